Context: an optimization exercise on an open-source flow, tuned for small area and a short achievable clock period. The choices shown serve that exercise and are no tape-out recipe.
RTL that was checked went through simulation tests only; none was proved equivalent to the original.
The runs stand in the order in which they began. Some may have run side by side, so a run need not build on the results above it, and the first need not be the original design.
Not every run is shown, and edits may drop behaviour that the tests do not exercise.
No functional check of the RTL was part of runs 2 to 4, 6, 8 to 14 and 20.
No activity file was given, so power comes from the tool's default toggle rates.

**flow/design.v**
```verilog
module pwm_sched (
    input  wire        clk,
    input  wire        rst,         
    input  wire        tick,        
    input  wire        fault,       
    input  wire        cmd_valid,
    input  wire [31:0] cmd,
    output reg         rsp_valid,
    output reg         rsp_err,
    output reg  [31:0] rsp_data,
    output wire [17:0] pwm_out
);
    localparam integer NCH          = 18;
    localparam [19:0]  TIMER_CLK_HZ = 20'd1000000;
    localparam [15:0]  OUTPUT_TRIM  = 16'd5;
    localparam [15:0]  HELD         = 16'hFFFF;
    reg        initialized, running, disable_req, lock, fault_flag;
    reg [15:0] period_ticks;
    reg [15:0] counter;
    reg [15:0] compare;
    reg [4:0]  cursor;
    reg [31:0] period_count;
    reg [17:0] out;
    reg [16*NCH-1:0] shadow;             
    reg [21*NCH-1:0] active;             
    assign pwm_out = out;
    reg        n_initialized, n_running, n_disable_req, n_lock, n_fault;
    reg [15:0] n_period_ticks, n_counter, n_compare;
    reg [4:0]  n_cursor;
    reg [31:0] n_period_count;
    reg [17:0] n_out;
    reg [16*NCH-1:0] n_shadow;
    reg [21*NCH-1:0] n_active;
    reg        n_rsp_err;
    reg [31:0] n_rsp_data;
    reg [21*NCH-1:0] srt;
    reg [20:0]       ka, kb;
    reg [4:0]        c;
    reg [15:0]       t;
    reg              do_period_start;
    reg [3:0]        op;
    reg [15:0]       hz;
    reg [19:0]       pdiv;
    reg [4:0]        wch;
    reg [15:0]       wv;
    reg [7:0]        rn;
    integer i, j, s;
    function [20:0] sort_key;
        input [20:0] e;
        sort_key = {e[15:0], e[20:16]};
    endfunction
    always @* begin
        n_initialized  = initialized;
        n_running      = running;
        n_disable_req  = disable_req;
        n_lock         = lock;
        n_fault        = fault_flag;
        n_period_ticks = period_ticks;
        n_counter      = counter;
        n_compare      = compare;
        n_cursor       = cursor;
        n_period_count = period_count;
        n_out          = out;
        n_shadow       = shadow;
        n_active       = active;
        n_rsp_err      = 1'b0;
        n_rsp_data     = 32'd0;
        srt            = active;
        ka             = 21'd0;
        kb             = 21'd0;
        c              = 5'd0;
        t              = 16'd0;
        do_period_start = 1'b0;
        op   = cmd[31:28];
        hz   = cmd[15:0];
        pdiv = 20'd0;
        wch  = cmd[20:16];
        wv   = cmd[15:0];
        rn   = cmd[23:16];
        if (fault) begin
            n_fault       = 1'b1;
            n_running     = 1'b0;
            n_disable_req = 1'b0;
            n_cursor      = 5'd18;
            n_out         = 18'd0;
        end
        if (tick && n_running) begin
            if (n_counter == n_period_ticks - 16'd1) begin
                n_counter = 16'd0;
                do_period_start = 1'b1;
            end else begin
                n_counter = n_counter + 16'd1;
            end
            if (do_period_start) begin
                if (n_disable_req) begin
                    n_running     = 1'b0;
                    n_disable_req = 1'b0;
                    n_cursor      = 5'd18;
                end else begin
                    if (!n_lock) begin
                        for (i = 0; i < NCH; i = i + 1)
                            srt[21*i +: 21] = {i[4:0], n_shadow[16*i +: 16]};
                    end else begin
                        srt = n_active;
                    end
                    for (s = 0; s < NCH; s = s + 1) begin
                        for (j = (s % 2); j + 1 < NCH; j = j + 2) begin
                            ka = srt[21*j +: 21];
                            kb = srt[21*(j+1) +: 21];
                            if (sort_key(ka) > sort_key(kb)) begin
                                srt[21*j +: 21]     = kb;
                                srt[21*(j+1) +: 21] = ka;
                            end
                        end
                    end
                    n_active       = srt;
                    n_out          = {NCH{1'b1}};
                    n_period_count = n_period_count + 32'd1;
                    n_cursor       = 5'd0;
                    n_compare      = srt[15:0];
                end
            end
            if (n_running && n_cursor < 5'd18 && n_counter == n_compare) begin
                t = n_compare;
                c = n_cursor;
                for (j = 0; j < NCH; j = j + 1) begin
                    if (c == j[4:0] && n_active[21*j +: 16] == t) begin
                        n_out[n_active[21*j+16 +: 5]] = 1'b0;
                        c = c + 5'd1;
                    end
                end
                n_cursor = c;
                if (c < 5'd18) begin
                    for (j = 0; j < NCH; j = j + 1)
                        if (c == j[4:0]) n_compare = n_active[21*j +: 16];
                end
            end
        end
        if (cmd_valid) begin
            case (op)
            4'h0: begin  
                if (cmd[27:0] != 28'd0) n_rsp_err = 1'b1;
            end
            4'h1: begin  
                pdiv = TIMER_CLK_HZ / {4'd0, hz};
                if (cmd[27:16] != 12'd0 || n_running || n_fault || hz == 16'd0 ||
                    pdiv == 20'd0 || pdiv > 20'hFFFF) begin
                    n_rsp_err = 1'b1;
                end else begin
                    n_period_ticks = pdiv[15:0];
                    n_initialized  = 1'b1;
                    n_lock         = 1'b0;
                    n_disable_req  = 1'b0;
                    for (i = 0; i < NCH; i = i + 1) begin
                        n_shadow[16*i +: 16] = HELD;
                        n_active[21*i +: 21] = {i[4:0], HELD};
                    end
                    n_counter      = 16'd0;
                    n_compare      = 16'd0;
                    n_cursor       = 5'd18;
                    n_period_count = 32'd0;
                    n_rsp_data     = {16'd0, pdiv[15:0]};
                end
            end
            4'h2: begin  
                if (cmd[27:0] != 28'd0 || n_fault || !n_initialized) begin
                    n_rsp_err = 1'b1;
                end else if (n_running) begin
                    n_disable_req = 1'b0;
                end else begin
                    n_running     = 1'b1;
                    n_disable_req = 1'b0;
                    n_counter     = n_period_ticks - 16'd1;
                    n_cursor      = 5'd18;
                end
            end
            4'h3: begin  
                if (cmd[27:0] != 28'd0) n_rsp_err = 1'b1;
                else if (n_running) n_disable_req = 1'b1;
            end
            4'h4: begin  
                if (cmd[27:1] != 27'd0) n_rsp_err = 1'b1;
                else n_lock = cmd[0];
            end
            4'h5: begin  
                if (cmd[27:21] != 7'd0 || wch > 5'd17) begin
                    n_rsp_err = 1'b1;
                end else begin
                    if (wv == HELD)
                        wv = HELD;
                    else if (wv > OUTPUT_TRIM)
                        wv = wv - OUTPUT_TRIM;
                    else
                        wv = 16'd0;
                    n_shadow[16*wch +: 16] = wv;
                    n_rsp_data = {16'd0, wv};
                end
            end
            4'hC: begin  
                if (cmd[27:24] != 4'd0 || cmd[15:0] != 16'd0) begin
                    n_rsp_err = 1'b1;
                end else if (rn == 8'h00) begin
                    n_rsp_data = {27'd0, n_fault, n_lock, n_disable_req, n_running, n_initialized};
                end else if (rn == 8'h01) begin
                    n_rsp_data = {16'd0, n_period_ticks};
                end else if (rn == 8'h02) begin
                    n_rsp_data = {16'd0, n_counter};
                end else if (rn == 8'h03) begin
                    n_rsp_data = {16'd0, n_compare};
                end else if (rn == 8'h04) begin
                    n_rsp_data = {27'd0, n_cursor};
                end else if (rn == 8'h05) begin
                    n_rsp_data = {14'd0, n_out};
                end else if (rn == 8'h06) begin
                    n_rsp_data = n_period_count;
                end else if (rn >= 8'h10 && rn <= 8'h21) begin
                    for (i = 0; i < NCH; i = i + 1)
                        if (rn == 8'h10 + i[7:0]) n_rsp_data = {16'd0, n_shadow[16*i +: 16]};
                end else if (rn >= 8'h30 && rn <= 8'h41) begin
                    for (i = 0; i < NCH; i = i + 1)
                        if (rn == 8'h30 + i[7:0]) n_rsp_data = {11'd0, n_active[21*i +: 21]};
                end else begin
                    n_rsp_err = 1'b1;
                end
            end
            default: begin  
                n_rsp_err = 1'b1;
            end
            endcase
        end
    end
    always @(posedge clk) begin
        if (rst) begin
            initialized  <= 1'b0;
            running      <= 1'b0;
            disable_req  <= 1'b0;
            lock         <= 1'b0;
            fault_flag   <= 1'b0;
            period_ticks <= 16'd0;
            counter      <= 16'd0;
            compare      <= 16'd0;
            cursor       <= 5'd18;
            period_count <= 32'd0;
            out          <= 18'd0;
            for (i = 0; i < NCH; i = i + 1) begin
                shadow[16*i +: 16] <= HELD;
                active[21*i +: 21] <= {i[4:0], HELD};
            end
            rsp_valid    <= 1'b0;
            rsp_err      <= 1'b0;
            rsp_data     <= 32'd0;
        end else begin
            initialized  <= n_initialized;
            running      <= n_running;
            disable_req  <= n_disable_req;
            lock         <= n_lock;
            fault_flag   <= n_fault;
            period_ticks <= n_period_ticks;
            counter      <= n_counter;
            compare      <= n_compare;
            cursor       <= n_cursor;
            period_count <= n_period_count;
            out          <= n_out;
            shadow       <= n_shadow;
            active       <= n_active;
            rsp_valid    <= cmd_valid;
            rsp_err      <= cmd_valid & n_rsp_err;
            rsp_data     <= cmd_valid ? n_rsp_data : 32'd0;
        end
    end
endmodule
```
**flow/run.sh**
```bash
#!/bin/bash
# synth_recipe.tcl (not shown) runs the flow's synth.tcl, then flattens the netlist and writes it again
# the make line also repeats each setting of config.mk as NAME=value (left out here)
make -C /OpenROAD-flow-scripts/flow DESIGN_CONFIG=/design/flow/config.mk WORK_HOME=/design/flow/orfs CLKGATE_MAP_FILE= SYNTH_SCRIPT=/design/flow/synth_recipe.tcl finish
```
**flow/config.mk**
```make
export PLATFORM = sky130hd
export DESIGN_NAME = pwm_sched
export DESIGN_NICKNAME = pwm_sched
export VERILOG_FILES = /design/flow/design.v
export SDC_FILE = /design/flow/constraint.sdc
export NUM_CORES = 8
export LEC_CHECK = 0
export CAP_MARGIN = 20
export CORE_MARGIN = 2
export CORE_UTILIZATION = 25
export PLACE_DENSITY = 0.45
export SLEW_MARGIN = 20
```
**flow/constraint.sdc**
```tcl
create_clock -name core_clock -period 100.0 [get_ports {clk}]
set_input_delay 20.0000 -clock core_clock [delete_from_list [all_inputs] [get_ports {clk}]]
set_output_delay 20.0000 -clock core_clock [all_outputs]
set_load 0.01 [all_outputs]
```
==> results.cfg, run 1 <==
[sta]
rsz0062_at_grt = no
skew_ns = 0.0773
hold_viol_final = 0
max-slew-margin-rel_pct = 4.79
fin_crit_sh_pct = 96.1
worst_slack_ns = 3.85
fmax_mhz = 10.4
tns_ns = 0
maxSlewViolCount = 0
period_minus_slack_ns = 96.15
setup-violations-final = 0
worst_slew_pin_slew_ns = 1.42
whs_ns = 0.499

[worst_hold_path]
hold_end = shadow[153]
min_path_cells = 2
min_path_type = register to register
hold_start = shadow[153]

[die]
ios = 89
die_h_um = 1020
die_area_mm2 = 1.03
start_util_pct = 25.1
dieWidth_um = 1020
core_area_mm2 = 1.02
rows = 371

[drt]
wl_per_cell_um = 48.3
dr.first_iter.drc_count = 62300
drcViolationCount = 0
num_vias = 366000
viasPerCell = 6.64
ant_nets = 0
drt_wl_total_um = 2660000
dr.pass1.iters = 10

[place]
routabilityCongestion = 1.13
io_buffers = 88
dp_hpwl_um = 2270000
dpl_worst_slack_ns = 7.60
place_inst = 54800

[clock_tree]
max-clock-path-buffers = 3
cts_tree = built
cts_buffers = 85
htreeDepth = 3
clockRootBuffer = clkbuf_16
cts.sinks = 808
cts.repair.resized = 0
hold_buffers = 0
clk-insertion-delay-late_ns = 0.84
cts_setup_buffers = 0
path_clk_slew_ns = 0.07

[global_routing]
grt_pass1_vias = 334000
track_usage_pct = 48.6
grt_pass1_wl_um = 3370000
grt_start_max_net_pins = 127
grt_overflow = 0
antenna_found_initial = 328

[synthesis]
ys_ff_latch = 808
syn_area_per_cell_um2 = 6.83
synth_edf_count = 0
synth.most_common_cell = nand2_1
yosys_most_used_dff = dfxtp_1
seq_area_frac_synth_pct = 6.32
yosysUniqueCellTypes = 152
yosysWarnings = 1
synth-async-reset-ratio_pct = 0
synth_top_area_cell = ha_1
synth_area_mm2 = 0.256
yosysTopAreaCellShare_pct = 17.0
ys_top_cells_by_count = nand2_1 (3643), ha_1 (3485), nor2_1 (3255)
ys_top_cells_by_area = ha_1 (17%), mux2i_1 (9.1%), dfxtp_1 (6.3%), a21oi_1 (6.2%), nand2_1 (5.3%)
synthCells = 37500

[critical_path]
crit_type = register to register
cpMaxStageDelayCell = a21oi_1
reg2reg_from = lock
end_kind = register
start_kind = register
r2r-end = rsp_data[12]
critPathRequiredTime_ns = 100.74
reg2reg_setup_slack_ns = 3.85
cpMostUsedCell = buf_4
r2r_cells = 365
worstPathMaxFanout = 100
cp.arrival_ns = 96.89
cp_slowest_stage_delay_ns = 1.10

[final_layout]
drive_above_1_share_pct = 19.1
fin_cells = 55200
num-fill-cells = 113000
areaGrowthSynthToFinish_pct = 24.7
fin_nets = 44800

[status]
outcome = timing/DRC/antenna clean

[flow_run]
cap_violations = 0
sequential cells by signal, indices dropped and copies added (netlist names), 5 cells and up:
register / cells
active: 378
compare: 16
counter: 16
cursor: 5
out: 18
period_count: 32
period_ticks: 16
rsp_data: 32
shadow: 288
critical path: cells and delay by family (launching register included):
| kind | cells | cell delay (ns) |
|---|---|---|
| AO/OA/AOI/OAI | 137 | 33.63 |
| buffers and inverters | 60 | 14.14 |
| multiplexers | 9 | 5.47 |
| adder cells (fa/ha/maj) | 30 | 8.18 |
| AND/OR/NAND/NOR | 127 | 32.89 |
| flip-flops | 1 | 0.61 |
| XOR/XNOR | 2 | 0.40 |
area by class of cell:
| type | count | area [um2] | share of cell area, % |
|---|---|---|---|
| multi-input combinational | 32100 | 227000 | 71.2 |
| timing repair buffer | 5839 | 46100 | 14.5 |
| inverter | 2456 | 9220 | 2.89 |
| clock buffer | 112 | 2350 | 0.737 |
| sequential | 808 | 16200 | 5.07 |
| antenna | 183 | 458 | 0.144 |
| clock inverter | 42 | 617 | 0.193 |
| tap | 13600 | 17000 | 5.34 |
metrics by stage:
step / utilization, % / cell area, um2
2_1_floorplan: - / 256000
3_3_place_gp: 30.8 / 314000
3_5_place_dp: 30.9 / 315000
4_1_cts: 31.2 / 318000
5_1_grt: 31.2 / 319000
6_report: 31.3 / 319000
logic make-up after synthesis:
family	share of synthesized area, %
AOI/OAI and AO/OA	33.2
and+or+nand+nor	23.0
buffers and inverters	6.96
adders and majority gates	17.0
muxes	11.4
DFF	6.32
xor gates and xnor gates	2.12
metal layers:
layer  global-route usage [%]  up-vias  share of wire (%)
met4                     28.7      156                7.5
met1                     63.1   182000                 41
met5                    0.372        -               0.11
met2                     66.0    28300                 38
met3                     20.6     6664                 14
li1                         -   149000                  -
cells in the final DEF, fill, tap and decap left out, drive strengths merged, types with 290 or more instances in the layout:
cell       n
mux2     485
a21o    1038
buf     5746
a31oi    333
o211ai   453
dfxtp    808
nand4    865
mux2i   2333
ha      3485
o21a     565
a22oi    361
nor4     447
nand3    964
o22ai    763
a221oi   290
a21oi   3187
o21ai   2892
o31ai    293
nor2    3262
xnor2    352
nor3     889
a211oi   681
nand2   3648
nand2b   601
and2     334
inv     2454
worst max-delay path by stage:
stage	from	endpoint	depth (start not counted)
after floorplan	lock	rsp_data[14]	401
final	lock	rsp_data[12]	365
after global routing	lock	rsp_data[12]	367
after CTS	lock	rsp_data[12]	373
after detailed placement	lock	rsp_data[12]	373
after global placement	lock	rsp_data[12]	375
Power of run 1 is not shown: default switching activity piles up to over one toggle a cycle in this logic, so the estimate is an artifact.
==> inputs of run 2 (changes only) <==
==> flow/design.v (replaced) <==
module pwm_sched (
    input  wire        clk,
    input  wire        rst,         
    input  wire        tick,        
    input  wire        fault,       
    input  wire        cmd_valid,
    input  wire [31:0] cmd,
    output reg         rsp_valid,
    output reg         rsp_err,
    output wire [31:0] rsp_data,
    output wire [17:0] pwm_out
);
    localparam integer NCH   = 18;
    localparam integer DSPLIT = 8;              
    localparam [19:0]  NUM   = 20'd1000000;     
    localparam [15:0]  HELD  = 16'hFFFF;
    reg        initialized, running, disable_req, lock, fault_flag;
    reg [15:0] period_ticks;
    reg [15:0] counter;
    reg [15:0] compare;
    reg [4:0]  cursor;
    reg [31:0] period_count;
    reg [17:0] out;
    reg [31:0] rsp_q;                           
    reg        pend;                            
    reg [4:0]  pch;                             
    reg        ipend;                           
    reg [15-DSPLIT:0] dv_q;                     
    reg [16*NCH-1:0] sh;                        
    reg [5*NCH-1:0]  sr;                        
    reg [16*NCH-1:0] ap;                        
    reg [5*NCH-1:0]  ar;                        
    assign pwm_out = out;
    integer i, k;
    function [31:0] div_head;                   
        input [15:0] d;
        reg [15:0] r; reg [16:0] x, t; reg [15:0] q; integer s;
        begin
            r = {12'd0, NUM[19:16]}; q = 16'd0;
            for (s = 15; s >= DSPLIT; s = s - 1) begin
                x = {r, NUM[s]};
                t = x - {1'b0, d};
                q[s] = ~t[16];
                r = t[16] ? x[15:0] : t[15:0];
            end
            div_head = {r, q};
        end
    endfunction
    function [15:0] div_tail;                   
        input [15:0] rin;
        input [15:0] d;
        reg [15:0] r; reg [16:0] x, t; reg [15:0] q; integer s;
        begin
            r = rin; q = 16'd0;
            for (s = DSPLIT - 1; s >= 0; s = s - 1) begin
                x = {r, NUM[s]};
                t = x - {1'b0, d};
                q[s] = ~t[16];
                r = t[16] ? x[15:0] : t[15:0];
            end
            div_tail = q;
        end
    endfunction
    wire [31:0] dh    = div_head(cmd[15:0]);
    wire [15:0] dt    = div_tail(rsp_q[31:16], rsp_q[15:0]);
    wire [15:0] p_new = {dv_q, dt[DSPLIT-1:0]};
    wire [15:0] p_eff = ipend ? p_new : period_ticks;    
    assign rsp_data = ipend ? {16'd0, p_new} : rsp_q;
    wire [15:0] pv = rsp_q[15:0];
    reg  [4:0]  ro;                             
    reg  [NCH-1:0] lt;                          
    reg  [5*NCH-1:0] sr_eff;
    reg  [4:0]  nlo;
    always @* begin
        ro = 5'd0;
        for (k = 0; k < NCH; k = k + 1)
            if (pch == k[4:0]) ro = sr[5*k +: 5];
        nlo = 5'd0;
        for (k = 0; k < NCH; k = k + 1) begin
            lt[k] = (pv < sh[16*k +: 16]) || (pv == sh[16*k +: 16] && pch < k[4:0]);
            if (pch != k[4:0] && !lt[k]) nlo = nlo + 5'd1;
        end
        for (k = 0; k < NCH; k = k + 1) begin
            if (!pend)
                sr_eff[5*k +: 5] = sr[5*k +: 5];
            else if (pch == k[4:0])
                sr_eff[5*k +: 5] = nlo;
            else
                sr_eff[5*k +: 5] = sr[5*k +: 5] + {4'd0, lt[k]} - {4'd0, (ro < sr[5*k +: 5])};
        end
    end
    wire [15:0] counter_inc = counter + 16'd1;
    wire        wrap     = (counter_inc == period_ticks);
    wire        run1     = running & ~fault;
    wire        tk       = tick & run1;
    wire        ps       = tk & wrap;                   
    wire        ps_dis   = ps & disable_req;
    wire        ps_go    = ps & ~disable_req;
    wire        ps_copy  = ps_go & ~lock;
    wire [16*NCH-1:0] ap1 = ps_copy ? sh : ap;
    wire [5*NCH-1:0]  ar1 = ps_copy ? sr_eff : ar;
    reg  [NCH-1:0] eqm;
    reg  [4:0]  neq;
    reg  [4:0]  cur2;
    reg  [4:0]  rq;
    reg  [15:0] pr;                              
    reg         match;
    reg  [15:0] target;
    always @* begin
        target = ps ? 16'd0 : compare;
        for (k = 0; k < NCH; k = k + 1)
            eqm[k] = (ap1[16*k +: 16] == target);
        match = ps ? (|eqm) : ((cursor < 5'd18) && (counter_inc == compare));
        neq = 5'd0;
        for (k = 0; k < NCH; k = k + 1)
            neq = neq + {4'd0, eqm[k]};
        cur2 = (ps ? 5'd0 : cursor) + neq;
        rq   = match ? cur2 : 5'd0;
        pr = 16'd0;
        for (k = 0; k < NCH; k = k + 1)
            if (ar1[5*k +: 5] == rq) pr = pr | ap1[16*k +: 16];
    end
    reg        n_running, n_disable_req, n_fault;
    reg [15:0] n_counter, n_compare;
    reg [4:0]  n_cursor;
    reg [31:0] n_period_count;
    reg [17:0] n_out;
    always @* begin
        n_fault        = fault_flag | fault;
        n_running      = run1;
        n_disable_req  = disable_req & ~fault;
        n_counter      = counter;
        n_compare      = compare;
        n_cursor       = fault ? 5'd18 : cursor;
        n_period_count = period_count;
        n_out          = fault ? 18'd0 : out;
        if (tk) begin
            n_counter = ps ? 16'd0 : counter_inc;
            if (ps_dis) begin
                n_running     = 1'b0;
                n_disable_req = 1'b0;
                n_cursor      = 5'd18;
            end else begin
                if (ps) begin
                    n_out          = {NCH{1'b1}};
                    n_period_count = period_count + 32'd1;
                    n_cursor       = 5'd0;
                end
                if (match) begin
                    n_out    = n_out & ~eqm;
                    n_cursor = cur2;
                end
                if (ps || match)
                    n_compare = (rq < 5'd18) ? pr : target;
            end
        end
    end
    wire [3:0]  op  = cmd[31:28];
    wire [4:0]  wch = cmd[20:16];
    wire [15:0] w   = cmd[15:0];
    wire [7:0]  rn  = cmd[23:16];
    wire [15:0] wv  = (w == HELD) ? HELD : (w > 16'd5) ? (w - 16'd5) : 16'd0;
    wire c_nop   = cmd_valid && op == 4'h0;
    wire c_init  = cmd_valid && op == 4'h1;
    wire c_en    = cmd_valid && op == 4'h2;
    wire c_dis   = cmd_valid && op == 4'h3;
    wire c_lock  = cmd_valid && op == 4'h4;
    wire c_width = cmd_valid && op == 4'h5;
    wire c_read  = cmd_valid && op == 4'hC;
    wire init_ok  = c_init && cmd[27:16] == 12'd0 && !n_running && !n_fault && cmd[15:4] != 12'd0;
    wire en_ok    = c_en && cmd[27:0] == 28'd0 && !n_fault && initialized;
    wire dis_ok   = c_dis && cmd[27:0] == 28'd0;
    wire lock_ok  = c_lock && cmd[27:1] == 27'd0;
    wire width_ok = c_width && cmd[27:21] == 7'd0 && wch < 5'd18;
    reg        rd_ok;
    reg [31:0] rd_data;
    always @* begin
        rd_ok   = c_read && cmd[27:24] == 4'd0 && cmd[15:0] == 16'd0;
        rd_data = 32'd0;
        if (rn == 8'h00)
            rd_data = {27'd0, n_fault, lock, n_disable_req, n_running, initialized};
        else if (rn == 8'h01)
            rd_data = {16'd0, p_eff};
        else if (rn == 8'h02)
            rd_data = {16'd0, n_counter};
        else if (rn == 8'h03)
            rd_data = {16'd0, n_compare};
        else if (rn == 8'h04)
            rd_data = {27'd0, n_cursor};
        else if (rn == 8'h05)
            rd_data = {14'd0, n_out};
        else if (rn == 8'h06)
            rd_data = n_period_count;
        else if (rn >= 8'h10 && rn <= 8'h21) begin
            for (k = 0; k < NCH; k = k + 1)
                if (rn[4:0] == k[4:0] + 5'd16) rd_data[15:0] = sh[16*k +: 16];
        end else if (rn >= 8'h30 && rn <= 8'h41) begin
            for (k = 0; k < NCH; k = k + 1)
                if (ar1[5*k +: 5] == rn[4:0] + 5'd16)
                    rd_data[20:0] = rd_data[20:0] | {k[4:0], ap1[16*k +: 16]};
        end else
            rd_ok = 1'b0;
    end
    wire cmd_ok = init_ok | en_ok | dis_ok | lock_ok | width_ok | rd_ok |
                  (c_nop && cmd[27:0] == 28'd0);
    wire clr = rst | init_ok;                   
    always @(posedge clk) begin
        if (rst) begin
            initialized  <= 1'b0;
            running      <= 1'b0;
            disable_req  <= 1'b0;
            lock         <= 1'b0;
            fault_flag   <= 1'b0;
            period_ticks <= 16'd0;
            counter      <= 16'd0;
            compare      <= 16'd0;
            cursor       <= 5'd18;
            period_count <= 32'd0;
            out          <= 18'd0;
            rsp_valid    <= 1'b0;
            rsp_err      <= 1'b0;
            rsp_q        <= 32'd0;
            pend         <= 1'b0;
            pch          <= 5'd0;
            ipend        <= 1'b0;
            dv_q         <= {(16-DSPLIT){1'b0}};
        end else begin
            fault_flag   <= n_fault;
            period_ticks <= p_eff;
            period_count <= n_period_count;
            out          <= n_out;
            rsp_valid    <= cmd_valid;
            rsp_err      <= cmd_valid & ~cmd_ok;
            pend         <= width_ok;
            pch          <= wch;
            ipend        <= init_ok;
            dv_q         <= dh[15:DSPLIT];
            if (init_ok)
                rsp_q <= {dh[31:16], cmd[15:0]};
            else if (width_ok)
                rsp_q <= {16'd0, wv};
            else if (rd_ok)
                rsp_q <= rd_data;
            else
                rsp_q <= 32'd0;
            initialized <= initialized | init_ok;
            lock        <= init_ok ? 1'b0 : lock_ok ? cmd[0] : lock;
            if (init_ok)
                disable_req <= 1'b0;
            else if (en_ok)
                disable_req <= 1'b0;
            else if (dis_ok && n_running)
                disable_req <= 1'b1;
            else
                disable_req <= n_disable_req;
            running <= n_running | (en_ok & ~n_running);
            if (init_ok) begin
                counter <= 16'd0;
                compare <= 16'd0;
                cursor  <= 5'd18;
                period_count <= 32'd0;
            end else if (en_ok && !n_running) begin
                counter <= p_eff - 16'd1;
                compare <= n_compare;
                cursor  <= 5'd18;
            end else begin
                counter <= n_counter;
                compare <= n_compare;
                cursor  <= n_cursor;
            end
        end
    end
    genvar g;
    generate
        for (g = 0; g < NCH; g = g + 1) begin : gch
            always @(posedge clk) begin
                if (clr) begin
                    sh[16*g +: 16] <= HELD;
                    sr[5*g +: 5]   <= g;
                    ap[16*g +: 16] <= HELD;
                    ar[5*g +: 5]   <= g;
                end else begin
                    if (width_ok && wch == g)
                        sh[16*g +: 16] <= wv;
                    sr[5*g +: 5]   <= sr_eff[5*g +: 5];
                    ap[16*g +: 16] <= ap1[16*g +: 16];
                    ar[5*g +: 5]   <= ar1[5*g +: 5];
                end
            end
        end
    endgenerate
endmodule
==> flow/flow/run.sh (new file) <==
#!/bin/bash
# Own layout flow: the standard layout (standard.sh) with the synthesis
# step of flow/synth.tcl. Each tool's output is in orfs/logs; make's own
# output goes to flow_make.log in the work folder.
set -euo pipefail
W=$(cd "$(dirname "$0")/.." && pwd)
D=9000
printf 'strash\ndch\nmap -D %s\ntopo\nstime -c\nbuffer -c\nupsize -c -D %s\ndnsize -c -D %s\nstime -c\n' $D $D $D > "$W/abc.script"
export MY_ABC_SCRIPT="$W/abc.script"
export MY_ABC_D=$D
bash "$W/standard.sh" SYNTH_SCRIPT="$W/flow/synth.tcl" ADDER_MAP_FILE= finish > "$W/flow_make.log" 2>&1
==> flow/flow/synth.tcl (new file) <==
proc synth {args} { yosys synth -nofsm -noshare {*}$args }
proc abc {args} {
  set rest {}
  set i 0
  while {$i < [llength $args]} {
    set a [lindex $args $i]
    if {$a eq "-script" || $a eq "-D"} { incr i 2; continue }
    lappend rest $a
    incr i
  }
  yosys abc -script $::env(MY_ABC_SCRIPT) -D $::env(MY_ABC_D) {*}$rest
}
source $::env(SCRIPTS_DIR)/synth.tcl
# left out here: clear keep_hierarchy, flatten, clean up, hide names made inside functions, write 1_2_yosys.v
==> flow/standard.sh (new file) <==
#!/bin/bash
# synth_recipe.tcl (not shown) runs the flow's synth.tcl, then flattens the netlist and writes it again
# the make line also repeats each setting of config.mk as NAME=value (left out here)
make -C /OpenROAD-flow-scripts/flow DESIGN_CONFIG=/design/flow/config.mk WORK_HOME=/design/flow/orfs CLKGATE_MAP_FILE= SYNTH_SCRIPT=/design/flow/synth_recipe.tcl "${@:-finish}"
removed: flow/run.sh
==> run 2 against run 1 <==
Still clean on timing, DRC and antenna. First-iteration DRC count shrank 82%. Hold slack lost 0.030 ns. Flip-flop and latch count grew 105. Clock skew shrank 0.021 ns. Die area shrank 73%. Sequential share of layout area grew 18 points. Synthesized area shrank 73%. Non-clock buffer count shrank 5439. Global-route usage shrank 19 points. Fmax grew to 2.6 times the previous value. Critical path depth shrank 288.
==> results.cfg, run 2 <==
[clock_tree]
cts_tree = built
cts.repair.resized = 0
path_clk_slew_ns = 0.06
cts_setup_buffers = 0
cts_buffers = 112
max-clock-path-buffers = 3
clockRootBuffer = clkbuf_16
hold_buffers = 0
clk-insertion-delay-late_ns = 0.86
cts.sinks = 913
htreeDepth = 3

[die]
rows = 193
core_area_mm2 = 0.276
start_util_pct = 25.1
dieWidth_um = 531
die_area_mm2 = 0.282
die_h_um = 531
ios = 89

[flow_run]
cap_violations = 0

[drt]
dr.pass1.iters = 6
wl_per_cell_um = 29.0
drcViolationCount = 0
viasPerCell = 5.47
dr.first_iter.drc_count = 11000
ant_nets = 0
drt_wl_total_um = 434000
num_vias = 82000

[critical_path]
critical-path-top-delay-family = simple AND/OR/NAND/NOR gates
cpMaxStageDelayCell = dfxtp_2
cpMostUsedCell = nand2_1
end_kind = output pin
cp.arrival_ns = 17.69
start_kind = register
path_buf_inv = 8
critPathRequiredTime_ns = 80.00
worstPathMaxFanout = 33
reg2reg_setup_slack_ns = 83.13
crit_type = register to output pin
cp_slowest_stage_delay_ns = 0.92

[sta]
hold_viol_final = 0
rsz0062_at_grt = no
maxSlewViolCount = 0
worst_slew_pin_slew_ns = 1.33
setup-violations-final = 0
tns_ns = 0
fmax_mhz = 26.5
skew_ns = 0.0560
fin_crit_sh_pct = 37.7
period_minus_slack_ns = 37.69
max-slew-margin-rel_pct = 10.3

[final_layout]
fin_nets = 11200
final_common_cell = nand2_1
drive_above_1_share_pct = 7.75
areaGrowthSynthToFinish_pct = 14.0
num-fill-cells = 31300
top_regs = ap: 288 flops, sh: 288 flops
most-common-layout-cells = nand2_1 (2244), nor2_1 (1547), inv_1 (1335)

[synthesis]
synth.most_common_cell = nand2_1
seq_area_frac_synth_pct = 26.4
ys_top_cells_by_count = nand2_1 (2247), nor2_1 (1585), inv_1 (1337)
yosysTopAreaCellShare_pct = 26.4
synthCells = 11200
ys_top_cells_by_area = dfxtp_1 (26%), nand2_1 (12%), nor2_1 (8.6%), inv_1 (7.2%), o21ai_0 (6.7%)
synth_area_mm2 = 0.0693
yosysUniqueCellTypes = 97
yosys_most_used_dff = dfxtp_1
syn_area_per_cell_um2 = 6.18
synth-async-reset-ratio_pct = 0
synth_edf_count = 0
ys_ff_latch = 913
yosysWarnings = 1
synth_top_area_cell = dfxtp_1

[global_routing]
grt_pass1_vias = 74700
track_usage_pct = 29.7
antenna_found_initial = 36
grt_start_max_net_pins = 135
grt_overflow = 0
grt_pass1_wl_um = 596000

[status]
outcome = timing/DRC/antenna clean

[place]
io_buffers = 88
dp_hpwl_um = 334000
routabilityCongestion = 1.10

[worst_hold_path]
min_path_type = register to register
## run 2: routing by layer
layer | track usage (%) | up-vias | wire, um | share of wire (%)
met1 | 38.0 | 38800 | 177000 | 41
met2 | 44.2 | 4517 | 180000 | 42
met4 | 18.3 | 24 | 31200 | 7.2
met3 | 7.65 | 1122 | 45100 | 10
met5 | 0 | - | 155 | 0.036
li1 | - | 37500 | - | -
## run 2: final cells by class
type	instances	area, um2	share of cell area [%]
diodes	20	50.0	0.0633
clock buffers	148	3100	3.92
clock inverters	60	932	1.18
inverters	1431	5390	6.82
multi-input cells	8299	43400	54.9
flip-flops and latches	913	18300	23.2
well taps	3705	4640	5.87
repair buffers	400	3230	4.09
## run 2: final timing paths
kind                 endpoint     start  depth (start not counted)
hold reg to reg        ar[78]    ar[78]                          2
hold / removal         ar[78]    ar[78]                          2
setup reg to reg  counter[14]  rsp_q[7]                         75
setup / recovery  rsp_data[0]  rsp_q[7]                         77
## run 2: logic make-up after synthesis
| kind of cell | synth area share (%) |
|---|---|
| XOR/XNOR | 7.13 |
| buffers and inverters | 11.6 |
| adder cells (fa/ha/maj) | 0.144 |
| multiplexers | 0.0144 |
| flip-flops | 26.4 |
| AND/OR/NAND/NOR | 28.6 |
| AO/OA/AOI/OAI | 26.2 |
## run 2: worst min-delay path, stage by stage (launching register included)
cell,delay [ns]
dfxtp_1,0.31
nand2_1,0.06
nand3_1,0.07
## run 2: through the flow
step                utilization, %  setup slack [ns]  hold slack, ns  area [um2]  instances
finish                        28.6             62.31           0.469       79000      15000
CTS                           28.6             62.58           0.471       79000      15000
floorplan                        -             69.74           0.437       69300      11200
global route                  28.6             60.67           0.493       79000      15000
global placement              27.1             63.74           0.449       74900      14700
detailed placement            27.1             63.50           0.455       74900      14700
Power of run 2 is not shown: the default activity estimate is doubtful for this run.
==> inputs of run 3 (changes only) <==
--- a/flow/design.v
+++ b/flow/design.v
@@ -33,14 +33,44 @@
     assign pwm_out = out;
     integer i, k;
+    function [15:0] div_step;                  
+        input [15:0] r;
+        input [1:0]  nb;
+        input [15:0] d;
+        input [17:0] d3;
+        reg [18:0] x, t1, t2, t3;
+        begin
+            x  = {1'b0, r, nb};
+            t1 = x - {3'b0, d};
+            t2 = x - {2'b0, d, 1'b0};
+            t3 = x - {1'b0, d3};
+            if (!t3[18])      div_step = t3[15:0];
+            else if (!t2[18]) div_step = t2[15:0];
+            else if (!t1[18]) div_step = t1[15:0];
+            else              div_step = x[15:0];
+        end
+    endfunction
+    function [1:0] div_qd;                     
+        input [15:0] r;
+        input [1:0]  nb;
+        input [15:0] d;
+        input [17:0] d3;
+        reg [18:0] x, t1, t2, t3;
+        begin
+            x  = {1'b0, r, nb};
+            t1 = x - {3'b0, d};
+            t2 = x - {2'b0, d, 1'b0};
+            t3 = x - {1'b0, d3};
+            div_qd = !t3[18] ? 2'd3 : !t2[18] ? 2'd2 : !t1[18] ? 2'd1 : 2'd0;
+        end
+    endfunction
     function [31:0] div_head;                   
         input [15:0] d;
-        reg [15:0] r; reg [16:0] x, t; reg [15:0] q; integer s;
+        reg [15:0] r; reg [15:0] q; reg [17:0] d3; integer s;
         begin
+            d3 = {2'b0, d} + {1'b0, d, 1'b0};
             r = {12'd0, NUM[19:16]}; q = 16'd0;
-            for (s = 15; s >= DSPLIT; s = s - 1) begin
-                x = {r, NUM[s]};
-                t = x - {1'b0, d};
-                q[s] = ~t[16];
-                r = t[16] ? x[15:0] : t[15:0];
+            for (s = 14; s >= DSPLIT; s = s - 2) begin
+                q[s+1 -: 2] = div_qd(r, NUM[s+1 -: 2], d, d3);
+                r = div_step(r, NUM[s+1 -: 2], d, d3);
             end
             div_head = {r, q};
@@ -50,12 +80,11 @@
         input [15:0] rin;
         input [15:0] d;
-        reg [15:0] r; reg [16:0] x, t; reg [15:0] q; integer s;
+        reg [15:0] r; reg [15:0] q; reg [17:0] d3; integer s;
         begin
+            d3 = {2'b0, d} + {1'b0, d, 1'b0};
             r = rin; q = 16'd0;
-            for (s = DSPLIT - 1; s >= 0; s = s - 1) begin
-                x = {r, NUM[s]};
-                t = x - {1'b0, d};
-                q[s] = ~t[16];
-                r = t[16] ? x[15:0] : t[15:0];
+            for (s = DSPLIT - 2; s >= 0; s = s - 2) begin
+                q[s+1 -: 2] = div_qd(r, NUM[s+1 -: 2], d, d3);
+                r = div_step(r, NUM[s+1 -: 2], d, d3);
             end
             div_tail = q;
--- a/flow/config.mk
+++ b/flow/config.mk
@@ -8,5 +8,5 @@
 export CAP_MARGIN = 20
 export CORE_MARGIN = 2
-export CORE_UTILIZATION = 25
-export PLACE_DENSITY = 0.45
+export CORE_UTILIZATION = 35
+export PLACE_DENSITY = 0.5
 export SLEW_MARGIN = 20
==> run 3 against run 2 <==
Wire length up 11%. Utilization up 11 points. Critical path type is now input pin to register. Critical endpoint is now rsp_q[4]. Synthesized area up 1.9%. Worst setup slack better by 2.2 ns. Still clean.
==> results.cfg, run 3 <==
[status]
outcome = timing/DRC/antenna clean

[clock_tree]
max-clock-path-buffers = 3
cts.sinks = 913
htreeDepth = 3
cts_setup_buffers = 0
clk-insertion-delay-late_ns = 0.85
cts.repair.resized = 0
cts_tree = built
clockRootBuffer = clkbuf_16
cts_buffers = 114
hold_buffers = 0
path_clk_slew_ns = 0.06

[critical_path]
reg2reg_setup_slack_ns = 83.93
reg2reg_from = rsp_q[12]
cpMostUsedCell = nand2_1
cpMaxStageDelayCell = nor4_1
start_kind = input pin
end_kind = register
r2r_cells = 67
critPathRequiredTime_ns = 100.64
cp.arrival_ns = 36.11
crit_type = input pin to register
r2r-end = rsp_q[4]
worstPathMaxFanout = 103
cp_slowest_stage_delay_ns = 0.97

[die]
ios = 89
rows = 164
dieWidth_um = 453
die_h_um = 453
start_util_pct = 35.3
core_area_mm2 = 0.200
die_area_mm2 = 0.206

[synthesis]
ys_ff_latch = 913
synth_top_area_cell = dfxtp_1
synthCells = 11500
syn_area_per_cell_um2 = 6.13
ys_top_cells_by_count = nor2_1 (2104), nand2_1 (1910), inv_1 (1401)
seq_area_frac_synth_pct = 25.9
ys_top_cells_by_area = dfxtp_1 (26%), nor2_1 (11%), nand2_1 (10%), inv_1 (7.4%), o21ai_0 (7.2%)
yosysWarnings = 1
synth-async-reset-ratio_pct = 0
yosysUniqueCellTypes = 100
synth.most_common_cell = nor2_1
yosys_most_used_dff = dfxtp_1
yosysTopAreaCellShare_pct = 25.9
synth_edf_count = 0
synth_area_mm2 = 0.0707

[global_routing]
grt_pass1_vias = 79500
grt_start_max_net_pins = 189
grt_overflow = 0
antenna_found_initial = 56
grt_pass1_wl_um = 649000
track_usage_pct = 45.0

[place]
place_area_mm2 = 0.0753
io_buffers = 88
routabilityCongestion = 1.09
dp_hpwl_um = 371000

[final_layout]
final_area_mm2 = 0.0796
most-common-layout-cells = nor2_1 (2075), nand2_1 (1905), inv_1 (1390)
drive_above_1_share_pct = 7.81
final_common_cell = nor2_1
fin_nets = 11500
areaGrowthSynthToFinish_pct = 12.6
top_regs = ap: 288 flops, sh: 288 flops
post-route-util_pct = 39.7

[sta]
skew_ns = 0.103
tns_ns = 0
rsz0062_at_grt = no
period_minus_slack_ns = 35.47
worst_slew_pin_slew_ns = 1.29
max-slew-margin-rel_pct = 14.0
fin_crit_sh_pct = 35.5
fmax_mhz = 28.2
setup-violations-final = 0
whs_ns = 0.498
hold_viol_final = 0
maxSlewViolCount = 0

[drt]
wl_per_cell_um = 33.7
drt_wl_total_um = 481000
num_vias = 87700
dr.pass1.iters = 7
dr.first_iter.drc_count = 13100
drcViolationCount = 0
viasPerCell = 6.15
ant_nets = 0

[power_and_ir_drop]
power.share.clock_pct = 48.5
power.density_mw_per_mm2 = 12.0
pwr-share-seq_pct = 38.2
switchingPower_mw = 0.292
p_leak_nw = 35.7
combPwrFrac_pct = 13.3
p_int_mw = 0.661
peakVddDrop_mv = 0.0155
swShare_pct = 30.6

[worst_hold_path]
min_path_type = register to register
min_path_cells = 2
hold_start = period_count[31]
hold_end = period_count[31]

[flow_run]
cap_violations = 0
[run 3: cell count changes after synthesis, sizes merged, moves of 31 or more]
| cell | delta |
|---|---|
| a21oi | +76 |
| a221oi | -36 |
| a22oi | +42 |
| inv | +49 |
| nand2 | -340 |
| nand3 | -93 |
| nand4 | -40 |
| nor2 | +502 |
| nor4 | +31 |
| or2 | +38 |
[run 3: per-layer routing]
layer	vias up	GRT usage (%)	routed length (um)
li1	38600	-	-
met2	5751	67.4	201000
met3	1388	11.5	51100
met5	-	0.163	219
met4	34	31.6	40400
met1	42000	56.0	188000
[run 3: cell type report]
type                       instances  area (um2)
antenna                           39        97.6
multi-input combinational       8544       44800
fill                           21800      121000
timing repair buffer             420        3390
tap                             2656        3320
clock buffer                     161        3280
sequential                       913       18300
inverter                        1481        5570
clock inverter                    54         795
[run 3: how the worst max path moves through the flow]
stage              from     endpoint  slack, ns
2_1_floorplan    cmd[1]    rsp_q[20]      71.04
4_1_cts        rsp_q[2]  rsp_data[0]      65.09
5_1_grt           fault     rsp_q[4]      63.71
3_3_place_gp      fault    rsp_q[12]      64.56
3_5_place_dp      fault     rsp_q[4]      64.31
6_report          fault     rsp_q[4]      64.53
[run 3: critical path: cells and delay by family]
kind / cells / cell delay (ns)
xor+xnor: 4 / 0.72
simple gates: 32 / 9.32
compound gates: 12 / 2.85
buf+inv: 8 / 2.97
[run 3: power by group through the flow]
stage / clock [mW] / sequential (mW) / combinational [mW]
finish: 0.463 / 0.364 / 0.127
global route: 0.475 / 0.364 / 0.130
CTS: 0.462 / 0.364 / 0.120
detailed placement: 0 / 0.372 / 0.119
global placement: 0 / 0.372 / 0.119
floorplan: 0 / 0.372 / 0.0678
[run 3: through the flow]
step           power [mW]  setup slack, ns  std cells
2_1_floorplan       0.440            71.04      11500
3_3_place_gp        0.491            64.56      14000
3_5_place_dp        0.492            64.31      14000
4_1_cts             0.946            65.09      14200
5_1_grt             0.969            63.71      14200
6_report            0.953            64.53      14300
[run 3: cells by family after synthesis]
logic type,count (synthesis),share of synthesized area (%)
adders and majority gates,4,0.0567
AOI/OAI and AO/OA,3072,26.9
xor gates and xnor gates,605,7.55
and+or+nand+nor,4863,28.4
buffers and inverters,2079,11.2
DFF,913,25.9
==> inputs of run 4 (changes only) <==
--- a/flow/design.v
+++ b/flow/design.v
@@ -26,4 +26,5 @@
     reg [4:0]  pch;                             
     reg        ipend;                           
+    reg        rdp;                             
     reg [15-DSPLIT:0] dv_q;                     
     reg [16*NCH-1:0] sh;                        
@@ -95,5 +96,5 @@
     wire [15:0] p_new = {dv_q, dt[DSPLIT-1:0]};
     wire [15:0] p_eff = ipend ? p_new : period_ticks;    
-    assign rsp_data = ipend ? {16'd0, p_new} : rsp_q;
+    assign rsp_data = ipend ? {16'd0, p_new} : rdp ? rd_data : rsp_q;
     wire [15:0] pv = rsp_q[15:0];
     reg  [4:0]  ro;                             
@@ -120,33 +121,42 @@
     end
     wire [15:0] counter_inc = counter + 16'd1;
-    wire        wrap     = (counter_inc == period_ticks);
+    wire        wrap     = (counter_inc == period_ticks);   
     wire        run1     = running & ~fault;
     wire        tk       = tick & run1;
     wire        ps       = tk & wrap;                   
     wire        ps_dis   = ps & disable_req;
-    wire        ps_go    = ps & ~disable_req;
-    wire        ps_copy  = ps_go & ~lock;
-    wire [16*NCH-1:0] ap1 = ps_copy ? sh : ap;
-    wire [5*NCH-1:0]  ar1 = ps_copy ? sr_eff : ar;
+    wire        ld       = ps & ~disable_req & ~lock;   
     reg  [NCH-1:0] eqm;
     reg  [4:0]  neq;
     reg  [4:0]  cur2;
     reg  [4:0]  rq;
-    reg  [15:0] pr;                              
+    reg  [15:0] pr_sh, pr_ap, pr;
     reg         match;
     reg  [15:0] target;
+    reg  [15:0] cmp_w;
     always @* begin
-        target = ps ? 16'd0 : compare;
-        for (k = 0; k < NCH; k = k + 1)
-            eqm[k] = (ap1[16*k +: 16] == target);
-        match = ps ? (|eqm) : ((cursor < 5'd18) && (counter_inc == compare));
+        target = wrap ? 16'd0 : compare;
+        for (k = 0; k < NCH; k = k + 1) begin
+            if (!wrap)
+                eqm[k] = (ap[16*k +: 16] == compare);
+            else if (lock)
+                eqm[k] = (ap[16*k +: 16] == 16'd0);
+            else
+                eqm[k] = (sh[16*k +: 16] == 16'd0);
+        end
+        match = wrap ? (|eqm) : ((cursor < 5'd18) && (counter_inc == compare));
         neq = 5'd0;
         for (k = 0; k < NCH; k = k + 1)
             neq = neq + {4'd0, eqm[k]};
-        cur2 = (ps ? 5'd0 : cursor) + neq;
+        cur2 = (wrap ? 5'd0 : cursor) + neq;
         rq   = match ? cur2 : 5'd0;
-        pr = 16'd0;
-        for (k = 0; k < NCH; k = k + 1)
-            if (ar1[5*k +: 5] == rq) pr = pr | ap1[16*k +: 16];
+        pr_sh = 16'd0;
+        pr_ap = 16'd0;
+        for (k = 0; k < NCH; k = k + 1) begin
+            if (sr_eff[5*k +: 5] == rq) pr_sh = pr_sh | sh[16*k +: 16];
+            if (ar[5*k +: 5] == rq)     pr_ap = pr_ap | ap[16*k +: 16];
+        end
+        pr = (wrap && !lock) ? pr_sh : pr_ap;
+        cmp_w = (rq < 5'd18) ? pr : target;
     end
     reg        n_running, n_disable_req, n_fault;
@@ -165,5 +175,5 @@
         n_out          = fault ? 18'd0 : out;
         if (tk) begin
-            n_counter = ps ? 16'd0 : counter_inc;
+            n_counter = wrap ? 16'd0 : counter_inc;
             if (ps_dis) begin
                 n_running     = 1'b0;
@@ -171,5 +181,5 @@
                 n_cursor      = 5'd18;
             end else begin
-                if (ps) begin
+                if (wrap) begin
                     n_out          = {NCH{1'b1}};
                     n_period_count = period_count + 32'd1;
@@ -180,6 +190,6 @@
                     n_cursor = cur2;
                 end
-                if (ps || match)
-                    n_compare = (rq < 5'd18) ? pr : target;
+                if (wrap || match)
+                    n_compare = cmp_w;
             end
         end
@@ -202,32 +212,32 @@
     wire lock_ok  = c_lock && cmd[27:1] == 27'd0;
     wire width_ok = c_width && cmd[27:21] == 7'd0 && wch < 5'd18;
-    reg        rd_ok;
+    wire rn_ok    = rn <= 8'h06 || (rn >= 8'h10 && rn <= 8'h21) || (rn >= 8'h30 && rn <= 8'h41);
+    wire rd_ok    = c_read && cmd[27:24] == 4'd0 && cmd[15:0] == 16'd0 && rn_ok;
+    wire [7:0] qn = rsp_q[7:0];
     reg [31:0] rd_data;
     always @* begin
-        rd_ok   = c_read && cmd[27:24] == 4'd0 && cmd[15:0] == 16'd0;
         rd_data = 32'd0;
-        if (rn == 8'h00)
-            rd_data = {27'd0, n_fault, lock, n_disable_req, n_running, initialized};
-        else if (rn == 8'h01)
-            rd_data = {16'd0, p_eff};
-        else if (rn == 8'h02)
-            rd_data = {16'd0, n_counter};
-        else if (rn == 8'h03)
-            rd_data = {16'd0, n_compare};
-        else if (rn == 8'h04)
-            rd_data = {27'd0, n_cursor};
-        else if (rn == 8'h05)
-            rd_data = {14'd0, n_out};
-        else if (rn == 8'h06)
-            rd_data = n_period_count;
-        else if (rn >= 8'h10 && rn <= 8'h21) begin
+        if (qn == 8'h00)
+            rd_data = {27'd0, fault_flag, lock, disable_req, running, initialized};
+        else if (qn == 8'h01)
+            rd_data = {16'd0, period_ticks};
+        else if (qn == 8'h02)
+            rd_data = {16'd0, counter};
+        else if (qn == 8'h03)
+            rd_data = {16'd0, compare};
+        else if (qn == 8'h04)
+            rd_data = {27'd0, cursor};
+        else if (qn == 8'h05)
+            rd_data = {14'd0, out};
+        else if (qn == 8'h06)
+            rd_data = period_count;
+        else if (qn < 8'h30) begin
             for (k = 0; k < NCH; k = k + 1)
-                if (rn[4:0] == k[4:0] + 5'd16) rd_data[15:0] = sh[16*k +: 16];
-        end else if (rn >= 8'h30 && rn <= 8'h41) begin
+                if (qn[4:0] == k[4:0] + 5'd16) rd_data[15:0] = sh[16*k +: 16];
+        end else begin
             for (k = 0; k < NCH; k = k + 1)
-                if (ar1[5*k +: 5] == rn[4:0] + 5'd16)
-                    rd_data[20:0] = rd_data[20:0] | {k[4:0], ap1[16*k +: 16]};
-        end else
-            rd_ok = 1'b0;
+                if (ar[5*k +: 5] == qn[4:0] + 5'd16)
+                    rd_data[20:0] = rd_data[20:0] | {k[4:0], ap[16*k +: 16]};
+        end
     end
     wire cmd_ok = init_ok | en_ok | dis_ok | lock_ok | width_ok | rd_ok |
@@ -253,4 +263,5 @@
             pch          <= 5'd0;
             ipend        <= 1'b0;
+            rdp          <= 1'b0;
             dv_q         <= {(16-DSPLIT){1'b0}};
         end else begin
@@ -264,4 +275,5 @@
             pch          <= wch;
             ipend        <= init_ok;
+            rdp          <= rd_ok;
             dv_q         <= dh[15:DSPLIT];
             if (init_ok)
@@ -270,5 +282,5 @@
                 rsp_q <= {16'd0, wv};
             else if (rd_ok)
-                rsp_q <= rd_data;
+                rsp_q <= {24'd0, rn};
             else
                 rsp_q <= 32'd0;
@@ -313,6 +325,8 @@
                         sh[16*g +: 16] <= wv;
                     sr[5*g +: 5]   <= sr_eff[5*g +: 5];
-                    ap[16*g +: 16] <= ap1[16*g +: 16];
-                    ar[5*g +: 5]   <= ar1[5*g +: 5];
+                    if (ld) begin
+                        ap[16*g +: 16] <= sh[16*g +: 16];
+                        ar[5*g +: 5]   <= sr_eff[5*g +: 5];
+                    end
                 end
             end
==> flow/flow/run.sh (replaced) <==
#!/bin/bash
# Own layout flow: the standard layout (standard.sh) with the synthesis
# step of flow/synth.tcl, and the port buffers made of buf_4 cells.
# Each tool's output is in orfs/logs; make's own output goes to
# flow_make.log in the work folder.
set -euo pipefail
W=$(cd "$(dirname "$0")/.." && pwd)
D=9000
printf 'strash\ndch\nmap -D %s\ntopo\nstime -c\nbuffer -c\nupsize -c -D %s\ndnsize -c -D %s\nstime -c\n' $D $D $D > "$W/abc.script"
export MY_ABC_SCRIPT="$W/abc.script"
export MY_ABC_D=$D
bash "$W/standard.sh" SYNTH_SCRIPT="$W/flow/synth.tcl" ADDER_MAP_FILE= \
  BUFFER_PORTS_ARGS="-buffer_cell sky130_fd_sc_hd__buf_4" finish > "$W/flow_make.log" 2>&1
--- a/flow/config.mk
+++ b/flow/config.mk
@@ -6,7 +6,8 @@
 export NUM_CORES = 8
 export LEC_CHECK = 0
-export CAP_MARGIN = 20
+export CAP_MARGIN = 50
 export CORE_MARGIN = 2
 export CORE_UTILIZATION = 35
+export CTS_BUF_LIST = sky130_fd_sc_hd__clkbuf_8
 export PLACE_DENSITY = 0.5
-export SLEW_MARGIN = 20
+export SLEW_MARGIN = 80
==> run 4 against run 3 <==
Still clean. First-iteration DRC count grew 20%. Clock power shrank 2%. Synthesized cell count grew 2.5%. Utilization rose by 10 points. Sequential share of layout area decreased by 5.0 points. Via count increased by 17%. Flip-flop and latch count rose by 1. Wire length rose by 19%. Critical path depth up 18. Hold slack lost 0.0036 ns. Design area increased by 31%. Critical endpoint is now rsp_data[0]. Largest power group unchanged. Highest routed layer unchanged.
==> results.cfg, run 4 <==
[die]
die_h_um = 464
die_area_mm2 = 0.215
start_util_pct = 35.3
core_area_mm2 = 0.210
ios = 89
rows = 168
dieWidth_um = 464

[worst_hold_path]
min_path_cells = 2
hold_start = ar[72]
hold_end = ar[72]
min_path_type = register to register

[synthesis]
synthCells = 11800
syn_area_per_cell_um2 = 6.27
synth_edf_count = 0
yosysTopAreaCellShare_pct = 24.7
synth_area_mm2 = 0.0741
ys_top_cells_by_area = dfxtp_1 (25%), nor2_1 (10%), nand2_1 (8.2%), inv_1 (7.4%), o211ai_1 (6.7%)
synth-async-reset-ratio_pct = 0
ys_top_cells_by_count = nor2_1 (2006), nand2_1 (1615), inv_1 (1460)
yosysUniqueCellTypes = 99
seq_area_frac_synth_pct = 24.7
yosysWarnings = 1
synth_top_area_cell = dfxtp_1
ys_ff_latch = 914
synth.most_common_cell = nor2_1
yosys_most_used_dff = dfxtp_1

[sta]
rsz0062_at_grt = no
maxSlewViolCount = 0
fmax_mhz = 30.1
whs_ns = 0.495
tns_ns = 0
fin_crit_sh_pct = 33.2
skew_ns = 0.0947
setup-violations-final = 0
worst_slew_pin_slew_ns = 0.514
max-slew-margin-rel_pct = 65.8
worst_slack_ns = 66.80
hold_viol_final = 0
period_minus_slack_ns = 33.20

[critical_path]
r2r_cells = 83
end_kind = output pin
cp_slowest_stage_delay_ns = 0.58
reg2reg_from = rsp_q[2]
start_kind = register
reg2reg_setup_slack_ns = 84.46
cpMostUsedCell = inv_1
r2r-end = compare[8]
crit_start = rsp_q[9]
cpMaxStageDelayCell = clkdlybuf4s50_1
critPathRequiredTime_ns = 80.00
crit_type = register to output pin
cp.arrival_ns = 13.20
worstPathMaxFanout = 20

[global_routing]
grt_start_max_net_pins = 37
grt_pass1_wl_um = 769000
grt_pass1_vias = 93900
antenna_found_initial = 46
track_usage_pct = 50.7
grt_overflow = 0

[place]
routabilityCongestion = 1.14
dp_hpwl_um = 451000
io_buffers = 88
dpl_worst_slack_ns = 68.26

[drt]
dr.pass1.iters = 9
drcViolationCount = 0
wl_per_cell_um = 36.6
ant_nets = 0
dr.first_iter.drc_count = 15700
viasPerCell = 6.56
drt_wl_total_um = 571000
num_vias = 102000

[clock_tree]
cts.sinks = 914
path_clk_slew_ns = 0.07
hold_buffers = 0
htreeDepth = 4
cts_buffers = 187
cts_tree = built
cts_setup_buffers = 0
clk-insertion-delay-late_ns = 1.08
max-clock-path-buffers = 3
cts.repair.resized = 0
clockRootBuffer = clkbuf_8

[power_and_ir_drop]
peakVddDrop_mv = 0.0159
power.density_mw_per_mm2 = 9.52
p_leak_nw = 41.8

[final_layout]
post-route-util_pct = 49.8
fin_nets = 12700
final_common_cell = nor2_1
top_regs = ap: 288 flops, sh: 288 flops
most-common-layout-cells = nor2_1 (1754), nand2_1 (1473), inv_1 (1282)
drive_above_1_share_pct = 26.3
areaGrowthSynthToFinish_pct = 41.2

[flow_run]
cap_violations = 0

[status]
outcome = timing/DRC/antenna clean
-- run 4: changes by cell type in the layout (fill, tap and decap cells not counted), sizes merged, moves of 96 or more --
cell / delta
o21ai: -257
o22ai: +120
o211ai: +338
nor4: +111
buf: +726
or2: -99
inv: +96
nand2: -298
-- run 4: how the worst max path moves through the flow --
| stage | endpoint | slack (ns) | cells past startpoint |
|---|---|---|---|
| after floorplan | rsp_q[25] | 71.72 | 61 |
| after global placement | rsp_q[22] | 67.93 | 59 |
| after global routing | rsp_data[0] | 65.95 | 74 |
| after detailed placement | rsp_data[0] | 68.26 | 78 |
| final | rsp_data[0] | 66.80 | 74 |
| after CTS | rsp_data[0] | 67.07 | 78 |
-- run 4: cells by family after synthesis --
family                     Yosys count  synth area share (%)
AOI/OAI and AO/OA                 3446                  29.9
buffers and inverters             2185                  11.5
other                                1               0.00506
muxes                                3                0.0422
adders and majority gates           15                 0.203
DFF                                914                  24.7
xor gates and xnor gates           591                  7.02
and+or+nand+nor                   4665                  26.6
-- run 4: area by class of cell --
class	instances	area [um2]
Tap cell	2805	3510
Inverter	1543	6130
Timing Repair Buffer	1253	13100
Antenna cell	33	82.6
Fill cell	20800	105000
Sequential cell	914	18800
Clock buffer	227	3120
Clock inverter	116	953
Multi-Input combinational cell	8724	58900
-- run 4: report_power, final --
group / switching [mW] / internal (mW)
sequential: 0.000390 / 0.363
combinational: 0.123 / 0.0567
clock: 0.212 / 0.241
-- run 4: per-stage QoR --
stage / power (mW) / std cells / cell area, um2
finish: 0.996 / 15600 / 105000
global route: 1.02 / 15600 / 105000
CTS: 0.982 / 15500 / 101000
detailed placement: 0.539 / 15200 / 97100
global placement: 0.517 / 14400 / 78400
floorplan: 0.470 / 11800 / 74100
-- run 4: metal layers --
metal	share of wire, %	global-route usage (%)	wire length (um)
met3	13	19.1	74000
met1	36	58.5	203000
met2	40	72.4	228000
met4	12	45.4	65800
met5	0.035	0.579	199
-- run 4: critical path, delay by kind of cell, from the launching register on --
family,cells,cell delay [ns]
AO/OA/AOI/OAI,22,3.27
buffers and inverters,26,4.74
XOR/XNOR,1,0.18
flip-flops,1,0.33
AND/OR/NAND/NOR,25,3.57
==> inputs of run 5 (changes only) <==
--- a/flow/design.v
+++ b/flow/design.v
@@ -12,5 +12,5 @@
 );
     localparam integer NCH   = 18;
-    localparam integer DSPLIT = 8;              
+    localparam integer DSPLIT = 6;              
     localparam [19:0]  NUM   = 20'd1000000;     
     localparam [15:0]  HELD  = 16'hFFFF;
@@ -28,4 +28,5 @@
     reg        rdp;                             
     reg [15-DSPLIT:0] dv_q;                     
+    reg [17:0] dv_d3;                           
     reg [16*NCH-1:0] sh;                        
     reg [5*NCH-1:0]  sr;                        
@@ -34,44 +35,42 @@
     assign pwm_out = out;
     integer i, k;
-    function [15:0] div_step;                  
-        input [15:0] r;
-        input [1:0]  nb;
+    function [17:0] div_step;                   
+        input [15:0] r;                         
+        input integer s;                        
         input [15:0] d;
-        input [17:0] d3;
-        reg [18:0] x, t1, t2, t3;
-        begin
-            x  = {1'b0, r, nb};
-            t1 = x - {3'b0, d};
-            t2 = x - {2'b0, d, 1'b0};
-            t3 = x - {1'b0, d3};
-            if (!t3[18])      div_step = t3[15:0];
-            else if (!t2[18]) div_step = t2[15:0];
-            else if (!t1[18]) div_step = t1[15:0];
-            else              div_step = x[15:0];
-        end
-    endfunction
-    function [1:0] div_qd;                     
-        input [15:0] r;
-        input [1:0]  nb;
-        input [15:0] d;
-        input [17:0] d3;
-        reg [18:0] x, t1, t2, t3;
+        input [17:0] d3;                        
+        integer w;                              
+        reg [17:0] x, m1, m2, m3, t1, t2, t3;
+        reg g1, g2, g3;
         begin
-            x  = {1'b0, r, nb};
-            t1 = x - {3'b0, d};
-            t2 = x - {2'b0, d, 1'b0};
-            t3 = x - {1'b0, d3};
-            div_qd = !t3[18] ? 2'd3 : !t2[18] ? 2'd2 : !t1[18] ? 2'd1 : 2'd0;
+            w  = (22 - s < 18) ? 22 - s : 18;
+            x  = {r, NUM[s+1], NUM[s]} & ((18'd1 << w) - 18'd1);
+            m1 = {2'b0, d};
+            m2 = {1'b0, d, 1'b0};
+            m3 = d3;
+            g1 = ((m1 >> w) == 18'd0) && (x >= (m1 & ((18'd1 << w) - 18'd1)));
+            g2 = ((m2 >> w) == 18'd0) && (x >= (m2 & ((18'd1 << w) - 18'd1)));
+            g3 = ((m3 >> w) == 18'd0) && (x >= (m3 & ((18'd1 << w) - 18'd1)));
+            t1 = x - m1;
+            t2 = x - m2;
+            t3 = x - m3;
+            if (g3)      div_step = {2'd3, t3[15:0]};
+            else if (g2) div_step = {2'd2, t2[15:0]};
+            else if (g1) div_step = {2'd1, t1[15:0]};
+            else         div_step = {2'd0, x[15:0]};
+            if (20 - s < 16)
+                div_step[15:0] = div_step[15:0] & ((16'd1 << (20 - s)) - 16'd1);
         end
     endfunction
     function [31:0] div_head;                   
         input [15:0] d;
-        reg [15:0] r; reg [15:0] q; reg [17:0] d3; integer s;
+        input [17:0] d3;
+        reg [15:0] r; reg [15:0] q; reg [17:0] st; integer s;
         begin
-            d3 = {2'b0, d} + {1'b0, d, 1'b0};
             r = {12'd0, NUM[19:16]}; q = 16'd0;
             for (s = 14; s >= DSPLIT; s = s - 2) begin
-                q[s+1 -: 2] = div_qd(r, NUM[s+1 -: 2], d, d3);
-                r = div_step(r, NUM[s+1 -: 2], d, d3);
+                st = div_step(r, s, d, d3);
+                q[s+1 -: 2] = st[17:16];
+                r = st[15:0];
             end
             div_head = {r, q};
@@ -81,17 +80,19 @@
         input [15:0] rin;
         input [15:0] d;
-        reg [15:0] r; reg [15:0] q; reg [17:0] d3; integer s;
+        input [17:0] d3;
+        reg [15:0] r; reg [15:0] q; reg [17:0] st; integer s;
         begin
-            d3 = {2'b0, d} + {1'b0, d, 1'b0};
             r = rin; q = 16'd0;
             for (s = DSPLIT - 2; s >= 0; s = s - 2) begin
-                q[s+1 -: 2] = div_qd(r, NUM[s+1 -: 2], d, d3);
-                r = div_step(r, NUM[s+1 -: 2], d, d3);
+                st = div_step(r, s, d, d3);
+                q[s+1 -: 2] = st[17:16];
+                r = st[15:0];
             end
             div_tail = q;
         end
     endfunction
-    wire [31:0] dh    = div_head(cmd[15:0]);
-    wire [15:0] dt    = div_tail(rsp_q[31:16], rsp_q[15:0]);
+    wire [17:0] hz3   = {2'b0, cmd[15:0]} + {1'b0, cmd[15:0], 1'b0};
+    wire [31:0] dh    = div_head(cmd[15:0], hz3);
+    wire [15:0] dt    = div_tail(rsp_q[31:16], rsp_q[15:0], dv_d3);
     wire [15:0] p_new = {dv_q, dt[DSPLIT-1:0]};
     wire [15:0] p_eff = ipend ? p_new : period_ticks;    
@@ -265,4 +266,5 @@
             rdp          <= 1'b0;
             dv_q         <= {(16-DSPLIT){1'b0}};
+            dv_d3        <= 18'd0;
         end else begin
             fault_flag   <= n_fault;
@@ -277,4 +279,5 @@
             rdp          <= rd_ok;
             dv_q         <= dh[15:DSPLIT];
+            dv_d3        <= hz3;
             if (init_ok)
                 rsp_q <= {dh[31:16], cmd[15:0]};
--- a/flow/flow/run.sh
+++ b/flow/flow/run.sh
@@ -6,5 +6,5 @@
 set -euo pipefail
 W=$(cd "$(dirname "$0")/.." && pwd)
-D=9000
+D=7000
 printf 'strash\ndch\nmap -D %s\ntopo\nstime -c\nbuffer -c\nupsize -c -D %s\ndnsize -c -D %s\nstime -c\n' $D $D $D > "$W/abc.script"
 export MY_ABC_SCRIPT="$W/abc.script"
--- a/flow/config.mk
+++ b/flow/config.mk
@@ -6,8 +6,9 @@
 export NUM_CORES = 8
 export LEC_CHECK = 0
-export CAP_MARGIN = 50
+export CAP_MARGIN = 20
 export CORE_MARGIN = 2
 export CORE_UTILIZATION = 35
 export CTS_BUF_LIST = sky130_fd_sc_hd__clkbuf_8
+export GPL_TIMING_DRIVEN = 0
 export PLACE_DENSITY = 0.5
-export SLEW_MARGIN = 80
+export SLEW_MARGIN = 20
==> run 5 against run 4 <==
Via count is 0.77% lower. Worst setup slack got worse by 0.92 ns. Combinational power fell by 24%. Non-clock buffer count decreased by 462. Design area down 20%. Total power fell by 2.9%. Clock skew is 0.0099 ns lower. Critical path type unchanged.
==> results.cfg, run 5 <==
[final_layout]
num-fill-cells = 22800
final_common_cell = nand2_1
most-common-layout-cells = nand2_1 (1815), nor2_1 (1778), inv_1 (1336)
fin_nets = 11900
top_regs = ap: 288 flops, sh: 288 flops
post-route-util_pct = 40.2
drive_above_1_share_pct = 7.74
areaGrowthSynthToFinish_pct = 14.0

[place]
io_buffers = 82
routabilityCongestion = 1.20
dpl_worst_slack_ns = 67.75
dp_hpwl_um = 497000

[drt]
viasPerCell = 6.84
drt_wl_total_um = 612000
drcViolationCount = 0
dr.first_iter.drc_count = 19200
ant_nets = 0
dr.pass1.iters = 7
wl_per_cell_um = 41.2
num_vias = 102000

[power_and_ir_drop]
combPwrFrac_pct = 14.0
power.density_mw_per_mm2 = 11.6
swShare_pct = 32.6
power.share.clock_pct = 47.3
total_power_mw = 0.967
p_leak_nw = 36.7
pwr-share-seq_pct = 38.7
p_int_mw = 0.652
switchingPower_mw = 0.315
peakVddDrop_mv = 0.0155

[global_routing]
grt_pass1_vias = 89700
grt_pass1_wl_um = 795000
grt_start_max_net_pins = 17
grt_overflow = 0
antenna_found_initial = 86
track_usage_pct = 55.1

[critical_path]
cp_slowest_stage_delay_ns = 1.07
r2r_cells = 56
cpMaxStageDelayCell = a2111oi_1
cpMostUsedCell = nor2_1
critPathRequiredTime_ns = 80.00
cp.arrival_ns = 14.12
crit_type = register to output pin
reg2reg_setup_slack_ns = 84.62
start_kind = register
end_kind = output pin
reg2reg_from = pch[4]
worstPathMaxFanout = 10
r2r-end = compare[3]

[sta]
period_minus_slack_ns = 34.12
fin_crit_sh_pct = 34.1
tns_ns = 0
skew_ns = 0.0849
setup-violations-final = 0
hold_viol_final = 0
maxSlewViolCount = 0
worst_slew_pin_slew_ns = 1.46
fmax_mhz = 29.3
worst_slack_ns = 65.88
rsz0062_at_grt = no
max-slew-margin-rel_pct = 2.69

[die]
rows = 167
start_util_pct = 35.2
ios = 89
die_h_um = 461
dieWidth_um = 461
die_area_mm2 = 0.212
core_area_mm2 = 0.207

[synthesis]
yosysTopAreaCellShare_pct = 25.6
yosysWarnings = 1
yosysUniqueCellTypes = 100
synth_top_area_cell = dfxtp_1
ys_top_cells_by_area = dfxtp_1 (26%), nand2_1 (9.3%), nor2_1 (9.2%), o211ai_1 (6.9%), inv_1 (6.6%)
yosys_most_used_dff = dfxtp_1
ys_ff_latch = 932
synth_area_mm2 = 0.0730
synth-async-reset-ratio_pct = 0
seq_area_frac_synth_pct = 25.6
synthCells = 11500
synth.most_common_cell = nand2_1
synth_edf_count = 0
syn_area_per_cell_um2 = 6.35
ys_top_cells_by_count = nand2_1 (1815), nor2_1 (1790), inv_1 (1290)

[clock_tree]
htreeDepth = 4
path_clk_slew_ns = 0.05
hold_buffers = 0
clockRootBuffer = clkbuf_8
max-clock-path-buffers = 3
cts_buffers = 184
cts_setup_buffers = 0
cts_tree = built
cts.sinks = 932
clk-insertion-delay-late_ns = 1.06
cts.repair.resized = 0

[worst_hold_path]
hold_start = cursor[0]
min_path_type = register to register
hold_end = cursor[0]
min_path_cells = 2

[status]
outcome = timing/DRC/antenna clean

[flow_run]
cap_violations = 0
run 5: cell types whose count changed after synthesis, sizes merged, moves of 24 or more:
cell   previous run  this run
nor2           2042      1816
nand2          1626      1831
inv            1504      1342
o22ai           490       370
o21ai           812       748
a22oi            64       117
nor4            258       214
a21oi           726       692
nand3           227       256
xor2            460       436
run 5: worst max path at each step:
stage          startpoint           to  slack [ns]  cells after the start
5_1_grt          rsp_q[6]  rsp_data[0]       66.12                     43
6_report        rsp_q[13]  rsp_data[0]       65.88                     40
3_3_place_gp     rsp_q[8]  rsp_data[0]       66.69                     43
2_1_floorplan      cmd[2]    rsp_q[19]       72.25                     68
3_5_place_dp       cmd[3]    rsp_q[27]       67.75                     62
4_1_cts         rsp_q[13]  rsp_data[0]       67.15                     40
run 5: cell families (layout without fill, tap and decap cells):
| group | Yosys count | in the layout | synth area share [%] |
|---|---|---|---|
| AND/OR/NAND/NOR | 4587 | 4587 | 26.4 |
| AO/OA/AOI/OAI | 3378 | 3378 | 30.4 |
| buffers and inverters | 1999 | 2504 | 10.5 |
| flip-flops | 932 | 932 | 25.6 |
| XOR/XNOR | 582 | 582 | 6.99 |
| adder cells (fa/ha/maj) | 16 | 16 | 0.219 |
| multiplexers | 1 | 1 | 0.0137 |
| other | 0 | 69 | 0 |
run 5: worst max-delay path, delay by kind of cell (launching register included):
kind	cells	cell delay (ns)
buffers and inverters	12	4.54
DFF	1	0.85
and+or+nand+nor	15	2.91
AOI/OAI and AO/OA	13	4.72
run 5: layout make-up:
| type | count | area (um2) | share of cell area [%] |
|---|---|---|---|
| Clock buffer | 240 | 3300 | 3.97 |
| Sequential cell | 932 | 18700 | 22.4 |
| Tap cell | 2788 | 3490 | 4.19 |
| Clock inverter | 95 | 798 | 0.959 |
| Buffer | 621 | 2600 | 3.12 |
| Timing Repair Buffer | 170 | 1800 | 2.17 |
| Antenna cell | 69 | 173 | 0.207 |
| Inverter | 1378 | 5170 | 6.21 |
| Multi-Input combinational cell | 8564 | 47300 | 56.8 |
run 5: metrics by stage:
stage	area, um2	cells	hold slack [ns]
global placement	77100	14400	0.473
floorplan	73000	11500	0.450
detailed placement	78700	14400	0.476
finish	83300	14900	0.486
CTS	82800	14800	0.485
global route	83100	14800	0.516
run 5: metal layers:
layer,global-route usage (%),up-vias,wire (um)
met3,27.8,2715,96300
li1,-,41000,-
met1,63.0,48600,216000
met5,0.436,-,498
met4,49.6,52,67900
met2,74.1,9351,231000
run 5: power groups by stage:
stage / combinational [mW] / clock [mW] / sequential [mW]
after floorplan: 0.0757 / 0 / 0.381
after global placement: 0.121 / 0 / 0.382
after detailed placement: 0.126 / 0 / 0.382
after CTS: 0.127 / 0.447 / 0.374
after global routing: 0.140 / 0.462 / 0.374
final: 0.136 / 0.457 / 0.374
==> inputs of run 6 (changes only) <==
--- a/flow/design.v
+++ b/flow/design.v
@@ -33,4 +33,5 @@
     reg [16*NCH-1:0] ap;                        
     reg [5*NCH-1:0]  ar;                        
+    reg              aclr;                      
     assign pwm_out = out;
     integer i, k;
@@ -41,15 +42,19 @@
         input [17:0] d3;                        
         integer w;                              
-        reg [17:0] x, m1, m2, m3, t1, t2, t3;
+        reg [17:0] x, m1, m2, m3, t1, t2, t3, msk;
         reg g1, g2, g3;
         begin
-            w  = (22 - s < 18) ? 22 - s : 18;
-            x  = {r, NUM[s+1], NUM[s]} & ((18'd1 << w) - 18'd1);
-            m1 = {2'b0, d};
-            m2 = {1'b0, d, 1'b0};
-            m3 = d3;
-            g1 = ((m1 >> w) == 18'd0) && (x >= (m1 & ((18'd1 << w) - 18'd1)));
-            g2 = ((m2 >> w) == 18'd0) && (x >= (m2 & ((18'd1 << w) - 18'd1)));
-            g3 = ((m3 >> w) == 18'd0) && (x >= (m3 & ((18'd1 << w) - 18'd1)));
+            w   = (22 - s < 18) ? 22 - s : 18;
+            msk = (18'd1 << w) - 18'd1;
+            x   = {r, NUM[s+1], NUM[s]} & msk;
+            m1  = {2'b0, d} & msk;
+            m2  = {1'b0, d, 1'b0} & msk;
+            if (w < 18)
+                m3 = (({2'b0, d} & msk) + ({1'b0, d, 1'b0} & msk)) & msk;
+            else
+                m3 = d3;
+            g1 = ({2'b0, d} <= msk)      && (x >= m1);
+            g2 = ({2'b0, d} <= msk / 2)  && (x >= m2);
+            g3 = ({2'b0, d} <= msk / 3)  && (x >= m3);
             t1 = x - m1;
             t2 = x - m2;
@@ -140,7 +145,7 @@
         for (k = 0; k < NCH; k = k + 1) begin
             if (!wrap)
-                eqm[k] = (ap[16*k +: 16] == compare);
+                eqm[k] = aclr ? (compare == HELD) : (ap[16*k +: 16] == compare);
             else if (lock)
-                eqm[k] = (ap[16*k +: 16] == 16'd0);
+                eqm[k] = !aclr && (ap[16*k +: 16] == 16'd0);
             else
                 eqm[k] = (sh[16*k +: 16] == 16'd0);
@@ -158,5 +163,5 @@
             if (ar[5*k +: 5] == rq)     pr_ap = pr_ap | ap[16*k +: 16];
         end
-        pr = (wrap && !lock) ? pr_sh : pr_ap;
+        pr = (wrap && !lock) ? pr_sh : aclr ? HELD : pr_ap;
         cmp_w = (rq < 5'd18) ? pr : target;
     end
@@ -236,4 +241,6 @@
             for (k = 0; k < NCH; k = k + 1)
                 if (qn[4:0] == k[4:0] + 5'd16) rd_data[15:0] = sh[16*k +: 16];
+        end else if (aclr) begin
+            rd_data[20:0] = {qn[4:0] + 5'd16, HELD};
         end else begin
             for (k = 0; k < NCH; k = k + 1)
@@ -245,4 +252,5 @@
                   (c_nop && cmd[27:0] == 28'd0);
     wire clr = rst | init_ok;                   
+    wire [15:0] sh_d = wv | {16{clr}};          
     always @(posedge clk) begin
         if (rst) begin
@@ -260,11 +268,8 @@
             rsp_valid    <= 1'b0;
             rsp_err      <= 1'b0;
-            rsp_q        <= 32'd0;
             pend         <= 1'b0;
-            pch          <= 5'd0;
             ipend        <= 1'b0;
             rdp          <= 1'b0;
-            dv_q         <= {(16-DSPLIT){1'b0}};
-            dv_d3        <= 18'd0;
+            aclr         <= 1'b1;
         end else begin
             fault_flag   <= n_fault;
@@ -275,17 +280,7 @@
             rsp_err      <= cmd_valid & ~cmd_ok;
             pend         <= width_ok;
-            pch          <= wch;
             ipend        <= init_ok;
             rdp          <= rd_ok;
-            dv_q         <= dh[15:DSPLIT];
-            dv_d3        <= hz3;
-            if (init_ok)
-                rsp_q <= {dh[31:16], cmd[15:0]};
-            else if (width_ok)
-                rsp_q <= {16'd0, wv};
-            else if (rd_ok)
-                rsp_q <= {24'd0, rn};
-            else
-                rsp_q <= 32'd0;
+            aclr         <= init_ok | (aclr & ~ld);
             initialized <= initialized | init_ok;
             lock        <= init_ok ? 1'b0 : lock_ok ? cmd[0] : lock;
@@ -315,21 +310,30 @@
         end
     end
+    always @(posedge clk) begin
+        pch   <= wch;
+        dv_q  <= dh[15:DSPLIT];
+        dv_d3 <= hz3;
+        if (init_ok)
+            rsp_q <= {dh[31:16], cmd[15:0]};
+        else if (width_ok)
+            rsp_q <= {16'd0, wv};
+        else if (rd_ok)
+            rsp_q <= {24'd0, rn};
+        else
+            rsp_q <= 32'd0;
+    end
     genvar g;
     generate
         for (g = 0; g < NCH; g = g + 1) begin : gch
             always @(posedge clk) begin
-                if (clr) begin
-                    sh[16*g +: 16] <= HELD;
+                if (clr || (width_ok && wch == g))
+                    sh[16*g +: 16] <= sh_d;
+                if (clr)
                     sr[5*g +: 5]   <= g;
-                    ap[16*g +: 16] <= HELD;
-                    ar[5*g +: 5]   <= g;
-                end else begin
-                    if (width_ok && wch == g)
-                        sh[16*g +: 16] <= wv;
+                else
                     sr[5*g +: 5]   <= sr_eff[5*g +: 5];
-                    if (ld) begin
-                        ap[16*g +: 16] <= sh[16*g +: 16];
-                        ar[5*g +: 5]   <= sr_eff[5*g +: 5];
-                    end
+                if (ld) begin
+                    ap[16*g +: 16] <= sh[16*g +: 16];
+                    ar[5*g +: 5]   <= sr_eff[5*g +: 5];
                 end
             end
==> flow/flow/run.sh (replaced) <==
#!/bin/bash
# Own layout flow: the standard layout (standard.sh) with the synthesis
# step of flow/synth.tcl (ABC script below, adders left to ABC), and the
# port buffers made of buf_4 cells. Each tool's output is in orfs/logs;
# make's own output goes to flow_make.log in the work folder.
set -euo pipefail
W=$(cd "$(dirname "$0")/.." && pwd)
D=7000
printf 'strash\ndch\nmap -D %s\nstrash\ndch\nmap -D %s\ntopo\nstime -c\nbuffer -c\nupsize -c -D %s\ndnsize -c -D %s\nstime -c\n' $D $D $D $D > "$W/abc.script"
export MY_ABC_SCRIPT="$W/abc.script"
export MY_ABC_D=$D
bash "$W/standard.sh" SYNTH_SCRIPT="$W/flow/synth.tcl" ADDER_MAP_FILE= \
  BUFFER_PORTS_ARGS="-buffer_cell sky130_fd_sc_hd__buf_4" finish > "$W/flow_make.log" 2>&1
--- a/flow/config.mk
+++ b/flow/config.mk
@@ -10,5 +10,4 @@
 export CORE_UTILIZATION = 35
 export CTS_BUF_LIST = sky130_fd_sc_hd__clkbuf_8
-export GPL_TIMING_DRIVEN = 0
 export PLACE_DENSITY = 0.5
 export SLEW_MARGIN = 20
==> run 6 against run 5 <==
Non-clock buffer count shrank 332. Sequential power increased by 24%. Combinational power shrank 12%. Via count shrank 13%. Total power rose by 2.6%. Critical path depth rose by 11.
==> results.cfg, run 6 <==
[drt]
drcViolationCount = 0
dr.pass1.iters = 17
viasPerCell = 7.06
wl_per_cell_um = 44.6
dr.first_iter.drc_count = 17400
ant_nets = 0
drt_wl_total_um = 562000
num_vias = 88800

[final_layout]
drive_above_1_share_pct = 11.4
fin_nets = 9751
final_common_cell = nor2_1
top_regs = ap: 288 flops, sh: 288 flops
final_area_mm2 = 0.0793
num-fill-cells = 20700
most-common-layout-cells = nor2_1 (1426), inv_1 (1305), nand2_1 (978)
areaGrowthSynthToFinish_pct = 13.4

[sta]
hold_viol_final = 0
maxSlewViolCount = 0
whs_ns = 0.452
skew_ns = 0.0795
period_minus_slack_ns = 31.38
tns_ns = 0
worst_slack_ns = 68.62
fin_crit_sh_pct = 31.4
fmax_mhz = 31.9
rsz0062_at_grt = no
worst_slew_pin_slew_ns = 1.38
max-slew-margin-rel_pct = 7.46
setup-violations-final = 0

[clock_tree]
htreeDepth = 4
cts_setup_buffers = 0
cts_buffers = 179
clockRootBuffer = clkbuf_8
cts.sinks = 933
cts.repair.resized = 0
hold_buffers = 0
clk-insertion-delay-late_ns = 1.03
max-clock-path-buffers = 3
path_clk_slew_ns = 0.06
cts_tree = built

[critical_path]
cpMostUsedCell = nor2_1
cp_num_cells = 51
worstPathMaxFanout = 31
critical-path-top-delay-family = compound AO/OA/AOI/OAI gates
r2r_cells = 64
cpMaxStageDelayCell = o21ai_1
end_kind = output pin
crit_type = register to output pin
start_kind = register
path_buf_inv = 7
cp.arrival_ns = 11.38
critPathRequiredTime_ns = 80.00
cp_slowest_stage_delay_ns = 0.81
reg2reg_setup_slack_ns = 84.84

[global_routing]
track_usage_pct = 53.1
grt_overflow = 0
antenna_found_initial = 69
grt_pass1_wl_um = 729000
grt_pass1_vias = 79100
grt_start_max_net_pins = 165

[synthesis]
synth.most_common_cell = nor2_1
syn_area_per_cell_um2 = 7.39
synthCells = 9460
synth-simple-area-share_pct = 21.7
ys_ff_latch = 933
synthXorXnorAreaFrac_pct = 4.73
ys_top_cells_by_count = nor2_1 (1439), inv_1 (1265), nand2_1 (983)
synth-async-reset-ratio_pct = 0
synth_fa_ha_area_share_pct = 0.0143
synth_edf_count = 666
muxShareOfSynthArea_pct = 0
yosysWarnings = 1
synth_comb_area_leader = compound AO/OA/AOI/OAI gates
synth_area_mm2 = 0.0699
synth_top_area_cell = edfxtp_1
yosysUniqueCellTypes = 101
synth-compound-area-share_pct = 27.4
ys_top_cells_by_area = edfxtp_1 (29%), nor2_1 (7.7%), dfxtp_1 (7.6%), inv_1 (6.8%), o22ai_1 (5.4%)
yosysTopAreaCellShare_pct = 28.6
yosys_most_used_dff = edfxtp_1
seq_area_frac_synth_pct = 36.3

[die]
dieWidth_um = 451
ios = 89
die_h_um = 451
die_area_mm2 = 0.203
rows = 164
core_area_mm2 = 0.199
start_util_pct = 35.1

[place]
dp_hpwl_um = 436000
io_buffers = 88
place_area_mm2 = 0.0753
dpl_worst_slack_ns = 69.78
routabilityCongestion = 1.21

[power_and_ir_drop]
p_leak_nw = 30.7
power.density_mw_per_mm2 = 12.5
peakVddDrop_mv = 0.0132

[worst_hold_path]
min_path_cells = 0
min_path_type = register to register

[flow_run]
cap_violations = 0

[status]
outcome = timing/DRC/antenna clean
## run 6: changes by cell type after synthesis, sizes merged, moves of 178 or more
| cell | change |
|---|---|
| nand2 | -802 |
| edfxtp | +666 |
| dfxtp | -665 |
| o211ai | -588 |
| nor2 | -332 |
| clkbuf | -252 |
| o22ai | +235 |
| xor2 | -178 |
## run 6: through the flow
| step | total power [mW] | utilization [%] | cells |
|---|---|---|---|
| 3_3_place_gp | 0.577 | 37.8 | 12200 |
| 2_1_floorplan | 0.507 | - | 9460 |
| 6_report | 0.992 | 39.8 | 12600 |
| 4_1_cts | 0.974 | 39.6 | 12500 |
| 5_1_grt | 1.00 | 39.7 | 12500 |
| 3_5_place_dp | 0.577 | 37.8 | 12200 |
## run 6: routing by layer
| layer | routed length, um | track usage, % | up-vias |
|---|---|---|---|
| met5 | 328 | 0.0947 | - |
| met4 | 59400 | 43.1 | 24 |
| met3 | 90400 | 26.7 | 2563 |
| met2 | 217000 | 72.7 | 9015 |
| met1 | 195000 | 61.7 | 42700 |
| li1 | - | - | 34500 |
## run 6: kinds of logic (layout without fill, tap and decap cells)
logic type / count (synthesis) / after routing
AND/OR/NAND/NOR: 3440 / 3440
XOR/XNOR: 376 / 376
buffers and inverters: 1752 / 2156
flip-flops: 933 / 933
adder cells (fa/ha/maj): 1 / 1
other: 0 / 67
AO/OA/AOI/OAI: 2958 / 2958
## run 6: area by class of cell
class | count | area (um2) | share of cell area (%)
multi-input combinational | 6775 | 38100 | 48.1
antenna | 67 | 168 | 0.212
sequential | 933 | 25400 | 32.0
timing repair buffer | 459 | 3510 | 4.43
clock buffer | 192 | 2640 | 3.33
clock inverter | 139 | 980 | 1.24
tap | 2656 | 3320 | 4.19
inverter | 1366 | 5140 | 6.49
## run 6: final timing paths
path / start / endpoint
min reg2reg: sh[215] / ap[215]
min: sh[215] / ap[215]
max reg2reg: counter[0] / compare[14]
max: rsp_q[2] / rsp_data[0]
## run 6: power by group
group | internal [mW] | switching, mW
Combinational | 0.0288 | 0.0913
Sequential | 0.428 | 0.0353
Clock | 0.208 | 0.201
Total | 0.664 | 0.328
==> inputs of run 7 (changes only) <==
==> flow/design.v: back to that of run 5 <==
==> flow/flow/run.sh (replaced) <==
#!/bin/bash
# Own layout flow: the standard layout (standard.sh) with the synthesis
# step of flow/synth.tcl, and the port buffers made of buf_4 cells.
# Each tool's output is in orfs/logs; make's own output goes to
# flow_make.log in the work folder.
set -euo pipefail
W=$(cd "$(dirname "$0")/.." && pwd)
D=7000
printf 'strash\ndch\nmap -D %s\ntopo\nstime -c\nbuffer -c\nupsize -c -D %s\ndnsize -c -D %s\nstime -c\n' $D $D $D > "$W/abc.script"
export MY_ABC_SCRIPT="$W/abc.script"
export MY_ABC_D=$D
bash "$W/standard.sh" SYNTH_SCRIPT="$W/flow/synth.tcl" ADDER_MAP_FILE= \
  BUFFER_PORTS_ARGS="-buffer_cell sky130_fd_sc_hd__buf_4" finish > "$W/flow_make.log" 2>&1
==> run 7 against run 6 <==
Synthesized cell count increased by 22%. Register-to-register slack better by 1.3 ns. Worst setup slack better by 0.37 ns. Count of clock-buffer cells in the layout grew 37. Largest power group is now the clock network. Critical path depth grew 1. Final cell count grew 15%. Highest routed layer unchanged. Critical path type unchanged. Fmax increased by 1.2%. Synthesized area increased by 4.5%. Utilization is 0.21 points lower. First-iteration DRC count is 8.8% lower. Combinational power hardly changed. Wire length fell by 6.6%.
==> results.cfg, run 7 <==
[status]
outcome = timing/DRC/antenna clean

[synthesis]
synth-compound-area-share_pct = 30.4
synth-simple-area-share_pct = 26.4
yosysWarnings = 1
syn_area_per_cell_um2 = 6.35
yosysTopAreaCellShare_pct = 25.6
synthCells = 11500
synth_comb_area_leader = compound AO/OA/AOI/OAI gates
muxShareOfSynthArea_pct = 0.0137
ys_top_cells_by_area = dfxtp_1 (26%), nand2_1 (9.3%), nor2_1 (9.2%), o211ai_1 (6.9%), inv_1 (6.6%)
synth_fa_ha_area_share_pct = 0.219
synth.most_common_cell = nand2_1
synth-async-reset-ratio_pct = 0
ys_top_cells_by_count = nand2_1 (1815), nor2_1 (1790), inv_1 (1290)
synth_area_mm2 = 0.0730
ys_ff_latch = 932
seq_area_frac_synth_pct = 25.6
synth_edf_count = 0
synthXorXnorAreaFrac_pct = 6.99
yosysUniqueCellTypes = 100
yosys_most_used_dff = dfxtp_1
synth_top_area_cell = dfxtp_1

[critical_path]
cp_slowest_stage_delay_ns = 1.04
critical-path-top-delay-family = compound AO/OA/AOI/OAI gates
start_kind = register
worstPathMaxFanout = 20
end_kind = output pin
path_buf_inv = 8
crit_type = register to output pin
critPathRequiredTime_ns = 80.00
reg2reg_setup_slack_ns = 86.09
cp.arrival_ns = 11.01
cpMaxStageDelayCell = dfxtp_2

[sta]
whs_ns = 0.485
maxSlewViolCount = 0
tns_ns = 0
max-slew-margin-rel_pct = 5.79
setup-violations-final = 0
worst_slack_ns = 69.00
fin_crit_sh_pct = 31.0
worst_slew_pin_slew_ns = 1.41
period_minus_slack_ns = 31.00
fmax_mhz = 32.3
rsz0062_at_grt = no
skew_ns = 0.0746
hold_viol_final = 0

[clock_tree]
cts_setup_buffers = 0
cts.repair.resized = 0
clockRootBuffer = clkbuf_8
cts_buffers = 185
path_clk_slew_ns = 0.06
htreeDepth = 4
hold_buffers = 0
max-clock-path-buffers = 3
clk-insertion-delay-late_ns = 1.01
cts_tree = built
cts.sinks = 932

[global_routing]
grt_pass1_wl_um = 703000
track_usage_pct = 47.5
grt_start_max_net_pins = 207
grt_pass1_vias = 83800
grt_overflow = 0
antenna_found_initial = 54

[place]
place_area_mm2 = 0.0779
io_buffers = 88
dp_hpwl_um = 406000
place_inst = 14100
routabilityCongestion = 1.10
dpl_worst_slack_ns = 68.73

[drt]
drt_wl_total_um = 525000
wl_per_cell_um = 36.2
dr.first_iter.drc_count = 15900
drcViolationCount = 0
dr.pass1.iters = 10
num_vias = 94400
viasPerCell = 6.52
ant_nets = 0

[final_layout]
drive_above_1_share_pct = 9.04
final_area_mm2 = 0.0821
top_regs = ap: 288 flops, sh: 288 flops
fin_cells = 14500
fin_nets = 11500
post-route-util_pct = 39.6
most-common-layout-cells = nand2_1 (1815), nor2_1 (1772), inv_1 (1333)
num-fill-cells = 22600
final_common_cell = nand2_1
areaGrowthSynthToFinish_pct = 12.4

[die]
die_area_mm2 = 0.212
core_area_mm2 = 0.207
ios = 89
rows = 167
start_util_pct = 35.2
die_h_um = 461
dieWidth_um = 461

[power_and_ir_drop]
power.density_mw_per_mm2 = 11.5
total_power_mw = 0.942
p_leak_nw = 36.6
peakVddDrop_mv = 0.0150

[flow_run]
cap_violations = 0

[worst_hold_path]
min_path_type = register to register
[run 7: cell types whose count changed in the layout (fill, tap and decap cells not counted), moves of 60 or more]
cell	change
nand2_1	+837
edfxtp_1	-666
dfxtp_1	+660
o211ai_1	+591
nor2_1	+346
o22ai_1	-236
xor2_1	+180
a21oi_1	+110
a22oi_1	-60
[run 7: layout make-up]
cell class / count / area, um2 / share of cell area [%]
inverters: 1378 / 5180 / 6.31
well taps: 2788 / 3490 / 4.25
clock buffers: 229 / 3150 / 3.84
clock inverters: 110 / 908 / 1.11
repair buffers: 436 / 3380 / 4.12
diodes: 49 / 123 / 0.149
flip-flops and latches: 932 / 18700 / 22.7
multi-input cells: 8564 / 47200 / 57.5
[run 7: path summary, 6_finish.rpt]
| kind | start | end | cells past startpoint |
|---|---|---|---|
| setup / recovery | rsp_q[2] | rsp_data[0] | 52 |
| hold / removal | period_count[30] | period_count[30] | 2 |
| setup reg to reg | counter[0] | compare[1] | 54 |
| hold reg to reg | period_count[30] | period_count[30] | 2 |
[run 7: cells by family (layout without fill, tap and decap cells)]
kind of cell,count (synthesis),in the layout
and+or+nand+nor,4587,4587
AOI/OAI and AO/OA,3378,3378
buffers and inverters,1999,2153
DFF,932,932
xor gates and xnor gates,582,582
adders and majority gates,16,16
muxes,1,1
other,0,49
[run 7: report_power, final]
group	switching (mW)	internal [mW]
clock	0.206	0.238
sequential	0.00233	0.372
combinational	0.0912	0.0320
total	0.299	0.643
[run 7: worst reg2reg max path: cells and delay by family, from the launching register on]
kind                      cells  cell delay [ns]
AOI/OAI and AO/OA             6             2.27
xor gates and xnor gates      7             1.42
buffers and inverters        13             4.01
DFF                           1             0.44
and+or+nand+nor              28             5.63
[run 7: metal layers]
layer | GRT usage, % | vias up | part of all wire [%]
li1 | - | 40200 | -
met1 | 60.3 | 45100 | 39
met2 | 64.7 | 7450 | 39
met3 | 18.4 | 1661 | 14
met4 | 33.9 | 32 | 8.3
met5 | 0 | - | 0.046
==> inputs of run 8 (changes only) <==
==> flow/design.v: back to that of run 6 <==
==> flow/flow/run.sh (replaced) <==
#!/bin/bash
# Own layout flow: the standard layout (standard.sh) with the synthesis
# step of flow/synth.tcl (ABC script below, adders left to ABC), and the
# port buffers made of buf_4 cells. Each tool's output is in orfs/logs;
# make's own output goes to flow_make.log in the work folder.
set -euo pipefail
W=$(cd "$(dirname "$0")/.." && pwd)
D=6000
printf 'strash\ndch\nmap -D %s\nstrash\ndch\nmap -D %s\ntopo\nstime -c\nbuffer -c\nupsize -c -D %s\ndnsize -c -D %s\nstime -c\n' $D $D $D $D > "$W/abc.script"
export MY_ABC_SCRIPT="$W/abc.script"
export MY_ABC_D=$D
bash "$W/standard.sh" SYNTH_SCRIPT="$W/flow/synth.tcl" ADDER_MAP_FILE= \
  BUFFER_PORTS_ARGS="-buffer_cell sky130_fd_sc_hd__buf_4" finish > "$W/flow_make.log" 2>&1
--- a/flow/config.mk
+++ b/flow/config.mk
@@ -10,4 +10,6 @@
 export CORE_UTILIZATION = 35
 export CTS_BUF_LIST = sky130_fd_sc_hd__clkbuf_8
+export CTS_CLUSTER_DIAMETER = 60
+export CTS_CLUSTER_SIZE = 12
 export PLACE_DENSITY = 0.5
 export SLEW_MARGIN = 20
==> run 8 against run 7 <==
Register-to-register slack worse by 1.2 ns. Final cell count is 9.4% lower. Worst setup slack worse by 0.36 ns. Sequential power is 25% higher. Synthesized area is 1.1% lower. Clock skew is 0.0043 ns higher. Flip-flop and latch count is 1 higher. Total power is 3.1% higher. Global-route usage is 7.9 points higher. Wire length is 15% higher. Synthesized cell count is 13% lower. Utilization hardly changed.
==> results.cfg, run 8 <==
[drt]
dr.pass1.iters = 13
drt_wl_total_um = 606000
wl_per_cell_um = 46.2
viasPerCell = 7.28
ant_nets = 0
num_vias = 95600
dr.first_iter.drc_count = 19700
drcViolationCount = 0

[place]
place_inst = 12800
io_buffers = 88
place_area_mm2 = 0.0778
routabilityCongestion = 1.20
dp_hpwl_um = 468000

[power_and_ir_drop]
power.share.clock_pct = 37.6
pwr-share-seq_pct = 48.2
p_leak_nw = 31.8
power.density_mw_per_mm2 = 12.0
combPwrFrac_pct = 14.2
peakVddDrop_mv = 0.0154
switchingPower_mw = 0.346
p_int_mw = 0.625
swShare_pct = 35.6

[clock_tree]
clk-insertion-delay-late_ns = 1.05
cts_tree = built
htreeDepth = 4
cts.repair.resized = 0
hold_buffers = 0
max-clock-path-buffers = 3
cts_buffers = 133
path_clk_slew_ns = 0.08
cts_setup_buffers = 0
cts.sinks = 933
clockRootBuffer = clkbuf_8

[sta]
max-slew-margin-rel_pct = 8.77
skew_ns = 0.0789
rsz0062_at_grt = no
hold_viol_final = 0
maxSlewViolCount = 0
period_minus_slack_ns = 31.37
tns_ns = 0
setup-violations-final = 0
worst_slew_pin_slew_ns = 1.36
fin_crit_sh_pct = 31.4
fmax_mhz = 31.9

[synthesis]
synth_edf_count = 666
synth_fa_ha_area_share_pct = 0.0139
ys_top_cells_by_count = nor2_1 (1542), inv_1 (1379), nand2_1 (1163)
yosysTopAreaCellShare_pct = 27.7
yosysUniqueCellTypes = 106
synth-simple-area-share_pct = 24.6
synth-async-reset-ratio_pct = 0
yosys_most_used_dff = edfxtp_1
synth.most_common_cell = nor2_1
ys_ff_latch = 933
muxShareOfSynthArea_pct = 0
synth_comb_area_leader = compound AO/OA/AOI/OAI gates
synthCells = 10000
syn_area_per_cell_um2 = 7.21
synthXorXnorAreaFrac_pct = 4.02
synth-compound-area-share_pct = 26.3
seq_area_frac_synth_pct = 35.1
ys_top_cells_by_area = edfxtp_1 (28%), nor2_1 (8.0%), dfxtp_1 (7.4%), inv_1 (7.2%), nand2_1 (6.0%)
synth_top_area_cell = edfxtp_1
synth_area_mm2 = 0.0722
yosysWarnings = 1

[final_layout]
final_area_mm2 = 0.0811
post-route-util_pct = 39.6
fin_cells = 13100
areaGrowthSynthToFinish_pct = 12.3
drive_above_1_share_pct = 10.2
num-fill-cells = 21300
final_common_cell = nor2_1
most-common-layout-cells = nor2_1 (1532), inv_1 (1403), nand2_1 (1153)
fin_nets = 10300
top_regs = ap: 288 flops, sh: 288 flops

[critical_path]
cpMostUsedCell = nor2_1
cpMaxStageDelayCell = dfxtp_2
crit_type = register to output pin
worstPathMaxFanout = 18
cp_slowest_stage_delay_ns = 1.02
cp.arrival_ns = 11.37
start_kind = register
critPathRequiredTime_ns = 80.00
end_kind = output pin

[worst_hold_path]
min_path_type = register to register

[global_routing]
grt_start_max_net_pins = 78
grt_pass1_vias = 84700
grt_pass1_wl_um = 783000
grt_overflow = 0
track_usage_pct = 55.4
antenna_found_initial = 96

[die]
ios = 89
core_area_mm2 = 0.205
rows = 166
dieWidth_um = 458
die_area_mm2 = 0.210
start_util_pct = 35.3
die_h_um = 458

[status]
outcome = timing/DRC/antenna clean

[flow_run]
cap_violations = 0
[run 8: kinds of logic (layout without fill, tap and decap cells)]
| family | Yosys count | count (layout) |
|---|---|---|
| other | 0 | 105 |
| AND/OR/NAND/NOR | 3982 | 3982 |
| flip-flops | 933 | 933 |
| buffers and inverters | 1856 | 2177 |
| XOR/XNOR | 330 | 330 |
| AO/OA/AOI/OAI | 2914 | 2914 |
| adder cells (fa/ha/maj) | 1 | 1 |
[run 8: area by class of cell]
class | count | area [um2] | share of cell area [%]
timing repair buffer | 490 | 3730 | 4.60
clock buffer | 138 | 1900 | 2.34
clock inverter | 103 | 1020 | 1.26
tap | 2688 | 3360 | 4.15
multi-input combinational | 7227 | 40000 | 49.3
sequential | 933 | 25400 | 31.3
inverter | 1446 | 5440 | 6.71
antenna | 105 | 263 | 0.324
[run 8: path summary, 6_finish.rpt]
kind / slack (ns) / from / cells after the start / endpoint
worst min-delay path: 0.49 / cursor[3] / 2 / cursor[3]
worst max register to register: 84.86 / pch[4] / 51 / compare[4]
worst max-delay path: 68.63 / rsp_q[2] / 42 / rsp_data[1]
worst min register to register: 0.49 / cursor[3] / 2 / cursor[3]
[run 8: critical path: cells and delay by family (launching register included)]
kind / cells / cell delay [ns]
simple gates: 20 / 4.54
flops: 1 / 1.02
compound gates: 15 / 3.05
buf+inv: 7 / 1.71
[run 8: layer usage]
layer / vias up / wire (um) / part of all wire [%] / GRT usage [%]
li1: 36500 / - / - / -
met1: 45500 / 200000 / 33 / 60.6
met2: 10300 / 236000 / 39 / 76.8
met3: 3167 / 96000 / 16 / 28.4
met4: 34 / 73200 / 12 / 51.7
met5: - / 398 / 0.066 / 0.735
[run 8: through the flow]
step	setup slack [ns]	hold slack, ns	total power, mW
2_1_floorplan	62.22	0.414	0.512
3_3_place_gp	69.91	0.438	0.596
3_5_place_dp	69.76	0.446	0.596
4_1_cts	69.09	0.489	0.947
5_1_grt	67.99	0.523	0.974
6_report	68.63	0.487	0.971
[run 8: power groups by stage]
| stage | clock, mW | sequential (mW) | combinational (mW) |
|---|---|---|---|
| after floorplan | 0 | 0.445 | 0.0669 |
| after global placement | 0 | 0.469 | 0.127 |
| after detailed placement | 0 | 0.469 | 0.127 |
| after CTS | 0.359 | 0.460 | 0.127 |
| after global routing | 0.373 | 0.462 | 0.139 |
| final | 0.365 | 0.468 | 0.138 |
==> inputs of run 9 (changes only) <==
--- a/flow/design.v
+++ b/flow/design.v
@@ -12,5 +12,5 @@
 );
     localparam integer NCH   = 18;
-    localparam integer DSPLIT = 6;              
+    localparam integer DSPLIT = 5;              
     localparam [19:0]  NUM   = 20'd1000000;     
     localparam [15:0]  HELD  = 16'hFFFF;
@@ -68,36 +68,47 @@
         end
     endfunction
-    function [31:0] div_head;                   
+    function [16:0] div_step2;                  
+        input [15:0] r;                         
+        input integer s;                        
         input [15:0] d;
-        input [17:0] d3;
-        reg [15:0] r; reg [15:0] q; reg [17:0] st; integer s;
+        integer w;
+        reg [16:0] x, msk, t;
+        reg g;
         begin
-            r = {12'd0, NUM[19:16]}; q = 16'd0;
-            for (s = 14; s >= DSPLIT; s = s - 2) begin
-                st = div_step(r, s, d, d3);
-                q[s+1 -: 2] = st[17:16];
-                r = st[15:0];
-            end
-            div_head = {r, q};
+            w   = (21 - s < 17) ? 21 - s : 17;
+            msk = (17'd1 << w) - 17'd1;
+            x   = {r, NUM[s]} & msk;
+            g   = ({1'b0, d} <= msk) && (x >= ({1'b0, d} & msk));
+            t   = x - {1'b0, d};
+            div_step2 = g ? {1'b1, t[15:0]} : {1'b0, x[15:0]};
+            if (20 - s < 16)
+                div_step2[15:0] = div_step2[15:0] & ((16'd1 << (20 - s)) - 16'd1);
         end
     endfunction
-    function [15:0] div_tail;                   
+    function [31:0] div_run;                    
         input [15:0] rin;
+        input integer hi;
+        input integer lo;
         input [15:0] d;
         input [17:0] d3;
-        reg [15:0] r; reg [15:0] q; reg [17:0] st; integer s;
+        reg [15:0] r; reg [15:0] q; reg [17:0] st; reg [16:0] st2; integer s;
         begin
             r = rin; q = 16'd0;
-            for (s = DSPLIT - 2; s >= 0; s = s - 2) begin
+            for (s = hi - 1; s >= lo; s = s - 2) begin
                 st = div_step(r, s, d, d3);
                 q[s+1 -: 2] = st[17:16];
                 r = st[15:0];
             end
-            div_tail = q;
+            if ((hi - lo) % 2 == 0) begin
+                st2 = div_step2(r, lo, d);
+                q[lo] = st2[16];
+                r = st2[15:0];
+            end
+            div_run = {r, q};
         end
     endfunction
     wire [17:0] hz3   = {2'b0, cmd[15:0]} + {1'b0, cmd[15:0], 1'b0};
-    wire [31:0] dh    = div_head(cmd[15:0], hz3);
-    wire [15:0] dt    = div_tail(rsp_q[31:16], rsp_q[15:0], dv_d3);
+    wire [31:0] dh    = div_run({12'd0, NUM[19:16]}, 15, DSPLIT, cmd[15:0], hz3);
+    wire [31:0] dt    = div_run(rsp_q[31:16], DSPLIT - 1, 0, rsp_q[15:0], dv_d3);
     wire [15:0] p_new = {dv_q, dt[DSPLIT-1:0]};
     wire [15:0] p_eff = ipend ? p_new : period_ticks;    
--- a/flow/flow/run.sh
+++ b/flow/flow/run.sh
@@ -6,5 +6,5 @@
 set -euo pipefail
 W=$(cd "$(dirname "$0")/.." && pwd)
-D=6000
+D=7000
 printf 'strash\ndch\nmap -D %s\nstrash\ndch\nmap -D %s\ntopo\nstime -c\nbuffer -c\nupsize -c -D %s\ndnsize -c -D %s\nstime -c\n' $D $D $D $D > "$W/abc.script"
 export MY_ABC_SCRIPT="$W/abc.script"
==> run 9 against run 8 <==
Die area fell by 2.3%. Hold slack lost 0.036 ns. Critical endpoint is now rsp_data[0]. Global-route usage decreased by 3.0 points. Synthesized cell count decreased by 2.9%. Largest cell class unchanged. Non-clock buffer count shrank 39. Count of clock-buffer cells in the layout decreased by 1. Wire length shrank 7.9%. Critical path type unchanged. Total power decreased by 0.20%. Still clean on timing, DRC and antenna. Clock power decreased by 2%. Fmax down 3.0%. Critical path depth grew 9. Combinational power grew 6%.
==> results.cfg, run 9 <==
[synthesis]
syn_area_per_cell_um2 = 7.25
synth.most_common_cell = nor2_1
seq_area_frac_synth_pct = 36.0
yosys_most_used_dff = edfxtp_1
ys_top_cells_by_area = edfxtp_1 (28%), dfxtp_1 (7.6%), nor2_1 (7.6%), inv_1 (7.3%), nand2_1 (6.0%)
yosysUniqueCellTypes = 100
synth_edf_count = 666
yosysTopAreaCellShare_pct = 28.4
synthCells = 9728
synth_area_mm2 = 0.0705
ys_top_cells_by_count = nor2_1 (1433), inv_1 (1378), nand2_1 (1136)
synth_top_area_cell = edfxtp_1
synth-async-reset-ratio_pct = 0
yosysWarnings = 1
ys_ff_latch = 935

[clock_tree]
clockRootBuffer = clkbuf_8
cts_tree = built
cts_buffers = 130
hold_buffers = 0
cts.repair.resized = 0
max-clock-path-buffers = 3
clk-insertion-delay-late_ns = 1.00
path_clk_slew_ns = 0.08
htreeDepth = 4
cts.sinks = 935
cts_setup_buffers = 0

[final_layout]
multi_input_area_mm2 = 0.0384
most-common-layout-cells = nor2_1 (1415), inv_1 (1401), nand2_1 (1128)
drive_above_1_share_pct = 9.72
post-route-util_pct = 39.6
areaGrowthSynthToFinish_pct = 12.2
fin_nets = 9945
fin_cells = 12800
seq_area_mm2 = 0.0254
top_regs = ap: 288 flops, sh: 288 flops
final_common_cell = nor2_1
num-fill-cells = 20900

[critical_path]
critPathRequiredTime_ns = 80.00
start_kind = register
cpMostUsedCell = a21oi_1
critical-path-top-delay-family = compound AO/OA/AOI/OAI gates
cpMaxStageDelayCell = clkinv_1
crit_type = register to output pin
end_kind = output pin
path_buf_inv = 8
worstPathMaxFanout = 22
cp.arrival_ns = 12.34
cp_slowest_stage_delay_ns = 0.75

[global_routing]
track_usage_pct = 52.4
grt_pass1_vias = 79300
grt_start_max_net_pins = 158
grt_pass1_wl_um = 725000
antenna_found_initial = 104
grt_overflow = 0

[worst_hold_path]
min_path_type = register to register

[sta]
period_minus_slack_ns = 32.34
fin_crit_sh_pct = 32.3
rsz0062_at_grt = no
hold_viol_final = 0
skew_ns = 0.0864
maxSlewViolCount = 0
max-slew-margin-rel_pct = 10.2
tns_ns = 0
worst_slew_pin_slew_ns = 1.34
fmax_mhz = 30.9
setup-violations-final = 0

[drt]
drcViolationCount = 0
viasPerCell = 7.09
dr.first_iter.drc_count = 17400
ant_nets = 0
wl_per_cell_um = 43.7
dr.pass1.iters = 13
drt_wl_total_um = 558000
num_vias = 90500

[power_and_ir_drop]
total_power_mw = 0.969
p_leak_nw = 31.5
power.density_mw_per_mm2 = 12.2
peakVddDrop_mv = 0.0134

[place]
io_buffers = 88
place_inst = 12400
dp_hpwl_um = 426000
routabilityCongestion = 1.20

[die]
rows = 164
core_area_mm2 = 0.200
die_h_um = 453
die_area_mm2 = 0.205
start_util_pct = 35.3
dieWidth_um = 453
ios = 89

[status]
outcome = timing/DRC/antenna clean

[flow_run]
cap_violations = 0
run 9: cell count changes in the layout (fill, tap and decap cells not counted), moves of 32 or more:
cell / delta
a21oi_1: -32
a221oi_1: +61
o22ai_1: +48
o2111ai_1: -38
xor2_1: +45
nand4_1: -151
buf_4: -39
o21ai_0: +88
nor2_1: -117
o221ai_1: -36
run 9: cell families (layout without fill, tap and decap cells):
group	count (synthesis)	after routing	synth area share [%]
fa+ha+maj	2	2	0.0284
flops	935	935	36.0
buf+inv	1862	2146	10.2
simple gates	3599	3599	22.1
compound gates	2971	2971	27.1
xor+xnor	359	359	4.51
other cells	0	97	0
run 9: layout make-up:
type	count	share of cell area [%]
diodes	97	0.307
clock buffers	137	2.38
clock inverters	99	1.25
inverters	1459	6.92
multi-input cells	6931	48.5
flip-flops and latches	935	32.1
well taps	2656	4.20
repair buffers	451	4.33
run 9: final timing paths:
kind / to / depth (start not counted) / startpoint / slack, ns
worst min-delay path: ap[272] / 0 / sh[272] / 0.45
worst max-delay path: rsp_data[0] / 51 / rsp_q[1] / 67.66
worst min register to register: ap[272] / 0 / sh[272] / 0.45
worst max register to register: compare[13] / 59 / rsp_q[6] / 84.59
run 9: report_power, final:
group	leakage [nW]	internal (mW)	switching, mW	total, mW
Clock	1.54	0.166	0.192	0.358
Sequential	8.39	0.428	0.0367	0.465
Combinational	21.6	0.0358	0.110	0.146
run 9: layer usage:
metal / track usage [%] / up-vias / share of wire [%]
met4: 42.2 / 52 / 9.9
met3: 29.0 / 2589 / 16
li1: - / 35300 / -
met2: 69.5 / 9078 / 38
met1: 60.9 / 43500 / 35
met5: 4.34 / - / 0.22
run 9: per-stage QoR:
step | hold slack, ns | cell area, um2 | setup slack [ns]
after floorplan | 0.426 | 70500 | 62.37
after global placement | 0.441 | 75900 | 67.76
after detailed placement | 0.455 | 75900 | 67.89
after CTS | 0.446 | 78800 | 68.19
after global routing | 0.467 | 78900 | 67.11
final | 0.451 | 79200 | 67.66
==> inputs of run 10 (changes only) <==
==> flow/design.v: back to that of run 6 <==
==> run 10 against run 9 <==
Still clean. Total power shrank 4.7%. Final cell count is 2.2% lower. Design area is 1.2% lower. Wire length increased by 0.30%. Worst setup slack gained 1.1 ns. Sequential power hardly changed. Hold slack better by 0.0095 ns. Via count is 2.5% lower.
==> results.cfg, run 10 <==
[synthesis]
yosysWarnings = 1
synth_area_mm2 = 0.0699
ys_top_cells_by_area = edfxtp_1 (29%), nor2_1 (7.7%), dfxtp_1 (7.6%), inv_1 (6.8%), o22ai_1 (5.4%)
ys_ff_latch = 933
synth_edf_count = 666
ys_top_cells_by_count = nor2_1 (1439), inv_1 (1265), nand2_1 (983)
syn_area_per_cell_um2 = 7.39
synthCells = 9460
synth.most_common_cell = nor2_1
synth-async-reset-ratio_pct = 0
yosysUniqueCellTypes = 101
yosysTopAreaCellShare_pct = 28.6
synth_top_area_cell = edfxtp_1
yosys_most_used_dff = edfxtp_1
seq_area_frac_synth_pct = 36.3

[sta]
rsz0062_at_grt = no
whs_ns = 0.461
maxSlewViolCount = 0
skew_ns = 0.0844
fin_crit_sh_pct = 31.3
period_minus_slack_ns = 31.27
hold_viol_final = 0
fmax_mhz = 32.0
tns_ns = 0
setup-violations-final = 0
worst_slew_pin_slew_ns = 1.36
worst_slack_ns = 68.73
max-slew-margin-rel_pct = 9.24

[critical_path]
cp.arrival_ns = 11.27
r2r_cells = 64
cpMaxStageDelayCell = o21ai_1
reg2reg_from = counter[0]
start_kind = register
cp_slowest_stage_delay_ns = 0.76
r2r-end = compare[14]
critPathRequiredTime_ns = 80.00
worstPathMaxFanout = 31
reg2reg_setup_slack_ns = 84.79
crit_type = register to output pin
end_kind = output pin

[final_layout]
fin_cells = 12500
drive_above_1_share_pct = 10.9
post-route-util_pct = 39.3
most-common-layout-cells = nor2_1 (1427), inv_1 (1284), nand2_1 (978)
areaGrowthSynthToFinish_pct = 12.0
fin_nets = 9698
num-fill-cells = 20800
final_area_mm2 = 0.0783
top_regs = ap: 288 flops, sh: 288 flops
final_common_cell = nor2_1

[place]
dpl_worst_slack_ns = 69.78
dp_hpwl_um = 436000
place_area_mm2 = 0.0753
io_buffers = 88
routabilityCongestion = 1.21
place_inst = 12200

[die]
start_util_pct = 35.1
core_area_mm2 = 0.199
die_area_mm2 = 0.203
rows = 164
die_h_um = 451
dieWidth_um = 451
ios = 89

[clock_tree]
cts.repair.resized = 0
cts_tree = built
clockRootBuffer = clkbuf_8
cts_buffers = 131
max-clock-path-buffers = 3
cts_setup_buffers = 0
htreeDepth = 4
path_clk_slew_ns = 0.08
clk-insertion-delay-late_ns = 1.02
cts.sinks = 933
hold_buffers = 0

[power_and_ir_drop]
peakVddDrop_mv = 0.0118
p_leak_nw = 30.1
power.density_mw_per_mm2 = 11.8
total_power_mw = 0.923

[flow_run]
cap_violations = 0

[drt]
drcViolationCount = 0
ant_nets = 0
dr.pass1.iters = 13
viasPerCell = 7.07
dr.first_iter.drc_count = 17300
drt_wl_total_um = 560000
num_vias = 88300
wl_per_cell_um = 44.8

[global_routing]
grt_overflow = 0
track_usage_pct = 53.0
antenna_found_initial = 69
grt_start_max_net_pins = 165
grt_pass1_vias = 78800
grt_pass1_wl_um = 727000

[worst_hold_path]
min_path_type = register to register
hold_end = ap[215]
hold_start = sh[215]
min_path_cells = 0

[status]
outcome = timing/DRC/antenna clean
run 10: where the power goes:
group / switching [mW] / internal (mW)
clock network: 0.195 / 0.146
logic: 0.0913 / 0.0287
registers: 0.0352 / 0.427
run 10: logic make-up after synthesis:
logic type,after synthesis,share of synthesized area (%)
compound gates,2958,27.4
xor+xnor,376,4.73
fa+ha+maj,1,0.0143
buf+inv,1752,9.80
flops,933,36.3
simple gates,3440,21.7
run 10: how the worst max path moves through the flow:
stage / from / endpoint / slack [ns] / cells past startpoint
floorplan: fault / aclr / 61.57 / 9
global placement: cmd[2] / rsp_q[27] / 69.73 / 71
detailed placement: cmd[2] / rsp_q[27] / 69.78 / 68
CTS: rsp_q[2] / rsp_data[0] / 69.00 / 43
global route: rsp_q[2] / rsp_data[0] / 68.20 / 46
finish: rsp_q[2] / rsp_data[0] / 68.73 / 46
run 10: worst max-delay path: cells and delay by family (launching register included):
family	cells	cell delay, ns
compound gates	28	5.95
flops	1	0.67
simple gates	13	1.98
buf+inv	5	1.63
run 10: cell type report:
type	count	area [um2]	share of cell area, %
Antenna cell	65	163	0.208
Clock buffer	136	1870	2.39
Clock inverter	98	816	1.04
Inverter	1366	5140	6.57
Multi-Input combinational cell	6775	38100	48.7
Sequential cell	933	25400	32.4
Tap cell	2656	3320	4.25
Timing Repair Buffer	454	3450	4.41
run 10: per-layer routing:
layer	up-vias	wire length [um]	GRT usage, %
li1	34400	-	-
met3	2460	89300	27.0
met2	8907	217000	72.6
met4	26	57500	42.5
met5	-	171	0.284
met1	42400	196000	61.3
==> inputs of run 11 (changes only) <==
==> flow/flow/run.sh (replaced) <==
#!/bin/bash
# Own layout flow: the standard layout (standard.sh) with the synthesis
# step of flow/synth.tcl (ABC script below, adders left to ABC, gate sizing
# against a wire-load model with realistic wire capacitance), and the port
# buffers made of buf_4 cells. Each tool's output is in orfs/logs; make's own
# output goes to flow_make.log in the work folder.
set -euo pipefail
W=$(cd "$(dirname "$0")/.." && pwd)
D=7000
printf 'strash\ndch\nmap -D %s\nstrash\ndch\nmap -D %s\ntopo\nstime -c\nbuffer -c\nupsize -c -D %s\ndnsize -c -D %s\nstime -c\n' $D $D $D $D > "$W/abc.script"
LIB="$FLOW_HOME/platforms/sky130hd/lib/sky130_fd_sc_hd__tt_025C_1v80.lib"
sed -e 's/^\(\s*capacitance : \)1.42e-05;/\11.5e-04;/' "$LIB" > "$W/abc_wl.lib"
export MY_ABC_SCRIPT="$W/abc.script"
export MY_ABC_D=$D
export MY_ABC_LIB="$W/abc_wl.lib"
bash "$W/standard.sh" SYNTH_SCRIPT="$W/flow/synth.tcl" ADDER_MAP_FILE= \
  BUFFER_PORTS_ARGS="-buffer_cell sky130_fd_sc_hd__buf_4" finish > "$W/flow_make.log" 2>&1
--- a/flow/flow/synth.tcl
+++ b/flow/flow/synth.tcl
@@ -6,4 +6,9 @@
     set a [lindex $args $i]
     if {$a eq "-script" || $a eq "-D"} { incr i 2; continue }
+    if {$a eq "-liberty" && [info exists ::env(MY_ABC_LIB)]} {
+      lappend rest -liberty $::env(MY_ABC_LIB)
+      incr i 2
+      continue
+    }
     lappend rest $a
     incr i
==> run 11 against run 10 <==
Still clean on timing, DRC and antenna. Combinational power is 7% higher. Design area is 4.8% higher. Sequential share of layout area is 1.5 points lower. Non-clock buffer count is 58 lower. Utilization is 2.0 points lower. Largest cell class unchanged. Largest power group unchanged.
==> results.cfg, run 11 <==
[sta]
max-slew-margin-rel_pct = 10.8
worst_slew_pin_slew_ns = 1.32
skew_ns = 0.0950
tns_ns = 0
maxSlewViolCount = 0
rsz0062_at_grt = no
hold_viol_final = 0
fmax_mhz = 32.8
period_minus_slack_ns = 30.45
fin_crit_sh_pct = 30.5
setup-violations-final = 0

[final_layout]
fin_cells = 12700
areaGrowthSynthToFinish_pct = 6.06
drive_above_1_share_pct = 17.4
final_common_cell = nor2_1
top_regs = ap: 288 flops, sh: 288 flops
fin_nets = 9647
most-common-layout-cells = nor2_1 (1318), inv_1 (1053), nand2_1 (843)
num-fill-cells = 22900
seq_area_mm2 = 0.0254
multi_input_area_mm2 = 0.0414

[clock_tree]
cts.repair.resized = 0
cts_tree = built
clockRootBuffer = clkbuf_8
hold_buffers = 0
max-clock-path-buffers = 3
cts.sinks = 933
cts_buffers = 138
path_clk_slew_ns = 0.08
cts_setup_buffers = 0
htreeDepth = 4
clk-insertion-delay-late_ns = 1.03

[global_routing]
grt_overflow = 0
grt.busiest_layer = met2
antenna_found_initial = 84
met3_usage_pct = 25.6
grt_use_met1_pct = 60.7
grt_start_max_net_pins = 140
met2_usage_pct = 63.4
grt_pass1_vias = 76600
grt_pass1_wl_um = 727000
track_usage_pct = 48.3

[place]
dp_hpwl_um = 436000
place_inst = 12400
io_buffers = 88
routabilityCongestion = 1.13

[synthesis]
ys_ff_latch = 933
ys_top_cells_by_count = nor2_1 (1325), inv_1 (1044), nand2_1 (855)
yosysUniqueCellTypes = 139
yosysWarnings = 1
yosysTopAreaCellShare_pct = 25.9
synth_area_mm2 = 0.0773
syn_area_per_cell_um2 = 7.83
yosys_most_used_dff = edfxtp_1
synthCells = 9873
synth-async-reset-ratio_pct = 0
synth_edf_count = 666
ys_top_cells_by_area = edfxtp_1 (26%), dfxtp_1 (6.9%), nor2_1 (6.4%), inv_1 (5.1%), o22ai_1 (4.8%)
synth.most_common_cell = nor2_1
seq_area_frac_synth_pct = 32.8
synth_top_area_cell = edfxtp_1

[drt]
num_vias = 86200
dr.pass1.iters = 12
dr.first_iter.drc_count = 16400
viasPerCell = 6.78
drt_wl_total_um = 563000
drcViolationCount = 0
ant_nets = 0
wl_per_cell_um = 44.2

[power_and_ir_drop]
power.density_mw_per_mm2 = 11.9
total_power_mw = 0.972
p_leak_nw = 30.5
peakVddDrop_mv = 0.0123

[critical_path]
end_kind = output pin
start_kind = register
worstPathMaxFanout = 21
crit_type = register to output pin
cp_slowest_stage_delay_ns = 1.00
cp.arrival_ns = 10.45
cpMostUsedCell = nor2_4
critPathRequiredTime_ns = 80.00
cpMaxStageDelayCell = dfxtp_2

[flow_run]
cap_violations = 0

[die]
dieWidth_um = 474
die_h_um = 474
die_area_mm2 = 0.225
ios = 89
start_util_pct = 35.2
rows = 172
core_area_mm2 = 0.220

[worst_hold_path]
min_path_type = register to register

[status]
outcome = timing/DRC/antenna clean
## run 11: kinds of logic (layout without fill, tap and decap cells)
group / count (synthesis) / count (layout) / share of synthesized area, %
compound gates: 2958 / 2958 / 26.5
xor+xnor: 376 / 376 / 4.36
fa+ha+maj: 1 / 1 / 0.0129
buf+inv: 2165 / 2005 / 14.2
flops: 933 / 933 / 32.8
other cells: 0 / 48 / 0
simple gates: 3440 / 3440 / 22.1
## run 11: power breakdown
part | switching (mW) | internal [mW] | total (mW)
clock | 0.203 | 0.177 | 0.379
sequential | 0.0383 | 0.427 | 0.465
combinational | 0.0965 | 0.0312 | 0.128
total | 0.338 | 0.635 | 0.972
## run 11: layer usage
metal | wire length [um] | part of all wire, %
met5 | 815 | 0.14
met4 | 43900 | 7.8
met3 | 91100 | 16
met2 | 211000 | 37
met1 | 216000 | 38
## run 11: final timing paths
kind                       to  slack [ns]  startpoint  depth (start not counted)
hold / removal         ap[42]        0.46      sh[42]                          0
setup reg to reg   compare[6]       85.97    rsp_q[2]                         51
setup / recovery  rsp_data[1]       69.55    rsp_q[2]                         45
hold reg to reg        ap[42]        0.46      sh[42]                          0
## run 11: area by class of cell
cell class / instances / share of cell area [%]
tap: 2958 / 4.51
antenna: 48 / 0.146
multi-input combinational: 6775 / 50.4
sequential: 933 / 30.9
clock buffer: 140 / 2.35
timing repair buffer: 396 / 3.69
clock inverter: 103 / 1.39
inverter: 1366 / 6.55
## run 11: metrics by stage
step                hold slack [ns]  setup slack, ns  util [%]  area (um2)
finish                        0.456            69.55      37.3       82000
global route                  0.466            69.18      37.3       81900
CTS                           0.448            69.77      37.2       81700
detailed placement            0.481            70.19      35.8       78600
global placement              0.469            70.31      35.8       78600
floorplan                     0.421            61.89         -       77300
## run 11: critical path: cells and delay by family, from the launching register on
family                    cells  cell delay [ns]
and+or+nand+nor              18             2.20
xor gates and xnor gates      1             0.32
DFF                           1             1.00
AOI/OAI and AO/OA            20             4.79
buffers and inverters         6             1.13
==> inputs of run 12 (changes only) <==
--- a/flow/flow/run.sh
+++ b/flow/flow/run.sh
@@ -10,5 +10,5 @@
 printf 'strash\ndch\nmap -D %s\nstrash\ndch\nmap -D %s\ntopo\nstime -c\nbuffer -c\nupsize -c -D %s\ndnsize -c -D %s\nstime -c\n' $D $D $D $D > "$W/abc.script"
 LIB="$FLOW_HOME/platforms/sky130hd/lib/sky130_fd_sc_hd__tt_025C_1v80.lib"
-sed -e 's/^\(\s*capacitance : \)1.42e-05;/\11.5e-04;/' "$LIB" > "$W/abc_wl.lib"
+sed -e 's/^\(\s*capacitance : \)1.42e-05;/\17e-05;/' "$LIB" > "$W/abc_wl.lib"
 export MY_ABC_SCRIPT="$W/abc.script"
 export MY_ABC_D=$D
==> run 12 against run 11 <==
Now fails the layout checks on capacitance limit, slew limit. Worst setup slack got worse by 0.98 ns. First-iteration DRC count rose by 2.7%. Non-clock buffer count rose by 39. Critical path depth rose by 4. Combinational power fell by 4%. Register-to-register slack got worse by 0.20 ns. Synthesized cell count fell by 3.5%. Sequential share of layout area rose by 0.92 points. Sequential power rose by 0.9%. Largest cell class unchanged.
==> results.cfg, run 12 <==
[drt]
num_vias = 88000
dr.pass1.iters = 20
dr.first_iter.drc_count = 16800
wl_per_cell_um = 44.7
drt_wl_total_um = 559000
ant_nets = 0
drcViolationCount = 0
viasPerCell = 7.04

[critical_path]
cp.arrival_ns = 11.43
cpMostUsedCell = nor2_1
worstPathMaxFanout = 27
cpMaxStageDelayCell = o21ai_2
start_kind = register
end_kind = output pin
critPathRequiredTime_ns = 80.00
cp_slowest_stage_delay_ns = 0.69
critical-path-top-delay-family = compound AO/OA/AOI/OAI gates
crit_type = register to output pin
path_buf_inv = 5

[status]
outcome = failed layout checks
so.violations = capacitance limit, slew limit

[clock_tree]
cts_buffers = 138
hold_buffers = 0
clockRootBuffer = clkbuf_8
max-clock-path-buffers = 3
clk-insertion-delay-late_ns = 1.07
path_clk_slew_ns = 0.08
cts_setup_buffers = 0
cts_tree = built
htreeDepth = 4
cts.repair.resized = 0
cts.sinks = 933

[die]
start_util_pct = 35.2
die_h_um = 458
die_area_mm2 = 0.209
dieWidth_um = 458
ios = 89
rows = 166
core_area_mm2 = 0.205

[synthesis]
synth_area_mm2 = 0.0720
synthCells = 9526
ys_top_cells_by_count = nor2_1 (1385), inv_1 (1195), nand2_1 (912)
synth_top_area_cell = edfxtp_1
syn_area_per_cell_um2 = 7.56
synth.most_common_cell = nor2_1
ys_top_cells_by_area = edfxtp_1 (28%), dfxtp_1 (7.4%), nor2_1 (7.2%), inv_1 (6.2%), o22ai_1 (5.2%)
synth_edf_count = 666
yosysWarnings = 1
synth-async-reset-ratio_pct = 0
yosysUniqueCellTypes = 119
yosysTopAreaCellShare_pct = 27.8
yosys_most_used_dff = edfxtp_1
seq_area_frac_synth_pct = 35.2
ys_ff_latch = 933

[final_layout]
seq_area_mm2 = 0.0254
drive_above_1_share_pct = 13.8
multi_input_area_mm2 = 0.0393
most-common-layout-cells = nor2_1 (1375), inv_1 (1210), nand2_1 (899)
top_regs = ap: 288 flops, sh: 288 flops
num-fill-cells = 21200
areaGrowthSynthToFinish_pct = 10.5
final_common_cell = nor2_1
fin_nets = 9686

[global_routing]
antenna_found_initial = 85
grt_overflow = 0
grt_pass1_vias = 78400
grt_pass1_wl_um = 724000
track_usage_pct = 51.3
grt_start_max_net_pins = 127

[sta]
period_minus_slack_ns = 31.43
tns_ns = 0
rsz0062_at_grt = no
skew_ns = 0.0909
hold_viol_final = 0
maxSlewViolCount = 1
fin_crit_sh_pct = 31.4
max-slew-margin-rel_pct = -0.928
worst_slew_pin_slew_ns = 1.49
fmax_mhz = 31.8
setup-violations-final = 0

[flow_run]
cap_violations = 2

[power_and_ir_drop]
p_leak_nw = 30.3
total_power_mw = 0.953
power.density_mw_per_mm2 = 12.0
peakVddDrop_mv = 0.0153

[place]
dp_hpwl_um = 433000
io_buffers = 88
routabilityCongestion = 1.15

[worst_hold_path]
min_path_type = register to register
[run 12: worst reg2reg max path, delay by kind of cell, from the launching register on]
kind / cells / cell delay, ns
AOI/OAI and AO/OA: 13 / 4.69
xor gates and xnor gates: 4 / 0.92
buffers and inverters: 5 / 1.57
DFF: 1 / 0.77
and+or+nand+nor: 27 / 6.05
[run 12: report_power, final]
part / switching, mW / internal [mW] / total (mW)
Sequential: 0.0421 / 0.427 / 0.469
Clock: 0.196 / 0.164 / 0.361
Combinational: 0.0934 / 0.0296 / 0.123
[run 12: cells by family (layout without fill, tap and decap cells)]
family          count (synthesis)  after routing  share of synthesized area, %
other cells                     0             66                             0
xor+xnor                      376            376                          4.63
simple gates                 3440           3440                          22.1
compound gates               2958           2958                          27.2
fa+ha+maj                       1              1                        0.0139
flops                         933            933                          35.2
buf+inv                      1818           2047                          10.9
[run 12: path summary, 6_finish.rpt]
check,from,endpoint,slack [ns],cells after the start
setup reg to reg,rsp_q[7],compare[11],85.77,49
hold / removal,sh[129],ap[129],0.48,0
hold reg to reg,sh[129],ap[129],0.48,0
setup / recovery,rsp_q[1],rsp_data[0],68.57,49
[run 12: layout make-up]
type,count,area share [%]
sequential,933,31.8
clock buffer,146,2.52
clock inverter,100,1.15
tap,2688,4.22
inverter,1366,6.52
timing repair buffer,435,4.21
antenna,66,0.207
multi-input combinational,6775,49.3
[run 12: per-stage QoR]
step | util (%) | instance area (um2) | hold slack, ns | worst slack (ns) | instances
after detailed placement | 37.3 | 76400 | 0.467 | 69.53 | 12200
after CTS | 38.8 | 79300 | 0.483 | 69.13 | 12400
after global placement | 37.3 | 76300 | 0.467 | 69.61 | 12200
final | 38.9 | 79600 | 0.482 | 68.57 | 12500
after global routing | 38.9 | 79500 | 0.505 | 68.47 | 12400
after floorplan | - | 72000 | 0.424 | 61.83 | 9526
[run 12: routing by layer]
layer | track usage (%) | routed length (um) | vias up
met3 | 23.6 | 83700 | 2306
met4 | 41.1 | 55900 | 42
met1 | 61.0 | 201000 | 42700
met2 | 70.1 | 217000 | 8541
met5 | 1.70 | 547 | -
li1 | - | - | 34500
==> inputs of run 13 (changes only) <==
--- a/flow/design.v
+++ b/flow/design.v
@@ -29,4 +29,5 @@
     reg [15-DSPLIT:0] dv_q;                     
     reg [17:0] dv_d3;                           
+    reg [15:0] dv_hzn;                          
     reg [16*NCH-1:0] sh;                        
     reg [5*NCH-1:0]  sr;                        
@@ -84,5 +85,6 @@
     function [15:0] div_tail;                   
         input [15:0] rin;
-        input [15:0] d;
+        input [15:0] d;                         
+        input [15:0] dl;                        
         input [17:0] d3;
         reg [15:0] r; reg [15:0] q; reg [17:0] st; integer s;
@@ -90,5 +92,5 @@
             r = rin; q = 16'd0;
             for (s = DSPLIT - 2; s >= 0; s = s - 2) begin
-                st = div_step(r, s, d, d3);
+                st = div_step(r, s, (s == DSPLIT - 2) ? d : dl, d3);
                 q[s+1 -: 2] = st[17:16];
                 r = st[15:0];
@@ -99,5 +101,5 @@
     wire [17:0] hz3   = {2'b0, cmd[15:0]} + {1'b0, cmd[15:0], 1'b0};
     wire [31:0] dh    = div_head(cmd[15:0], hz3);
-    wire [15:0] dt    = div_tail(rsp_q[31:16], rsp_q[15:0], dv_d3);
+    wire [15:0] dt    = div_tail(rsp_q[31:16], rsp_q[15:0], ~dv_hzn, dv_d3);
     wire [15:0] p_new = {dv_q, dt[DSPLIT-1:0]};
     wire [15:0] p_eff = ipend ? p_new : period_ticks;    
@@ -314,4 +316,5 @@
         dv_q  <= dh[15:DSPLIT];
         dv_d3 <= hz3;
+        dv_hzn <= ~cmd[15:0];
         if (init_ok)
             rsp_q <= {dh[31:16], cmd[15:0]};
==> flow/flow/run.sh (replaced) <==
#!/bin/bash
# Own layout flow: the standard layout (standard.sh) with the synthesis
# step of flow/synth.tcl (ABC script below, adders left to ABC), and the
# port buffers made of buf_4 cells. Each tool's output is in orfs/logs;
# make's own output goes to flow_make.log in the work folder.
set -euo pipefail
W=$(cd "$(dirname "$0")/.." && pwd)
D=7000
printf 'strash\ndch\nmap -D %s\nstrash\ndch\nmap -D %s\ntopo\nstime -c\nbuffer -c\nupsize -c -D %s\ndnsize -c -D %s\nstime -c\n' $D $D $D $D > "$W/abc.script"
export MY_ABC_SCRIPT="$W/abc.script"
export MY_ABC_D=$D
bash "$W/standard.sh" SYNTH_SCRIPT="$W/flow/synth.tcl" ADDER_MAP_FILE= \
  BUFFER_PORTS_ARGS="-buffer_cell sky130_fd_sc_hd__buf_4" finish > "$W/flow_make.log" 2>&1
--- a/flow/flow/synth.tcl
+++ b/flow/flow/synth.tcl
@@ -6,9 +6,4 @@
     set a [lindex $args $i]
     if {$a eq "-script" || $a eq "-D"} { incr i 2; continue }
-    if {$a eq "-liberty" && [info exists ::env(MY_ABC_LIB)]} {
-      lappend rest -liberty $::env(MY_ABC_LIB)
-      incr i 2
-      continue
-    }
     lappend rest $a
     incr i
==> run 13 against run 12 <==
Now clean on timing, DRC and antenna. Fmax rose by 1.2%. Combinational power barely moved. Synthesized cell count fell by 0.55%. Flip-flop and latch count rose by 16. Via count rose by 0.84%. Die area fell by 2.9%. Non-clock buffer count rose by 50. Critical path depth did not move. Sequential share of layout area rose by 0.72 points. Critical path type unchanged. Highest routed layer unchanged.
==> results.cfg, run 13 <==
[clock_tree]
cts_setup_buffers = 0
cts.repair.resized = 0
hold_buffers = 0
cts_tree = built
cts.sinks = 949
path_clk_slew_ns = 0.09
max-clock-path-buffers = 3
clk-insertion-delay-late_ns = 1.05
cts_buffers = 139
htreeDepth = 4
clockRootBuffer = clkbuf_8

[sta]
rsz0062_at_grt = no
max-slew-margin-rel_pct = 7.21
fmax_mhz = 32.2
fin_crit_sh_pct = 31.1
skew_ns = 0.0924
period_minus_slack_ns = 31.05
setup-violations-final = 0
tns_ns = 0
worst_slew_pin_slew_ns = 1.39
hold_viol_final = 0
whs_ns = 0.441
worst_slack_ns = 68.95
maxSlewViolCount = 0

[synthesis]
yosysWarnings = 1
ys_top_cells_by_area = edfxtp_1 (29%), dfxtp_1 (8.1%), nor2_1 (7.5%), inv_1 (7.3%), o22ai_1 (5.9%)
synth-async-reset-ratio_pct = 0
synth_edf_count = 666
synth.most_common_cell = nor2_1
seq_area_frac_synth_pct = 36.7
synth_area_mm2 = 0.0700
ys_ff_latch = 949
ys_top_cells_by_count = nor2_1 (1402), inv_1 (1364), nand2_1 (1022)
synthCells = 9474
yosys_most_used_dff = edfxtp_1
yosysUniqueCellTypes = 112
yosysTopAreaCellShare_pct = 28.6
syn_area_per_cell_um2 = 7.39
synth_top_area_cell = edfxtp_1

[final_layout]
most-common-layout-cells = nor2_1 (1395), inv_1 (1383), nand2_1 (1020)
final_common_cell = nor2_1
fin_nets = 9758
areaGrowthSynthToFinish_pct = 12.7
top_regs = ap: 288 flops, sh: 288 flops
drive_above_1_share_pct = 10.8
post-route-util_pct = 39.6

[die]
start_util_pct = 35.1
dieWidth_um = 451
die_h_um = 451
ios = 89
core_area_mm2 = 0.199
rows = 164
die_area_mm2 = 0.204

[status]
outcome = timing/DRC/antenna clean

[power_and_ir_drop]
p_leak_nw = 31.1
switchingPower_mw = 0.337
pwr-share-seq_pct = 49.4
combPwrFrac_pct = 13.1
p_int_mw = 0.620
power.share.clock_pct = 37.5
peakVddDrop_mv = 0.0128
swShare_pct = 35.2
power.density_mw_per_mm2 = 12.1

[place]
routabilityCongestion = 1.26
dp_hpwl_um = 442000
io_buffers = 88
dpl_worst_slack_ns = 69.55

[critical_path]
cpMaxStageDelayCell = nor2_2
end_kind = output pin
critPathRequiredTime_ns = 80.00
start_kind = register
worstPathMaxFanout = 23
path_buf_inv = 7
critical-path-top-delay-family = compound AO/OA/AOI/OAI gates
crit_type = register to output pin
cp.arrival_ns = 11.05
cp_slowest_stage_delay_ns = 0.71
cpMostUsedCell = nand2_1

[global_routing]
grt_pass1_wl_um = 736000
grt_start_max_net_pins = 82
grt_pass1_vias = 78900
met2_usage_pct = 73.1
grt_use_met1_pct = 61.7
met3_usage_pct = 27.3
track_usage_pct = 53.7
grt.busiest_layer = met2
grt_overflow = 0
antenna_found_initial = 97

[drt]
num_vias = 88800
wl_per_cell_um = 45.2
dr.pass1.iters = 14
drcViolationCount = 0
viasPerCell = 7.06
drt_wl_total_um = 568000
dr.first_iter.drc_count = 17200
ant_nets = 0

[flow_run]
cap_violations = 0

[worst_hold_path]
min_path_type = register to register
==> run 13: cell types whose count changed in the layout (fill, tap and decap cells not counted), moves of 42 or more <==
cell	delta
inv_1	+173
o22ai_1	+58
buf_4	+50
nand2_1	+121
nand2_2	-70
nor2_2	-42
==> run 13: cell type report <==
type                            count  area [um2]
Fill cell                       20800      120000
Multi-Input combinational cell   6684       37500
Sequential cell                   949       25700
Inverter                         1462        5510
Timing Repair Buffer              485        3730
Tap cell                         2656        3320
Clock buffer                      144        1980
Clock inverter                    107         905
Antenna cell                       82         205
==> run 13: stage by stage <==
stage,area [um2],total power [mW],std cells
floorplan,70000,0.516,9474
global placement,75500,0.591,12200
detailed placement,75500,0.591,12200
CTS,78400,0.937,12500
global route,78700,0.966,12500
finish,78900,0.956,12600
==> run 13: cell families (layout without fill, tap and decap cells) <==
group | count (synthesis) | in the layout | share of synthesized area, %
xor gates and xnor gates | 379 | 379 | 4.83
adders and majority gates | 1 | 1 | 0.0143
other | 0 | 82 | 0
AOI/OAI and AO/OA | 2909 | 2909 | 27.0
DFF | 949 | 949 | 36.7
buffers and inverters | 1841 | 2198 | 10.4
and+or+nand+nor | 3395 | 3395 | 21.2
==> run 13: worst reg2reg max path: cells and delay by family (launching register included) <==
kind / cells / cell delay, ns
and+or+nand+nor: 43 / 7.48
AOI/OAI and AO/OA: 8 / 3.30
buffers and inverters: 14 / 3.14
xor gates and xnor gates: 2 / 0.47
DFF: 1 / 0.47
==> run 13: per-layer routing <==
metal | share of wire [%] | vias to the layer above
li1 | - | 34500
met1 | 35 | 42900
met2 | 38 | 8844
met3 | 16 | 2488
met4 | 11 | 48
met5 | 0.057 | -
==> run 13: power by group through the flow <==
stage	clock, mW	sequential, mW	combinational, mW
finish	0.359	0.472	0.125
global route	0.371	0.468	0.128
CTS	0.355	0.466	0.116
detailed placement	0	0.475	0.116
global placement	0	0.475	0.116
floorplan	0	0.452	0.0645
==> run 13: path summary, 6_finish.rpt <==
check / startpoint / endpoint / cells after the start / slack [ns]
setup / recovery: rsp_q[2] / rsp_data[0] / 49 / 68.95
hold / removal: sh[128] / ap[128] / 0 / 0.44
setup reg to reg: counter[0] / compare[4] / 67 / 84.99
hold reg to reg: sh[128] / ap[128] / 0 / 0.44
==> inputs of run 14 (changes only) <==
--- a/flow/design.v
+++ b/flow/design.v
@@ -35,6 +35,19 @@
     reg [5*NCH-1:0]  ar;                        
     reg              aclr;                      
+    reg              cstale;                    
     assign pwm_out = out;
     integer i, k;
+    function [4:0] pop18;                       
+        input [17:0] v;
+        reg [1:0] a [0:8]; reg [2:0] b [0:4]; reg [3:0] c0, c1; integer j;
+        begin
+            for (j = 0; j < 9; j = j + 1) a[j] = {1'b0, v[2*j]} + {1'b0, v[2*j+1]};
+            for (j = 0; j < 4; j = j + 1) b[j] = {1'b0, a[2*j]} + {1'b0, a[2*j+1]};
+            b[4] = {1'b0, a[8]};
+            c0 = {1'b0, b[0]} + {1'b0, b[1]};
+            c1 = {1'b0, b[2]} + {1'b0, b[3]};
+            pop18 = {1'b0, c0} + {1'b0, c1} + {2'b0, b[4]};
+        end
+    endfunction
     function [17:0] div_step;                   
         input [15:0] r;                         
@@ -110,20 +123,31 @@
     reg  [5*NCH-1:0] sr_eff;
     reg  [4:0]  nlo;
+    reg  [NCH-1:0] lo;
+    reg  [4:0]  rk;
+    reg         up, dn, c1, c0;
     always @* begin
         ro = 5'd0;
         for (k = 0; k < NCH; k = k + 1)
             if (pch == k[4:0]) ro = sr[5*k +: 5];
-        nlo = 5'd0;
         for (k = 0; k < NCH; k = k + 1) begin
             lt[k] = (pv < sh[16*k +: 16]) || (pv == sh[16*k +: 16] && pch < k[4:0]);
-            if (pch != k[4:0] && !lt[k]) nlo = nlo + 5'd1;
+            lo[k] = (pch != k[4:0]) && !lt[k];
         end
+        nlo = pop18(lo);
         for (k = 0; k < NCH; k = k + 1) begin
+            rk  = sr[5*k +: 5];
+            up  = lt[k] & ~(ro < rk);
+            dn  = ~lt[k] & (ro < rk);
+            c1  = 1'b1;
+            c0  = 1'b1;
+            for (i = 0; i < 5; i = i + 1) begin
+                sr_eff[5*k+i] = rk[i] ^ ((up & c1) | (dn & c0));
+                c1 = c1 & rk[i];
+                c0 = c0 & ~rk[i];
+            end
             if (!pend)
-                sr_eff[5*k +: 5] = sr[5*k +: 5];
+                sr_eff[5*k +: 5] = rk;
             else if (pch == k[4:0])
                 sr_eff[5*k +: 5] = nlo;
-            else
-                sr_eff[5*k +: 5] = sr[5*k +: 5] + {4'd0, lt[k]} - {4'd0, (ro < sr[5*k +: 5])};
         end
     end
@@ -139,13 +163,15 @@
     reg  [4:0]  cur2;
     reg  [4:0]  rq;
-    reg  [15:0] pr_sh, pr_ap, pr;
+    reg  [15:0] pr_ap, pr;
+    reg  [NCH-1:0] selc;
     reg         match;
     reg  [15:0] target;
     reg  [15:0] cmp_w;
     always @* begin
-        target = wrap ? 16'd0 : compare;
+        target = wrap ? 16'd0 : counter_inc;
         for (k = 0; k < NCH; k = k + 1) begin
+            selc[k] = (ar[5*k +: 5] == cursor);
             if (!wrap)
-                eqm[k] = aclr ? (compare == HELD) : (ap[16*k +: 16] == compare);
+                eqm[k] = !aclr && (ap[16*k +: 16] == counter_inc);
             else if (lock)
                 eqm[k] = !aclr && (ap[16*k +: 16] == 16'd0);
@@ -153,17 +179,17 @@
                 eqm[k] = (sh[16*k +: 16] == 16'd0);
         end
-        match = wrap ? (|eqm) : ((cursor < 5'd18) && (counter_inc == compare));
-        neq = 5'd0;
-        for (k = 0; k < NCH; k = k + 1)
-            neq = neq + {4'd0, eqm[k]};
+        if (wrap)
+            match = |eqm;
+        else if (cstale)
+            match = (cursor < 5'd18) && (|(eqm & selc));
+        else
+            match = (cursor < 5'd18) && (counter_inc == compare);
+        neq  = pop18(eqm);
         cur2 = (wrap ? 5'd0 : cursor) + neq;
-        rq   = match ? cur2 : 5'd0;
-        pr_sh = 16'd0;
+        rq   = (match && (tk || !cstale)) ? cur2 : cstale ? cursor : 5'd0;
         pr_ap = 16'd0;
-        for (k = 0; k < NCH; k = k + 1) begin
-            if (sr_eff[5*k +: 5] == rq) pr_sh = pr_sh | sh[16*k +: 16];
-            if (ar[5*k +: 5] == rq)     pr_ap = pr_ap | ap[16*k +: 16];
-        end
-        pr = (wrap && !lock) ? pr_sh : aclr ? HELD : pr_ap;
+        for (k = 0; k < NCH; k = k + 1)
+            if (ar[5*k +: 5] == rq) pr_ap = pr_ap | ap[16*k +: 16];
+        pr = aclr ? HELD : pr_ap;
         cmp_w = (rq < 5'd18) ? pr : target;
     end
@@ -178,5 +204,5 @@
         n_disable_req  = disable_req & ~fault;
         n_counter      = counter;
-        n_compare      = compare;
+        n_compare      = cstale ? cmp_w : compare;
         n_cursor       = fault ? 5'd18 : cursor;
         n_period_count = period_count;
@@ -198,5 +224,7 @@
                     n_cursor = cur2;
                 end
-                if (wrap || match)
+                if (wrap && !lock)
+                    n_compare = (rq < 5'd18) ? compare : 16'd0;
+                else if (wrap || match)
                     n_compare = cmp_w;
             end
@@ -224,4 +252,13 @@
     wire [7:0] qn = rsp_q[7:0];
     reg [31:0] rd_data;
+    reg [20:0] rd_pa;                           
+    reg [4:0]  kq;
+    always @* begin
+        kq = (qn == 8'h03) ? cursor : qn[4:0] + 5'd16;
+        rd_pa = 21'd0;
+        for (k = 0; k < NCH; k = k + 1)
+            if (ar[5*k +: 5] == kq)
+                rd_pa = rd_pa | {k[4:0], ap[16*k +: 16]};
+    end
     always @* begin
         rd_data = 32'd0;
@@ -233,5 +270,5 @@
             rd_data = {16'd0, counter};
         else if (qn == 8'h03)
-            rd_data = {16'd0, compare};
+            rd_data = {16'd0, cstale ? rd_pa[15:0] : compare};
         else if (qn == 8'h04)
             rd_data = {27'd0, cursor};
@@ -246,7 +283,5 @@
             rd_data[20:0] = {qn[4:0] + 5'd16, HELD};
         end else begin
-            for (k = 0; k < NCH; k = k + 1)
-                if (ar[5*k +: 5] == qn[4:0] + 5'd16)
-                    rd_data[20:0] = rd_data[20:0] | {k[4:0], ap[16*k +: 16]};
+            rd_data[20:0] = rd_pa;
         end
     end
@@ -274,4 +309,5 @@
             rdp          <= 1'b0;
             aclr         <= 1'b1;
+            cstale       <= 1'b0;
         end else begin
             fault_flag   <= n_fault;
@@ -285,4 +321,5 @@
             rdp          <= rd_ok;
             aclr         <= init_ok | (aclr & ~ld);
+            cstale       <= ld & (rq < 5'd18);
             initialized <= initialized | init_ok;
             lock        <= init_ok ? 1'b0 : lock_ok ? cmd[0] : lock;
==> run 14 against run 13 <==
Still clean on timing, DRC and antenna. Final cell count grew 1.2%. Critical path depth grew 4. Synthesized area grew 1.7%. Synthesized cell count grew 2.7%.
==> results.cfg, run 14 <==
[sta]
max-slew-margin-rel_pct = 7.73
fin_crit_sh_pct = 31.5
maxSlewViolCount = 0
rsz0062_at_grt = no
hold_viol_final = 0
tns_ns = 0
fmax_mhz = 31.7
skew_ns = 0.125
worst_slew_pin_slew_ns = 1.37
setup-violations-final = 0
period_minus_slack_ns = 31.53

[final_layout]
num-fill-cells = 21200
fin_cells = 12700
drive_above_1_share_pct = 10.0
multi_input_area_mm2 = 0.0391
fin_nets = 9943
areaGrowthSynthToFinish_pct = 11.2
most-common-layout-cells = nor2_1 (1398), inv_1 (1322), nand2_1 (1220)
final_common_cell = nor2_1
top_regs = ap: 288 flops, sh: 288 flops
seq_area_mm2 = 0.0257

[power_and_ir_drop]
power.density_mw_per_mm2 = 11.1
p_leak_nw = 31.5
peakVddDrop_mv = 0.0122

[place]
place_inst = 12500
routabilityCongestion = 1.13
io_buffers = 88
dp_hpwl_um = 422000

[die]
rows = 165
die_area_mm2 = 0.207
dieWidth_um = 455
core_area_mm2 = 0.202
start_util_pct = 35.2
ios = 89
die_h_um = 455

[synthesis]
syn_area_per_cell_um2 = 7.31
ys_top_cells_by_count = nor2_1 (1418), inv_1 (1293), nand2_1 (1229)
synth_area_mm2 = 0.0712
yosys_most_used_dff = edfxtp_1
ys_top_cells_by_area = edfxtp_1 (28%), dfxtp_1 (8.0%), nor2_1 (7.5%), inv_1 (6.8%), nand2_1 (6.5%)
yosysTopAreaCellShare_pct = 28.1
yosysUniqueCellTypes = 101
synth-async-reset-ratio_pct = 0
seq_area_frac_synth_pct = 36.1
synth_top_area_cell = edfxtp_1
synth_edf_count = 666
synthCells = 9732
synth.most_common_cell = nor2_1
yosysWarnings = 5
ys_ff_latch = 950

[drt]
num_vias = 85700
wl_per_cell_um = 41.8
ant_nets = 0
dr.pass1.iters = 13
drcViolationCount = 0
viasPerCell = 6.74
drt_wl_total_um = 531000
dr.first_iter.drc_count = 15700

[critical_path]
crit_type = register to output pin
cpMostUsedCell = nand2_1
cpMaxStageDelayCell = o22ai_2
r2r-end = compare[1]
cp.arrival_ns = 11.53
crit_end = rsp_data[0]
end_kind = output pin
start_kind = register
r2r_cells = 51
cp_slowest_stage_delay_ns = 0.69
crit_start = rsp_q[0]
worstPathMaxFanout = 22
critPathRequiredTime_ns = 80.00
reg2reg_from = counter[0]
reg2reg_setup_slack_ns = 85.81

[clock_tree]
hold_buffers = 0
cts_buffers = 114
cts.sinks = 950
cts.repair.resized = 0
max-clock-path-buffers = 3
path_clk_slew_ns = 0.09
clk-insertion-delay-late_ns = 1.06
cts_setup_buffers = 0
clockRootBuffer = clkbuf_8
htreeDepth = 3
cts_tree = built

[global_routing]
grt_pass1_wl_um = 693000
grt_overflow = 0
antenna_found_initial = 83
grt_start_max_net_pins = 155
grt_pass1_vias = 75300
track_usage_pct = 49.6

[flow_run]
cap_violations = 0

[status]
outcome = timing/DRC/antenna clean

[worst_hold_path]
min_path_cells = 0
min_path_type = register to register
[run 14: cell count changes in the layout (fill, tap and decap cells not counted), sizes merged, moves of 40 or more]
cell,previous run,this run
o221ai,151,73
a22oi,152,112
o211ai,64,104
o22ai,663,443
buf,485,443
nor3,207,257
inv,1483,1396
nand2,1050,1267
xor2,266,418
[run 14: layout make-up]
class / instances / area share (%)
clock buffer: 120 / 2.09
inverter: 1375 / 6.54
tap: 2672 / 4.22
antenna: 47 / 0.149
multi-input combinational: 7022 / 49.4
sequential: 950 / 32.4
clock inverter: 87 / 0.920
timing repair buffer: 443 / 4.22
[run 14: how the worst min path moves through the flow]
stage                     start               end  slack (ns)
4_1_cts                 sh[193]           ap[193]        0.43
6_report                sh[193]           ap[193]        0.43
2_1_floorplan  period_count[31]  period_count[31]        0.42
3_5_place_dp            sh[259]           ap[259]        0.43
3_3_place_gp            sh[259]           ap[259]        0.43
5_1_grt                 sh[193]           ap[193]        0.45
[run 14: cells by family (layout without fill, tap and decap cells)]
| kind of cell | Yosys count | in the layout | synth area share, % |
|---|---|---|---|
| AO/OA/AOI/OAI | 2677 | 2677 | 24.2 |
| XOR/XNOR | 518 | 518 | 6.39 |
| other | 0 | 47 | 0 |
| buffers and inverters | 1760 | 2025 | 9.53 |
| AND/OR/NAND/NOR | 3826 | 3826 | 23.8 |
| flip-flops | 950 | 950 | 36.1 |
| adder cells (fa/ha/maj) | 1 | 1 | 0.0141 |
[run 14: worst max-delay path: cells and delay by family, from the launching register on]
| family | cells | cell delay [ns] |
|---|---|---|
| AO/OA/AOI/OAI | 20 | 4.83 |
| buffers and inverters | 6 | 1.22 |
| flip-flops | 1 | 0.36 |
| AND/OR/NAND/NOR | 27 | 4.13 |
[run 14: where the power goes]
group	internal, mW	total [mW]	switching [mW]
registers	0.434	0.462	0.0278
clock network	0.127	0.312	0.186
logic	0.0285	0.109	0.0801
total	0.589	0.883	0.294
[run 14: metrics by stage]
stage | util (%) | cell area [um2] | setup slack (ns) | hold WS, ns | power (mW)
global placement | 37.9 | 76600 | 68.73 | 0.433 | 0.571
floorplan | - | 71200 | 59.63 | 0.423 | 0.514
global route | 39.1 | 79100 | 67.74 | 0.451 | 0.898
detailed placement | 37.9 | 76600 | 68.70 | 0.432 | 0.570
finish | 39.2 | 79200 | 68.47 | 0.429 | 0.883
CTS | 39.1 | 79000 | 68.94 | 0.426 | 0.871
[run 14: per-layer routing]
layer  global-route usage (%)  vias to the layer above  share of wire [%]
met5                     2.87                        -               0.20
met4                     35.3                       44                8.8
met3                     25.1                     1809                 16
met2                     65.6                     7529                 38
met1                     61.2                    41500                 37
li1                         -                    34800                  -
==> inputs of run 15 (changes only) <==
--- a/flow/design.v
+++ b/flow/design.v
@@ -29,5 +29,4 @@
     reg [15-DSPLIT:0] dv_q;                     
     reg [17:0] dv_d3;                           
-    reg [15:0] dv_hzn;                          
     reg [16*NCH-1:0] sh;                        
     reg [5*NCH-1:0]  sr;                        
@@ -98,6 +97,5 @@
     function [15:0] div_tail;                   
         input [15:0] rin;
-        input [15:0] d;                         
-        input [15:0] dl;                        
+        input [15:0] d;
         input [17:0] d3;
         reg [15:0] r; reg [15:0] q; reg [17:0] st; integer s;
@@ -105,5 +103,5 @@
             r = rin; q = 16'd0;
             for (s = DSPLIT - 2; s >= 0; s = s - 2) begin
-                st = div_step(r, s, (s == DSPLIT - 2) ? d : dl, d3);
+                st = div_step(r, s, d, d3);
                 q[s+1 -: 2] = st[17:16];
                 r = st[15:0];
@@ -114,5 +112,5 @@
     wire [17:0] hz3   = {2'b0, cmd[15:0]} + {1'b0, cmd[15:0], 1'b0};
     wire [31:0] dh    = div_head(cmd[15:0], hz3);
-    wire [15:0] dt    = div_tail(rsp_q[31:16], rsp_q[15:0], ~dv_hzn, dv_d3);
+    wire [15:0] dt    = div_tail(rsp_q[31:16], rsp_q[15:0], dv_d3);
     wire [15:0] p_new = {dv_q, dt[DSPLIT-1:0]};
     wire [15:0] p_eff = ipend ? p_new : period_ticks;    
@@ -353,5 +351,4 @@
         dv_q  <= dh[15:DSPLIT];
         dv_d3 <= hz3;
-        dv_hzn <= ~cmd[15:0];
         if (init_ok)
             rsp_q <= {dh[31:16], cmd[15:0]};
==> run 15 against run 14 <==
Design area down 3.7%. Sequential share of layout area up 0.84 points. Non-clock buffer count down 41. Synthesized cell count down 4.9%. Hold slack better by 0.034 ns. Largest cell class unchanged. Largest power group unchanged.
==> results.cfg, run 15 <==
[clock_tree]
clk-insertion-delay-late_ns = 1.02
max-clock-path-buffers = 3
cts.repair.resized = 0
cts_tree = built
cts.sinks = 934
path_clk_slew_ns = 0.08
hold_buffers = 0
cts_setup_buffers = 0
cts_buffers = 113
htreeDepth = 3
clockRootBuffer = clkbuf_8

[critical_path]
cpMostUsedCell = nand2_1
cp_num_cells = 60
cp_slowest_stage_delay_ns = 0.68
cpMaxStageDelayCell = inv_1
crit_type = register to output pin
critical-path-top-delay-family = compound AO/OA/AOI/OAI gates
reg2reg_setup_slack_ns = 84.19
worstPathMaxFanout = 24
cp.arrival_ns = 11.95
r2r_cells = 48
start_kind = register
path_buf_inv = 7
critPathRequiredTime_ns = 80.00
end_kind = output pin

[sta]
rsz0062_at_grt = no
fmax_mhz = 31.3
max-slew-margin-rel_pct = 9.45
worst_slew_pin_slew_ns = 1.34
fin_crit_sh_pct = 31.9
setup-violations-final = 0
hold_viol_final = 0
worst_slack_ns = 68.05
tns_ns = 0
period_minus_slack_ns = 31.95
maxSlewViolCount = 0
skew_ns = 0.102

[final_layout]
seq_area_mm2 = 0.0254
drive_above_1_share_pct = 10.2
final_common_cell = nor2_1
fin_nets = 9408
top_regs = ap: 288 flops, sh: 288 flops
multi_input_area_mm2 = 0.0372
post-route-util_pct = 39.1
areaGrowthSynthToFinish_pct = 11.1
num-fill-cells = 20400
most-common-layout-cells = nor2_1 (1345), inv_1 (1262), nand2_1 (1140)

[place]
io_buffers = 88
dpl_worst_slack_ns = 69.10
dp_hpwl_um = 400000
routabilityCongestion = 1.16

[status]
outcome = timing/DRC/antenna clean

[drt]
drt_wl_total_um = 508000
num_vias = 81700
ant_nets = 0
dr.first_iter.drc_count = 15700
viasPerCell = 6.73
dr.pass1.iters = 10
drcViolationCount = 0
wl_per_cell_um = 41.9

[synthesis]
synth_area_mm2 = 0.0686
seq_area_frac_synth_pct = 37.0
yosysUniqueCellTypes = 107
ys_top_cells_by_area = edfxtp_1 (29%), dfxtp_1 (7.8%), nor2_1 (7.5%), inv_1 (6.7%), nand2_1 (6.3%)
synthCells = 9255
syn_area_per_cell_um2 = 7.42
synth-async-reset-ratio_pct = 0
synth.most_common_cell = nor2_1
yosys_most_used_dff = edfxtp_1
yosysTopAreaCellShare_pct = 29.1
ys_top_cells_by_count = nor2_1 (1369), inv_1 (1225), nand2_1 (1143)
ys_ff_latch = 934
yosysWarnings = 5
synth_top_area_cell = edfxtp_1
synth_edf_count = 666

[flow_run]
cap_violations = 0

[power_and_ir_drop]
power.density_mw_per_mm2 = 11.3
peakVddDrop_mv = 0.0121
total_power_mw = 0.863
p_leak_nw = 30.0

[die]
ios = 89
start_util_pct = 35.2
die_h_um = 447
rows = 162
core_area_mm2 = 0.195
die_area_mm2 = 0.200
dieWidth_um = 447

[global_routing]
grt_start_max_net_pins = 86
antenna_found_initial = 75
grt_pass1_wl_um = 660000
track_usage_pct = 49.1
grt_pass1_vias = 71200
grt_overflow = 0

[worst_hold_path]
min_path_type = register to register
min_path_cells = 0
==> run 15: cell count changes in the layout (fill, tap and decap cells not counted), moves of 29 or more <==
cell	previous run	this run
nor3_1	247	217
nand2_1	1220	1140
buf_4	442	401
inv_1	1322	1262
o21ai_2	24	53
nor2_1	1398	1345
nor4_1	194	162
xor2_1	415	340
nand3_1	292	187
a21oi_1	610	569
nand4_1	177	138
a22oi_1	110	139
==> run 15: final timing paths <==
path | to | start
setup / recovery | rsp_data[1] | rsp_q[0]
hold / removal | ap[45] | sh[45]
setup reg to reg | compare[4] | counter[0]
hold reg to reg | ap[45] | sh[45]
==> run 15: cell type report <==
cell class                      instances  share of cell area [%]
Multi-Input combinational cell       6624                    48.8
Sequential cell                       934                    33.3
Inverter                             1296                    6.39
Tap cell                             2624                    4.31
Timing Repair Buffer                  402                    3.97
Clock buffer                          116                    2.09
Clock inverter                         96                    1.06
Antenna cell                           43                   0.141
==> run 15: where the power goes <==
| group | switching [mW] | internal [mW] | leakage (nW) |
|---|---|---|---|
| clock | 0.178 | 0.131 | 1.35 |
| combinational | 0.0742 | 0.0266 | 20.2 |
| sequential | 0.0258 | 0.427 | 8.43 |
==> run 15: cell families after synthesis <==
| family | after synthesis | share of synthesized area [%] |
|---|---|---|
| AOI/OAI and AO/OA | 2736 | 25.9 |
| xor gates and xnor gates | 438 | 5.64 |
| adders and majority gates | 2 | 0.0292 |
| buffers and inverters | 1697 | 9.57 |
| DFF | 934 | 37.0 |
| muxes | 1 | 0.0146 |
| and+or+nand+nor | 3447 | 21.9 |
==> run 15: worst reg2reg max path: cells and delay by family, from the launching register on <==
kind	cells	cell delay, ns
compound gates	17	5.67
simple gates	16	4.80
flops	1	0.32
buf+inv	15	4.90
==> run 15: metal layers <==
layer,global-route usage [%],up-vias,part of all wire [%]
met4,30.0,42,7.8
met5,0.562,-,0.099
met2,64.6,7395,37
li1,-,33100,-
met3,24.4,1608,16
met1,63.2,39500,38
==> run 15: stage by stage <==
| stage | hold slack, ns | cells | instance area (um2) |
|---|---|---|---|
| finish | 0.464 | 12100 | 76200 |
| global route | 0.474 | 12100 | 76100 |
| CTS | 0.463 | 12100 | 76000 |
| detailed placement | 0.442 | 11900 | 73600 |
| global placement | 0.441 | 11900 | 73600 |
| floorplan | 0.426 | 9255 | 68600 |
==> inputs of run 16 (changes only) <==
--- a/flow/config.mk
+++ b/flow/config.mk
@@ -12,4 +12,4 @@
 export CTS_CLUSTER_DIAMETER = 60
 export CTS_CLUSTER_SIZE = 12
-export PLACE_DENSITY = 0.5
+export PLACE_DENSITY = 0.62
 export SLEW_MARGIN = 20
==> run 16 against run 15 <==
Sequential share of layout area is essentially flat. Utilization is essentially flat. Count of clock-buffer cells in the layout grew 7. Synthesized cell count is the same. Synthesized area is the same. Flip-flop and latch count is the same. Die area is the same. Worst setup slack gained 0.017 ns. Critical path type unchanged. Clock skew grew 0.010 ns. Design area is essentially flat.
==> results.cfg, run 16 <==
[status]
outcome = timing/DRC/antenna clean

[power_and_ir_drop]
total_power_mw = 0.881
combPwrFrac_pct = 11.7
peakVddDrop_mv = 0.0121
p_int_mw = 0.588
pwr-share-seq_pct = 52.0
p_leak_nw = 29.9
power.density_mw_per_mm2 = 11.6
swShare_pct = 33.3
power.share.clock_pct = 36.3
switchingPower_mw = 0.293

[critical_path]
critPathRequiredTime_ns = 80.00
cpMaxStageDelayCell = dfxtp_1
cp.arrival_ns = 11.93
cpMostUsedCell = nand2_1
cp_slowest_stage_delay_ns = 0.78
worstPathMaxFanout = 24
r2r_cells = 59
start_kind = register
end_kind = output pin
crit_type = register to output pin

[synthesis]
syn_area_per_cell_um2 = 7.42
synthCells = 9255
yosys_most_used_dff = edfxtp_1
ys_top_cells_by_area = edfxtp_1 (29%), dfxtp_1 (7.8%), nor2_1 (7.5%), inv_1 (6.7%), nand2_1 (6.3%)
synth.most_common_cell = nor2_1
yosysWarnings = 5
synth_edf_count = 666
yosysTopAreaCellShare_pct = 29.1
synth_top_area_cell = edfxtp_1
synth_area_mm2 = 0.0686
seq_area_frac_synth_pct = 37.0
synth-async-reset-ratio_pct = 0
yosysUniqueCellTypes = 107
ys_ff_latch = 934
ys_top_cells_by_count = nor2_1 (1369), inv_1 (1225), nand2_1 (1143)

[final_layout]
post-route-util_pct = 39.1
top_regs = ap: 288 flops, sh: 288 flops
fin_nets = 9418
most-common-layout-cells = nor2_1 (1350), inv_1 (1238), nand2_1 (1131)
drive_above_1_share_pct = 10.4
areaGrowthSynthToFinish_pct = 11.2
final_area_mm2 = 0.0763
final_common_cell = nor2_1

[worst_hold_path]
min_path_cells = 0
min_path_type = register to register

[drt]
drcViolationCount = 0
ant_nets = 0
dr.pass1.iters = 10
dr.first_iter.drc_count = 15900
drt_wl_total_um = 519000
num_vias = 83100
viasPerCell = 6.85
wl_per_cell_um = 42.8

[sta]
maxSlewViolCount = 0
fmax_mhz = 31.3
period_minus_slack_ns = 31.93
setup-violations-final = 0
worst_slew_pin_slew_ns = 1.35
fin_crit_sh_pct = 31.9
rsz0062_at_grt = no
skew_ns = 0.112
hold_viol_final = 0
tns_ns = 0
max-slew-margin-rel_pct = 10.3

[die]
core_area_mm2 = 0.195
die_area_mm2 = 0.200
dieWidth_um = 447
die_h_um = 447
start_util_pct = 35.2
rows = 162
ios = 89

[global_routing]
grt_pass1_vias = 72600
track_usage_pct = 50.1
grt_start_max_net_pins = 153
grt_overflow = 0
antenna_found_initial = 66
grt_pass1_wl_um = 672000

[place]
io_buffers = 88
dp_hpwl_um = 399000
place_area_mm2 = 0.0737
routabilityCongestion = 1.16

[clock_tree]
hold_buffers = 0
max-clock-path-buffers = 3
cts_setup_buffers = 0
htreeDepth = 3
cts.repair.resized = 0
clk-insertion-delay-late_ns = 1.07
clockRootBuffer = clkbuf_8
cts.sinks = 934
cts_tree = built
path_clk_slew_ns = 0.10
cts_buffers = 118

[flow_run]
cap_violations = 0
-- run 16: cell counts after synthesis --
Identical to the previous run, type by type.
-- run 16: area by class of cell --
class                           instances  area (um2)
Antenna cell                           52         130
Clock buffer                          123        1690
Clock inverter                         76         752
Fill cell                           20400      119000
Inverter                             1296        4870
Multi-Input combinational cell       6624       37100
Sequential cell                       934       25400
Tap cell                             2624        3280
Timing Repair Buffer                  407        3080
-- run 16: power by group through the flow --
| stage | Sequential [mW] | Clock [mW] | Combinational [mW] |
|---|---|---|---|
| after floorplan | 0.445 | 0 | 0.0588 |
| after global placement | 0.463 | 0 | 0.0980 |
| after detailed placement | 0.463 | 0 | 0.0981 |
| after CTS | 0.454 | 0.318 | 0.0985 |
| after global routing | 0.455 | 0.332 | 0.108 |
| final | 0.458 | 0.320 | 0.103 |
-- run 16: logic make-up after synthesis --
group                      after synthesis  synth area share [%]
and+or+nand+nor                       3447                  21.9
AOI/OAI and AO/OA                     2736                  25.9
buffers and inverters                 1697                  9.57
DFF                                    934                  37.0
xor gates and xnor gates               438                  5.64
adders and majority gates                2                0.0292
muxes                                    1                0.0146
-- run 16: final timing paths --
path	from	endpoint	slack, ns
setup / recovery	rsp_q[2]	rsp_data[1]	68.07
hold / removal	sh[105]	ap[105]	0.49
setup reg to reg	counter[0]	compare[9]	84.01
hold reg to reg	sh[105]	ap[105]	0.49
-- run 16: metal layers --
layer	share of wire, %	track usage [%]	wire (um)
met2	38	67.8	199000
met5	0.13	1.64	684
met3	16	24.5	82400
met4	9.0	35.2	46800
met1	37	61.2	190000
-- run 16: worst max-delay path, delay by kind of cell, from the launching register on --
| family | cells | cell delay (ns) |
|---|---|---|
| buffers and inverters | 8 | 2.12 |
| AOI/OAI and AO/OA | 24 | 4.19 |
| and+or+nand+nor | 24 | 3.77 |
| DFF | 1 | 0.78 |
-- run 16: per-stage QoR --
step	hold WS (ns)	std cells	setup WS, ns
after floorplan	0.426	9255	59.18
after global placement	0.469	11900	68.94
after detailed placement	0.471	11900	69.16
after CTS	0.492	12100	68.50
after global routing	0.512	12100	67.57
final	0.493	12100	68.07
==> inputs of run 17 (changes only) <==
--- a/flow/design.v
+++ b/flow/design.v
@@ -37,4 +37,49 @@
     assign pwm_out = out;
     integer i, k;
+    function [31:0] inc_r;                      
+        input [31:0] a;
+        reg c; integer j;
+        begin
+            c = 1'b1;
+            for (j = 0; j < 32; j = j + 1) begin
+                inc_r[j] = a[j] ^ c;
+                c = c & a[j];
+            end
+        end
+    endfunction
+    function [15:0] dec_r;                      
+        input [15:0] a;
+        reg b; integer j;
+        begin
+            b = 1'b1;
+            for (j = 0; j < 16; j = j + 1) begin
+                dec_r[j] = a[j] ^ b;
+                b = b & ~a[j];
+            end
+        end
+    endfunction
+    function [15:0] sub5_r;                     
+        input [15:0] a;
+        reg b; integer j;
+        begin
+            b = 1'b0;
+            for (j = 0; j < 16; j = j + 1) begin
+                sub5_r[j] = a[j] ^ ((j == 0 || j == 2) ? 1'b1 : 1'b0) ^ b;
+                b = (j == 0 || j == 2) ? (~a[j] | b) : (~a[j] & b);
+            end
+        end
+    endfunction
+    function lt_r;                              
+        input [15:0] a;
+        input [15:0] b;
+        input tie;
+        reg l; integer j;
+        begin
+            l = tie;
+            for (j = 0; j < 16; j = j + 1)      
+                l = (~a[j] & b[j]) | (~(a[j] ^ b[j]) & l);
+            lt_r = l;
+        end
+    endfunction
     function [4:0] pop18;                       
         input [17:0] v;
@@ -129,5 +174,5 @@
             if (pch == k[4:0]) ro = sr[5*k +: 5];
         for (k = 0; k < NCH; k = k + 1) begin
-            lt[k] = (pv < sh[16*k +: 16]) || (pv == sh[16*k +: 16] && pch < k[4:0]);
+            lt[k] = lt_r(pv, sh[16*k +: 16], pch < k[4:0]);
             lo[k] = (pch != k[4:0]) && !lt[k];
         end
@@ -150,5 +195,5 @@
         end
     end
-    wire [15:0] counter_inc = counter + 16'd1;
+    wire [15:0] counter_inc = inc_r({16'd0, counter});
     wire        wrap     = (counter_inc == period_ticks);   
     wire        run1     = running & ~fault;
@@ -215,5 +260,5 @@
                 if (wrap) begin
                     n_out          = {NCH{1'b1}};
-                    n_period_count = period_count + 32'd1;
+                    n_period_count = inc_r(period_count);
                     n_cursor       = 5'd0;
                 end
@@ -233,5 +278,5 @@
     wire [15:0] w   = cmd[15:0];
     wire [7:0]  rn  = cmd[23:16];
-    wire [15:0] wv  = (w == HELD) ? HELD : (w > 16'd5) ? (w - 16'd5) : 16'd0;
+    wire [15:0] wv  = (w == HELD) ? HELD : (w[15:3] != 13'd0 || w[2:0] > 3'd5) ? sub5_r(w) : 16'd0;
     wire c_nop   = cmd_valid && op == 4'h0;
     wire c_init  = cmd_valid && op == 4'h1;
@@ -337,5 +382,5 @@
                 period_count <= 32'd0;
             end else if (en_ok && !n_running) begin
-                counter <= p_eff - 16'd1;
+                counter <= dec_r(p_eff);
                 compare <= n_compare;
                 cursor  <= 5'd18;
--- a/flow/flow/run.sh
+++ b/flow/flow/run.sh
@@ -6,5 +6,5 @@
 set -euo pipefail
 W=$(cd "$(dirname "$0")/.." && pwd)
-D=7000
+D=6000
 printf 'strash\ndch\nmap -D %s\nstrash\ndch\nmap -D %s\ntopo\nstime -c\nbuffer -c\nupsize -c -D %s\ndnsize -c -D %s\nstime -c\n' $D $D $D $D > "$W/abc.script"
 export MY_ABC_SCRIPT="$W/abc.script"
--- a/flow/config.mk
+++ b/flow/config.mk
@@ -11,5 +11,5 @@
 export CTS_BUF_LIST = sky130_fd_sc_hd__clkbuf_8
 export CTS_CLUSTER_DIAMETER = 60
-export CTS_CLUSTER_SIZE = 12
-export PLACE_DENSITY = 0.62
+export CTS_CLUSTER_SIZE = 14
+export PLACE_DENSITY = 0.5
 export SLEW_MARGIN = 20
==> run 17 against run 16 <==
Still clean. Synthesized cell count increased by 1.0%. Clock power is 4% lower. Clock skew fell by 0.0081 ns. Critical path depth fell by 5. Utilization down 0.20 points. Worst setup slack better by 0.85 ns. Flip-flop and latch count unchanged. Count of clock-buffer cells in the layout shrank 15. Global-route usage decreased by 3.4 points. Critical path type unchanged. Largest cell class unchanged.
==> results.cfg, run 17 <==
[final_layout]
areaGrowthSynthToFinish_pct = 10.6
final_common_cell = nand2_1
top_regs = ap: 288 flops, sh: 288 flops
final_area_mm2 = 0.0768
most-common-layout-cells = nand2_1 (1306), nor2_1 (1193), inv_1 (1162)
drive_above_1_share_pct = 9.23
num-fill-cells = 20600
fin_cells = 12200
fin_nets = 9461

[worst_hold_path]
min_path_type = register to register

[sta]
skew_ns = 0.104
max-slew-margin-rel_pct = 7.98
hold_viol_final = 0
fmax_mhz = 32.2
setup-violations-final = 0
rsz0062_at_grt = no
worst_slew_pin_slew_ns = 1.38
period_minus_slack_ns = 31.08
worst_slack_ns = 68.92
maxSlewViolCount = 0
fin_crit_sh_pct = 31.1
tns_ns = 0

[synthesis]
yosysTopAreaCellShare_pct = 28.8
muxShareOfSynthArea_pct = 0.0144
synthXorXnorAreaFrac_pct = 6.75
synth_fa_ha_area_share_pct = 0.0721
synthCells = 9349
synth-compound-area-share_pct = 24.1
synth.most_common_cell = nand2_1
synth_comb_area_leader = compound AO/OA/AOI/OAI gates
synth_edf_count = 666
yosysWarnings = 5
synth-async-reset-ratio_pct = 0
synth_area_mm2 = 0.0694
ys_ff_latch = 934
synth_top_area_cell = edfxtp_1
seq_area_frac_synth_pct = 36.5
synth-simple-area-share_pct = 23.5
syn_area_per_cell_um2 = 7.42
yosysUniqueCellTypes = 107
ys_top_cells_by_count = nand2_1 (1306), nor2_1 (1209), inv_1 (1148)
yosys_most_used_dff = edfxtp_1
ys_top_cells_by_area = edfxtp_1 (29%), dfxtp_1 (7.7%), nand2_1 (7.1%), nor2_1 (6.5%), inv_1 (6.2%)

[critical_path]
crit_type = register to output pin
cp.arrival_ns = 11.08
cp_slowest_stage_delay_ns = 0.76
end_kind = output pin
cpMostUsedCell = nand2_1
cpMaxStageDelayCell = a21boi_2
critPathRequiredTime_ns = 80.00
worstPathMaxFanout = 18
start_kind = register

[place]
place_inst = 12000
dp_hpwl_um = 389000
dpl_worst_slack_ns = 69.79
io_buffers = 88
routabilityCongestion = 1.13
place_area_mm2 = 0.0742

[power_and_ir_drop]
pwr-share-seq_pct = 52.6
p_leak_nw = 30.1
power.density_mw_per_mm2 = 11.3
total_power_mw = 0.867
switchingPower_mw = 0.284
power.share.clock_pct = 35.4
combPwrFrac_pct = 11.9
swShare_pct = 32.7
p_int_mw = 0.583
peakVddDrop_mv = 0.0117

[drt]
drt_wl_total_um = 491000
num_vias = 81500
dr.first_iter.drc_count = 14900
viasPerCell = 6.69
wl_per_cell_um = 40.3
ant_nets = 0
drcViolationCount = 0
dr.pass1.iters = 10

[global_routing]
grt_pass1_wl_um = 644000
antenna_found_initial = 50
grt_start_max_net_pins = 156
grt_overflow = 0
track_usage_pct = 46.6
grt_pass1_vias = 71200

[clock_tree]
max-clock-path-buffers = 3
htreeDepth = 3
cts.repair.resized = 0
hold_buffers = 0
clockRootBuffer = clkbuf_8
path_clk_slew_ns = 0.10
cts_setup_buffers = 0
cts.sinks = 934
cts_tree = built
cts_buffers = 106
clk-insertion-delay-late_ns = 1.00

[flow_run]
cap_violations = 0

[die]
core_area_mm2 = 0.197
dieWidth_um = 449
start_util_pct = 35.2
rows = 163
ios = 89
die_area_mm2 = 0.202
die_h_um = 449

[status]
outcome = timing/DRC/antenna clean
## run 17: cell count changes after synthesis, moves of 24 or more
cell and change:
nand2_1 +163, nor2_1 -160, nand3_1 +103, nand4_1 +89, xor2_1 +82, inv_1 -77
o22ai_1 -73, a221oi_1 -50, o221ai_1 +39, a211oi_1 -33, a22oi_1 +26, o21ai_0 -26
a2111oi_0 -25, clkbuf_1 -24
## run 17: cells by family (layout without fill, tap and decap cells)
logic type               Yosys count  in the layout
AND/OR/NAND/NOR                 3672           3672
AO/OA/AOI/OAI                   2596           2596
buffers and inverters           1613           1773
flip-flops                       934            934
XOR/XNOR                         528            528
adder cells (fa/ha/maj)            5              5
multiplexers                       1              1
other                              0             33
## run 17: routing by layer
| metal | global-route usage [%] | part of all wire (%) |
|---|---|---|
| met5 | 0.473 | 0.13 |
| met4 | 24.2 | 6.3 |
| met3 | 23.6 | 17 |
| met2 | 59.5 | 37 |
| met1 | 62.9 | 40 |
## run 17: cell type report
type                    instances  area (um2)  area share (%)
multi-input cells            6802       38300            49.9
flip-flops and latches        934       25400            33.0
inverters                    1222        4600            5.99
well taps                    2640        3300            4.30
repair buffers                358        2730            3.55
clock buffers                 108        1490            1.94
clock inverters                85         893            1.16
diodes                         33        82.6           0.108
## run 17: worst paths after layout
kind,depth (start not counted),end,slack (ns),start
setup / recovery,51,rsp_data[0],68.92,rsp_q[1]
hold / removal,0,ap[186],0.46,sh[186]
setup reg to reg,48,compare[15],86.58,counter[0]
hold reg to reg,0,ap[186],0.46,sh[186]
## run 17: power by group through the flow
stage | Clock [mW] | Combinational, mW | Sequential (mW)
CTS | 0.307 | 0.0987 | 0.452
detailed placement | 0 | 0.0983 | 0.461
global placement | 0 | 0.0984 | 0.461
finish | 0.307 | 0.104 | 0.457
floorplan | 0 | 0.0602 | 0.445
global route | 0.321 | 0.109 | 0.454
## run 17: critical path, delay by kind of cell (launching register included)
| family | cells | cell delay, ns |
|---|---|---|
| AO/OA/AOI/OAI | 21 | 4.62 |
| flip-flops | 1 | 0.36 |
| buffers and inverters | 3 | 1.20 |
| AND/OR/NAND/NOR | 26 | 3.74 |
| XOR/XNOR | 1 | 0.22 |
## run 17: per-stage QoR
step | utilization (%) | hold slack [ns]
4_1_cts | 38.8 | 0.457
3_5_place_dp | 37.6 | 0.432
2_1_floorplan | - | 0.426
6_report | 38.9 | 0.458
3_3_place_gp | 37.6 | 0.431
5_1_grt | 38.9 | 0.484
==> inputs of run 18 (changes only) <==
--- a/flow/flow/run.sh
+++ b/flow/flow/run.sh
@@ -6,5 +6,5 @@
 set -euo pipefail
 W=$(cd "$(dirname "$0")/.." && pwd)
-D=6000
+D=7000
 printf 'strash\ndch\nmap -D %s\nstrash\ndch\nmap -D %s\ntopo\nstime -c\nbuffer -c\nupsize -c -D %s\ndnsize -c -D %s\nstime -c\n' $D $D $D $D > "$W/abc.script"
 export MY_ABC_SCRIPT="$W/abc.script"
==> run 18 against run 17 <==
Global-route usage down 1.4 points. Via count down 6.7%. Synthesized cell count down 5.9%. Critical path type unchanged. Die area down 2.0%. Largest cell class unchanged. Total power up 0.62%. Non-clock buffer count up 4. Utilization down 0.19 points. Clock skew up 0.018 ns. Worst setup slack worse by 0.43 ns. Final cell count down 5.3%. First-iteration DRC count down 11%.
==> results.cfg, run 18 <==
[status]
outcome = timing/DRC/antenna clean

[synthesis]
synth.most_common_cell = inv_1
synth_top_area_cell = edfxtp_1
synthCells = 8802
synth_area_mm2 = 0.0680
synth_edf_count = 666
yosysUniqueCellTypes = 112
ys_ff_latch = 934
ys_top_cells_by_area = edfxtp_1 (29%), dfxtp_1 (7.9%), inv_1 (6.2%), nor2_1 (6.1%), nand2_1 (5.7%)
yosys_most_used_dff = edfxtp_1
synth-async-reset-ratio_pct = 0
yosysTopAreaCellShare_pct = 29.4
syn_area_per_cell_um2 = 7.72
yosysWarnings = 5
ys_top_cells_by_count = inv_1 (1129), nor2_1 (1103), nand2_1 (1031)
seq_area_frac_synth_pct = 37.3

[worst_hold_path]
hold_end = ap[153]
hold_start = sh[153]
min_path_type = register to register
min_path_cells = 0

[drt]
dr.first_iter.drc_count = 13300
drcViolationCount = 0
wl_per_cell_um = 40.2
dr.pass1.iters = 8
viasPerCell = 6.60
ant_nets = 0
num_vias = 76100
drt_wl_total_um = 464000

[final_layout]
final_common_cell = inv_1
fin_nets = 8928
drive_above_1_share_pct = 10.6
num-fill-cells = 20100
most-common-layout-cells = inv_1 (1146), nor2_1 (1086), nand2_1 (1030)
post-route-util_pct = 38.7
areaGrowthSynthToFinish_pct = 9.87
top_regs = ap: 288 flops, sh: 288 flops

[sta]
worst_slew_pin_slew_ns = 1.30
maxSlewViolCount = 0
fmax_mhz = 31.7
period_minus_slack_ns = 31.51
fin_crit_sh_pct = 31.5
setup-violations-final = 0
whs_ns = 0.469
max-slew-margin-rel_pct = 11.1
skew_ns = 0.122
hold_viol_final = 0
rsz0062_at_grt = no
tns_ns = 0

[clock_tree]
clk-insertion-delay-late_ns = 1.02
cts_tree = built
max-clock-path-buffers = 3
cts_buffers = 108
htreeDepth = 3
cts.sinks = 934
clockRootBuffer = clkbuf_8
cts_setup_buffers = 0
hold_buffers = 0
cts.repair.resized = 0
path_clk_slew_ns = 0.10

[critical_path]
cpMaxStageDelayCell = nor2_1
reg2reg_setup_slack_ns = 86.12
cpMostUsedCell = nor2_1
r2r-end = compare[10]
cp_slowest_stage_delay_ns = 0.85
cp.arrival_ns = 11.51
worstPathMaxFanout = 22
r2r_cells = 56
start_kind = register
critPathRequiredTime_ns = 80.00
reg2reg_from = counter[0]
crit_type = register to output pin
end_kind = output pin

[global_routing]
track_usage_pct = 45.3
grt_start_max_net_pins = 141
antenna_found_initial = 36
met3_usage_pct = 18.0
met2_usage_pct = 61.8
grt_pass1_vias = 68100
grt_pass1_wl_um = 613000
grt_overflow = 0
grt_use_met1_pct = 61.4
grt.busiest_layer = met2

[die]
dieWidth_um = 445
die_h_um = 445
rows = 161
ios = 89
die_area_mm2 = 0.198
start_util_pct = 35.3
core_area_mm2 = 0.193

[power_and_ir_drop]
power.density_mw_per_mm2 = 11.7
peakVddDrop_mv = 0.0116
p_leak_nw = 29.1

[place]
dp_hpwl_um = 371000
routabilityCongestion = 1.12
io_buffers = 88

[flow_run]
cap_violations = 0
==> run 18: changes by cell type after synthesis, moves of 30 or more <==
cell      change
a21oi_1      -43
a221oi_1     +68
clkbuf_1     -45
clkbuf_8     +49
nand2_1     -275
nand3_1      -70
nand4_1      -80
nor2_1      -106
nor3_1       -30
o221ai_1     -37
o22ai_1      +41
==> run 18: through the flow <==
step	cell area (um2)	std cells	setup WS, ns	power (mW)
floorplan	68000	8802	60.54	0.503
global placement	72000	11300	69.23	0.550
detailed placement	72000	11300	69.33	0.549
CTS	74600	11500	68.99	0.868
global route	74600	11500	68.13	0.892
finish	74700	11500	68.49	0.873
==> run 18: layout make-up <==
class | count | area [um2] | area share (%)
Antenna cell | 22 | 55.1 | 0.0737
Clock buffer | 116 | 1600 | 2.14
Clock inverter | 86 | 986 | 1.32
Inverter | 1200 | 4520 | 6.05
Multi-Input combinational cell | 6285 | 36300 | 48.6
Sequential cell | 934 | 25400 | 34.0
Tap cell | 2526 | 3160 | 4.23
Timing Repair Buffer | 362 | 2730 | 3.65
==> run 18: critical path: cells and delay by family, from the launching register on <==
| kind | cells | cell delay, ns |
|---|---|---|
| AND/OR/NAND/NOR | 29 | 5.78 |
| AO/OA/AOI/OAI | 17 | 2.66 |
| buffers and inverters | 7 | 1.78 |
| flip-flops | 1 | 0.30 |
==> run 18: report_power, final <==
part           switching, mW  internal, mW  leakage (nW)
logic                 0.0687        0.0259          19.3
registers             0.0241         0.427          8.43
clock network          0.181         0.145          1.34
total                  0.274         0.598          29.1
==> run 18: layer usage <==
| metal | wire length, um | up-vias | share of wire, % |
|---|---|---|---|
| met5 | 143 | - | 0.031 |
| met4 | 27700 | 16 | 6.0 |
| met1 | 189000 | 37300 | 41 |
| li1 | - | 31600 | - |
| met2 | 180000 | 6088 | 39 |
| met3 | 67100 | 1111 | 14 |
==> run 18: kinds of logic (layout without fill, tap and decap cells) <==
group                    after synthesis  in the layout  synth area share, %
AO/OA/AOI/OAI                       2643           2643                 25.4
XOR/XNOR                             544            544                 7.10
adder cells (fa/ha/maj)                6              6               0.0884
buffers and inverters               1583           1764                 9.89
flip-flops                           934            934                 37.3
multiplexers                           2              2               0.0295
other                                  0             22                    0
AND/OR/NAND/NOR                     3090           3090                 20.2
==> run 18: how the worst max path moves through the flow <==
stage / from / to / slack, ns / cells after the start
global route: rsp_q[16] / rsp_data[0] / 68.13 / 53
detailed placement: cmd[6] / rsp_q[21] / 69.33 / 69
floorplan: fault / compare[11] / 60.54 / 10
global placement: cmd[4] / rsp_q[18] / 69.23 / 67
finish: rsp_q[3] / rsp_data[0] / 68.49 / 53
CTS: rsp_q[3] / rsp_data[1] / 68.99 / 52
==> inputs of run 19 (changes only) <==
--- a/flow/config.mk
+++ b/flow/config.mk
@@ -11,5 +11,5 @@
 export CTS_BUF_LIST = sky130_fd_sc_hd__clkbuf_8
 export CTS_CLUSTER_DIAMETER = 60
-export CTS_CLUSTER_SIZE = 14
+export CTS_CLUSTER_SIZE = 12
 export PLACE_DENSITY = 0.5
 export SLEW_MARGIN = 20
==> run 19 against run 18 <==
Via count up 0.22%. Flip-flop and latch count unchanged. Die area unchanged. Count of clock-buffer cells in the layout down 2. Sequential power about the same. Critical path type unchanged. Highest routed layer unchanged.
==> results.cfg, run 19 <==
[clock_tree]
clockRootBuffer = clkbuf_8
cts_tree = built
cts_setup_buffers = 0
htreeDepth = 3
hold_buffers = 0
cts_buffers = 112
clk-insertion-delay-late_ns = 1.01
cts.sinks = 934
max-clock-path-buffers = 3
cts.repair.resized = 0
path_clk_slew_ns = 0.09

[status]
outcome = timing/DRC/antenna clean

[final_layout]
areaGrowthSynthToFinish_pct = 9.78
most-common-layout-cells = inv_1 (1158), nor2_1 (1086), nand2_1 (1030)
top_regs = ap: 288 flops, sh: 288 flops
num-fill-cells = 20100
multi_input_area_mm2 = 0.0363
drive_above_1_share_pct = 10.4
fin_nets = 8931
seq_area_mm2 = 0.0254
post-route-util_pct = 38.7
final_common_cell = inv_1

[synthesis]
synth_top_area_cell = edfxtp_1
yosysUniqueCellTypes = 112
syn_area_per_cell_um2 = 7.72
seq_area_frac_synth_pct = 37.3
yosysTopAreaCellShare_pct = 29.4
ys_ff_latch = 934
synth_edf_count = 666
synth_area_mm2 = 0.0680
synth-async-reset-ratio_pct = 0
yosysWarnings = 5
synthCells = 8802
ys_top_cells_by_area = edfxtp_1 (29%), dfxtp_1 (7.9%), inv_1 (6.2%), nor2_1 (6.1%), nand2_1 (5.7%)
yosys_most_used_dff = edfxtp_1
ys_top_cells_by_count = inv_1 (1129), nor2_1 (1103), nand2_1 (1031)
synth.most_common_cell = inv_1

[worst_hold_path]
min_path_type = register to register
min_path_cells = 0
hold_end = ap[207]
hold_start = sh[207]

[place]
dpl_worst_slack_ns = 69.33
io_buffers = 88
dp_hpwl_um = 371000
routabilityCongestion = 1.12

[critical_path]
cpMaxStageDelayCell = nor2_1
cp.arrival_ns = 11.47
reg2reg_setup_slack_ns = 85.99
worstPathMaxFanout = 22
cpMostUsedCell = nor2_1
r2r-end = compare[7]
start_kind = register
cp_slowest_stage_delay_ns = 0.81
critPathRequiredTime_ns = 80.00
r2r_cells = 55
reg2reg_from = counter[0]
end_kind = output pin
crit_type = register to output pin

[global_routing]
grt_start_max_net_pins = 141
grt_pass1_vias = 68200
track_usage_pct = 45.3
antenna_found_initial = 43
grt_overflow = 0
grt_pass1_wl_um = 613000

[drt]
ant_nets = 0
dr.first_iter.drc_count = 13900
drcViolationCount = 0
wl_per_cell_um = 40.3
drt_wl_total_um = 464000
dr.pass1.iters = 6
viasPerCell = 6.62
num_vias = 76300

[power_and_ir_drop]
peakVddDrop_mv = 0.0121
p_leak_nw = 29.1
power.density_mw_per_mm2 = 11.6
total_power_mw = 0.869

[sta]
maxSlewViolCount = 0
fmax_mhz = 31.8
fin_crit_sh_pct = 31.5
setup-violations-final = 0
worst_slack_ns = 68.53
hold_viol_final = 0
max-slew-margin-rel_pct = 4.05
period_minus_slack_ns = 31.47
skew_ns = 0.103
worst_slew_pin_slew_ns = 1.44
tns_ns = 0
rsz0062_at_grt = no

[die]
dieWidth_um = 445
start_util_pct = 35.3
ios = 89
die_h_um = 445
rows = 161
die_area_mm2 = 0.198
core_area_mm2 = 0.193

[flow_run]
cap_violations = 0
[run 19: cell counts after synthesis]
Identical to the previous run, type by type.
[run 19: layout make-up]
cell class | count | area share (%)
inverter | 1200 | 6.05
antenna | 18 | 0.0604
timing repair buffer | 361 | 3.65
sequential | 934 | 34.0
clock buffer | 114 | 2.10
clock inverter | 91 | 1.28
tap | 2526 | 4.24
multi-input combinational | 6285 | 48.6
[run 19: per-stage QoR]
step	hold WS [ns]	std cells	area, um2
floorplan	0.426	8802	68000
global placement	0.437	11300	72000
detailed placement	0.453	11300	72000
CTS	0.472	11500	74500
global route	0.490	11500	74600
finish	0.462	11500	74600
[run 19: power breakdown]
part / switching [mW] / total, mW / leakage [nW] / internal (mW)
Combinational: 0.0690 / 0.0949 / 19.3 / 0.0259
Sequential: 0.0241 / 0.452 / 8.43 / 0.427
Clock: 0.178 / 0.322 / 1.39 / 0.145
[run 19: logic make-up after synthesis]
group                    share of synthesized area (%)
buffers and inverters                             9.89
AND/OR/NAND/NOR                                   20.2
XOR/XNOR                                          7.10
multiplexers                                    0.0295
adder cells (fa/ha/maj)                         0.0884
AO/OA/AOI/OAI                                     25.4
flip-flops                                        37.3
[run 19: worst max-delay path, delay by kind of cell, from the launching register on]
kind            cells  cell delay [ns]
simple gates       29             5.72
buf+inv             7             1.83
compound gates     17             2.65
flops               1             0.30
[run 19: worst max-delay path by stage]
| stage | startpoint | end | cells after the start |
|---|---|---|---|
| 2_1_floorplan | fault | compare[11] | 10 |
| 3_3_place_gp | cmd[4] | rsp_q[18] | 67 |
| 3_5_place_dp | cmd[6] | rsp_q[21] | 69 |
| 4_1_cts | rsp_q[3] | rsp_data[1] | 52 |
| 5_1_grt | rsp_q[16] | rsp_data[0] | 53 |
| 6_report | rsp_q[3] | rsp_data[0] | 53 |
[run 19: routing by layer]
layer  part of all wire (%)  vias to the layer above  global-route usage [%]
met1                     41                    37500                    62.0
met2                     39                     6056                    62.5
met5                  0.029                        -                       0
met3                     14                     1085                    17.2
li1                       -                    31600                       -
met4                    5.5                       20                    20.2
==> inputs of run 20 (changes only) <==
--- a/flow/design.v
+++ b/flow/design.v
@@ -70,4 +70,27 @@
         end
     endfunction
+    function [17:0] add_r;                      
+        input [17:0] a;
+        input [17:0] b;
+        reg c; integer j;
+        begin
+            c = 1'b0;
+            for (j = 0; j < 18; j = j + 1) begin
+                add_r[j] = a[j] ^ b[j] ^ c;
+                c = (a[j] & b[j]) | (c & (a[j] ^ b[j]));
+            end
+        end
+    endfunction
+    function lt5_r;                             
+        input [4:0] a;
+        input [4:0] b;
+        reg l; integer j;
+        begin
+            l = 1'b0;
+            for (j = 0; j < 5; j = j + 1)
+                l = (~a[j] & b[j]) | (~(a[j] ^ b[j]) & l);
+            lt5_r = l;
+        end
+    endfunction
     function lt_r;                              
         input [15:0] a;
@@ -155,5 +178,5 @@
         end
     endfunction
-    wire [17:0] hz3   = {2'b0, cmd[15:0]} + {1'b0, cmd[15:0], 1'b0};
+    wire [17:0] hz3   = add_r({2'b0, cmd[15:0]}, {1'b0, cmd[15:0], 1'b0});
     wire [31:0] dh    = div_head(cmd[15:0], hz3);
     wire [15:0] dt    = div_tail(rsp_q[31:16], rsp_q[15:0], dv_d3);
@@ -180,6 +203,6 @@
         for (k = 0; k < NCH; k = k + 1) begin
             rk  = sr[5*k +: 5];
-            up  = lt[k] & ~(ro < rk);
-            dn  = ~lt[k] & (ro < rk);
+            up  = lt[k] & ~lt5_r(ro, rk);
+            dn  = ~lt[k] & lt5_r(ro, rk);
             c1  = 1'b1;
             c0  = 1'b1;
==> run 20 against run 19 <==
Critical endpoint is now rsp_data[1]. Die area shrank 0.26%. Synthesized area fell by 0.26%. Register-to-register slack got worse by 0.74 ns. Highest routed layer unchanged. Largest cell class unchanged. Still clean.
==> results.cfg, run 20 <==
[drt]
drt_wl_total_um = 493000
num_vias = 79500
dr.first_iter.drc_count = 16200
drcViolationCount = 0
ant_nets = 0
viasPerCell = 6.76
wl_per_cell_um = 41.9
dr.pass1.iters = 9

[final_layout]
most-common-layout-cells = nor2_1 (1216), inv_1 (1206), nand2_1 (1013)
seq_area_mm2 = 0.0254
drive_above_1_share_pct = 10.1
num-fill-cells = 20000
areaGrowthSynthToFinish_pct = 10.8
final_common_cell = nor2_1
top_regs = ap: 288 flops, sh: 288 flops
fin_nets = 9145
multi_input_area_mm2 = 0.0364

[clock_tree]
cts.repair.resized = 0
htreeDepth = 3
max-clock-path-buffers = 3
cts.sinks = 934
path_clk_slew_ns = 0.09
cts_setup_buffers = 0
cts_tree = built
hold_buffers = 0
cts_buffers = 116
clockRootBuffer = clkbuf_8
clk-insertion-delay-late_ns = 1.02

[sta]
maxSlewViolCount = 0
worst_slack_ns = 68.30
max-slew-margin-rel_pct = 8.52
skew_ns = 0.0980
tns_ns = 0
setup-violations-final = 0
fmax_mhz = 31.5
rsz0062_at_grt = no
hold_viol_final = 0
worst_slew_pin_slew_ns = 1.36
fin_crit_sh_pct = 31.7
period_minus_slack_ns = 31.70

[place]
io_buffers = 88
routabilityCongestion = 1.10
dpl_worst_slack_ns = 69.14
dp_hpwl_um = 390000

[global_routing]
track_usage_pct = 48.1
antenna_found_initial = 69
grt_pass1_vias = 69100
grt_pass1_wl_um = 642000
grt_overflow = 0
grt_start_max_net_pins = 151

[critical_path]
cp_slowest_stage_delay_ns = 1.08
crit_start = rsp_q[0]
cpMostUsedCell = nand2_1
start_kind = register
crit_type = register to output pin
cpMaxStageDelayCell = dfxtp_1
path_buf_inv = 9
reg2reg_from = counter[0]
cp.arrival_ns = 11.70
worstPathMaxFanout = 30
end_kind = output pin
critical-path-top-delay-family = compound AO/OA/AOI/OAI gates
critPathRequiredTime_ns = 80.00

[synthesis]
yosys_most_used_dff = edfxtp_1
yosysWarnings = 5
synth-async-reset-ratio_pct = 0
synth_area_mm2 = 0.0678
synthCells = 8975
synth_edf_count = 666
synth_top_area_cell = edfxtp_1
ys_ff_latch = 934
syn_area_per_cell_um2 = 7.55
yosysTopAreaCellShare_pct = 29.5
ys_top_cells_by_area = edfxtp_1 (29%), dfxtp_1 (7.9%), nor2_1 (6.8%), inv_1 (6.5%), nand2_1 (5.6%)
synth.most_common_cell = nor2_1
seq_area_frac_synth_pct = 37.4
ys_top_cells_by_count = nor2_1 (1228), inv_1 (1167), nand2_1 (1014)
yosysUniqueCellTypes = 108

[die]
dieWidth_um = 444
die_area_mm2 = 0.197
die_h_um = 444
core_area_mm2 = 0.193
rows = 161
start_util_pct = 35.2
ios = 89

[status]
outcome = timing/DRC/antenna clean

[power_and_ir_drop]
total_power_mw = 0.856
peakVddDrop_mv = 0.0128
power.density_mw_per_mm2 = 11.4
p_leak_nw = 29.5

[worst_hold_path]
hold_start = period_count[31]
min_path_type = register to register

[flow_run]
cap_violations = 0
-- run 20: where the power goes --
group          leakage (nW)  total, mW  internal (mW)  switching, mW
Sequential             8.44      0.455          0.427         0.0271
Clock                  1.39      0.310          0.130          0.180
Combinational          19.7     0.0916         0.0241         0.0676
Total                  29.5      0.856          0.581          0.275
-- run 20: worst paths after layout --
kind | endpoint | slack (ns) | cells past startpoint
min reg2reg | period_count[31] | 0.45 | 1
max reg2reg | compare[1] | 85.25 | 58
min | period_count[31] | 0.45 | 1
max | rsp_data[1] | 68.30 | 56
-- run 20: metrics by stage --
step	std cells	cell area, um2	hold slack [ns]	utilization (%)
6_report	11800	75200	0.450	39.0
3_5_place_dp	11500	72600	0.439	37.7
4_1_cts	11700	75000	0.449	39.0
2_1_floorplan	8975	67800	0.414	-
5_1_grt	11700	75100	0.483	39.0
3_3_place_gp	11500	72600	0.432	37.7
-- run 20: area by class of cell --
class,instances,share of cell area (%)
well taps,2526,4.21
repair buffers,403,4.07
diodes,31,0.103
multi-input cells,6406,48.4
inverters,1247,6.25
flip-flops and latches,934,33.8
clock buffers,120,2.20
clock inverters,94,1.01
-- run 20: cells by family after synthesis --
logic type                 after synthesis  share of synthesized area, %
muxes                                    1                        0.0332
buffers and inverters                 1635                          9.37
DFF                                    934                          37.4
adders and majority gates                4                        0.0591
and+or+nand+nor                       3255                          21.3
xor gates and xnor gates               496                          6.43
AOI/OAI and AO/OA                     2650                          25.4
-- run 20: per-layer routing --
layer	vias up	share of wire (%)	track usage, %
li1	32300	-	-
met3	1325	17	23.0
met4	48	6.0	23.5
met2	7131	37	62.4
met5	-	0.092	0.635
met1	38700	40	65.4
==> inputs of run 21 (changes only) <==
--- a/flow/design.v
+++ b/flow/design.v
@@ -70,27 +70,4 @@
         end
     endfunction
-    function [17:0] add_r;                      
-        input [17:0] a;
-        input [17:0] b;
-        reg c; integer j;
-        begin
-            c = 1'b0;
-            for (j = 0; j < 18; j = j + 1) begin
-                add_r[j] = a[j] ^ b[j] ^ c;
-                c = (a[j] & b[j]) | (c & (a[j] ^ b[j]));
-            end
-        end
-    endfunction
-    function lt5_r;                             
-        input [4:0] a;
-        input [4:0] b;
-        reg l; integer j;
-        begin
-            l = 1'b0;
-            for (j = 0; j < 5; j = j + 1)
-                l = (~a[j] & b[j]) | (~(a[j] ^ b[j]) & l);
-            lt5_r = l;
-        end
-    endfunction
     function lt_r;                              
         input [15:0] a;
@@ -178,5 +155,5 @@
         end
     endfunction
-    wire [17:0] hz3   = add_r({2'b0, cmd[15:0]}, {1'b0, cmd[15:0], 1'b0});
+    wire [17:0] hz3   = {2'b0, cmd[15:0]} + {1'b0, cmd[15:0], 1'b0};
     wire [31:0] dh    = div_head(cmd[15:0], hz3);
     wire [15:0] dt    = div_tail(rsp_q[31:16], rsp_q[15:0], dv_d3);
@@ -203,6 +180,6 @@
         for (k = 0; k < NCH; k = k + 1) begin
             rk  = sr[5*k +: 5];
-            up  = lt[k] & ~lt5_r(ro, rk);
-            dn  = ~lt[k] & lt5_r(ro, rk);
+            up  = lt[k] & ~(ro < rk);
+            dn  = ~lt[k] & (ro < rk);
             c1  = 1'b1;
             c0  = 1'b1;
==> flow/flow/run.sh (replaced) <==
#!/bin/bash
# Own layout flow: the standard layout (standard.sh) with the synthesis
# step of flow/synth.tcl (ABC script below (no buffering pass), adders left to ABC), and the
# port buffers made of buf_4 cells. Each tool's output is in orfs/logs;
# make's own output goes to flow_make.log in the work folder.
set -euo pipefail
W=$(cd "$(dirname "$0")/.." && pwd)
D=7000
printf 'strash\ndch\nmap -D %s\nstrash\ndch\nmap -D %s\ntopo\nstime -c\nupsize -c -D %s\ndnsize -c -D %s\nstime -c\n' $D $D $D $D > "$W/abc.script"
export MY_ABC_SCRIPT="$W/abc.script"
export MY_ABC_D=$D
bash "$W/standard.sh" SYNTH_SCRIPT="$W/flow/synth.tcl" ADDER_MAP_FILE= \
  BUFFER_PORTS_ARGS="-buffer_cell sky130_fd_sc_hd__buf_4" finish > "$W/flow_make.log" 2>&1
==> run 21 against run 20 <==
Total power grew 1.4%. Sequential power about the same. Flip-flop and latch count did not move. Clock skew up 0.0069 ns. Highest routed layer unchanged.
==> results.cfg, run 21 <==
[critical_path]
crit_end = rsp_data[1]
cp_slowest_stage_delay_ns = 0.69
cp.arrival_ns = 11.15
cpMaxStageDelayCell = nor2_2
end_kind = output pin
reg2reg_from = counter[0]
critPathRequiredTime_ns = 80.00
r2r-end = compare[7]
cpMostUsedCell = nand2_1
reg2reg_setup_slack_ns = 85.64
worstPathMaxFanout = 17
crit_start = rsp_q[16]
start_kind = register
r2r_cells = 54
crit_type = register to output pin

[sta]
setup-violations-final = 0
fmax_mhz = 32.1
hold_viol_final = 0
tns_ns = 0
fin_crit_sh_pct = 31.1
rsz0062_at_grt = no
whs_ns = 0.461
maxSlewViolCount = 0
worst_slew_pin_slew_ns = 1.36
max-slew-margin-rel_pct = 8.39
period_minus_slack_ns = 31.15
skew_ns = 0.105
worst_slack_ns = 68.85

[place]
io_buffers = 88
routabilityCongestion = 1.13
place_inst = 11300
dp_hpwl_um = 373000
place_area_mm2 = 0.0726
dpl_worst_slack_ns = 69.67

[synthesis]
syn_area_per_cell_um2 = 7.90
yosysWarnings = 5
ys_top_cells_by_count = clkinv_1 (1113), nor2_1 (1098), nand2_1 (980)
seq_area_frac_synth_pct = 38.1
synth-async-reset-ratio_pct = 0
synth.most_common_cell = clkinv_1
yosysTopAreaCellShare_pct = 30.1
ys_top_cells_by_area = edfxtp_1 (30%), dfxtp_1 (8.1%), clkinv_1 (6.3%), nor2_1 (6.2%), nand2_1 (5.5%)
synthCells = 8419
synth_edf_count = 666
yosys_most_used_dff = edfxtp_1
synth_top_area_cell = edfxtp_1
yosysUniqueCellTypes = 113
ys_ff_latch = 934
synth_area_mm2 = 0.0665

[clock_tree]
cts_buffers = 112
cts_tree = built
cts.sinks = 934
path_clk_slew_ns = 0.09
hold_buffers = 0
cts_setup_buffers = 0
clockRootBuffer = clkbuf_8
htreeDepth = 3
clk-insertion-delay-late_ns = 1.00
max-clock-path-buffers = 3
cts.repair.resized = 0

[final_layout]
fin_nets = 8917
fin_cells = 11500
post-route-util_pct = 40.0
most-common-layout-cells = clkinv_1 (1113), nor2_1 (1091), nand2_1 (972)
top_regs = ap: 288 flops, sh: 288 flops
final_area_mm2 = 0.0752
areaGrowthSynthToFinish_pct = 13.1
final_common_cell = clkinv_1
drive_above_1_share_pct = 11.7

[die]
core_area_mm2 = 0.188
ios = 89
die_area_mm2 = 0.193
dieWidth_um = 440
die_h_um = 440
start_util_pct = 35.3
rows = 159

[power_and_ir_drop]
peakVddDrop_mv = 0.0127
total_power_mw = 0.868
p_leak_nw = 25.9
power.density_mw_per_mm2 = 11.5

[global_routing]
grt_start_max_net_pins = 162
grt_pass1_wl_um = 624000
antenna_found_initial = 48
grt_overflow = 0
grt_pass1_vias = 68500
track_usage_pct = 47.7

[worst_hold_path]
min_path_type = register to register
hold_start = sh[178]

[drt]
wl_per_cell_um = 41.4
dr.first_iter.drc_count = 13200
num_vias = 77000
drcViolationCount = 0
dr.pass1.iters = 10
ant_nets = 0
drt_wl_total_um = 476000
viasPerCell = 6.69

[status]
outcome = timing/DRC/antenna clean

[flow_run]
cap_violations = 0
==> run 21: changes by cell type after synthesis, sizes merged, moves of 34 or more <==
cell    before   now
nor4       193   159
clkinv      29  1118
nor2      1249  1151
buf        117     0
inv       1218    81
a22oi      210   175
clkbuf     270     0
xor2       390   427
==> run 21: how the worst min path moves through the flow <==
stage	endpoint	slack, ns	cells after the start
floorplan	period_count[31]	0.43	2
global placement	ap[158]	0.44	0
detailed placement	period_count[31]	0.45	2
CTS	ap[178]	0.46	0
global route	ap[178]	0.47	0
finish	ap[178]	0.46	0
==> run 21: cells by family after synthesis <==
| logic type | after synthesis | share of synthesized area [%] |
|---|---|---|
| AO/OA/AOI/OAI | 2643 | 26.0 |
| flip-flops | 934 | 38.1 |
| AND/OR/NAND/NOR | 3090 | 21.4 |
| XOR/XNOR | 544 | 7.36 |
| adder cells (fa/ha/maj) | 6 | 0.0922 |
| buffers and inverters | 1200 | 6.94 |
| multiplexers | 2 | 0.0301 |
==> run 21: layout make-up <==
cell class	count	area, um2
well taps	2495	3120
inverters	1200	4620
repair buffers	347	2630
diodes	25	62.6
multi-input cells	6285	37000
clock buffers	118	1620
clock inverters	93	827
flip-flops and latches	934	25400
fillers	19600	113000
==> run 21: worst max-delay path, delay by kind of cell (launching register included) <==
kind	cells	cell delay, ns
DFF	1	0.63
and+or+nand+nor	26	4.17
AOI/OAI and AO/OA	28	4.71
buffers and inverters	3	0.61
==> run 21: report_power, final <==
| group | internal, mW | switching (mW) | leakage [nW] |
|---|---|---|---|
| Sequential | 0.428 | 0.0252 | 8.43 |
| Clock | 0.137 | 0.178 | 1.40 |
| Combinational | 0.0268 | 0.0727 | 16.1 |
| Total | 0.592 | 0.276 | 25.9 |
==> run 21: routing by layer <==
layer,up-vias,global-route usage (%),part of all wire (%)
li1,31800,-,-
met1,37500,60.8,38
met2,6252,63.9,38
met3,1423,22.7,15
met4,26,29.7,7.7
met5,-,1.32,0.12
==> inputs of run 22 (changes only) <==
--- a/flow/flow/run.sh
+++ b/flow/flow/run.sh
@@ -6,5 +6,5 @@
 set -euo pipefail
 W=$(cd "$(dirname "$0")/.." && pwd)
-D=7000
+D=6000
 printf 'strash\ndch\nmap -D %s\nstrash\ndch\nmap -D %s\ntopo\nstime -c\nupsize -c -D %s\ndnsize -c -D %s\nstime -c\n' $D $D $D $D > "$W/abc.script"
 export MY_ABC_SCRIPT="$W/abc.script"
==> run 22 against run 21 <==
Synthesized cell count rose by 6.4%. Final cell count rose by 5.2%. Sequential power about the same. Die area grew 2.1%. Count of clock-buffer cells in the layout is 1 lower. Via count rose by 5.3%. Still clean. Fmax fell by 0.67%. Combinational power hardly changed. Highest routed layer unchanged. Total power is 0.45% higher. Largest cell class unchanged.
==> results.cfg, run 22 <==
[critical_path]
reg2reg_setup_slack_ns = 85.87
end_kind = output pin
critical-path-top-delay-family = compound AO/OA/AOI/OAI gates
start_kind = register
cp_slowest_stage_delay_ns = 0.76
worstPathMaxFanout = 20
crit_type = register to output pin
cpMostUsedCell = nand2_1
cp.arrival_ns = 11.36
path_buf_inv = 3
critPathRequiredTime_ns = 80.00
cpMaxStageDelayCell = o21ai_2

[synthesis]
syn_area_per_cell_um2 = 7.58
synth-simple-area-share_pct = 24.3
synth_top_area_cell = edfxtp_1
synth_edf_count = 666
synth-compound-area-share_pct = 24.6
ys_top_cells_by_count = nand2_1 (1315), nor2_1 (1203), clkinv_1 (1174)
synth.most_common_cell = nand2_1
synthXorXnorAreaFrac_pct = 6.94
yosysWarnings = 5
synth_comb_area_leader = compound AO/OA/AOI/OAI gates
synth_fa_ha_area_share_pct = 0.0737
yosysTopAreaCellShare_pct = 29.4
seq_area_frac_synth_pct = 37.3
ys_ff_latch = 934
yosys_most_used_dff = edfxtp_1
muxShareOfSynthArea_pct = 0.0147
synthCells = 8958
synth_area_mm2 = 0.0679
yosysUniqueCellTypes = 105
ys_top_cells_by_area = edfxtp_1 (29%), dfxtp_1 (7.9%), nand2_1 (7.3%), nor2_1 (6.6%), clkinv_1 (6.5%)
synth-async-reset-ratio_pct = 0

[die]
start_util_pct = 35.3
rows = 161
ios = 89
core_area_mm2 = 0.193
dieWidth_um = 445
die_area_mm2 = 0.198
die_h_um = 445

[final_layout]
most-common-layout-cells = nand2_1 (1314), nor2_1 (1193), clkinv_1 (1173)
fin_cells = 12100
multi_input_area_mm2 = 0.0383
num-fill-cells = 20100
seq_area_mm2 = 0.0254
final_common_cell = nand2_1
areaGrowthSynthToFinish_pct = 13.0
final_area_mm2 = 0.0768
fin_nets = 9478
drive_above_1_share_pct = 9.11
top_regs = ap: 288 flops, sh: 288 flops

[clock_tree]
clockRootBuffer = clkbuf_8
cts_setup_buffers = 0
clk-insertion-delay-late_ns = 0.99
max-clock-path-buffers = 3
path_clk_slew_ns = 0.09
cts_buffers = 112
cts.repair.resized = 0
cts_tree = built
hold_buffers = 0
cts.sinks = 934
htreeDepth = 3

[sta]
rsz0062_at_grt = no
fmax_mhz = 31.9
hold_viol_final = 0
max-slew-margin-rel_pct = 4.95
maxSlewViolCount = 0
worst_slew_pin_slew_ns = 1.41
skew_ns = 0.111
fin_crit_sh_pct = 31.4
tns_ns = 0
whs_ns = 0.459
period_minus_slack_ns = 31.36
setup-violations-final = 0

[power_and_ir_drop]
power.density_mw_per_mm2 = 11.4
peakVddDrop_mv = 0.0104
p_leak_nw = 26.7
total_power_mw = 0.872

[global_routing]
antenna_found_initial = 50
grt_pass1_wl_um = 651000
grt_pass1_vias = 71800
track_usage_pct = 48.4
grt_overflow = 0
grt_start_max_net_pins = 76

[drt]
wl_per_cell_um = 40.9
ant_nets = 0
dr.first_iter.drc_count = 14000
drcViolationCount = 0
dr.pass1.iters = 6
viasPerCell = 6.70
num_vias = 81100
drt_wl_total_um = 495000

[flow_run]
cap_violations = 0

[place]
place_area_mm2 = 0.0741
place_inst = 11800
io_buffers = 88
routabilityCongestion = 1.16
dp_hpwl_um = 395000

[worst_hold_path]
min_path_type = register to register

[status]
outcome = timing/DRC/antenna clean
-- run 22: cell types whose count changed in the layout (fill, tap and decap cells not counted), sizes merged, moves of 24 or more --
cell	previous run	this run
nand4	150	233
o22ai	411	371
nand2	1066	1342
o221ai	102	139
clkinv	1127	1184
nand3	239	308
nor2	1151	1234
nor3	206	233
a221oi	219	152
inv	154	112
a21oi	570	596
o21ai	687	663
-- run 22: routing by layer --
metal,track usage [%],wire length [um]
met1,58.7,182000
met2,67.0,194000
met3,20.6,70600
met4,37.5,48500
met5,0,249
-- run 22: tightest hold or removal path: stages (launching register included) --
cell,delay [ns]
dfxtp_1,0.30
clkinv_1,0.06
a21oi_1,0.06
-- run 22: cell families after synthesis --
family / Yosys count
multiplexers: 1
AO/OA/AOI/OAI: 2596
flip-flops: 934
buffers and inverters: 1222
XOR/XNOR: 528
adder cells (fa/ha/maj): 5
AND/OR/NAND/NOR: 3672
-- run 22: cell type report --
type	count	share of cell area (%)
antenna	31	0.101
clock buffer	117	2.10
clock inverter	96	1.11
inverter	1222	6.02
multi-input combinational	6802	49.9
sequential	934	33.0
tap	2526	4.12
timing repair buffer	369	3.63
-- run 22: stage by stage --
| step | util (%) | worst slack (ns) |
|---|---|---|
| 6_report | 39.9 | 68.64 |
| 5_1_grt | 39.8 | 67.87 |
| 4_1_cts | 39.8 | 68.81 |
| 3_5_place_dp | 38.5 | 69.12 |
| 3_3_place_gp | 38.5 | 69.15 |
| 2_1_floorplan | - | 57.09 |
-- run 22: where the power goes --
group / internal (mW) / total, mW / switching (mW)
Sequential: 0.428 / 0.456 / 0.0285
Combinational: 0.0271 / 0.103 / 0.0762
Clock: 0.140 / 0.313 / 0.173
Total: 0.595 / 0.872 / 0.277
-- run 22: path summary, 6_finish.rpt --
| check | cells after the start | end | from |
|---|---|---|---|
| max | 52 | rsp_data[0] | rsp_q[1] |
| min | 2 | period_count[31] | period_count[31] |
| max reg2reg | 55 | compare[9] | counter[0] |
| min reg2reg | 2 | period_count[31] | period_count[31] |
==> inputs of run 23 (changes only) <==
--- a/flow/flow/run.sh
+++ b/flow/flow/run.sh
@@ -6,5 +6,5 @@
 set -euo pipefail
 W=$(cd "$(dirname "$0")/.." && pwd)
-D=6000
+D=7000
 printf 'strash\ndch\nmap -D %s\nstrash\ndch\nmap -D %s\ntopo\nstime -c\nupsize -c -D %s\ndnsize -c -D %s\nstime -c\n' $D $D $D $D > "$W/abc.script"
 export MY_ABC_SCRIPT="$W/abc.script"
--- a/flow/config.mk
+++ b/flow/config.mk
@@ -8,8 +8,8 @@
 export CAP_MARGIN = 20
 export CORE_MARGIN = 2
-export CORE_UTILIZATION = 35
+export CORE_UTILIZATION = 40
 export CTS_BUF_LIST = sky130_fd_sc_hd__clkbuf_8
 export CTS_CLUSTER_DIAMETER = 60
 export CTS_CLUSTER_SIZE = 12
-export PLACE_DENSITY = 0.5
+export PLACE_DENSITY = 0.55
 export SLEW_MARGIN = 20
==> run 23 against run 22 <==
Still clean. Worst setup slack better by 0.40 ns. Non-clock buffer count shrank 15. Utilization grew 5.5 points. First-iteration DRC count up 2.9%. Hold slack improved by 0.0064 ns. Critical path type unchanged. Largest cell class unchanged. Highest routed layer unchanged.
==> results.cfg, run 23 <==
[final_layout]
areaGrowthSynthToFinish_pct = 12.4
post-route-util_pct = 45.3
drive_above_1_share_pct = 11.6
num-fill-cells = 16500
fin_cells = 11200
seq_area_mm2 = 0.0254
multi_input_area_mm2 = 0.0368
most-common-layout-cells = clkinv_1 (1113), nor2_1 (1089), nand2_1 (976)
fin_nets = 8925
final_common_cell = clkinv_1
top_regs = ap: 288 flops, sh: 288 flops

[global_routing]
met2_usage_pct = 72.9
grt.busiest_layer = met2
grt_start_max_net_pins = 80
grt_pass1_wl_um = 602000
grt_use_met1_pct = 60.4
track_usage_pct = 52.2
met3_usage_pct = 26.5
grt_overflow = 0
grt_pass1_vias = 69200
antenna_found_initial = 59

[clock_tree]
clockRootBuffer = clkbuf_8
clk-insertion-delay-late_ns = 1.01
path_clk_slew_ns = 0.09
cts_tree = built
hold_buffers = 0
cts.sinks = 934
htreeDepth = 3
cts.repair.resized = 0
cts_buffers = 113
cts_setup_buffers = 0
max-clock-path-buffers = 3

[synthesis]
synth_fa_ha_area_share_pct = 0.0922
synth_comb_area_leader = compound AO/OA/AOI/OAI gates
ys_ff_latch = 934
synth-compound-area-share_pct = 26.0
synth_edf_count = 666
synth-simple-area-share_pct = 21.4
yosysUniqueCellTypes = 113
synth_area_mm2 = 0.0665
ys_top_cells_by_area = edfxtp_1 (30%), dfxtp_1 (8.1%), clkinv_1 (6.3%), nor2_1 (6.2%), nand2_1 (5.5%)
muxShareOfSynthArea_pct = 0.0301
syn_area_per_cell_um2 = 7.90
synthCells = 8419
seq_area_frac_synth_pct = 38.1
synthXorXnorAreaFrac_pct = 7.36
yosysWarnings = 5
synth-async-reset-ratio_pct = 0
synth_top_area_cell = edfxtp_1
yosys_most_used_dff = edfxtp_1
yosysTopAreaCellShare_pct = 30.1
ys_top_cells_by_count = clkinv_1 (1113), nor2_1 (1098), nand2_1 (980)
synth.most_common_cell = clkinv_1

[place]
place_inst = 11000
dp_hpwl_um = 357000
routabilityCongestion = 1.15
io_buffers = 88
dpl_worst_slack_ns = 69.61

[critical_path]
cp_num_cells = 27
cpMostUsedCell = clkinv_1
crit_end = rsp_data[14]
worstPathMaxFanout = 23
critPathRequiredTime_ns = 80.00
crit_start = rsp_q[7]
reg2reg_from = counter[0]
end_kind = output pin
r2r-end = compare[0]
cpMaxStageDelayCell = nor3_4
path_buf_inv = 9
cp.arrival_ns = 10.96
critical-path-top-delay-family = compound AO/OA/AOI/OAI gates
r2r_cells = 53
crit_type = register to output pin
start_kind = register
reg2reg_setup_slack_ns = 87.24
cp_slowest_stage_delay_ns = 0.85

[drt]
wl_per_cell_um = 40.8
drcViolationCount = 0
viasPerCell = 6.97
dr.pass1.iters = 13
num_vias = 78100
drt_wl_total_um = 457000
ant_nets = 0
dr.first_iter.drc_count = 14400

[die]
die_h_um = 412
start_util_pct = 40.3
rows = 149
dieWidth_um = 412
core_area_mm2 = 0.165
die_area_mm2 = 0.170
ios = 89

[power_and_ir_drop]
p_leak_nw = 25.9
peakVddDrop_mv = 0.0115
power.density_mw_per_mm2 = 11.5

[sta]
maxSlewViolCount = 0
period_minus_slack_ns = 30.96
tns_ns = 0
fin_crit_sh_pct = 31.0
fmax_mhz = 32.3
setup-violations-final = 0
worst_slack_ns = 69.04
hold_viol_final = 0
max-slew-margin-rel_pct = 6.02
whs_ns = 0.466
worst_slew_pin_slew_ns = 1.41
skew_ns = 0.0978
rsz0062_at_grt = no

[status]
outcome = timing/DRC/antenna clean

[worst_hold_path]
min_path_type = register to register
min_path_cells = 0
hold_start = sh[200]

[flow_run]
cap_violations = 0
==> run 23: changes by cell type after synthesis, moves of 19 or more <==
cell,before,now
nand3_1,289,209
o221ai_1,139,98
nand2_1,1315,980
a211oi_1,44,63
a21oi_1,586,536
nand2_2,17,62
nor2_1,1203,1098
nand4_1,228,146
nor3_1,226,199
o22ai_1,365,408
o21ai_1,52,75
a221oi_1,152,217
o21ai_0,602,582
clkinv_1,1174,1113
==> run 23: metal layers <==
layer  vias to the layer above  wire length, um
met4                        54            45000
met5                         -              587
li1                      31800                -
met2                      6911           181000
met1                     37300           159000
met3                      2081            72000
==> run 23: stage by stage <==
step                power [mW]  area [um2]
floorplan                0.503       66500
finish                   0.863       74800
global placement         0.553       72100
CTS                      0.853       74500
detailed placement       0.552       72100
global route             0.876       74700
==> run 23: power breakdown <==
part,switching [mW],internal [mW]
Clock,0.176,0.136
Sequential,0.0257,0.428
Combinational,0.0718,0.0267
==> run 23: worst min-delay path by stage <==
| stage | end |
|---|---|
| floorplan | period_count[31] |
| global placement | ap[199] |
| detailed placement | ap[199] |
| CTS | ap[199] |
| global route | ap[200] |
| finish | ap[200] |
==> run 23: layout make-up <==
type                            instances  share of cell area [%]
Tap cell                             2189                    3.66
Timing Repair Buffer                  354                    3.61
Antenna cell                           36                   0.120
Clock buffer                          120                    2.21
Clock inverter                         94                    1.06
Inverter                             1200                    6.17
Multi-Input combinational cell       6285                    49.2
Sequential cell                       934                    33.9
==> run 23: cell families after synthesis <==
kind of cell,count (synthesis)
DFF,934
xor gates and xnor gates,544
and+or+nand+nor,3090
adders and majority gates,6
buffers and inverters,1200
muxes,2
AOI/OAI and AO/OA,2643
==> run 23: worst register-to-register path, delay by kind of cell (launching register included) <==
family                    cells  cell delay [ns]
xor gates and xnor gates      7             1.84
and+or+nand+nor              26             4.71
buffers and inverters         9             2.47
DFF                           1             0.31
AOI/OAI and AO/OA            11             3.32
==> inputs of run 24 (changes only) <==
--- a/flow/design.v
+++ b/flow/design.v
@@ -140,16 +140,43 @@
         end
     endfunction
-    function [15:0] div_tail;                   
+    function [1:0] div_qd;                      
+        input [17:0] x;
+        input [15:0] d;
+        input [17:0] d3;
+        begin
+            if (x >= d3)                      div_qd = 2'd3;
+            else if (x >= {1'b0, d, 1'b0})    div_qd = 2'd2;
+            else if (x >= {2'b0, d})          div_qd = 2'd1;
+            else                              div_qd = 2'd0;
+        end
+    endfunction
+    function [15:0] div_tail;
         input [15:0] rin;
         input [15:0] d;
         input [17:0] d3;
-        reg [15:0] r; reg [15:0] q; reg [17:0] st; integer s;
+        reg [15:0] r; reg [15:0] q; reg [17:0] st; reg [17:0] x, c1, c2, c3;
+        reg [1:0] q0, q1, q2, q3, qb;
         begin
-            r = rin; q = 16'd0;
-            for (s = DSPLIT - 2; s >= 0; s = s - 2) begin
-                st = div_step(r, s, d, d3);
-                q[s+1 -: 2] = st[17:16];
-                r = st[15:0];
-            end
+            q = 16'd0;
+            st = div_step(rin, 4, d, d3);              
+            q[5:4] = st[17:16];
+            r = st[15:0];
+            st = div_step(r, 2, d, d3);                
+            q[3:2] = st[17:16];
+            qb = st[17:16];
+            x  = {r, NUM[3], NUM[2]};
+            c1 = x - {2'b0, d};
+            c2 = x - {1'b0, d, 1'b0};
+            c3 = x - d3;
+            q0 = div_qd({x[15:0],  NUM[1], NUM[0]}, d, d3);    
+            q1 = div_qd({c1[15:0], NUM[1], NUM[0]}, d, d3);
+            q2 = div_qd({c2[15:0], NUM[1], NUM[0]}, d, d3);
+            q3 = div_qd({c3[15:0], NUM[1], NUM[0]}, d, d3);
+            case (qb)
+                2'd0: q[1:0] = q0;
+                2'd1: q[1:0] = q1;
+                2'd2: q[1:0] = q2;
+                default: q[1:0] = q3;
+            endcase
             div_tail = q;
         end
@@ -293,10 +320,11 @@
     wire rn_ok    = rn <= 8'h06 || (rn >= 8'h10 && rn <= 8'h21) || (rn >= 8'h30 && rn <= 8'h41);
     wire rd_ok    = c_read && cmd[27:24] == 4'd0 && cmd[15:0] == 16'd0 && rn_ok;
-    wire [7:0] qn = rsp_q[7:0];
+    wire [8:0] qc = rsp_q[13:5];
+    wire [4:0] qj = rsp_q[4:0];
     reg [31:0] rd_data;
     reg [20:0] rd_pa;                           
     reg [4:0]  kq;
     always @* begin
-        kq = (qn == 8'h03) ? cursor : qn[4:0] + 5'd16;
+        kq = qc[3] ? cursor : qj;
         rd_pa = 21'd0;
         for (k = 0; k < NCH; k = k + 1)
@@ -306,26 +334,15 @@
     always @* begin
         rd_data = 32'd0;
-        if (qn == 8'h00)
-            rd_data = {27'd0, fault_flag, lock, disable_req, running, initialized};
-        else if (qn == 8'h01)
-            rd_data = {16'd0, period_ticks};
-        else if (qn == 8'h02)
-            rd_data = {16'd0, counter};
-        else if (qn == 8'h03)
-            rd_data = {16'd0, cstale ? rd_pa[15:0] : compare};
-        else if (qn == 8'h04)
-            rd_data = {27'd0, cursor};
-        else if (qn == 8'h05)
-            rd_data = {14'd0, out};
-        else if (qn == 8'h06)
-            rd_data = period_count;
-        else if (qn < 8'h30) begin
+        if (qc[0]) rd_data = rd_data | {27'd0, fault_flag, lock, disable_req, running, initialized};
+        if (qc[1]) rd_data = rd_data | {16'd0, period_ticks};
+        if (qc[2]) rd_data = rd_data | {16'd0, counter};
+        if (qc[3]) rd_data = rd_data | {16'd0, cstale ? rd_pa[15:0] : compare};
+        if (qc[4]) rd_data = rd_data | {27'd0, cursor};
+        if (qc[5]) rd_data = rd_data | {14'd0, out};
+        if (qc[6]) rd_data = rd_data | period_count;
+        if (qc[7])
             for (k = 0; k < NCH; k = k + 1)
-                if (qn[4:0] == k[4:0] + 5'd16) rd_data[15:0] = sh[16*k +: 16];
-        end else if (aclr) begin
-            rd_data[20:0] = {qn[4:0] + 5'd16, HELD};
-        end else begin
-            rd_data[20:0] = rd_pa;
-        end
+                if (qj == k[4:0]) rd_data[15:0] = rd_data[15:0] | sh[16*k +: 16];
+        if (qc[8]) rd_data[20:0] = rd_data[20:0] | (aclr ? {qj, HELD} : rd_pa);
     end
     wire cmd_ok = init_ok | en_ok | dis_ok | lock_ok | width_ok | rd_ok |
@@ -401,5 +418,9 @@
             rsp_q <= {16'd0, wv};
         else if (rd_ok)
-            rsp_q <= {24'd0, rn};
+            rsp_q <= {18'd0, rn == 8'h30 || rn[7:4] == 4'h3 || rn == 8'h40 || rn == 8'h41,    
+                             rn[7:4] == 4'h1 || rn == 8'h20 || rn == 8'h21,                   
+                             rn == 8'h06, rn == 8'h05, rn == 8'h04, rn == 8'h03,
+                             rn == 8'h02, rn == 8'h01, rn == 8'h00,
+                             rn[4:0] + 5'd16};
         else
             rsp_q <= 32'd0;
==> run 24 against run 23 <==
Combinational power increased by 0.8%. Final cell count increased by 1.7%. Synthesized cell count increased by 3.3%. Count of clock-buffer cells in the layout decreased by 11. Clock skew about the same. Still clean on timing, DRC and antenna. Sequential power increased by 0.9%. First-iteration DRC count decreased by 7.6%. Flip-flop and latch count unchanged. Wire length decreased by 4.7%. Die area increased by 1.5%. Hold slack got worse by 0.026 ns. Global-route usage decreased by 3.6 points. Largest cell class unchanged.
==> results.cfg, run 24 <==
[synthesis]
yosysUniqueCellTypes = 113
ys_top_cells_by_area = edfxtp_1 (30%), dfxtp_1 (7.9%), nor2_1 (6.7%), clkinv_1 (6.3%), nand2_1 (5.7%)
yosysWarnings = 5
yosys_most_used_dff = edfxtp_1
synthCells = 8698
yosysTopAreaCellShare_pct = 29.6
synth_top_area_cell = edfxtp_1
synth.most_common_cell = nor2_1
syn_area_per_cell_um2 = 7.76
synth_area_mm2 = 0.0675
ys_top_cells_by_count = nor2_1 (1197), clkinv_1 (1130), nand2_1 (1026)
seq_area_frac_synth_pct = 37.6
synth-async-reset-ratio_pct = 0
ys_ff_latch = 934
synth_edf_count = 666

[drt]
wl_per_cell_um = 38.2
drcViolationCount = 0
drt_wl_total_um = 436000
viasPerCell = 6.86
num_vias = 78300
dr.pass1.iters = 9
dr.first_iter.drc_count = 13300
ant_nets = 0

[global_routing]
track_usage_pct = 48.5
antenna_found_initial = 32
grt.busiest_layer = met2
met2_usage_pct = 68.2
met3_usage_pct = 21.0
grt_overflow = 0
grt_pass1_vias = 70100
grt_use_met1_pct = 59.7
grt_pass1_wl_um = 581000
grt_start_max_net_pins = 109

[power_and_ir_drop]
p_leak_nw = 25.9
combPwrFrac_pct = 11.8
power.share.clock_pct = 34.1
switchingPower_mw = 0.265
swShare_pct = 31.4
pwr-share-seq_pct = 54.2
power.density_mw_per_mm2 = 11.2
peakVddDrop_mv = 0.0127
total_power_mw = 0.844
p_int_mw = 0.579

[clock_tree]
clk-insertion-delay-late_ns = 0.98
hold_buffers = 0
path_clk_slew_ns = 0.09
cts_setup_buffers = 0
cts.sinks = 934
max-clock-path-buffers = 3
clockRootBuffer = clkbuf_8
cts_tree = built
cts_buffers = 104
cts.repair.resized = 0
htreeDepth = 3

[die]
rows = 150
start_util_pct = 40.3
dieWidth_um = 415
ios = 89
die_area_mm2 = 0.172
core_area_mm2 = 0.167
die_h_um = 415

[worst_hold_path]
hold_end = ap[80]
min_path_cells = 0
min_path_type = register to register
hold_start = sh[80]

[critical_path]
end_kind = output pin
reg2reg_from = counter[0]
cp.arrival_ns = 10.72
reg2reg_setup_slack_ns = 87.33
cp_slowest_stage_delay_ns = 0.84
crit_type = register to output pin
crit_start = rsp_q[16]
r2r_cells = 52
critPathRequiredTime_ns = 80.00
start_kind = register
path_buf_inv = 5
cpMaxStageDelayCell = o41ai_4
critical-path-top-delay-family = compound AO/OA/AOI/OAI gates
worstPathMaxFanout = 20
cpMostUsedCell = nand2_1
r2r-end = compare[1]

[final_layout]
areaGrowthSynthToFinish_pct = 11.3
top_regs = ap: 288 flops, sh: 288 flops
fin_cells = 11400
final_area_mm2 = 0.0752
num-fill-cells = 17000
most-common-layout-cells = nor2_1 (1179), clkinv_1 (1131), nand2_1 (1026)
fin_nets = 9143
drive_above_1_share_pct = 9.97
final_common_cell = nor2_1

[sta]
fin_crit_sh_pct = 30.7
max-slew-margin-rel_pct = 9.83
fmax_mhz = 32.5
skew_ns = 0.0974
tns_ns = 0
setup-violations-final = 0
period_minus_slack_ns = 30.72
maxSlewViolCount = 0
whs_ns = 0.439
worst_slew_pin_slew_ns = 1.34
rsz0062_at_grt = no
hold_viol_final = 0

[place]
routabilityCongestion = 1.14
io_buffers = 88
place_inst = 11200
place_area_mm2 = 0.0729
dp_hpwl_um = 340000

[status]
outcome = timing/DRC/antenna clean

[flow_run]
cap_violations = 0
## run 24: per-stage QoR
| step | setup slack [ns] | util [%] |
|---|---|---|
| finish | 69.28 | 44.9 |
| global route | 68.43 | 44.9 |
| CTS | 69.51 | 44.8 |
| detailed placement | 70.19 | 43.5 |
| global placement | 70.17 | 43.5 |
| floorplan | 69.23 | - |
## run 24: kinds of logic after synthesis
kind of cell,after synthesis,share of synthesized area (%)
adders and majority gates,16,0.241
buffers and inverters,1243,7.35
and+or+nand+nor,3210,21.4
DFF,934,37.6
AOI/OAI and AO/OA,2738,26.1
muxes,1,0.0148
xor gates and xnor gates,556,7.33
## run 24: how the worst max path moves through the flow
stage | to | cells after the start
after floorplan | ap[0] | 7
after global placement | rsp_q[18] | 67
after detailed placement | rsp_q[27] | 67
after CTS | rsp_data[0] | 46
after global routing | rsp_data[0] | 46
final | rsp_data[0] | 46
## run 24: layout make-up
class / instances / area (um2) / share of cell area, %
repair buffers: 302 / 2290 / 3.05
diodes: 22 / 55.1 / 0.0732
well taps: 2204 / 2760 / 3.67
inverters: 1243 / 4970 / 6.61
clock buffers: 109 / 1500 / 2.00
multi-input cells: 6521 / 37600 / 50.0
flip-flops and latches: 934 / 25400 / 33.8
clock inverters: 72 / 639 / 0.851
## run 24: power by group through the flow
stage	Clock, mW	Combinational [mW]	Sequential [mW]
2_1_floorplan	0	0.0580	0.445
3_3_place_gp	0	0.0940	0.462
3_5_place_dp	0	0.0944	0.462
4_1_cts	0.286	0.0948	0.453
5_1_grt	0.300	0.105	0.455
6_report	0.287	0.0994	0.457
## run 24: routing by layer
layer,share of wire (%),up-vias
met5,0.039,-
met4,8.4,26
met3,15,1549
met2,40,6549
met1,37,37500
li1,-,32600

## static timing again, ports no longer ideal
In the flow no input, the clock included, has a driving cell. The finished layouts below were timed again as built, in two steps.
Step 1 sets driving cells, clkbuf_16 on the clock port and buf_2 on the other inputs (assumed; they add their load-dependent delay and slew).
Step 2 also shifts input and output timing later by t, the mid clock arrival at the registers, as if the neighbouring blocks saw the same clock.
Slacks: ideal / step 1 / step 2; pairs: ideal / step 1.
| run | t, ns | setup WS [ns] | worst slew at a driven data input, ns |
|---|---|---|---|
| run 1 | 0.913 | 3.854 / 3.854 / 3.854 | 0.15 |
| run 2 | 0.922 | 62.314 / 62.219 / 63.142 | 0.10 |
| run 3 | 0.882 | 64.531 / 64.551 / 63.709 | 0.12 |
| run 4 | 1.144 | 66.795 / 66.684 / 67.828 | 0.05 |
| run 5 | 1.129 | 65.876 / 65.769 / 66.899 | 0.13 |
| run 6 | 1.099 | 68.624 / 68.518 / 69.486 | 0.05 |
| run 7 | 1.076 | 68.995 / 68.891 / 68.571 | 0.12 |
| run 8 | 1.115 | 68.631 / 68.525 / 69.355 | 0.11 |
| run 9 | 1.043 | 67.663 / 67.569 / 67.766 | 0.13 |
| run 10 | 1.069 | 68.733 / 68.641 / 69.449 | 0.05 |
| run 11 | 1.075 | 69.550 / 69.450 / 70.115 | 0.13 |
| run 12 | 1.113 | 68.567 / 68.470 / 69.375 | 0.06 |
| run 13 | 1.121 | 68.949 / 68.835 / 69.189 | 0.14 |
| run 14 | 1.078 | 68.475 / 68.394 / 68.505 | 0.09 |
| run 15 | 1.058 | 68.053 / 67.958 / 68.774 | 0.08 |
| run 16 | 1.120 | 68.070 / 67.960 / 68.793 | 0.09 |
| run 17 | 1.040 | 68.922 / 68.825 / 69.374 | 0.14 |
| run 18 | 1.053 | 68.494 / 68.401 / 69.036 | 0.20 |
| run 19 | 1.041 | 68.533 / 68.442 / 69.038 | 0.20 |
| run 20 | 1.053 | 68.296 / 68.207 / 68.886 | 0.06 |
| run 21 | 1.034 | 68.853 / 68.768 / 69.548 | 0.07 |
| run 22 | 1.026 | 68.643 / 68.549 / 68.860 | 0.10 |
| run 23 | 1.056 | 69.045 / 68.953 / 69.431 | 0.22 |
| run 24 | 1.016 | 69.277 / 69.188 / 69.945 | 0.11 |
For run 3, which loses most, drivers alone change the setup slack by +0.020 ns; drivers and shift together by -0.822 ns.
